From an optimization exercise on the open Yosys and OpenROAD flow, aimed at small area; shortcuts taken in it are not production practice.
Where RTL was checked, it was by simulation tests only, not by an equivalence proof against the original.
Runs are listed by start time; runs that overlapped did not see each other's results, and the first one shown may already differ from the original design.
Some runs may be left out. An edit can pass the tests and still lose a function that they never use.
Function not checked in runs 1, 12, 13 and 18: the RTL went through the layout flow alone.
Power figures rest on the tool's default switching activity, not on a simulated workload.

**flow/design.v**
```verilog
module e1_steer (
    input  wire        clk,
    input  wire        rst,               
    input  wire [31:0] nominal_interval,  
    input  wire        in_valid,
    output wire        in_ready,
    input  wire [31:0] in_ts,             
    input  wire [31:0] in_tick,           
    output reg         dac_valid,
    input  wire        dac_ready,
    output reg  [11:0] dac_data,
    output wire        done,
    output reg  [3:0]  result,
    output wire [2:0]  st_state,
    output wire [1:0]  st_flags,
    output wire [31:0] dac_center,
    output wire [31:0] pps_loss,
    output wire [31:0] cal_fail
);
    localparam [2:0] ST_INIT   = 3'd0,
                     ST_CALMIN = 3'd1,
                     ST_CALMAX = 3'd2,
                     ST_FREQ   = 3'd3,
                     ST_PHASE  = 3'd4;
    localparam [31:0] GATE_MIN          = 32'd75;
    localparam [31:0] GATE_MAX          = 32'd125;
    localparam [31:0] INIT_DISCARD      = 32'd2;
    localparam [31:0] PERIODS           = 32'd4;
    localparam [31:0] CAL_SETTLE        = 32'd2;
    localparam [31:0] FREQ_LOCK_THRESH  = 32'd5;
    localparam [31:0] PHASE_LOSS_THRESH = 32'd50;
    localparam [31:0] SETTLE            = 32'd30;
    localparam [31:0] DAC_MAX           = 32'd65535;
    localparam [31:0] CAL_DIVIDEND      = 32'd262144;   
    localparam [3:0] RES_OK       = 4'd0,
                     RES_PPS_LOSS = 4'd5,
                     RES_CAL_ERR  = 4'd8;
    localparam [2:0] P_IDLE   = 3'd0,
                     P_EXEC   = 3'd1,
                     P_DIV    = 3'd2,
                     P_CENTER = 3'd3,
                     P_DAC    = 3'd4,
                     P_DONE   = 3'd5;
    reg [2:0]  phase;
    reg [2:0]  state;
    reg [31:0] count;
    reg        has_cal;
    reg        cal_err;
    reg [31:0] center;
    reg [31:0] slope;
    reg [31:0] min_off;
    reg [31:0] max_off;
    reg [31:0] last_ref;
    reg [31:0] last_tick;
    reg [31:0] cnt_pps_loss;
    reg [31:0] cnt_cal_fail;
    reg [31:0] ts_q;
    reg [31:0] tick_q;
    reg [31:0] div_q;
    reg [32:0] div_r;
    reg [31:0] div_d;
    reg [5:0]  div_n;
    assign in_ready   = (phase == P_IDLE);
    assign done       = (phase == P_DONE);
    assign st_state   = state;
    assign st_flags   = {cal_err, has_cal};
    assign dac_center = center;
    assign pps_loss   = cnt_pps_loss;
    assign cal_fail   = cnt_cal_fail;
    wire [31:0] dt       = tick_q - last_tick;
    wire        gate_ok  = (dt >= GATE_MIN) && (dt <= GATE_MAX);
    wire [31:0] offset   = ts_q - last_ref - nominal_interval;
    wire [31:0] abs_off  = offset[31] ? (~offset + 32'd1) : offset;
    wire [31:0] count_m1 = count - 32'd1;
    wire [31:0] min_acc  = (count <= PERIODS) ? (min_off + offset) : min_off;
    wire [31:0] max_acc  = (count <= PERIODS) ? (max_off + offset) : max_off;
    wire        cal_good = min_off[31] && !max_acc[31] && (max_acc != 32'd0);
    wire signed [63:0] p      = $signed(offset) * $signed(slope);
    wire signed [63:0] p_div4 = (p + (p[63] ? 64'sd3 : 64'sd0)) >>> 2;
    wire signed [65:0] p3     = $signed({{2{p[63]}}, p}) * 66'sd3;
    wire signed [65:0] p3_div4 = (p3 + (p3[65] ? 66'sd3 : 66'sd0)) >>> 2;
    wire [31:0]        center_new = center - p_div4[31:0];
    wire signed [65:0] value_new  = $signed({{34{center_new[31]}}, center_new}) - p3_div4;
    wire [15:0]        value_clamp = value_new[65]              ? 16'd0 :
                                     (value_new > 66'sd65535)   ? 16'hFFFF :
                                     value_new[15:0];
    wire signed [63:0] cprod      = -($signed(div_q) * $signed(min_off));
    wire signed [63:0] cprod_div4 = (cprod + (cprod[63] ? 64'sd3 : 64'sd0)) >>> 2;
    wire [31:0]        cal_center = cprod_div4[31:0];
    wire [15:0]        cal_clamp  = cal_center[31]           ? 16'd0 :
                                    (cal_center > DAC_MAX)   ? 16'hFFFF :
                                    cal_center[15:0];
    wire [32:0] div_shift = {div_r[31:0], div_q[31]};
    wire [32:0] div_sub   = div_shift - {1'b0, div_d};
    wire        div_take  = !div_sub[32];
    always @(posedge clk) begin
        if (rst) begin
            phase        <= P_IDLE;
            state        <= ST_INIT;
            count        <= INIT_DISCARD;
            has_cal      <= 1'b0;
            cal_err      <= 1'b0;
            last_ref     <= 32'd0;
            last_tick    <= 32'd0;
            cnt_pps_loss <= 32'd0;
            cnt_cal_fail <= 32'd0;
            dac_valid    <= 1'b0;
            result       <= RES_OK;
        end else begin
            case (phase)
                P_IDLE: begin
                    if (in_valid) begin
                        ts_q   <= in_ts;
                        tick_q <= in_tick;
                        phase  <= P_EXEC;
                    end
                end
                P_EXEC: begin
                    last_tick <= tick_q;
                    result    <= RES_OK;
                    phase     <= P_DONE;
                    if (!gate_ok) begin
                        last_ref     <= ts_q;
                        state        <= ST_INIT;
                        count        <= INIT_DISCARD;
                        cnt_pps_loss <= cnt_pps_loss + 32'd1;
                        result       <= RES_PPS_LOSS;
                    end else begin
                        case (state)
                            ST_INIT: begin
                                last_ref <= ts_q;
                                count    <= count_m1;
                                if (count_m1 == 32'd0) begin
                                    if (has_cal) begin
                                        state <= ST_FREQ;
                                        count <= SETTLE;
                                    end else begin
                                        state     <= ST_CALMIN;
                                        count     <= PERIODS + CAL_SETTLE;
                                        min_off   <= 32'd0;
                                        dac_data  <= 12'd0;
                                        dac_valid <= 1'b1;
                                        phase     <= P_DAC;
                                    end
                                end
                            end
                            ST_CALMIN: begin
                                last_ref <= ts_q;
                                min_off  <= min_acc;
                                count    <= count_m1;
                                if (count_m1 == 32'd0) begin
                                    state     <= ST_CALMAX;
                                    count     <= PERIODS + CAL_SETTLE;
                                    max_off   <= 32'd0;
                                    dac_data  <= 12'hFFF;
                                    dac_valid <= 1'b1;
                                    phase     <= P_DAC;
                                end
                            end
                            ST_CALMAX: begin
                                last_ref <= ts_q;
                                max_off  <= max_acc;
                                count    <= count_m1;
                                if (count_m1 == 32'd0) begin
                                    if (cal_good) begin
                                        div_q <= CAL_DIVIDEND;
                                        div_r <= 33'd0;
                                        div_d <= max_acc - min_off;
                                        div_n <= 6'd0;
                                        phase <= P_DIV;
                                    end else begin
                                        cal_err      <= 1'b1;
                                        has_cal      <= 1'b0;
                                        cnt_cal_fail <= cnt_cal_fail + 32'd1;
                                        state        <= ST_INIT;
                                        count        <= INIT_DISCARD;
                                        result       <= RES_CAL_ERR;
                                    end
                                end
                            end
                            ST_FREQ: begin
                                last_ref  <= ts_q;
                                center    <= center_new;
                                dac_data  <= value_clamp[15:4];
                                dac_valid <= 1'b1;
                                phase     <= P_DAC;
                                if (abs_off > FREQ_LOCK_THRESH)
                                    count <= SETTLE;
                                else if (count_m1 == 32'd0) begin
                                    state <= ST_PHASE;
                                    count <= 32'd0;
                                end else
                                    count <= count_m1;
                            end
                            ST_PHASE: begin
                                last_ref  <= last_ref + nominal_interval;
                                center    <= center_new;
                                dac_data  <= value_clamp[15:4];
                                dac_valid <= 1'b1;
                                phase     <= P_DAC;
                                if (abs_off > PHASE_LOSS_THRESH) begin
                                    state <= ST_FREQ;
                                    count <= SETTLE;
                                end
                            end
                            default: begin
                                state <= ST_INIT;
                                count <= INIT_DISCARD;
                            end
                        endcase
                    end
                end
                P_DIV: begin
                    div_r <= div_take ? div_sub : div_shift;
                    div_q <= {div_q[30:0], div_take};
                    div_n <= div_n + 6'd1;
                    if (div_n == 6'd31) begin
                        phase <= P_CENTER;
                    end
                end
                P_CENTER: begin
                    slope     <= div_q;
                    center    <= cal_center;
                    dac_data  <= cal_clamp[15:4];
                    dac_valid <= 1'b1;
                    has_cal   <= 1'b1;
                    state     <= ST_FREQ;
                    count     <= SETTLE;
                    phase     <= P_DAC;
                end
                P_DAC: begin
                    if (dac_ready) begin
                        dac_valid <= 1'b0;
                        phase     <= P_DONE;
                    end
                end
                P_DONE: begin
                    phase <= P_IDLE;
                end
                default: phase <= P_IDLE;
            endcase
        end
    end
endmodule
```
**flow/run.sh**
```bash
#!/bin/bash
# synth_recipe.tcl (not shown) runs the flow's synth.tcl, then flattens the netlist and writes it again
# the make line also repeats each setting of config.mk as NAME=value (left out here)
make -C /OpenROAD-flow-scripts/flow DESIGN_CONFIG=/design/flow/config.mk WORK_HOME=/design/flow/orfs CLKGATE_MAP_FILE= SYNTH_SCRIPT=/design/flow/synth_recipe.tcl finish
```
**flow/config.mk**
```make
export PLATFORM = sky130hd
export DESIGN_NAME = e1_steer
export DESIGN_NICKNAME = e1_steer
export VERILOG_FILES = /design/flow/design.v
export SDC_FILE = /design/flow/constraint.sdc
export NUM_CORES = 4
export LEC_CHECK = 0
export CAP_MARGIN = 20
export CORE_MARGIN = 2
export CORE_UTILIZATION = 40
export SLEW_MARGIN = 20
```
**flow/constraint.sdc**
```tcl
create_clock -name core_clock -period 30.0 [get_ports {clk}]
set_input_delay 6.0000 -clock core_clock [delete_from_list [all_inputs] [get_ports {clk}]]
set_output_delay 6.0000 -clock core_clock [all_outputs]
set_load 0.01 [all_outputs]
```
==> summary.md, run 1 <==
| Metric | Value |
|---|---|
| Count of clock tree sinks | 477 |
| Synthesis-to-finish area growth | 7.22% |
| Worst Skew | 0.0474 ns |
| Final-stage net count | 16100 |
| Status | timing/DRC/antenna clean |
| Total of buffers placed on input and output ports | 218 |
| Commonest cells after routing, fill and taps aside | 2226 x sky130_fd_sc_hd__inv_1, 2195 x sky130_fd_sc_hd__fa_1, 1303 x sky130_fd_sc_hd__nand2_1, 1280 x sky130_fd_sc_hd__and2_1, 899 x sky130_fd_sc_hd__ha_1 |
| Drc violations | 0 |
| Clock tree buffer depth | 3 |
| Kind of critical path | in2reg |
| Die ar. | 298000 um^2 |
| Actual transition at the worst max-transition pin | 1.13 ns |
| Number of antenna violations at the first check in global routing | 17 |
| Peak fanout along the critical path | 53 |
| Sequential fraction of the synthesis area | 10.7% |
| Max capacitance violation total | 0 |
| Setup-violating endpoint count in the final report | 0 |
| Maximum number of pins on one net before global-route repair | 82 |
| Deepest level of the CTS H-tree | 2 |
| Detail-routed net length per standard cell | 20.3 um |
| Total detailed-routing wirelength | 343000 um |
| Post-cts repair resize count | 0 |
| Vias in the first global route | 92400 |
| Area of the core | 292000 um^2 |
| Crit path required time | 30.36 ns |
| Routed via count | 89400 |
| Netlist area before placement | 117000 um^2 |
| Slowest stage delay, CP | 0.86 ns |
| WP data arrival | 28.59 ns |
| Syn_area_per_cell | 9.02 um^2 |
| Launching element type of the critical path | input pin |
| Fill count | 28700 |
| Number of different library cells in the post-synthesis netlist | 117 |
| Warnings, synthesis | 1 |
| Max-Slew Margin vs Limit | 24.5% |
| Final clock period utilization by the worst path | 94.1% |
| Synth async-reset ratio | 0% |
| Clock slew at reported path FFs | 0.06 ns |
| Routed Antenna Nets | 0 |
| Max frequency | 0.0354 GHz |
| Post-CTS Hold Buffers | 0 |
| Total congestion overflow | 0 |
| Global-route wire length before repair | 542000 um |
| Overall fraction of global-route tracks in use | 23.1% |
| Buffer cell driving the clock tree root | sky130_fd_sc_hd__clkbuf_16 |
| Row count | 198 |
| Dominant synthesized flop cell | sky130_fd_sc_hd__edfxtp_1 |
| Die Ht | 546 um |
| Endpoints failing hold | 0 |
| Setup TNS | 0 ns |
| I/O pin total | 220 |
| Per-cell via count in the routed design | 5.30 |
| Slowest cell on the critical path | sky130_fd_sc_hd__fa_1 |
| Worst Setup End Kind | register |
| Starting density of the core | 40.3% |
| Tmin final | 28.23 ns |
| Global placement routability congestion | 0.959 |
| Most common cell after layout, fill and taps aside | sky130_fd_sc_hd__inv_1 |
| HP Class | reg2reg |
| CTS tree | built |
| Initial detailed-routing violation count | 6401 |
| Final count of pins violating max slew | 0 |
| Share of cells above drive strength 1 | 3.58% |
| TritonCTS buffer count | 52 |
| Number of synthesized register bits | 477 |
| Clock network latency to the later pin of the worst-skew pair | 0.70 ns |
| Detailed-routing iteration count for the pre-antenna-repair pass | 5 |
| RSZ-0062 raised after global routing | false |
| EDFF count, synth | 306 |
| Half-perimeter wire length of the detailed placement result | 270000 um |
| Chip Width | 546 um |
| Number of instances in the synthesized netlist | 13000 |
| Total setup buffers inserted after CTS | 0 |
[synthesized netlist by cell type, types with 24 or more instances]
cell                        number  area (um^2)
sky130_fd_sc_hd__nor2_1        625         2350
sky130_fd_sc_hd__and3_1        110          688
sky130_fd_sc_hd__mux2i_1        66          661
sky130_fd_sc_hd__clkbuf_1      534         2000
sky130_fd_sc_hd__xnor2_1       355         3110
sky130_fd_sc_hd__dfxtp_1       171         3420
sky130_fd_sc_hd__fa_1         2196        44000
sky130_fd_sc_hd__a21boi_0       41          308
sky130_fd_sc_hd__nor4_1         56          350
sky130_fd_sc_hd__xor2_1        175         1530
sky130_fd_sc_hd__o31ai_1        41          308
sky130_fd_sc_hd__nor3b_1        24          180
sky130_fd_sc_hd__o211ai_1       42          315
sky130_fd_sc_hd__o2111ai_1      25          219
sky130_fd_sc_hd__nand4_1        87          544
sky130_fd_sc_hd__inv_1        2227         8360
sky130_fd_sc_hd__nand2b_1       69          432
sky130_fd_sc_hd__edfxtp_1      306         9190
sky130_fd_sc_hd__o21a_1         66          495
sky130_fd_sc_hd__o21bai_1       63          473
sky130_fd_sc_hd__nand2_1      1304         4890
sky130_fd_sc_hd__ha_1          899        11200
sky130_fd_sc_hd__a211oi_1       96          721
sky130_fd_sc_hd__a21oi_1       501         2510
sky130_fd_sc_hd__and2_1       1280         8010
sky130_fd_sc_hd__nor2b_1        96          601
sky130_fd_sc_hd__nor3_1        195          976
sky130_fd_sc_hd__or2_2          54          338
sky130_fd_sc_hd__nand3_1       169          846
sky130_fd_sc_hd__o21ai_0       331         1660
sky130_fd_sc_hd__a31oi_1        62          388
sky130_fd_sc_hd__or4_1          32          240
sky130_fd_sc_hd__a21o_1        181         1360
sky130_fd_sc_hd__or3_1          89          557
[logic make-up (layout without fill, tap and decap cells)]
group                    count (synthesis)  count (layout)  share of synthesized area, %
AND/OR/NAND/NOR                       4281            4281                          18.6
adder cells (fa/ha/maj)               3095            3095                          47.0
buffers and inverters                 2805            2730                          9.02
AO/OA/AOI/OAI                         1746            1746                          9.82
XOR/XNOR                               542             542                          4.14
flip-flops                             477             477                          10.7
multiplexers                            78              78                         0.678
other                                    1               8                       0.00319
[worst paths after layout]
check,start,end,slack (ns),cells past startpoint
max,nominal_interval[0],dac_data[2]$_DFFE_PP_,1.77,85
min,last_tick[12]$_SDFFE_PP0N_,last_tick[12]$_SDFFE_PP0N_,0.45,2
max reg2reg,last_ref[0]$_SDFFE_PP0P_,dac_data[2]$_DFFE_PP_,7.25,84
min reg2reg,last_tick[12]$_SDFFE_PP0N_,last_tick[12]$_SDFFE_PP0N_,0.45,2
[state kept, by name, indices dropped and copies added (netlist names), 6 cells and up]
register      flops
div_q            32
cnt_pps_loss     32
min_off          32
count            32
last_tick        32
div_d            32
div_n             6
cnt_cal_fail     32
div_r            32
center           32
ts_q             32
last_ref         32
dac_data         12
tick_q           32
slope            32
max_off          32
[per-layer routing]
| metal | share of wire [%] | vias to the layer above | track usage (%) |
|---|---|---|---|
| met3 | 5.2 | 473 | 2.23 |
| met4 | 3.6 | 0 | 7.32 |
| met5 | 0 | - | 0 |
| li1 | - | 41100 | - |
| met1 | 43 | 45300 | 30.7 |
| met2 | 49 | 2398 | 39.6 |
[worst max-delay path: cells and delay by family]
family | cells | cell delay (ns)
buffers and inverters | 14 | 2.79
adder cells (fa/ha/maj) | 13 | 6.22
AO/OA/AOI/OAI | 45 | 11.11
AND/OR/NAND/NOR | 6 | 0.76
XOR/XNOR | 7 | 1.66
[stage by stage]
stage | util [%] | worst slack [ns] | instances | hold slack (ns) | instance area (um^2)
2_1_floorplan | - | 3.95 | 13000 | 0.436 | 117000
3_3_place_gp | 42.6 | 1.46 | 16800 | 0.442 | 124000
3_5_place_dp | 42.6 | 1.27 | 16800 | 0.448 | 124000
4_1_cts | 43.2 | 1.89 | 16900 | 0.457 | 126000
5_1_grt | 43.2 | 0.0402 | 16900 | 0.472 | 126000
6_report | 43.2 | 1.77 | 16900 | 0.453 | 126000
[area by class of cell]
| cell class | count | area [um^2] | area share (%) |
|---|---|---|---|
| diodes | 7 | 17.5 | 0.0139 |
| multi-input cells | 9743 | 94600 | 75.2 |
| clock inverters | 31 | 370 | 0.294 |
| inverters | 2230 | 8370 | 6.65 |
| repair buffers | 405 | 3580 | 2.85 |
| flip-flops and latches | 477 | 12600 | 10.0 |
| well taps | 3900 | 4880 | 3.88 |
| clock buffers | 64 | 1440 | 1.14 |
Power of run 1 is left out: the tool's default activity adds up to more than one toggle a clock period on the data nets, which glitch-free logic cannot reach.
==> inputs of run 2 (changes only) <==
==> flow/design.v (replaced) <==
module e1_steer (
    input  wire        clk,
    input  wire        rst,               
    input  wire [31:0] nominal_interval,  
    input  wire        in_valid,
    output wire        in_ready,
    input  wire [31:0] in_ts,             
    input  wire [31:0] in_tick,           
    output wire        dac_valid,
    input  wire        dac_ready,
    output wire [11:0] dac_data,
    output wire        done,
    output wire [3:0]  result,
    output wire [2:0]  st_state,
    output wire [1:0]  st_flags,
    output wire [31:0] dac_center,
    output wire [31:0] pps_loss,
    output wire [31:0] cal_fail
);
    localparam [2:0] ST_INIT   = 3'd0,
                     ST_CALMIN = 3'd1,
                     ST_CALMAX = 3'd2,
                     ST_FREQ   = 3'd3,
                     ST_PHASE  = 3'd4;
    localparam [3:0] Q_IDLE = 4'd0,
                     Q_P0   = 4'd1,
                     Q_P1   = 4'd2,
                     Q_RDY  = 4'd3,
                     Q_INC  = 4'd4,
                     Q_DIV  = 4'd5,
                     Q_WCP  = 4'd6,
                     Q_CP   = 4'd7,
                     Q_DACW = 4'd8,
                     Q_DONE = 4'd9;
    reg [3:0]  seq;
    reg [4:0]  ph;           
    reg        hi;           
    reg [2:0]  state;
    reg [4:0]  count;
    reg        has_cal;
    reg        cal_err;
    reg        fresh;        
    reg [31:0] lt;           
    reg [31:0] lr;           
    reg [31:0] b;            
    reg [31:0] a;            
    reg [31:0] pl;           
    reg [31:0] cf;           
    reg [17:0] q;            
    reg [18:0] m;            
    reg [11:0] raw;          
    reg ge, le;              
    reg le1, le2;            
    reg neg;                 
    reg c_dt, c_sn, c_off, c_acc, c_nd;
    reg c_u, c_v, pd, c_cn, c_val, cns;
    reg over, vsign;         
    reg ci;                  
    reg calcp;               
    reg rcf;                 
    wire p0  = (seq == Q_P0);
    wire p1  = (seq == Q_P1);
    wire rdy = (seq == Q_RDY);
    wire inc = (seq == Q_INC);
    wire dv  = (seq == Q_DIV);
    wire cp  = (seq == Q_CP);
    assign in_ready   = ((seq == Q_IDLE) & ~in_valid) | rdy;
    assign done       = (seq == Q_DONE);
    assign dac_valid  = (seq == Q_DACW);
    assign dac_data   = vsign ? 12'd0 : (over ? 12'hFFF : raw);
    wire   gok        = ge & le;
    assign result     = {rcf, ~gok, 1'b0, ~gok};
    assign st_state   = state;
    assign st_flags   = {cal_err, has_cal};
    assign dac_center = a;
    assign pps_loss   = pl;
    assign cal_fail   = cf;
    wire s_init  = (state == ST_INIT);
    wire s_calmn = (state == ST_CALMIN);
    wire s_calmx = (state == ST_CALMAX);
    wire s_freq  = (state == ST_FREQ);
    wire s_phase = (state == ST_PHASE);
    wire last    = (count == 5'd1);
    wire acc_on  = (count <= 5'd4);
    wire tick_b = in_tick[ph];
    wire ts_b   = in_ts[ph];
    wire n_b    = nominal_interval[ph];
    wire ltr    = lt[0] & fresh;
    wire lrr    = lr[0] & fresh;
    wire dt_b   = tick_b ^ ltr ^ c_dt;
    wire dt_bo  = (~tick_b & (ltr | c_dt)) | (ltr & c_dt);
    wire k75    = (ph == 5'd0) | (ph == 5'd1) | (ph == 5'd3) | (ph == 5'd6);
    wire k125   = (ph == 5'd0) | ((ph >= 5'd2) & (ph <= 5'd6));
    wire ge_p   = (ph == 5'd0) | ge;
    wire le_p   = (ph == 5'd0) | le;
    wire ge_n   = k75  ? (dt_b & ge_p)  : (dt_b | ge_p);
    wire le_n   = k125 ? (~dt_b | le_p) : (~dt_b & le_p);
    wire sn_b   = lrr ^ n_b ^ c_sn;
    wire sn_co  = (lrr & n_b) | (lrr & c_sn) | (n_b & c_sn);
    wire off_b  = ts_b ^ sn_b ^ c_off;
    wire off_bo = (~ts_b & (sn_b | c_off)) | (sn_b & c_off);
    wire accx   = s_calmn ? a[0] : b[0];
    wire og     = off_b & acc_on;
    wire sum_b  = accx ^ og ^ c_acc;
    wire sum_co = (accx & og) | (accx & c_acc) | (og & c_acc);
    wire nd_b   = a[0] ^ sum_b ^ c_nd;
    wire nd_bo  = (~a[0] & (sum_b | c_nd)) | (sum_b & c_nd);
    wire cmpx   = s_calmx ? sum_b : off_b;
    wire k5     = (ph == 5'd0) | (ph == 5'd2);
    wire k50    = (ph == 5'd1) | (ph == 5'd4) | (ph == 5'd5);
    wire kk1    = s_calmx ? 1'b0 : (s_freq ? k5 : k50);
    wire kk2    = s_calmx ? (ph != 5'd31) : ~kk1;
    wire le1_p  = (ph == 5'd0) | le1;
    wire le2_p  = (ph == 5'd0) | le2;
    wire le1_n  = kk1 ? (~cmpx | le1_p) : (~cmpx & le1_p);
    wire le2_n  = kk2 ? (~cmpx | le2_p) : (~cmpx & le2_p);
    wire big    = neg ? le2 : ~le1;           
    wire cal_ok = neg & le2 & ~le1;           
    wire b_in_p1 = s_calmn ? 1'b0 : (s_calmx ? (last ? a[0] : sum_b) : off_b);
    wire a_in_p1 = s_init ? 1'b0 : (s_calmn ? sum_b : (last ? nd_b : a[0]));
    wire        x      = hi ? neg : b[0];
    wire [18:0] yv     = dv ? a[18:0] : ((cp & x) ? {1'b0, q} : 19'd0);
    wire [19:0] s      = {1'b0, m} + {1'b0, yv};
    wire        take   = s[19];
    wire        dbig   = ~&a[31:18];          
    wire        p_b    = s[0];
    wire        kk     = ~hi & (ph < 5'd2);   
    wire        bias   = neg & kk;
    wire        u_b    = p_b ^ bias ^ c_u;
    wire        u_co   = (p_b & bias) | (p_b & c_u) | (bias & c_u);
    wire        v_b    = u_b ^ pd ^ c_v;
    wire        v_co   = (u_b & pd) | (u_b & c_v) | (pd & c_v);
    wire        a_sh   = ~kk & (hi ? (ph <= 5'd1) : 1'b1);    
    wire        cen    = ~calcp & a[0];
    wire        cn_b   = cen ^ u_b ^ c_cn;
    wire        cn_bo  = (~cen & (u_b | c_cn)) | (u_b & c_cn);
    wire        cnx    = a_sh ? cn_b : cns;
    wire        q3     = ~calcp & v_b;
    wire        val_b  = cnx ^ q3 ^ c_val;
    wire        val_bo = (~cnx & (q3 | c_val)) | (q3 & c_val);
    wire        raw_sh = ~hi & (ph >= 5'd6) & (ph <= 5'd17);
    wire        ovr_on = hi | (ph >= 5'd18);
    wire inc_r  = gok ? cf[0] : pl[0];
    always @(posedge clk) begin
        ph <= ph + 5'd1;
        lt <= {(p0 ? tick_b : lt[0]), lt[31:1]};
        lr <= {(p1 ? ((s_phase & gok) ? sn_b : ts_b) : lr[0]), lr[31:1]};
        b  <= {(p1 ? b_in_p1 : b[0]), b[31:1]};
        if ((p1 & ~has_cal) | (cp & a_sh))
            a <= {(p1 ? a_in_p1 : cn_b), a[31:1]};
        if (dv)
            q <= {q[16:0], take & ~dbig};
        if (cp)
            m <= s[19:1];
        else if (dv)
            m <= take ? {s[17:0], ph == 5'd1} : {m[17:0], ph == 5'd1};
        else
            m <= 19'd0;
        if (cp & raw_sh)
            raw <= {val_b, raw[11:1]};
        c_dt  <= p0 & dt_bo;
        c_sn  <= p1 & sn_co;
        c_off <= p1 & off_bo;
        c_acc <= p1 & sum_co;
        c_nd  <= p1 & nd_bo;
        c_u   <= cp & u_co;
        c_v   <= cp & v_co;
        pd    <= cp & p_b;
        c_cn  <= cp & ~kk & cn_bo;
        c_val <= cp & ~kk & val_bo;
        if (cp & hi & (ph == 5'd1))
            cns <= cn_b;
        if (p0) begin
            ge <= ge_n;
            le <= le_n;
        end
        if (p1) begin
            le1 <= le1_n;
            le2 <= le2_n;
            if (ph == 5'd31)
                neg <= b_in_p1;
        end
        if (cp) begin
            if (ph == 5'd31)
                hi <= 1'b1;
            if (~ovr_on)
                over <= 1'b0;
            else
                over <= over | val_b;
            if (hi & (ph == 5'd31))
                vsign <= val_b;
        end else if (~cp)
            hi <= 1'b0;
        ci <= inc ? (ci & inc_r) : 1'b1;
        if (rst) begin
            seq     <= Q_IDLE;
            ph      <= 5'd0;
            state   <= ST_INIT;
            count   <= 5'd2;
            has_cal <= 1'b0;
            cal_err <= 1'b0;
            fresh   <= 1'b0;
            pl      <= 32'd0;
            cf      <= 32'd0;
        end else begin
            if (inc & ~gok)
                pl <= {pl[0] ^ ci, pl[31:1]};
            if (inc & gok)
                cf <= {cf[0] ^ ci, cf[31:1]};
            case (seq)
                Q_IDLE: if (in_valid & (ph == 5'd31)) seq <= Q_P0;
                Q_P0:   if (ph == 5'd31) seq <= Q_P1;
                Q_P1:   if (ph == 5'd31) begin
                            seq   <= Q_RDY;
                            fresh <= 1'b1;
                        end
                Q_RDY: begin
                    rcf   <= 1'b0;
                    calcp <= 1'b0;
                    seq   <= Q_DONE;
                    if (~gok) begin
                        state <= ST_INIT;
                        count <= 5'd2;
                        seq   <= Q_INC;
                    end else begin
                        case (state)
                            ST_INIT: begin
                                count <= count - 5'd1;
                                if (last) begin
                                    if (has_cal) begin
                                        state <= ST_FREQ;
                                        count <= 5'd30;
                                    end else begin
                                        state <= ST_CALMIN;
                                        count <= 5'd6;
                                        vsign <= 1'b1;
                                        seq   <= Q_DACW;
                                    end
                                end
                            end
                            ST_CALMIN: begin
                                count <= count - 5'd1;
                                if (last) begin
                                    state <= ST_CALMAX;
                                    count <= 5'd6;
                                    vsign <= 1'b0;
                                    over  <= 1'b1;
                                    seq   <= Q_DACW;
                                end
                            end
                            ST_CALMAX: begin
                                count <= count - 5'd1;
                                if (last) begin
                                    if (cal_ok) begin
                                        state   <= ST_FREQ;
                                        count   <= 5'd30;
                                        has_cal <= 1'b1;
                                        calcp   <= 1'b1;
                                        seq     <= Q_DIV;
                                    end else begin
                                        cal_err <= 1'b1;
                                        has_cal <= 1'b0;
                                        state   <= ST_INIT;
                                        count   <= 5'd2;
                                        rcf     <= 1'b1;
                                        seq     <= Q_INC;
                                    end
                                end
                            end
                            ST_FREQ: begin
                                seq <= Q_WCP;
                                if (big)
                                    count <= 5'd30;
                                else begin
                                    count <= count - 5'd1;
                                    if (last)
                                        state <= ST_PHASE;
                                end
                            end
                            default: begin   
                                seq <= Q_WCP;
                                if (big) begin
                                    state <= ST_FREQ;
                                    count <= 5'd30;
                                end
                            end
                        endcase
                    end
                end
                Q_INC:  if (ph == 5'd0) seq <= Q_DONE;
                Q_DIV:  if (ph == 5'd20) seq <= Q_WCP;
                Q_WCP:  if (ph == 5'd31) seq <= Q_CP;
                Q_CP:   if (hi & (ph == 5'd31)) seq <= Q_DACW;
                Q_DACW: if (dac_ready) seq <= Q_DONE;
                default: seq <= Q_IDLE;      
            endcase
        end
    end
endmodule
==> run 2 against run 1 <==
Net effect:
- sequential share of layout area up 32 points
- final area down 88%
- clock skew down 0.035 ns
- setup slack better by 15 ns
- die area down 90%
- first-iteration DRC count down 93%
- synthesized cell count down 92%
==> summary.md, run 2 <==
| Metric | Value |
|---|---|
| Ant. Diodes | 0 |
| FF/Latch Area | 6370 um^2 |
| Routed via count | 8697 |
| Synthesis-to-finish area growth | 30.2% |
| Dominant cells by area after synthesis | sky130_fd_sc_hd__dfxtp_1 37%, sky130_fd_sc_hd__edfxtp_1 18%, sky130_fd_sc_hd__nand2_1 6.0%, sky130_fd_sc_hd__mux4_2 5.8%, sky130_fd_sc_hd__a21oi_1 4.7% |
| Switching share of power | 20.5% |
| Total setup buffers inserted after CTS | 0 |
| Final-stage net count | 1426 |
| Syn_area_per_cell | 10.5 um^2 |
| RSZ-0062 raised after global routing | false |
| Leading cell types by count after synthesis | 213 x sky130_fd_sc_hd__dfxtp_1, 186 x sky130_fd_sc_hd__nand2_1, 109 x sky130_fd_sc_hd__a21oi_1 |
| Fill count | 2572 |
| Detailed-routing iteration count for the pre-antenna-repair pass | 5 |
| Starting density of the core | 40.5% |
| Number of different library cells in the post-synthesis netlist | 75 |
| Yosys top cell area share | 36.9% |
| TritonCTS buffer count | 29 |
| Most common cell after layout, fill and taps aside | sky130_fd_sc_hd__clkdlybuf4s50_1 |
| Max frequency | 0.0731 GHz |
| Total Power | 815 uW |
| Final count of pins violating max slew | 0 |
| Worst Setup End Kind | primary output |
| Row count | 62 |
| Kind of critical path | in2out |
| Reported leakage power | 0.00531 uW |
| Worst hold-check slack | 0.325 ns |
| Post-cts repair resize count | 0 |
| Drc violations | 0 |
| Post-CTS Hold Buffers | 0 |
| Deepest level of the CTS H-tree | 1 |
| Commonest cells after routing, fill and taps aside | 217 x sky130_fd_sc_hd__clkdlybuf4s50_1, 212 x sky130_fd_sc_hd__dfxtp_1, 186 x sky130_fd_sc_hd__nand2_1, 109 x sky130_fd_sc_hd__a21oi_1, 83 x sky130_fd_sc_hd__nor2_1 |
| Actual transition at the worst max-transition pin | 1.05 ns |
| Met1 Usage GRT | 24.8% |
| Max capacitance violation total | 0 |
| Dominant synthesized flop cell | sky130_fd_sc_hd__dfxtp_1 |
| Netlist area before placement | 11600 um^2 |
| Synth async-reset ratio | 0% |
| Clock tree buffer depth | 3 |
| Endpoints failing hold | 0 |
| Psw | 167 uW |
| Max-Slew Margin vs Limit | 29.9% |
| EDFF count, synth | 70 |
| Power share of the sequential group | 48.3% |
| Relative contribution of the clock network to total power | 46.6% |
| Count of clock tree sinks | 283 |
| Die Ht | 174 um |
| Setup TNS | 0 ns |
| HP Class | reg2reg |
| Status | timing/DRC/antenna clean |
| Launching element type of the critical path | input pin |
| Warnings, synthesis | 1 |
| Global placement routability congestion | 0.865 |
| Worst slack after detailed placement | 16.33 ns |
| Initial detailed-routing violation count | 466 |
| Final worst slack | 16.32 ns |
| Vias in the first global route | 8777 |
| Die ar. | 30300 um^2 |
| Final clock period utilization by the worst path | 45.6% |
| GRT met2 Usage | 28.8% |
| Met3 GRT Util | 5.36% |
| Area of the multi-input gates | 4810 um^2 |
| Peak fanout along the critical path | 2 |
| I/O pin total | 220 |
| Per-cell via count in the routed design | 5.13 |
| Detail-routed net length per standard cell | 16.3 um |
| Clock network latency to the later pin of the worst-skew pair | 0.54 ns |
| Total congestion overflow | 0 |
| Half-perimeter wire length of the detailed placement result | 19100 um |
| Total detailed-routing wirelength | 27600 um |
| Setup-violating endpoint count in the final report | 0 |
| Cell-internal power | 648 uW |
| Overall fraction of global-route tracks in use | 18.2% |
| WP data arrival | 7.68 ns |
| Clock slew at reported path FFs | 0.06 ns |
| Tmin final | 13.68 ns |
| Maximum number of pins on one net before global-route repair | 89 |
| Crit path required time | 24.00 ns |
| Sequential fraction of the synthesis area | 55.0% |
| Global-route wire length before repair | 45900 um |
| CTS tree | built |
| Synth area leader | sky130_fd_sc_hd__dfxtp_1 |
| Chip Width | 174 um |
| Routed Antenna Nets | 0 |
| Number of instances in the synthesized netlist | 1098 |
| Number of synthesized register bits | 283 |
| Most used routing layer | met2 |
| Total of buffers placed on input and output ports | 218 |
| Combinational share of power | 5.1% |
| Area of the core | 28500 um^2 |
| Number of antenna violations at the first check in global routing | 0 |
| Most frequent cell after synthesis | sky130_fd_sc_hd__dfxtp_1 |
| Buffer cell driving the clock tree root | sky130_fd_sc_hd__clkbuf_16 |
| Share of cells above drive strength 1 | 8.61% |
| Worst Skew | 0.0127 ns |
| Peak supply drop | 0.0000422 V |
| Power per cell area | 54.1 nW/um^2 |
-- run 2: changes by cell type after synthesis, sizes merged, moves of 390 or more --
cell    before  now
fa        2196   10
nand2     1304  186
ha         899   27
a21oi      501  111
inv       2229   28
and2      1286   10
nor2       626   83
clkbuf     534   42
-- run 2: power groups by stage --
stage	clock [uW]	combinational (uW)	sequential (uW)
3_3_place_gp	0	40.8	402
3_5_place_dp	0	41.5	402
5_1_grt	406	45.6	394
4_1_cts	390	41.7	394
2_1_floorplan	0	25.4	399
6_report	380	41.6	393
-- run 2: worst paths after layout --
check / from / end / slack [ns] / cells after the start
setup / recovery: in_valid / in_ready / 16.32 / 4
hold / removal: b[19]$_DFF_P_ / b[18]$_DFF_P_ / 0.33 / 0
setup reg to reg: ph[0]$_SDFF_PP0_ / a[31]$_DFFE_PP_ / 24.57 / 15
hold reg to reg: b[19]$_DFF_P_ / b[18]$_DFF_P_ / 0.33 / 0
-- run 2: final cells by class --
class                   instances  share of cell area [%]
well taps                     384                    3.19
flip-flops and latches        283                    42.3
inverters                      29                   0.723
clock buffers                  36                    5.27
clock inverters                18                    1.55
repair buffers                227                    15.0
multi-input cells             719                    31.9
-- run 2: cell families (layout without fill, tap and decap cells) --
kind of cell	Yosys count	count (layout)	synth area share [%]
and+or+nand+nor	357	357	13.7
DFF	283	283	55.0
AOI/OAI and AO/OA	248	248	13.4
buffers and inverters	96	310	3.66
muxes	51	51	7.67
adders and majority gates	38	38	4.74
xor gates and xnor gates	24	24	1.82
other	1	1	0.0324
-- run 2: per-stage QoR --
step                util (%)  area (um^2)  cells
detailed placement      49.1        14000   1641
floorplan                  -        11600   1098
global route            52.7        15100   1696
finish                  52.7        15100   1696
CTS                     52.7        15000   1695
global placement        49.1        14000   1641
-- run 2: per-layer routing --
metal  up-vias  share of wire [%]
li1       4282                  -
met1      4153                 46
met2       225                 45
met3        37                7.4
met4         0                1.7
met5         -                  0
-- run 2: worst max-delay path: stages --
cell and delay (ns):
sky130_fd_sc_hd__clkdlybuf4s50_1 0.43, sky130_fd_sc_hd__or3_1 0.30, sky130_fd_sc_hd__a21boi_0 0.32, sky130_fd_sc_hd__clkdlybuf4s50_1 0.62
==> inputs of run 3 (changes only) <==
--- a/flow/config.mk
+++ b/flow/config.mk
@@ -10,2 +10,3 @@
 export CORE_UTILIZATION = 40
+export CTS_BUF_LIST = sky130_fd_sc_hd__clkbuf_4
 export SLEW_MARGIN = 20
==> run 3 against run 2 <==
Net effect:
- sequential power about the same
- final cell count up 4.7%
- setup slack better by 0.0042 ns
- clock skew up 0.015 ns
- clock power down 11%
- final area down 0.30%
- synthesized cell count unchanged
- first-iteration DRC count up 2.4%
- total power down 5.0%
- area after synthesis unchanged
- hold slack worse by 0.011 ns
- maximum frequency about the same
- critical path type unchanged
==> summary.md, run 3 <==
| Metric | Value |
|---|---|
| Detail-routed net length per standard cell | 15.9 um |
| Number of different library cells in the post-synthesis netlist | 75 |
| Crit path required time | 24.00 ns |
| Most frequent cell after synthesis | sky130_fd_sc_hd__dfxtp_1 |
| Count of clock tree sinks | 283 |
| Sequential fraction of the synthesis area | 55.0% |
| Post-CTS Hold Buffers | 0 |
| Number of instances in the synthesized netlist | 1098 |
| Setup TNS | 0 ns |
| Max capacitance violation total | 0 |
| Row count | 62 |
| Clock slew at reported path FFs | 0.07 ns |
| Clock tree buffer depth | 3 |
| Power per cell area | 51.6 nW/um^2 |
| Setup-violating endpoint count in the final report | 0 |
| Worst Setup End Kind | primary output |
| Final clock period utilization by the worst path | 45.6% |
| Summed area of non-filler cells in the final layout | 15000 um^2 |
| Drc violations | 0 |
| Netlist area before placement | 11600 um^2 |
| Number of antenna violations at the first check in global routing | 1 |
| Area after DPL | 14000 um^2 |
| Max-Slew Margin vs Limit | 30.7% |
| Buffer cell driving the clock tree root | sky130_fd_sc_hd__clkbuf_4 |
| Start of the worst register-to-register path | ph[0]$_SDFF_PP0_ |
| Overall fraction of global-route tracks in use | 18.9% |
| Total detailed-routing wirelength | 28200 um |
| Status | timing/DRC/antenna clean |
| Half-perimeter wire length of the detailed placement result | 19100 um |
| Max frequency | 0.0731 GHz |
| Maximum number of pins on one net before global-route repair | 89 |
| Final count of pins violating max slew | 0 |
| Endpoint of the worst register-to-register path | a[31]$_DFFE_PP_ |
| Global-route wire length before repair | 46900 um |
| Most common cell after layout, fill and taps aside | sky130_fd_sc_hd__clkdlybuf4s50_1 |
| Endpoints failing hold | 0 |
| Reg2Reg Setup Slack | 24.55 ns |
| Routed Antenna Nets | 0 |
| TritonCTS buffer count | 73 |
| Synthesis-to-finish area growth | 29.8% |
| CTS tree | built |
| Yosys top cell area share | 36.9% |
| Start point of the worst min-delay path | b[19]$_DFF_P_ |
| Vias in the first global route | 9167 |
| Cells on worst reg2reg path | 15 |
| Starting density of the core | 40.5% |
| Final-stage net count | 1470 |
| Area of the core | 28500 um^2 |
| Dominant synthesized flop cell | sky130_fd_sc_hd__dfxtp_1 |
| Global placement routability congestion | 0.865 |
| Routed via count | 8967 |
| Commonest cells after routing, fill and taps aside | 217 x sky130_fd_sc_hd__clkdlybuf4s50_1, 212 x sky130_fd_sc_hd__dfxtp_1, 186 x sky130_fd_sc_hd__nand2_1, 113 x sky130_fd_sc_hd__clkbuf_4, 109 x sky130_fd_sc_hd__a21oi_1 |
| Total congestion overflow | 0 |
| Initial detailed-routing violation count | 477 |
| Warnings, synthesis | 1 |
| WP data arrival | 7.68 ns |
| Worst Hold Depth | 0 |
| Worst-case hold path end point | b[18]$_DFF_P_ |
| Per-cell via count in the routed design | 5.05 |
| Share of cells above drive strength 1 | 13.3% |
| Post-cts repair resize count | 0 |
| Detailed-routing iteration count for the pre-antenna-repair pass | 5 |
| Kind of critical path | in2out |
| Chip Width | 174 um |
| Peak supply drop | 0.0000306 V |
| Tmin final | 13.68 ns |
| Clock network latency to the later pin of the worst-skew pair | 0.69 ns |
| Deepest level of the CTS H-tree | 3 |
| Leading cell types by count after synthesis | 213 x sky130_fd_sc_hd__dfxtp_1, 186 x sky130_fd_sc_hd__nand2_1, 109 x sky130_fd_sc_hd__a21oi_1 |
| Worst Skew | 0.0277 ns |
| RSZ-0062 raised after global routing | false |
| HP Class | reg2reg |
| Peak fanout along the critical path | 2 |
| Number of synthesized register bits | 283 |
| Actual transition at the worst max-transition pin | 1.04 ns |
| Reported leakage power | 0.00538 uW |
| Dominant cells by area after synthesis | sky130_fd_sc_hd__dfxtp_1 37%, sky130_fd_sc_hd__edfxtp_1 18%, sky130_fd_sc_hd__nand2_1 6.0%, sky130_fd_sc_hd__mux4_2 5.8%, sky130_fd_sc_hd__a21oi_1 4.7% |
| Launching element type of the critical path | input pin |
| Total of buffers placed on input and output ports | 218 |
| I/O pin total | 220 |
| Synth area leader | sky130_fd_sc_hd__dfxtp_1 |
| EDFF count, synth | 70 |
| Die Ht | 174 um |
| Die ar. | 30300 um^2 |
| Synth async-reset ratio | 0% |
| Syn_area_per_cell | 10.5 um^2 |
| Total setup buffers inserted after CTS | 0 |
==> run 3: cell counts after synthesis <==
Identical to the previous run, type by type.
==> run 3: kinds of logic (layout without fill, tap and decap cells) <==
| logic type | after synthesis | count (layout) | synth area share [%] |
|---|---|---|---|
| simple gates | 357 | 357 | 13.7 |
| compound gates | 248 | 248 | 13.4 |
| flops | 283 | 283 | 55.0 |
| xor+xnor | 24 | 24 | 1.82 |
| mux | 51 | 51 | 7.67 |
| fa+ha+maj | 38 | 38 | 4.74 |
| buf+inv | 96 | 389 | 3.66 |
| other cells | 1 | 2 | 0.0324 |
==> run 3: worst max-delay path by stage <==
stage          startpoint  endpoint  slack [ns]
4_1_cts          in_valid  in_ready       16.31
5_1_grt          in_valid  in_ready       16.19
6_report         in_valid  in_ready       16.32
2_1_floorplan    in_valid  in_ready       17.40
3_3_place_gp     in_valid  in_ready       16.31
3_5_place_dp     in_valid  in_ready       16.33
==> run 3: cell type report <==
class                   count  area (um^2)
flip-flops and latches    283         6370
clock buffers             113          848
repair buffers            227         2260
diodes                      1         2.50
well taps                 384          480
multi-input cells         719         4810
inverters                  29          109
clock inverters            20          130
fillers                  2623        13500
==> run 3: metal layers <==
| layer | global-route usage [%] | up-vias | wire (um) |
|---|---|---|---|
| li1 | - | 4418 | - |
| met1 | 24.8 | 4246 | 12600 |
| met2 | 29.0 | 255 | 12700 |
| met3 | 6.74 | 48 | 2250 |
| met4 | 6.41 | 0 | 526 |
| met5 | 0 | - | 0 |
==> run 3: where the power goes <==
part | leakage, uW | internal, uW | switching (uW)
registers | 0.00235 | 391 | 2.74
clock network | 0.000573 | 182 | 157
logic | 0.00246 | 26.2 | 15.5
total | 0.00538 | 599 | 175
==> run 3: critical path, cell delays in order <==
cell	delay, ns
sky130_fd_sc_hd__clkdlybuf4s50_1	0.44
sky130_fd_sc_hd__or3_1	0.30
sky130_fd_sc_hd__a21boi_0	0.32
sky130_fd_sc_hd__clkdlybuf4s50_1	0.62
==> run 3: stage by stage <==
stage               instances  setup slack (ns)  hold WS, ns  power (uW)  utilization (%)
CTS                      1774             16.31        0.316         789             52.5
floorplan                1098             17.40        0.310         425                -
finish                   1776             16.32        0.314         774             52.6
global placement         1641             16.31        0.312         443             49.1
detailed placement       1641             16.33        0.312         443             49.1
global route             1776             16.19        0.316         812             52.6
==> inputs of run 4 (changes only) <==
--- a/flow/design.v
+++ b/flow/design.v
@@ -121,5 +121,22 @@
     wire        x      = hi ? neg : b[0];
-    wire [18:0] yv     = dv ? a[18:0] : ((cp & x) ? {1'b0, q} : 19'd0);
-    wire [19:0] s      = {1'b0, m} + {1'b0, yv};
-    wire        take   = s[19];
+    wire        cpx    = cp & x;
+    wire [18:0] yv     = ({19{dv}} & a[18:0]) | ({19{cpx}} & {1'b0, q});
+    wire [19:0] cy;
+    wire [18:0] sv;
+    assign cy[0] = 1'b0;
+    genvar gi;
+    generate
+        for (gi = 0; gi < 19; gi = gi + 1) begin : g_add
+            assign sv[gi]    = m[gi] ^ yv[gi] ^ cy[gi];
+            assign cy[gi+1]  = (m[gi] & yv[gi]) | (m[gi] & cy[gi]) | (yv[gi] & cy[gi]);
+        end
+    endgenerate
+    wire [19:0] s      = {cy[19], sv};
+    wire        take   = cy[19];
+    wire        d_tk   = dv & take;
+    wire        d_nt   = dv & ~take;
+    wire [18:0] m_nx   = ({19{cp}} & s[19:1])
+                       | ({19{d_tk}} & {s[17:0], 1'b0})
+                       | ({19{d_nt}} & {m[17:0], 1'b0})
+                       | {18'd0, dv & (ph == 5'd1)};
     wire        dbig   = ~&a[31:18];          
@@ -143,2 +160,6 @@
     wire inc_r  = gok ? cf[0] : pl[0];
+    wire pl_sh  = ~rst & inc & ~gok;
+    wire pl_hd  = ~rst & ~(inc & ~gok);
+    wire cf_sh  = ~rst & inc & gok;
+    wire cf_hd  = ~rst & ~(inc & gok);
     always @(posedge clk) begin
@@ -152,8 +173,3 @@
             q <= {q[16:0], take & ~dbig};
-        if (cp)
-            m <= s[19:1];
-        else if (dv)
-            m <= take ? {s[17:0], ph == 5'd1} : {m[17:0], ph == 5'd1};
-        else
-            m <= 19'd0;
+        m <= m_nx;
         if (cp & raw_sh)
@@ -194,2 +210,4 @@
         ci <= inc ? (ci & inc_r) : 1'b1;
+        pl <= ({32{pl_sh}} & {pl[0] ^ ci, pl[31:1]}) | ({32{pl_hd}} & pl);
+        cf <= ({32{cf_sh}} & {cf[0] ^ ci, cf[31:1]}) | ({32{cf_hd}} & cf);
         if (rst) begin
@@ -202,9 +220,3 @@
             fresh   <= 1'b0;
-            pl      <= 32'd0;
-            cf      <= 32'd0;
         end else begin
-            if (inc & ~gok)
-                pl <= {pl[0] ^ ci, pl[31:1]};
-            if (inc & gok)
-                cf <= {cf[0] ^ ci, cf[31:1]};
             case (seq)
==> flow/flow/run.sh (new file) <==
#!/bin/bash
# The standard layout (standard.sh: standard synthesis, then ORFS to
# finish), with one change: the port buffers that global placement inserts
# on every input and output use sky130_fd_sc_hd__buf_1.
# Each step's full output goes to its own log file in the work folder.
set -euo pipefail
export BUFFER_PORTS_ARGS="-buffer_cell sky130_fd_sc_hd__buf_1"
bash standard.sh synth > synth.log 2>&1
bash standard.sh finish > layout.log 2>&1
==> flow/standard.sh (new file) <==
#!/bin/bash
# synth_recipe.tcl (not shown) runs the flow's synth.tcl, then flattens the netlist and writes it again
# the make line also repeats each setting of config.mk as NAME=value (left out here)
make -C /OpenROAD-flow-scripts/flow DESIGN_CONFIG=/design/flow/config.mk WORK_HOME=/design/flow/orfs CLKGATE_MAP_FILE= SYNTH_SCRIPT=/design/flow/synth_recipe.tcl "${@:-finish}"
--- a/flow/config.mk
+++ b/flow/config.mk
@@ -10,3 +10,2 @@
 export CORE_UTILIZATION = 40
-export CTS_BUF_LIST = sky130_fd_sc_hd__clkbuf_4
 export SLEW_MARGIN = 20
removed: flow/run.sh
==> run 4 against run 3 <==
Net effect:
- combinational power down 12%
- utilization down 3.9 points
- register-to-register slack worse by 5.0 ns
- final area down 13%
- sequential share of layout area up 6.3 points
==> summary.md, run 4 <==
| Metric | Value |
|---|---|
| Status | timing/DRC/antenna clean |
| Buffer cell driving the clock tree root | sky130_fd_sc_hd__clkbuf_16 |
| Area after DPL | 12000 um^2 |
| Post-cts repair resize count | 0 |
| Clock network latency to the later pin of the worst-skew pair | 0.54 ns |
| Row count | 60 |
| Most common cell after layout, fill and taps aside | sky130_fd_sc_hd__buf_1 |
| Combinational share of power | 4.4% |
| Dominant synthesized flop cell | sky130_fd_sc_hd__dfxtp_1 |
| Half-perimeter wire length of the detailed placement result | 16200 um |
| CTS tree | built |
| Power share of the sequential group | 48.0% |
| Switching share of power | 20.6% |
| Starting density of the core | 40.6% |
| Clock slew at reported path FFs | 0.06 ns |
| Final count of pins violating max slew | 0 |
| Die Ht | 169 um |
| Worst Setup End Kind | primary output |
| Area of the core | 26800 um^2 |
| Total detailed-routing wirelength | 23700 um |
| Number of different library cells in the post-synthesis netlist | 70 |
| Global-route wire length before repair | 37300 um |
| Synth async-reset ratio | 0% |
| Netlist area before placement | 10900 um^2 |
| Reg2Reg Setup Slack | 19.53 ns |
| Syn_area_per_cell | 12.1 um^2 |
| Total setup buffers inserted after CTS | 0 |
| Detail-routed net length per standard cell | 16.2 um |
| Cells on worst reg2reg path | 26 |
| Detailed-routing iteration count for the pre-antenna-repair pass | 5 |
| Number of instances in the synthesized netlist | 898 |
| Die ar. | 28500 um^2 |
| Share of cells above drive strength 1 | 7.94% |
| Worst Skew | 0.00647 ns |
| Start of the worst register-to-register path | seq[1]$_SDFFE_PP0P_ |
| Commonest cells after routing, fill and taps aside | 218 x sky130_fd_sc_hd__buf_1, 212 x sky130_fd_sc_hd__dfxtp_1, 83 x sky130_fd_sc_hd__a22o_1, 70 x sky130_fd_sc_hd__edfxtp_1, 69 x sky130_fd_sc_hd__nor2_1 |
| EDFF count, synth | 70 |
| Tmin final | 12.59 ns |
| Crit path required time | 24.00 ns |
| Max frequency | 0.0794 GHz |
| Total congestion overflow | 0 |
| Number of antenna violations at the first check in global routing | 0 |
| Synthesis-to-finish area growth | 20.0% |
| Max-Slew Margin vs Limit | 38.9% |
| Synth area leader | sky130_fd_sc_hd__dfxtp_1 |
| Post-CTS Hold Buffers | 0 |
| Final clock period utilization by the worst path | 42.0% |
| Deepest level of the CTS H-tree | 1 |
| Drc violations | 0 |
| Count of clock tree sinks | 283 |
| TritonCTS buffer count | 29 |
| Final worst slack | 17.41 ns |
| Routed via count | 7616 |
| Slowest stage delay, CP | 0.17 ns |
| Endpoint of the worst register-to-register path | q[0]$_DFFE_PN_ |
| Chip Width | 169 um |
| Most frequent cell after synthesis | sky130_fd_sc_hd__dfxtp_1 |
| Dominant cells by area after synthesis | sky130_fd_sc_hd__dfxtp_1 39%, sky130_fd_sc_hd__edfxtp_1 19%, sky130_fd_sc_hd__a22o_1 6.7%, sky130_fd_sc_hd__mux2i_1 5.2%, sky130_fd_sc_hd__fa_1 5.0% |
| Overall fraction of global-route tracks in use | 15.9% |
| Setup TNS | 0 ns |
| Actual transition at the worst max-transition pin | 0.908 ns |
| Cell-internal power | 654 uW |
| Max capacitance violation total | 0 |
| Setup-violating endpoint count in the final report | 0 |
| Start point of the worst min-delay path | lr[23]$_DFF_P_ |
| Number of synthesized register bits | 283 |
| Total of buffers placed on input and output ports | 218 |
| Slowest cell on the critical path | sky130_fd_sc_hd__buf_1 |
| Relative contribution of the clock network to total power | 47.6% |
| Kind of critical path | in2out |
| Per-cell via count in the routed design | 5.21 |
| HP Class | reg2reg |
| Worst-case hold path end point | lr[22]$_DFF_P_ |
| Reported leakage power | 0.00476 uW |
| Initial detailed-routing violation count | 420 |
| Maximum number of pins on one net before global-route repair | 41 |
| Clock tree buffer depth | 3 |
| Psw | 170 uW |
| Routed Antenna Nets | 0 |
| RSZ-0062 raised after global routing | false |
| Launching element type of the critical path | input pin |
| Warnings, synthesis | 1 |
| Leading cell types by count after synthesis | 213 x sky130_fd_sc_hd__dfxtp_1, 83 x sky130_fd_sc_hd__a22o_1, 70 x sky130_fd_sc_hd__edfxtp_1 |
| Ant. Diodes | 0 |
| Vias in the first global route | 7179 |
| Worst slack after detailed placement | 17.41 ns |
| Peak supply drop | 0.0000481 V |
| Peak fanout along the critical path | 2 |
| WP data arrival | 6.59 ns |
| Endpoints failing hold | 0 |
| Yosys top cell area share | 39.2% |
| Post-route core utilization | 48.7% |
| Worst hold-check slack | 0.323 ns |
| Summed area of non-filler cells in the final layout | 13100 um^2 |
| Global placement routability congestion | 0.838 |
| Power per cell area | 63.1 nW/um^2 |
| I/O pin total | 220 |
| Crit-path cells | buf_1 -> nor3_1 -> a21oi_1 -> nor3_1 -> buf_1 |
| Final-stage net count | 1234 |
| Sequential fraction of the synthesis area | 58.5% |
| Worst Hold Depth | 0 |
==> run 4: worst max-delay path by stage <==
stage / slack [ns] / cells past startpoint / from / to
final: 17.41 / 5 / in_valid / in_ready
after global routing: 17.32 / 5 / in_valid / in_ready
after CTS: 17.41 / 5 / in_valid / in_ready
after detailed placement: 17.41 / 5 / in_valid / in_ready
after global placement: 17.40 / 5 / in_valid / in_ready
after floorplan: 17.56 / 3 / in_valid / in_ready
==> run 4: power groups by stage <==
stage	combinational [uW]	sequential, uW	clock (uW)
after floorplan	26.9	402	0
after global placement	36.3	404	0
after detailed placement	36.6	404	0
after CTS	36.8	395	401
after global routing	40.7	396	415
final	36.5	395	392
==> run 4: final cells by class <==
| class | instances | area, um^2 |
|---|---|---|
| Fill cell | 2419 | 13700 |
| Inverter | 28 | 105 |
| Sequential cell | 283 | 6370 |
| Tap cell | 341 | 427 |
| Clock inverter | 17 | 219 |
| Multi-Input combinational cell | 526 | 4160 |
| Clock buffer | 37 | 851 |
| Timing Repair Buffer | 230 | 928 |
==> run 4: critical path, delay by kind of cell <==
kind            cells  cell delay, ns
compound gates      1            0.06
buf+inv             2            0.25
simple gates        2            0.29
==> run 4: cells by family after synthesis <==
family,synth area share (%)
compound gates,14.6
xor+xnor,0.563
fa+ha+maj,6.28
buf+inv,3.58
flops,58.5
mux,7.62
other cells,0.0345
simple gates,8.84
==> run 4: per-layer routing <==
layer / part of all wire, % / vias to the layer above / global-route usage [%]
met3: 7.1 / 35 / 3.67
met4: 1.8 / 0 / 3.67
li1: - / 3679 / -
met2: 43 / 249 / 24.5
met1: 48 / 3653 / 22.9
met5: 0 / - / 0
==> run 4: metrics by stage <==
| step | std cells | power (uW) |
|---|---|---|
| final | 1462 | 824 |
| after global placement | 1407 | 440 |
| after global routing | 1462 | 852 |
| after floorplan | 898 | 429 |
| after detailed placement | 1407 | 440 |
| after CTS | 1461 | 833 |
==> inputs of run 5 (changes only) <==
--- a/flow/config.mk
+++ b/flow/config.mk
@@ -10,2 +10,5 @@
 export CORE_UTILIZATION = 40
+export CTS_BUF_LIST = sky130_fd_sc_hd__clkbuf_8
+export CTS_CLUSTER_DIAMETER = 60
+export CTS_CLUSTER_SIZE = 16
 export SLEW_MARGIN = 20
==> run 5 against run 4 <==
Net effect:
- total power is 24% lower
- flip-flop and latch count stayed put
- via count is 0.68% lower
- final cell count is 1.2% lower
- combinational power hardly changed
- clock skew is 0.015 ns higher
- global-route usage is 0.076 points lower
==> summary.md, run 5 <==
| Metric | Value |
|---|---|
| Status | timing/DRC/antenna clean |
| Peak fanout along the critical path | 2 |
| Clock tree buffer depth | 3 |
| Max frequency | 0.0794 GHz |
| Detailed-routing iteration count for the pre-antenna-repair pass | 5 |
| Number of different library cells in the post-synthesis netlist | 70 |
| Netlist area before placement | 10900 um^2 |
| Dominant cells by area after synthesis | sky130_fd_sc_hd__dfxtp_1 39%, sky130_fd_sc_hd__edfxtp_1 19%, sky130_fd_sc_hd__a22o_1 6.7%, sky130_fd_sc_hd__mux2i_1 5.2%, sky130_fd_sc_hd__fa_1 5.0% |
| Deepest level of the CTS H-tree | 1 |
| Actual transition at the worst max-transition pin | 0.928 ns |
| CTS tree | built |
| Endpoints failing hold | 0 |
| Crit-path cells | buf_1 -> nor3_1 -> a21oi_1 -> nor3_1 -> buf_1 |
| Number of synthesized register bits | 283 |
| Worst Setup End Kind | primary output |
| Total of buffers placed on input and output ports | 218 |
| Vias in the first global route | 7142 |
| Total detailed-routing wirelength | 23500 um |
| Final count of pins violating max slew | 0 |
| Number of instances in the synthesized netlist | 898 |
| Peak supply drop | 0.0000287 V |
| Worst hold-check slack | 0.327 ns |
| Total setup buffers inserted after CTS | 0 |
| Total congestion overflow | 0 |
| Overall fraction of global-route tracks in use | 15.8% |
| Max capacitance violation total | 0 |
| Row count | 60 |
| Power per cell area | 50.3 nW/um^2 |
| Final-stage net count | 1227 |
| Ant. Diodes | 0 |
| WP data arrival | 6.59 ns |
| Total Power | 622 uW |
| Dominant synthesized flop cell | sky130_fd_sc_hd__dfxtp_1 |
| Max-Slew Margin vs Limit | 38.1% |
| Post-cts repair resize count | 0 |
| Final clock period utilization by the worst path | 42.0% |
| Die ar. | 28500 um^2 |
| Starting density of the core | 40.6% |
| RSZ-0062 raised after global routing | false |
| Syn_area_per_cell | 12.1 um^2 |
| Count of clock tree sinks | 283 |
| Tmin final | 12.59 ns |
| Die Ht | 169 um |
| Leading cell types by count after synthesis | 213 x sky130_fd_sc_hd__dfxtp_1, 83 x sky130_fd_sc_hd__a22o_1, 70 x sky130_fd_sc_hd__edfxtp_1 |
| Half-perimeter wire length of the detailed placement result | 16200 um |
| Setup-violating endpoint count in the final report | 0 |
| Chip Width | 169 um |
| TritonCTS buffer count | 22 |
| Slowest cell on the critical path | sky130_fd_sc_hd__buf_1 |
| Maximum number of pins on one net before global-route repair | 41 |
| Slowest stage delay, CP | 0.17 ns |
| Clock slew at reported path FFs | 0.10 ns |
| Drc violations | 0 |
| Buffer cell driving the clock tree root | sky130_fd_sc_hd__clkbuf_8 |
| Most frequent cell after synthesis | sky130_fd_sc_hd__dfxtp_1 |
| Crit path required time | 24.00 ns |
| Routed via count | 7564 |
| Global-route wire length before repair | 37100 um |
| Worst Skew | 0.0210 ns |
| Warnings, synthesis | 1 |
| Synthesis-to-finish area growth | 13.6% |
| Post-CTS Hold Buffers | 0 |
| Fill count | 2500 |
| Commonest cells after routing, fill and taps aside | 218 x sky130_fd_sc_hd__buf_1, 212 x sky130_fd_sc_hd__dfxtp_1, 83 x sky130_fd_sc_hd__a22o_1, 70 x sky130_fd_sc_hd__edfxtp_1, 69 x sky130_fd_sc_hd__nor2_1 |
| Detail-routed net length per standard cell | 16.2 um |
| Routed Antenna Nets | 0 |
| Per-cell via count in the routed design | 5.24 |
| Launching element type of the critical path | input pin |
| I/O pin total | 220 |
| Synth area leader | sky130_fd_sc_hd__dfxtp_1 |
| Setup TNS | 0 ns |
| Number of antenna violations at the first check in global routing | 0 |
| Reported leakage power | 0.00448 uW |
| Share of cells above drive strength 1 | 6.17% |
| Post-route core utilization | 46.1% |
| Area of the core | 26800 um^2 |
| Synth async-reset ratio | 0% |
| HP Class | reg2reg |
| Sequential fraction of the synthesis area | 58.5% |
| Global placement routability congestion | 0.838 |
| Initial detailed-routing violation count | 392 |
| Kind of critical path | in2out |
| Most common cell after layout, fill and taps aside | sky130_fd_sc_hd__buf_1 |
| Yosys top cell area share | 39.2% |
| EDFF count, synth | 70 |
| Clock network latency to the later pin of the worst-skew pair | 0.55 ns |
run 5: cell type report:
type / count / area, um^2 / share of cell area [%]
inverter: 28 / 105 / 0.850
tap: 341 / 427 / 3.45
clock inverter: 13 / 58.8 / 0.476
sequential: 283 / 6370 / 51.5
multi-input combinational: 526 / 4160 / 33.7
timing repair buffer: 230 / 928 / 7.51
clock buffer: 23 / 317 / 2.56
run 5: final timing paths:
check / startpoint / endpoint / cells after the start / slack (ns)
worst max-delay path: in_valid / in_ready / 5 / 17.41
worst min-delay path: lr[16]$_DFF_P_ / lr[15]$_DFF_P_ / 0 / 0.33
worst max register to register: seq[1]$_SDFFE_PP0P_ / q[0]$_DFFE_PN_ / 26 / 19.50
worst min register to register: lr[16]$_DFF_P_ / lr[15]$_DFF_P_ / 0 / 0.33
run 5: cells by family (layout without fill, tap and decap cells):
| logic type | Yosys count | in the layout | synth area share (%) |
|---|---|---|---|
| flops | 283 | 283 | 58.5 |
| compound gates | 213 | 213 | 14.6 |
| simple gates | 196 | 196 | 8.84 |
| buf+inv | 89 | 294 | 3.58 |
| mux | 70 | 70 | 7.62 |
| fa+ha+maj | 39 | 39 | 6.28 |
| xor+xnor | 7 | 7 | 0.563 |
| other cells | 1 | 1 | 0.0345 |
run 5: where the power goes:
group          internal (uW)  switching (uW)  leakage [uW]
clock network           72.0             119      0.000230
logic                   17.2            19.3       0.00190
registers                393            2.05       0.00235
run 5: stage by stage:
step / setup slack (ns) / std cells / area (um^2)
4_1_cts: 17.41 / 1443 / 12300
5_1_grt: 17.32 / 1444 / 12400
2_1_floorplan: 17.56 / 898 / 10900
3_5_place_dp: 17.41 / 1407 / 12000
6_report: 17.41 / 1444 / 12400
3_3_place_gp: 17.40 / 1407 / 12000
run 5: routing by layer:
layer	global-route usage [%]	routed length [um]
met5	0	0
met4	4.01	503
met3	3.48	1730
met2	24.2	10000
met1	22.9	11200
run 5: worst max-delay path: cells and delay by family:
family / cells / cell delay [ns]
and+or+nand+nor: 2 / 0.29
buffers and inverters: 2 / 0.25
AOI/OAI and AO/OA: 1 / 0.06
==> inputs of run 6 (changes only) <==
--- a/flow/config.mk
+++ b/flow/config.mk
@@ -10,5 +10,5 @@
 export CORE_UTILIZATION = 40
-export CTS_BUF_LIST = sky130_fd_sc_hd__clkbuf_8
-export CTS_CLUSTER_DIAMETER = 60
-export CTS_CLUSTER_SIZE = 16
+export CTS_BUF_LIST = sky130_fd_sc_hd__clkbuf_16
+export CTS_CLUSTER_DIAMETER = 100
+export CTS_CLUSTER_SIZE = 30
 export SLEW_MARGIN = 20
==> run 6 against run 5 <==
Net effect:
- clock-buffer cell count decreased by 10
- maximum frequency hardly changed
- clock skew is 0.018 ns higher
- combinational power hardly changed
- setup slack improved by 0.0012 ns
- global-route usage decreased by 0.18 points
- final area barely moved
- largest cell class unchanged
==> summary.md, run 6 <==
| Metric | Value |
|---|---|
| Status | timing/DRC/antenna clean |
| Buffer cell driving the clock tree root | sky130_fd_sc_hd__clkbuf_16 |
| Actual transition at the worst max-transition pin | 0.938 ns |
| Total setup buffers inserted after CTS | 0 |
| Launching element type of the critical path | input pin |
| Summed area of non-filler cells in the final layout | 12400 um^2 |
| Clock slew at reported path FFs | 0.11 ns |
| Vias in the first global route | 7001 |
| EDFF count, synth | 70 |
| Setup TNS | 0 ns |
| Endpoints failing hold | 0 |
| Syn_area_per_cell | 12.1 um^2 |
| WP data arrival | 6.59 ns |
| Routed via count | 7411 |
| Row count | 60 |
| Clock network latency to the later pin of the worst-skew pair | 0.49 ns |
| Worst slack after detailed placement | 17.41 ns |
| Number of instances in the synthesized netlist | 898 |
| Starting density of the core | 40.6% |
| Slowest stage delay, CP | 0.17 ns |
| Area after DPL | 12000 um^2 |
| Most frequent cell after synthesis | sky130_fd_sc_hd__dfxtp_1 |
| Synth area leader | sky130_fd_sc_hd__dfxtp_1 |
| Crit path required time | 24.00 ns |
| Sequential fraction of the synthesis area | 58.5% |
| Crit path buffers/inverters | 2 |
| Detail-routed net length per standard cell | 16.3 um |
| Global-route wire length before repair | 36700 um |
| Total congestion overflow | 0 |
| Worst Setup End Kind | primary output |
| Synth async-reset ratio | 0% |
| Total detailed-routing wirelength | 23200 um |
| Global placement routability congestion | 0.838 |
| Reg2Reg Setup Slack | 19.53 ns |
| Number of different library cells in the post-synthesis netlist | 70 |
| I/O pin total | 220 |
| Final clock period utilization by the worst path | 42.0% |
| Final worst slack | 17.41 ns |
| Die ar. | 28500 um^2 |
| Netlist area before placement | 10900 um^2 |
| Crit-path cells | buf_1 -> nor3_1 -> a21oi_1 -> nor3_1 -> buf_1 |
| Setup-violating endpoint count in the final report | 0 |
| Deepest level of the CTS H-tree | 1 |
| Peak supply drop | 0.0000399 V |
| Tmin final | 12.59 ns |
| Kind of critical path | in2out |
| FF/Latch Area | 6370 um^2 |
| Detailed-routing iteration count for the pre-antenna-repair pass | 5 |
| CTS tree | built |
| Most common cell after layout, fill and taps aside | sky130_fd_sc_hd__buf_1 |
| Per-cell via count in the routed design | 5.19 |
| Leading cell types by count after synthesis | 213 x sky130_fd_sc_hd__dfxtp_1, 83 x sky130_fd_sc_hd__a22o_1, 70 x sky130_fd_sc_hd__edfxtp_1 |
| Post-cts repair resize count | 0 |
| Ant. Diodes | 0 |
| Initial detailed-routing violation count | 453 |
| Count of clock tree sinks | 283 |
| Post-CTS Hold Buffers | 0 |
| Warnings, synthesis | 1 |
| Number of synthesized register bits | 283 |
| Total of buffers placed on input and output ports | 218 |
| Yosys top cell area share | 39.2% |
| Dominant synthesized flop cell | sky130_fd_sc_hd__dfxtp_1 |
| Peak fanout along the critical path | 2 |
| Dominant delay contributor by cell family on the critical path | simple AND/OR/NAND/NOR gates |
| Routed Antenna Nets | 0 |
| HP Class | reg2reg |
| Area of the multi-input gates | 4160 um^2 |
| Overall fraction of global-route tracks in use | 15.7% |
| Reported leakage power | 0.00445 uW |
| Half-perimeter wire length of the detailed placement result | 16200 um |
| Area of the core | 26800 um^2 |
| Chip Width | 169 um |
| Max frequency | 0.0794 GHz |
| Max-Slew Margin vs Limit | 37.4% |
| Maximum number of pins on one net before global-route repair | 41 |
| Worst Skew | 0.0386 ns |
| Clock tree buffer depth | 3 |
| Fill count | 2480 |
| Number of antenna violations at the first check in global routing | 0 |
| Power per cell area | 51.1 nW/um^2 |
| Slowest cell on the critical path | sky130_fd_sc_hd__buf_1 |
| TritonCTS buffer count | 13 |
| Share of cells above drive strength 1 | 5.15% |
| RSZ-0062 raised after global routing | false |
| Final count of pins violating max slew | 0 |
| Max capacitance violation total | 0 |
| Die Ht | 169 um |
| Final-stage net count | 1218 |
| Synthesis-to-finish area growth | 13.7% |
| Drc violations | 0 |
| Commonest cells after routing, fill and taps aside | 218 x sky130_fd_sc_hd__buf_1, 212 x sky130_fd_sc_hd__dfxtp_1, 83 x sky130_fd_sc_hd__a22o_1, 70 x sky130_fd_sc_hd__edfxtp_1, 69 x sky130_fd_sc_hd__nor2_1 |
| Dominant cells by area after synthesis | sky130_fd_sc_hd__dfxtp_1 39%, sky130_fd_sc_hd__edfxtp_1 19%, sky130_fd_sc_hd__a22o_1 6.7%, sky130_fd_sc_hd__mux2i_1 5.2%, sky130_fd_sc_hd__fa_1 5.0% |
[run 6: cell counts after synthesis]
Identical to the previous run, type by type.
[run 6: report_power, final]
group	internal (uW)	switching [uW]
combinational	17.2	19.2
clock	85.7	115
sequential	393	2.07
[run 6: final timing paths]
path | startpoint | endpoint | cells after the start
setup / recovery | in_valid | in_ready | 5
hold reg to reg | b[9]$_DFF_P_ | b[8]$_DFF_P_ | 0
setup reg to reg | seq[1]$_SDFFE_PP0P_ | q[0]$_DFFE_PN_ | 26
hold / removal | b[9]$_DFF_P_ | b[8]$_DFF_P_ | 0
[run 6: per-stage QoR]
stage	cells	power, uW	utilization [%]	hold slack (ns)
after global placement	1407	440	44.6	0.310
after floorplan	898	429	-	0.310
after CTS	1427	639	46.0	0.315
after detailed placement	1407	440	44.6	0.312
after global routing	1428	657	46.1	0.323
final	1428	632	46.1	0.318
[run 6: cell families (layout without fill, tap and decap cells)]
group                      Yosys count  in the layout  synth area share [%]
AOI/OAI and AO/OA                  213            213                  14.6
xor gates and xnor gates             7              7                 0.563
adders and majority gates           39             39                  6.28
buffers and inverters               89            278                  3.58
DFF                                283            283                  58.5
muxes                               70             70                  7.62
other                                1              1                0.0345
and+or+nand+nor                    196            196                  8.84
[run 6: final cells by class]
cell class	count	area share [%]
timing repair buffer	230	7.51
sequential	283	51.5
clock inverter	7	0.425
inverter	28	0.850
clock buffer	13	2.63
tap	341	3.45
multi-input combinational	526	33.7
[run 6: per-layer routing]
metal	track usage [%]	vias up	wire [um]
li1	-	3628	-
met1	22.9	3553	11400
met2	24.2	212	10000
met3	3.16	18	1520
met4	3.00	0	287
met5	0	-	0
[run 6: worst register-to-register path: stages (launching register included)]
cell,delay [ns]
sky130_fd_sc_hd__dfxtp_1,0.71
sky130_fd_sc_hd__inv_1,0.24
sky130_fd_sc_hd__nand3_1,0.53
sky130_fd_sc_hd__inv_1,0.13
sky130_fd_sc_hd__buf_4,0.29
sky130_fd_sc_hd__a22oi_1,0.28
sky130_fd_sc_hd__fa_1,0.21
sky130_fd_sc_hd__inv_1,0.05
sky130_fd_sc_hd__fa_1,0.42
sky130_fd_sc_hd__fa_1,0.42
sky130_fd_sc_hd__fa_1,0.44
sky130_fd_sc_hd__fa_1,0.43
sky130_fd_sc_hd__fa_1,0.45
sky130_fd_sc_hd__fa_1,0.44
sky130_fd_sc_hd__fa_1,0.42
sky130_fd_sc_hd__fa_1,0.43
sky130_fd_sc_hd__fa_1,0.42
sky130_fd_sc_hd__fa_1,0.44
sky130_fd_sc_hd__fa_1,0.42
sky130_fd_sc_hd__fa_1,0.42
sky130_fd_sc_hd__fa_1,0.43
sky130_fd_sc_hd__fa_1,0.43
sky130_fd_sc_hd__fa_1,0.43
sky130_fd_sc_hd__fa_1,0.43
sky130_fd_sc_hd__fa_2,0.64
sky130_fd_sc_hd__nand4_1,0.20
sky130_fd_sc_hd__nor4_1,0.08
==> inputs of run 7 (changes only) <==
==> flow/flow/run.sh (replaced) <==
#!/bin/bash
# The standard layout (standard.sh: standard synthesis, then ORFS to
# finish), with two changes: the port buffers that global placement inserts
# on every input and output use sky130_fd_sc_hd__buf_1, and clock tree
# synthesis uses clkbuf_8 clusters without dummy loads.
# Each step's full output goes to its own log file in the work folder.
set -euo pipefail
export BUFFER_PORTS_ARGS="-buffer_cell sky130_fd_sc_hd__buf_1"
export CTS_ARGS="-sink_clustering_enable -repair_clock_nets -buf_list sky130_fd_sc_hd__clkbuf_8 -sink_clustering_size 16 -sink_clustering_max_diameter 60 -dont_use_dummy_load"
bash standard.sh synth > synth.log 2>&1
bash standard.sh finish > layout.log 2>&1
--- a/flow/config.mk
+++ b/flow/config.mk
@@ -10,5 +10,2 @@
 export CORE_UTILIZATION = 40
-export CTS_BUF_LIST = sky130_fd_sc_hd__clkbuf_16
-export CTS_CLUSTER_DIAMETER = 100
-export CTS_CLUSTER_SIZE = 30
 export SLEW_MARGIN = 20
==> run 7 against run 6 <==
Net effect:
- critical endpoint unchanged
- largest cell class unchanged
- clock-buffer cell count rose by 9
- sequential power barely moved
- flip-flop and latch count did not move
- first-iteration DRC count fell by 4.0%
- final area fell by 0.61%
- critical path type unchanged
==> summary.md, run 7 <==
| Metric | Value |
|---|---|
| Number of different library cells in the post-synthesis netlist | 70 |
| Warnings, synthesis | 1 |
| Number of synthesized register bits | 283 |
| Detail-routed net length per standard cell | 16.3 um |
| Dominant synthesized flop cell | sky130_fd_sc_hd__dfxtp_1 |
| Commonest cells after routing, fill and taps aside | 218 x sky130_fd_sc_hd__buf_1, 212 x sky130_fd_sc_hd__dfxtp_1, 83 x sky130_fd_sc_hd__a22o_1, 70 x sky130_fd_sc_hd__edfxtp_1, 69 x sky130_fd_sc_hd__nor2_1 |
| Peak fanout along the critical path | 2 |
| Global placement routability congestion | 0.838 |
| Largest family of logic cells by synthesized area | compound AO/OA/AOI/OAI gates |
| Sequential fraction of the synthesis area | 58.5% |
| Start point of the worst min-delay path | b[2]$_DFF_P_ |
| Count of placed standard cells in the final layout, fillers left out | 1430 |
| Final-stage net count | 1227 |
| Row count | 60 |
| Share of cell area taken by muxes after synthesis | 7.62% |
| Number of instances in the synthesized netlist | 898 |
| Drc violations | 0 |
| Maximum number of pins on one net before global-route repair | 41 |
| TritonCTS buffer count | 22 |
| Crit-path cells | buf_1 -> nor3_1 -> a21oi_1 -> nor3_1 -> buf_1 |
| Netlist area before placement | 10900 um^2 |
| Half-perimeter wire length of the detailed placement result | 16200 um |
| Most common cell after layout, fill and taps aside | sky130_fd_sc_hd__buf_1 |
| Total detailed-routing wirelength | 23300 um |
| Synth async-reset ratio | 0% |
| Endpoints failing hold | 0 |
| Max-Slew Margin vs Limit | 38.6% |
| Launching element type of the critical path | input pin |
| Tmin final | 12.59 ns |
| Arithmetic-cell share of the synthesized area counting full adders, half adders and majority gates | 6.28% |
| Per-cell via count in the routed design | 5.25 |
| Area fraction in and, or, nand and nor cells after synthesis | 8.84% |
| HP Class | reg2reg |
| Clock slew at reported path FFs | 0.09 ns |
| Global-route wire length before repair | 37000 um |
| Total setup buffers inserted after CTS | 0 |
| I/O pin total | 220 |
| Fill count | 2498 |
| Compound-gate portion of the synthesized area | 14.6% |
| Area of the core | 26800 um^2 |
| Routed Antenna Nets | 0 |
| EDFF count, synth | 70 |
| Max capacitance violation total | 0 |
| Die ar. | 28500 um^2 |
| Total of buffers placed on input and output ports | 218 |
| Starting density of the core | 40.6% |
| Dominant cells by area after synthesis | sky130_fd_sc_hd__dfxtp_1 39%, sky130_fd_sc_hd__edfxtp_1 19%, sky130_fd_sc_hd__a22o_1 6.7%, sky130_fd_sc_hd__mux2i_1 5.2%, sky130_fd_sc_hd__fa_1 5.0% |
| Post-cts repair resize count | 0 |
| Clock network latency to the later pin of the worst-skew pair | 0.55 ns |
| Max frequency | 0.0794 GHz |
| Peak supply drop | 0.0000290 V |
| Buffer cell driving the clock tree root | sky130_fd_sc_hd__clkbuf_8 |
| Setup-violating endpoint count in the final report | 0 |
| Kind of critical path | in2out |
| Clock tree buffer depth | 3 |
| Worst Hold Depth | 0 |
| Final count of pins violating max slew | 0 |
| Status | timing/DRC/antenna clean |
| WP data arrival | 6.59 ns |
| Most frequent cell after synthesis | sky130_fd_sc_hd__dfxtp_1 |
| Actual transition at the worst max-transition pin | 0.921 ns |
| Reg2Reg Setup Slack | 19.54 ns |
| Total Power | 610 uW |
| Number of placed instances, taps included | 1407 |
| Yosys top cell area share | 39.2% |
| Slowest stage delay, CP | 0.17 ns |
| Die Ht | 169 um |
| Total congestion overflow | 0 |
| Count of clock tree sinks | 283 |
| Parity-gate share of the synthesized area counting xor and xnor cells | 0.563% |
| Crit path required time | 24.00 ns |
| CTS tree | built |
| Post-CTS Hold Buffers | 0 |
| Worst-case hold path end point | b[1]$_DFF_P_ |
| Vias in the first global route | 7115 |
| Start of the worst register-to-register path | seq[1]$_SDFFE_PP0P_ |
| Synth area leader | sky130_fd_sc_hd__dfxtp_1 |
| Slowest cell on the critical path | sky130_fd_sc_hd__buf_1 |
| Detailed-routing iteration count for the pre-antenna-repair pass | 5 |
| Initial detailed-routing violation count | 435 |
| Final clock period utilization by the worst path | 42.0% |
| Power per cell area | 49.6 nW/um^2 |
| Worst Setup End Kind | primary output |
| RSZ-0062 raised after global routing | false |
| Ant. Diodes | 0 |
| Reported leakage power | 0.00440 uW |
| Share of cells above drive strength 1 | 5.79% |
| Overall fraction of global-route tracks in use | 15.8% |
| Synthesis-to-finish area growth | 13.0% |
| Leading cell types by count after synthesis | 213 x sky130_fd_sc_hd__dfxtp_1, 83 x sky130_fd_sc_hd__a22o_1, 70 x sky130_fd_sc_hd__edfxtp_1 |
| Chip Width | 169 um |
| Syn_area_per_cell | 12.1 um^2 |
| Setup TNS | 0 ns |
| Worst Skew | 0.0361 ns |
| Deepest level of the CTS H-tree | 1 |
| Cells on worst reg2reg path | 26 |
| Routed via count | 7501 |
| Endpoint of the worst register-to-register path | q[0]$_DFFE_PN_ |
| Number of antenna violations at the first check in global routing | 0 |
-- run 7: cell count changes in the layout (fill, tap and decap cells not counted), sizes merged --
cell / before / now
clkbuf: 13 / 22
inv: 33 / 27
bufinv: 1 / 0
-- run 7: where the power goes --
group	total [uW]	switching, uW	internal [uW]	leakage [uW]
clock network	178	112	65.9	0.000158
logic	36.5	19.3	17.2	0.00190
registers	395	2.06	393	0.00235
-- run 7: cell families after synthesis --
family / count (synthesis)
DFF: 283
other: 1
buffers and inverters: 89
xor gates and xnor gates: 7
muxes: 70
AOI/OAI and AO/OA: 213
adders and majority gates: 39
and+or+nand+nor: 196
-- run 7: metrics by stage --
stage / instance area, um^2 / worst slack [ns] / hold slack, ns / utilization, %
final: 12300 / 17.41 / 0.329 / 45.9
after global routing: 12300 / 17.32 / 0.334 / 45.9
after CTS: 12300 / 17.41 / 0.323 / 45.7
after detailed placement: 12000 / 17.41 / 0.312 / 44.6
after global placement: 12000 / 17.40 / 0.310 / 44.6
after floorplan: 10900 / 17.56 / 0.310 / -
-- run 7: cell type report --
cell class	instances	area (um^2)	share of cell area (%)
Clock buffer	22	303	2.46
Sequential cell	283	6370	51.8
Tap cell	341	427	3.47
Inverter	28	105	0.855
Timing Repair Buffer	230	928	7.55
Multi-Input combinational cell	526	4160	33.9
-- run 7: worst max-delay path: cells and delay by family --
kind / cells / cell delay [ns]
AND/OR/NAND/NOR: 2 / 0.28
buffers and inverters: 2 / 0.25
AO/OA/AOI/OAI: 1 / 0.06
-- run 7: routing by layer --
layer  part of all wire, %  track usage [%]  vias to the layer above
li1                      -                -                     3634
met5                     0                0                        -
met1                    48             22.8                     3606
met4                   2.2             4.01                        0
met3                   7.1             3.58                       36
met2                    43             24.1                      225
-- run 7: worst max-delay path by stage --
stage | depth (start not counted) | startpoint | to | slack [ns]
final | 5 | in_valid | in_ready | 17.41
after global placement | 5 | in_valid | in_ready | 17.40
after CTS | 5 | in_valid | in_ready | 17.41
after detailed placement | 5 | in_valid | in_ready | 17.41
after global routing | 5 | in_valid | in_ready | 17.32
after floorplan | 3 | in_valid | in_ready | 17.56
==> inputs of run 8 (changes only) <==
--- a/flow/config.mk
+++ b/flow/config.mk
@@ -9,3 +9,4 @@
 export CORE_MARGIN = 2
-export CORE_UTILIZATION = 40
+export CORE_UTILIZATION = 70
+export PLACE_DENSITY = 0.85
 export SLEW_MARGIN = 20
==> run 8 against run 7 <==
Net effect:
- critical path type unchanged
- final area shrank 2.1%
- sequential power is essentially flat
- highest routed layer unchanged
- clock skew shrank 0.0058 ns
==> summary.md, run 8 <==
| Metric | Value |
|---|---|
| Start of the worst register-to-register path | seq[1]$_SDFFE_PP0P_ |
| Netlist area before placement | 10900 um^2 |
| Syn_area_per_cell | 12.1 um^2 |
| Setup TNS | 0 ns |
| Max-Slew Margin vs Limit | 41.4% |
| Dominant synthesized flop cell | sky130_fd_sc_hd__dfxtp_1 |
| I/O pin total | 220 |
| CTS tree | built |
| Die Ht | 129 um |
| Final clock period utilization by the worst path | 42.0% |
| Ant. Diodes | 0 |
| Initial detailed-routing violation count | 523 |
| Overall fraction of global-route tracks in use | 27.3% |
| Global-route wire length before repair | 36600 um |
| Per-cell via count in the routed design | 6.06 |
| Slowest stage delay, CP | 0.17 ns |
| Half-perimeter wire length of the detailed placement result | 16100 um |
| Worst Skew | 0.0303 ns |
| Start point of the worst min-delay path | lt[18]$_DFF_P_ |
| Slowest cell on the critical path | sky130_fd_sc_hd__buf_1 |
| Max capacitance violation total | 0 |
| Worst Hold Depth | 0 |
| Setup-violating endpoint count in the final report | 0 |
| Maximum number of pins on one net before global-route repair | 48 |
| Area of the core | 15200 um^2 |
| Crit path required time | 24.00 ns |
| Clock slew at reported path FFs | 0.09 ns |
| Routed Antenna Nets | 0 |
| Warnings, synthesis | 1 |
| Final count of pins violating max slew | 0 |
| EDFF count, synth | 70 |
| Total of buffers placed on input and output ports | 218 |
| Global placement routability congestion | 0.827 |
| Count of placed standard cells in the final layout, fillers left out | 1274 |
| Max layer used | met4 |
| Final-stage net count | 1224 |
| Sequential fraction of the synthesis area | 58.5% |
| RSZ-0062 raised after global routing | false |
| Detailed-routing iteration count for the pre-antenna-repair pass | 7 |
| Detail-routed net length per standard cell | 17.9 um |
| Reported leakage power | 0.00438 uW |
| Drc violations | 0 |
| Post-cts repair resize count | 0 |
| Total setup buffers inserted after CTS | 0 |
| Max frequency | 0.0794 GHz |
| Yosys top cell area share | 39.2% |
| Buffer cell driving the clock tree root | sky130_fd_sc_hd__clkbuf_8 |
| Most frequent cell after synthesis | sky130_fd_sc_hd__dfxtp_1 |
| Row count | 45 |
| Number of antenna violations at the first check in global routing | 0 |
| Synthesis-to-finish area growth | 10.6% |
| Routed via count | 7724 |
| Met2 WL | 10600 um |
| Number of instances in the synthesized netlist | 898 |
| Number of synthesized register bits | 283 |
| Share of cells above drive strength 1 | 5.43% |
| Clock network latency to the later pin of the worst-skew pair | 0.53 ns |
| Post-CTS Hold Buffers | 0 |
| Peak supply drop | 0.0000494 V |
| Count of clock tree sinks | 283 |
| Worst Setup End Kind | primary output |
| Tmin final | 12.60 ns |
| Deepest level of the CTS H-tree | 1 |
| Total detailed-routing wirelength | 22800 um |
| Status | timing/DRC/antenna clean |
| Total congestion overflow | 0 |
| Total Power | 601 uW |
| Crit path buffers/inverters | 2 |
| Met1 routed wirelength after detailed routing | 9900 um |
| HP Class | reg2reg |
| Worst-case hold path end point | lt[17]$_DFF_P_ |
| Actual transition at the worst max-transition pin | 0.878 ns |
| Endpoint of the worst register-to-register path | m[17]$_DFF_P_ |
| Synth async-reset ratio | 0% |
| WP data arrival | 6.60 ns |
| Kind of critical path | in2out |
| Number of placed instances, taps included | 1253 |
| Dominant delay contributor by cell family on the critical path | simple AND/OR/NAND/NOR gates |
| Chip Width | 129 um |
| Number of different library cells in the post-synthesis netlist | 70 |
| Power per cell area | 49.9 nW/um^2 |
| Worst slack after detailed placement | 17.41 ns |
| Commonest cells after routing, fill and taps aside | 218 x sky130_fd_sc_hd__buf_1, 212 x sky130_fd_sc_hd__dfxtp_1, 83 x sky130_fd_sc_hd__a22o_1, 70 x sky130_fd_sc_hd__edfxtp_1, 69 x sky130_fd_sc_hd__nor2_1 |
| Cells on worst reg2reg path | 26 |
| Final worst slack | 17.40 ns |
| TritonCTS buffer count | 21 |
| Met3 wire length | 1460 um |
| Most common cell after layout, fill and taps aside | sky130_fd_sc_hd__buf_1 |
| Clock tree buffer depth | 3 |
| Starting density of the core | 71.6% |
| Crit-path cells | buf_1 -> nor3_1 -> a21oi_1 -> nor3_1 -> buf_1 |
| Peak fanout along the critical path | 2 |
| Leading cell types by count after synthesis | 213 x sky130_fd_sc_hd__dfxtp_1, 83 x sky130_fd_sc_hd__a22o_1, 70 x sky130_fd_sc_hd__edfxtp_1 |
| Vias in the first global route | 7468 |
| Die ar. | 16600 um^2 |
| Reg2Reg Setup Slack | 19.56 ns |
| Dominant cells by area after synthesis | sky130_fd_sc_hd__dfxtp_1 39%, sky130_fd_sc_hd__edfxtp_1 19%, sky130_fd_sc_hd__a22o_1 6.7%, sky130_fd_sc_hd__mux2i_1 5.2%, sky130_fd_sc_hd__fa_1 5.0% |
| Launching element type of the critical path | input pin |
| Endpoints failing hold | 0 |
| Synth area leader | sky130_fd_sc_hd__dfxtp_1 |
## run 8: cell counts after synthesis
No cell type changed its count.
## run 8: power breakdown
| part | total [uW] | internal, uW | leakage, uW | switching [uW] |
|---|---|---|---|---|
| Sequential | 395 | 393 | 0.00235 | 2.30 |
| Combinational | 36.3 | 17.2 | 0.00188 | 19.2 |
| Clock | 170 | 63.1 | 0.000151 | 106 |
| Total | 601 | 473 | 0.00438 | 128 |
## run 8: logic make-up after synthesis
group / share of synthesized area (%)
flip-flops: 58.5
AO/OA/AOI/OAI: 14.6
AND/OR/NAND/NOR: 8.84
buffers and inverters: 3.58
multiplexers: 7.62
adder cells (fa/ha/maj): 6.28
XOR/XNOR: 0.563
other: 0.0345
## run 8: area by class of cell
type | instances | area [um^2]
fill | 1009 | 3160
timing repair buffer | 228 | 893
inverter | 28 | 105
tap | 188 | 235
clock buffer | 21 | 289
multi-input combinational | 526 | 4150
sequential | 283 | 6370
## run 8: how the worst max path moves through the flow
stage / start / endpoint / cells past startpoint
after floorplan: in_valid / in_ready / 3
after global placement: in_valid / in_ready / 5
after detailed placement: in_valid / in_ready / 5
after CTS: in_valid / in_ready / 5
after global routing: in_valid / in_ready / 5
final: in_valid / in_ready / 5
## run 8: routing by layer
layer,vias to the layer above,global-route usage (%)
met1,3712,37.9
met5,-,0
met2,314,43.4
met3,67,4.74
met4,0,10.7
li1,3631,-
## run 8: metrics by stage
step,cell area [um^2],utilization [%],hold slack [ns]
detailed placement,11700,77.3,0.312
global route,12000,79.2,0.311
global placement,11700,77.3,0.311
CTS,12000,79.2,0.312
floorplan,10900,-,0.310
finish,12000,79.2,0.304
==> inputs of run 9 (changes only) <==
--- a/flow/config.mk
+++ b/flow/config.mk
@@ -9,4 +9,4 @@
 export CORE_MARGIN = 2
-export CORE_UTILIZATION = 70
-export PLACE_DENSITY = 0.85
+export CORE_UTILIZATION = 80
+export PLACE_DENSITY = 0.92
 export SLEW_MARGIN = 20
==> run 9 against run 8 <==
Net effect:
- register-to-register slack worse by 0.39 ns
- critical path type unchanged
- final area barely moved
- area after synthesis unchanged
- total power rose by 1.3%
- critical endpoint unchanged
- largest cell class unchanged
==> summary.md, run 9 <==
| Metric | Value |
|---|---|
| Buffer cell driving the clock tree root | sky130_fd_sc_hd__clkbuf_8 |
| Post-cts repair resize count | 0 |
| Met3 GRT Util | 9.48% |
| Launching element type of the critical path | input pin |
| Overall fraction of global-route tracks in use | 39.6% |
| Count of clock tree sinks | 283 |
| Number of different library cells in the post-synthesis netlist | 70 |
| Dominant synthesized flop cell | sky130_fd_sc_hd__dfxtp_1 |
| Routed via count | 8368 |
| Peak supply drop | 0.0000603 V |
| EDFF count, synth | 70 |
| Kind of critical path | in2out |
| Worst Skew | 0.0183 ns |
| Area of the core | 13200 um^2 |
| Drc violations | 0 |
| CTS tree | built |
| Clock tree buffer depth | 3 |
| Detail-routed net length per standard cell | 22.4 um |
| Met1 Usage GRT | 48.3% |
| Fill count | 548 |
| Per-cell via count in the routed design | 6.62 |
| Deepest level of the CTS H-tree | 1 |
| Maximum number of pins on one net before global-route repair | 39 |
| Worst Setup End Kind | primary output |
| Vias in the first global route | 8179 |
| Post-CTS Hold Buffers | 0 |
| Number of placed instances, taps included | 1241 |
| Synth async-reset ratio | 0% |
| Reg2Reg Setup Slack | 19.17 ns |
| Number of antenna violations at the first check in global routing | 2 |
| GRT met2 Usage | 66.1% |
| Chip Width | 121 um |
| Die ar. | 14500 um^2 |
| Clock slew at reported path FFs | 0.09 ns |
| Half-perimeter wire length of the detailed placement result | 19800 um |
| Commonest cells after routing, fill and taps aside | 218 x sky130_fd_sc_hd__buf_1, 212 x sky130_fd_sc_hd__dfxtp_1, 83 x sky130_fd_sc_hd__a22o_1, 70 x sky130_fd_sc_hd__edfxtp_1, 69 x sky130_fd_sc_hd__nor2_1 |
| Endpoints failing hold | 0 |
| I/O pin total | 220 |
| Total congestion overflow | 0 |
| Global-route wire length before repair | 44300 um |
| Row count | 42 |
| Total Power | 609 uW |
| Max capacitance violation total | 0 |
| Power per cell area | 50.6 nW/um^2 |
| Global placement routability congestion | 0.931 |
| Dominant cells by area after synthesis | sky130_fd_sc_hd__dfxtp_1 39%, sky130_fd_sc_hd__edfxtp_1 19%, sky130_fd_sc_hd__a22o_1 6.7%, sky130_fd_sc_hd__mux2i_1 5.2%, sky130_fd_sc_hd__fa_1 5.0% |
| Yosys top cell area share | 39.2% |
| Final count of pins violating max slew | 0 |
| Most frequent cell after synthesis | sky130_fd_sc_hd__dfxtp_1 |
| HP Class | reg2reg |
| Area of the multi-input gates | 4150 um^2 |
| Total detailed-routing wirelength | 28300 um |
| Number of synthesized register bits | 283 |
| Max-Slew Margin vs Limit | 30.3% |
| RSZ-0062 raised after global routing | false |
| Routed Antenna Nets | 0 |
| Actual transition at the worst max-transition pin | 1.04 ns |
| Final clock period utilization by the worst path | 42.1% |
| Tmin final | 12.63 ns |
| Synthesis-to-finish area growth | 10.6% |
| Total of buffers placed on input and output ports | 218 |
| Sequential fraction of the synthesis area | 58.5% |
| Leading cell types by count after synthesis | 213 x sky130_fd_sc_hd__dfxtp_1, 83 x sky130_fd_sc_hd__a22o_1, 70 x sky130_fd_sc_hd__edfxtp_1 |
| Warnings, synthesis | 1 |
| Peak fanout along the critical path | 2 |
| Detailed-routing iteration count for the pre-antenna-repair pass | 7 |
| Netlist area before placement | 10900 um^2 |
| Crit path required time | 24.00 ns |
| Status | timing/DRC/antenna clean |
| Final-stage net count | 1224 |
| Syn_area_per_cell | 12.1 um^2 |
| Setup TNS | 0 ns |
| Synth area leader | sky130_fd_sc_hd__dfxtp_1 |
| TritonCTS buffer count | 21 |
| Most used routing layer | met2 |
| Clock network latency to the later pin of the worst-skew pair | 0.52 ns |
| Initial detailed-routing violation count | 1170 |
| Number of instances in the synthesized netlist | 898 |
| Reported leakage power | 0.00438 uW |
| FF/Latch Area | 6370 um^2 |
| WP data arrival | 6.63 ns |
| Share of cells above drive strength 1 | 5.43% |
| Die Ht | 121 um |
| Starting density of the core | 82.2% |
| Most common cell after layout, fill and taps aside | sky130_fd_sc_hd__buf_1 |
| Max frequency | 0.0792 GHz |
| Setup-violating endpoint count in the final report | 0 |
| Total setup buffers inserted after CTS | 0 |
| Count of placed standard cells in the final layout, fillers left out | 1264 |
==> run 9: cell counts after synthesis <==
No cell type changed its count.
==> run 9: metrics by stage <==
step / setup WS [ns] / utilization [%] / instance area [um^2] / hold WS, ns
6_report: 17.37 / 90.8 / 12000 / 0.310
5_1_grt: 17.34 / 90.8 / 12000 / 0.316
4_1_cts: 17.38 / 90.8 / 12000 / 0.312
3_5_place_dp: 17.38 / 88.6 / 11700 / 0.312
3_3_place_gp: 17.42 / 88.6 / 11700 / 0.310
2_1_floorplan: 17.56 / - / 10900 / 0.310
==> run 9: critical path, cell delays in order <==
cell,delay [ns]
sky130_fd_sc_hd__buf_1,0.08
sky130_fd_sc_hd__nor3_1,0.13
sky130_fd_sc_hd__a21oi_1,0.07
sky130_fd_sc_hd__nor3_1,0.17
sky130_fd_sc_hd__buf_1,0.18
==> run 9: kinds of logic (layout without fill, tap and decap cells) <==
group / after synthesis / count (layout) / share of synthesized area [%]
other cells: 1 / 3 / 0.0345
buf+inv: 89 / 277 / 3.58
fa+ha+maj: 39 / 39 / 6.28
simple gates: 196 / 196 / 8.84
compound gates: 213 / 213 / 14.6
flops: 283 / 283 / 58.5
mux: 70 / 70 / 7.62
xor+xnor: 7 / 7 / 0.563
==> run 9: worst paths after layout <==
kind                       start              to  cells after the start
max                     in_valid        in_ready                      5
max reg2reg  seq[1]$_SDFFE_PP0P_    m[9]$_DFF_P_                     26
min reg2reg       lr[26]$_DFF_P_  lr[25]$_DFF_P_                      0
min               lr[26]$_DFF_P_  lr[25]$_DFF_P_                      0
==> run 9: cell type report <==
class / instances / share of cell area [%]
Multi-Input combinational cell: 526 / 34.5
Inverter: 28 / 0.874
Sequential cell: 283 / 52.9
Timing Repair Buffer: 228 / 7.43
Antenna cell: 2 / 0.0416
Tap cell: 176 / 1.83
Clock buffer: 21 / 2.40
==> run 9: per-layer routing <==
layer	wire length (um)	vias up	part of all wire, %
met3	3180	133	11
met1	9750	3961	34
met4	1620	0	5.7
met2	13800	639	49
met5	0	-	0
li1	-	3635	-
==> run 9: report_power, final <==
| part | internal, uW | switching, uW |
|---|---|---|
| Sequential | 393 | 3.10 |
| Combinational | 17.4 | 22.7 |
| Clock | 63.2 | 110 |
| Total | 473 | 136 |
==> inputs of run 10 (changes only) <==
--- a/flow/design.v
+++ b/flow/design.v
@@ -55,7 +55,6 @@
     reg c_dt, c_sn, c_off, c_acc, c_nd;
-    reg c_u, c_v, pd, c_cn, c_val, cns;
+    reg c_u, c_v, pd, c_cn, c_val;
     reg over, vsign;         
     reg ci;                  
-    reg calcp;               
-    reg rcf;                 
+    reg calx;                
     wire p0  = (seq == Q_P0);
@@ -71,3 +70,3 @@
     wire   gok        = ge & le;
-    assign result     = {rcf, ~gok, 1'b0, ~gok};
+    assign result     = {calx & ~has_cal, ~gok, 1'b0, ~gok};
     assign st_state   = state;
@@ -150,7 +149,7 @@
     wire        a_sh   = ~kk & (hi ? (ph <= 5'd1) : 1'b1);    
-    wire        cen    = ~calcp & a[0];
+    wire        cen    = ~calx & a[0];
     wire        cn_b   = cen ^ u_b ^ c_cn;
     wire        cn_bo  = (~cen & (u_b | c_cn)) | (u_b & c_cn);
-    wire        cnx    = a_sh ? cn_b : cns;
-    wire        q3     = ~calcp & v_b;
+    wire        cnx    = a_sh ? cn_b : a[31];    
+    wire        q3     = ~calx & v_b;
     wire        val_b  = cnx ^ q3 ^ c_val;
@@ -159,2 +158,4 @@
     wire        ovr_on = hi | (ph >= 5'd18);
+    wire        a_en   = (p1 & ~has_cal) | (cp & a_sh);
+    wire        r_en   = cp & raw_sh;
     wire inc_r  = gok ? cf[0] : pl[0];
@@ -169,9 +170,6 @@
         b  <= {(p1 ? b_in_p1 : b[0]), b[31:1]};
-        if ((p1 & ~has_cal) | (cp & a_sh))
-            a <= {(p1 ? a_in_p1 : cn_b), a[31:1]};
-        if (dv)
-            q <= {q[16:0], take & ~dbig};
+        a   <= ({32{a_en}} & {(p1 ? a_in_p1 : cn_b), a[31:1]}) | ({32{~a_en}} & a);
+        q   <= ({18{dv}} & {q[16:0], take & ~dbig}) | ({18{~dv}} & q);
         m <= m_nx;
-        if (cp & raw_sh)
-            raw <= {val_b, raw[11:1]};
+        raw <= ({12{r_en}} & {val_b, raw[11:1]}) | ({12{~r_en}} & raw);
         c_dt  <= p0 & dt_bo;
@@ -186,4 +184,2 @@
         c_val <= cp & ~kk & val_bo;
-        if (cp & hi & (ph == 5'd1))
-            cns <= cn_b;
         if (p0) begin
@@ -229,4 +225,3 @@
                 Q_RDY: begin
-                    rcf   <= 1'b0;
-                    calcp <= 1'b0;
+                    calx  <= 1'b0;
                     seq   <= Q_DONE;
@@ -269,3 +264,3 @@
                                         has_cal <= 1'b1;
-                                        calcp   <= 1'b1;
+                                        calx    <= 1'b1;
                                         seq     <= Q_DIV;
@@ -276,3 +271,3 @@
                                         count   <= 5'd2;
-                                        rcf     <= 1'b1;
+                                        calx    <= 1'b1;
                                         seq     <= Q_INC;
--- a/flow/flow/run.sh
+++ b/flow/flow/run.sh
@@ -8,3 +8,3 @@
 export BUFFER_PORTS_ARGS="-buffer_cell sky130_fd_sc_hd__buf_1"
-export CTS_ARGS="-sink_clustering_enable -repair_clock_nets -buf_list sky130_fd_sc_hd__clkbuf_8 -sink_clustering_size 16 -sink_clustering_max_diameter 60 -dont_use_dummy_load"
+export CTS_ARGS="-sink_clustering_enable -repair_clock_nets -buf_list sky130_fd_sc_hd__clkbuf_8 -sink_clustering_size 20 -sink_clustering_max_diameter 70 -dont_use_dummy_load"
 bash standard.sh synth > synth.log 2>&1
--- a/flow/config.mk
+++ b/flow/config.mk
@@ -9,4 +9,4 @@
 export CORE_MARGIN = 2
-export CORE_UTILIZATION = 80
-export PLACE_DENSITY = 0.92
+export CORE_UTILIZATION = 70
+export PLACE_DENSITY = 0.85
 export SLEW_MARGIN = 20
==> run 10 against run 9 <==
Net effect:
- still clean on timing, DRC and antenna
- via count decreased by 11%
- synthesized cell count decreased by 2.7%
- final cell count decreased by 0.71%
- area after synthesis decreased by 1.6%
- clock skew increased by 0.040 ns
- maximum frequency increased by 0.22%
- critical path type unchanged
- largest cell class unchanged
==> summary.md, run 10 <==
| Metric | Value |
|---|---|
| Worst Hold Depth | 0 |
| Warnings, synthesis | 1 |
| Start point of the worst min-delay path | lr[19]$_DFF_P_ |
| Area after DPL | 11600 um^2 |
| I/O pin total | 220 |
| Power per cell area | 49.1 nW/um^2 |
| Deepest level of the CTS H-tree | 1 |
| WP data arrival | 6.60 ns |
| GRT met2 Usage | 43.7% |
| Post-route core utilization | 78.7% |
| Final count of pins violating max slew | 0 |
| Start of the worst register-to-register path | seq[1]$_SDFFE_PP0P_ |
| Crit path required time | 24.00 ns |
| Kind of critical path | in2out |
| Worst Skew | 0.0587 ns |
| Number of instances in the synthesized netlist | 874 |
| Setup TNS | 0 ns |
| Leading cell types by count after synthesis | 213 x sky130_fd_sc_hd__dfxtp_1, 84 x sky130_fd_sc_hd__a22o_1, 70 x sky130_fd_sc_hd__nor2_1 |
| EDFF count, synth | 68 |
| Most frequent cell after synthesis | sky130_fd_sc_hd__dfxtp_1 |
| Drc violations | 0 |
| Detailed-routing iteration count for the pre-antenna-repair pass | 5 |
| Die Ht | 128 um |
| TritonCTS buffer count | 18 |
| HP Class | reg2reg |
| Vias in the first global route | 7090 |
| Total setup buffers inserted after CTS | 0 |
| Final-stage net count | 1205 |
| Fill count | 971 |
| Most common cell after layout, fill and taps aside | sky130_fd_sc_hd__buf_1 |
| RSZ-0062 raised after global routing | false |
| Count of clock tree sinks | 281 |
| Synth area leader | sky130_fd_sc_hd__dfxtp_1 |
| Dominant cells by area after synthesis | sky130_fd_sc_hd__dfxtp_1 40%, sky130_fd_sc_hd__edfxtp_1 19%, sky130_fd_sc_hd__a22o_1 6.9%, sky130_fd_sc_hd__fa_1 5.0%, sky130_fd_sc_hd__mux4_2 3.8% |
| Setup-violating endpoint count in the final report | 0 |
| Max frequency | 0.0794 GHz |
| Number of different library cells in the post-synthesis netlist | 70 |
| Number of antenna violations at the first check in global routing | 0 |
| Routed via count | 7453 |
| Routed Antenna Nets | 0 |
| Endpoints failing hold | 0 |
| Final clock period utilization by the worst path | 42.0% |
| Global-route wire length before repair | 35100 um |
| Worst Setup End Kind | primary output |
| Dominant synthesized flop cell | sky130_fd_sc_hd__dfxtp_1 |
| Launching element type of the critical path | input pin |
| Row count | 45 |
| Met3 GRT Util | 4.17% |
| Half-perimeter wire length of the detailed placement result | 15400 um |
| Die ar. | 16300 um^2 |
| Reg2Reg Setup Slack | 19.62 ns |
| Area of the core | 15100 um^2 |
| Synthesis-to-finish area growth | 10.9% |
| Maximum number of pins on one net before global-route repair | 40 |
| Max-Slew Margin vs Limit | 25.0% |
| Total congestion overflow | 0 |
| Syn_area_per_cell | 12.3 um^2 |
| CTS tree | built |
| Global placement routability congestion | 0.871 |
| Sequential fraction of the synthesis area | 58.9% |
| Post-cts repair resize count | 0 |
| Total of buffers placed on input and output ports | 218 |
| Synth async-reset ratio | 0% |
| Post-CTS Hold Buffers | 0 |
| Ant. Diodes | 0 |
| Commonest cells after routing, fill and taps aside | 218 x sky130_fd_sc_hd__buf_1, 212 x sky130_fd_sc_hd__dfxtp_1, 84 x sky130_fd_sc_hd__a22o_1, 70 x sky130_fd_sc_hd__nor2_1, 68 x sky130_fd_sc_hd__edfxtp_1 |
| Worst hold-check slack | 0.305 ns |
| Most used routing layer | met2 |
| Buffer cell driving the clock tree root | sky130_fd_sc_hd__clkbuf_8 |
| Share of cells above drive strength 1 | 6.09% |
| Actual transition at the worst max-transition pin | 1.12 ns |
| Chip Width | 128 um |
| Summed area of non-filler cells in the final layout | 11900 um^2 |
| Overall fraction of global-route tracks in use | 26.4% |
| Status | timing/DRC/antenna clean |
| Met1 Usage GRT | 37.1% |
| Starting density of the core | 71.0% |
| Clock tree buffer depth | 3 |
| Reported leakage power | 0.00434 uW |
| Clock network latency to the later pin of the worst-skew pair | 0.51 ns |
| Clock slew at reported path FFs | 0.10 ns |
| Tmin final | 12.60 ns |
| Number of synthesized register bits | 281 |
| Initial detailed-routing violation count | 545 |
| Worst-case hold path end point | lr[18]$_DFF_P_ |
| Max capacitance violation total | 0 |
| Yosys top cell area share | 39.8% |
| Peak supply drop | 0.0000459 V |
| Per-cell via count in the routed design | 5.94 |
| Cells on worst reg2reg path | 26 |
| Netlist area before placement | 10700 um^2 |
| Total detailed-routing wirelength | 21800 um |
| Peak fanout along the critical path | 2 |
| Detail-routed net length per standard cell | 17.3 um |
## run 10: through the flow
stage	worst slack (ns)	total power [uW]	std cells
global route	17.33	604	1255
finish	17.40	583	1255
detailed placement	17.41	434	1237
CTS	17.40	587	1255
floorplan	17.56	424	874
global placement	17.42	433	1237
## run 10: metal layers
metal	routed length [um]	share of wire, %
met1	9370	43
met3	1440	6.6
met4	381	1.8
met2	10600	49
met5	0	0
## run 10: critical path, stage by stage
cell and delay, ns:
sky130_fd_sc_hd__buf_1 0.08, sky130_fd_sc_hd__nor3_1 0.13, sky130_fd_sc_hd__a21oi_1 0.06, sky130_fd_sc_hd__nor3_1 0.16
sky130_fd_sc_hd__buf_1 0.17
## run 10: kinds of logic after synthesis
| family | after synthesis | share of synthesized area, % |
|---|---|---|
| AOI/OAI and AO/OA | 196 | 13.6 |
| adders and majority gates | 38 | 6.29 |
| muxes | 62 | 7.94 |
| xor gates and xnor gates | 6 | 0.491 |
| other | 1 | 0.0350 |
| and+or+nand+nor | 212 | 9.60 |
| buffers and inverters | 78 | 3.18 |
| DFF | 281 | 58.9 |
## run 10: how the worst max path moves through the flow
stage                to  depth (start not counted)  startpoint
2_1_floorplan  in_ready                          3    in_valid
3_3_place_gp   in_ready                          5    in_valid
3_5_place_dp   in_ready                          5    in_valid
4_1_cts        in_ready                          5    in_valid
5_1_grt        in_ready                          5    in_valid
6_report       in_ready                          5    in_valid
## run 10: final cells by class
class | count | area [um^2] | area share [%]
Multi-Input combinational cell | 515 | 4090 | 34.5
Tap cell | 188 | 235 | 1.98
Inverter | 23 | 86.3 | 0.727
Clock buffer | 18 | 248 | 2.09
Sequential cell | 281 | 6310 | 53.1
Timing Repair Buffer | 230 | 908 | 7.65
## run 10: power by group
part | switching (uW) | leakage [uW] | total [uW] | internal [uW]
logic | 16.9 | 0.00189 | 34.5 | 17.6
registers | 2.94 | 0.00232 | 391 | 388
clock network | 103 | 0.000129 | 158 | 54.5
==> inputs of run 11 (changes only) <==
--- a/flow/flow/run.sh
+++ b/flow/flow/run.sh
@@ -4,3 +4,4 @@
 # on every input and output use sky130_fd_sc_hd__buf_1, and clock tree
-# synthesis uses clkbuf_8 clusters without dummy loads.
+# synthesis uses clkbuf_8 clusters without dummy loads, and the timing
+# repair after global routing recovers power (downsizes cells with slack).
 # Each step's full output goes to its own log file in the work folder.
@@ -9,2 +10,3 @@
 export CTS_ARGS="-sink_clustering_enable -repair_clock_nets -buf_list sky130_fd_sc_hd__clkbuf_8 -sink_clustering_size 20 -sink_clustering_max_diameter 70 -dont_use_dummy_load"
+export RECOVER_POWER=100
 bash standard.sh synth > synth.log 2>&1
==> run 11 against run 10 <==
Net effect:
- the layout now fails its checks (max-capacitance violations, max-slew violations)
- sequential power barely moved
- clock power about the same
- non-clock buffer count unchanged
- routed wire length is 0.53% higher
- critical path type unchanged
- largest cell class unchanged
==> summary.md, run 11 <==
| Metric | Value |
|---|---|
| Deepest level of the CTS H-tree | 1 |
| Crit. path cell count | 5 |
| Syn_area_per_cell | 12.3 um^2 |
| Power per cell area | 49.3 nW/um^2 |
| Overall fraction of global-route tracks in use | 26.4% |
| Most frequent cell after synthesis | sky130_fd_sc_hd__dfxtp_1 |
| Share of cell area taken by muxes after synthesis | 7.94% |
| Total detailed-routing wirelength | 21900 um |
| Post-cts repair resize count | 0 |
| Synth area leader | sky130_fd_sc_hd__dfxtp_1 |
| Starting density of the core | 71.0% |
| Clock network latency to the later pin of the worst-skew pair | 0.51 ns |
| Total setup buffers inserted after CTS | 0 |
| Largest family of logic cells by synthesized area | compound AO/OA/AOI/OAI gates |
| Area of the core | 15100 um^2 |
| Chip Width | 128 um |
| Dominant cells by area after synthesis | sky130_fd_sc_hd__dfxtp_1 40%, sky130_fd_sc_hd__edfxtp_1 19%, sky130_fd_sc_hd__a22o_1 6.9%, sky130_fd_sc_hd__fa_1 5.0%, sky130_fd_sc_hd__mux4_2 3.8% |
| Parity-gate share of the synthesized area counting xor and xnor cells | 0.491% |
| Final clock period utilization by the worst path | 42.0% |
| Reg2Reg Setup Slack | 18.67 ns |
| Sequential fraction of the synthesis area | 58.9% |
| Setup TNS | 0 ns |
| Maximum number of pins on one net before global-route repair | 40 |
| Worst Setup End Kind | primary output |
| Routed Antenna Nets | 0 |
| Max-Slew Margin vs Limit | -35.9% |
| Detail-routed net length per standard cell | 17.4 um |
| Crit-path cells | buf_1 -> nor3_1 -> a21oi_1 -> nor3_1 -> buf_1 |
| Commonest cells after routing, fill and taps aside | 218 x sky130_fd_sc_hd__buf_1, 213 x sky130_fd_sc_hd__dfxtp_1, 84 x sky130_fd_sc_hd__a22o_1, 70 x sky130_fd_sc_hd__nor2_1, 68 x sky130_fd_sc_hd__edfxtp_1 |
| Routed via count | 7479 |
| Actual transition at the worst max-transition pin | 2.04 ns |
| Row count | 45 |
| Post-CTS Hold Buffers | 0 |
| Final-stage net count | 1205 |
| Summed area of non-filler cells in the final layout | 11800 um^2 |
| Crit path buffers/inverters | 2 |
| Reported leakage power | 0.00430 uW |
| Total of buffers placed on input and output ports | 218 |
| Number of instances in the synthesized netlist | 874 |
| Dominant delay contributor by cell family on the critical path | simple AND/OR/NAND/NOR gates |
| Crit path required time | 24.00 ns |
| Vias in the first global route | 7090 |
| Count of clock tree sinks | 281 |
| FF/Latch Area | 6310 um^2 |
| Slowest cell on the critical path | sky130_fd_sc_hd__buf_1 |
| Kind of critical path | in2out |
| Clock tree buffer depth | 3 |
| Area of the multi-input gates | 4070 um^2 |
| Arithmetic-cell share of the synthesized area counting full adders, half adders and majority gates | 6.29% |
| Leading cell types by count after synthesis | 213 x sky130_fd_sc_hd__dfxtp_1, 84 x sky130_fd_sc_hd__a22o_1, 70 x sky130_fd_sc_hd__nor2_1 |
| Warnings, synthesis | 1 |
| Endpoints failing hold | 0 |
| Ant. Diodes | 0 |
| Half-perimeter wire length of the detailed placement result | 15400 um |
| Share of cells above drive strength 1 | 4.59% |
| Global placement routability congestion | 0.871 |
| Yosys top cell area share | 39.8% |
| Die ar. | 16300 um^2 |
| Number of antenna violations at the first check in global routing | 0 |
| Peak supply drop | 0.0000459 V |
| Peak fanout along the critical path | 2 |
| Launching element type of the critical path | input pin |
| Area fraction in and, or, nand and nor cells after synthesis | 9.60% |
| Clock slew at reported path FFs | 0.10 ns |
| Tmin final | 12.60 ns |
| Area after DPL | 11600 um^2 |
| Number of synthesized register bits | 281 |
| Fill count | 984 |
| Netlist area before placement | 10700 um^2 |
| Dominant synthesized flop cell | sky130_fd_sc_hd__dfxtp_1 |
| Layout check fault list | max-capacitance violations, max-slew violations |
| CTS tree | built |
| Timing startpoint of the critical path | in_valid |
| Max frequency | 0.0794 GHz |
| Most common cell after layout, fill and taps aside | sky130_fd_sc_hd__buf_1 |
| Slowest stage delay, CP | 0.17 ns |
| Synth async-reset ratio | 0% |
| Status | finished with violations |
| EDFF count, synth | 68 |
| Post-route core utilization | 78.4% |
| Total congestion overflow | 0 |
| Compound-gate portion of the synthesized area | 13.6% |
| Worst Skew | 0.0588 ns |
| HP Class | reg2reg |
| Setup-violating endpoint count in the final report | 0 |
| Start of the worst register-to-register path | seq[1]$_SDFFE_PP0P_ |
| RSZ-0062 raised after global routing | false |
| Capture point of the worst path | in_ready |
| Initial detailed-routing violation count | 571 |
| Synthesis-to-finish area growth | 10.4% |
| Buffer cell driving the clock tree root | sky130_fd_sc_hd__clkbuf_8 |
| Number of different library cells in the post-synthesis netlist | 70 |
| Per-cell via count in the routed design | 5.96 |
| Final count of pins violating max slew | 125 |
| Cells on worst reg2reg path | 26 |
| Global-route wire length before repair | 35100 um |
| WP data arrival | 6.60 ns |
| TritonCTS buffer count | 18 |
| I/O pin total | 220 |
| Detailed-routing iteration count for the pre-antenna-repair pass | 5 |
| Die Ht | 128 um |
| Max capacitance violation total | 4 |
| Drc violations | 0 |
==> run 11: cell count changes in the layout (fill, tap and decap cells not counted), sizes merged <==
cell    previous run  this run
buf              230       222
clkbuf            18        26
==> run 11: stage by stage <==
step	total power (uW)	instances	hold slack, ns	setup WS [ns]
after CTS	587	1255	0.308	17.40
after global placement	433	1237	0.311	17.42
after detailed placement	434	1237	0.312	17.41
after floorplan	424	874	0.310	17.56
after global routing	604	1255	0.304	17.33
final	584	1255	0.305	17.40
==> run 11: worst min path at each step <==
| stage | startpoint | endpoint | cells after the start |
|---|---|---|---|
| finish | lr[19]$_DFF_P_ | lr[18]$_DFF_P_ | 0 |
| floorplan | b[1]$_DFF_P_ | b[0]$_DFF_P_ | 0 |
| detailed placement | b[5]$_DFF_P_ | b[4]$_DFF_P_ | 0 |
| global route | lr[19]$_DFF_P_ | lr[18]$_DFF_P_ | 0 |
| global placement | lt[7]$_DFF_P_ | lt[6]$_DFF_P_ | 0 |
| CTS | lr[19]$_DFF_P_ | lr[18]$_DFF_P_ | 0 |
==> run 11: where the power goes <==
group          switching [uW]  internal [uW]  leakage, uW
Clock                     103           54.5     0.000129
Combinational            17.0           17.8      0.00185
Sequential               2.93            388      0.00232
==> run 11: logic make-up after synthesis <==
family | count (synthesis)
flops | 281
other cells | 1
simple gates | 212
xor+xnor | 6
fa+ha+maj | 38
compound gates | 196
mux | 62
buf+inv | 78
==> run 11: layout make-up <==
type | instances | area share (%)
multi-input cells | 515 | 34.4
well taps | 188 | 1.99
repair buffers | 230 | 7.43
flip-flops and latches | 281 | 53.3
inverters | 23 | 0.730
clock buffers | 18 | 2.09
==> run 11: layer usage <==
| layer | GRT usage, % | part of all wire (%) | wire [um] |
|---|---|---|---|
| met1 | 37.1 | 44 | 9580 |
| met2 | 43.7 | 48 | 10600 |
| met3 | 4.17 | 6.2 | 1360 |
| met4 | 6.85 | 1.7 | 380 |
| met5 | 0 | 0 | 0 |
==> inputs of run 12 (changes only) <==
--- a/flow/design.v
+++ b/flow/design.v
@@ -124,3 +124,8 @@
     wire [18:0] sv;
+    wire [18:0] m_nx;
     assign cy[0] = 1'b0;
+    wire        take   = cy[19];
+    wire [19:0] s      = {cy[19], sv};
+    wire        d_tk   = dv & take;
+    wire        d_nt   = dv & ~take;
     genvar gi;
@@ -128,14 +133,13 @@
         for (gi = 0; gi < 19; gi = gi + 1) begin : g_add
-            assign sv[gi]    = m[gi] ^ yv[gi] ^ cy[gi];
-            assign cy[gi+1]  = (m[gi] & yv[gi]) | (m[gi] & cy[gi]) | (yv[gi] & cy[gi]);
+            e1_steer_add u_add (.m(m[gi]), .y(yv[gi]), .ci(cy[gi]),
+                                .s(sv[gi]), .co(cy[gi+1]));
+            if (gi == 0) begin : g_lo
+                assign m_nx[gi] = (cp & s[gi+1]) | (dv & (ph == 5'd1));
+            end else begin : g_hi
+                e1_steer_sel u_sel (.a(cp), .b(d_tk), .c(d_nt),
+                                    .x(s[gi+1]), .y(s[gi-1]), .z(m[gi-1]),
+                                    .o(m_nx[gi]));
+            end
         end
     endgenerate
-    wire [19:0] s      = {cy[19], sv};
-    wire        take   = cy[19];
-    wire        d_tk   = dv & take;
-    wire        d_nt   = dv & ~take;
-    wire [18:0] m_nx   = ({19{cp}} & s[19:1])
-                       | ({19{d_tk}} & {s[17:0], 1'b0})
-                       | ({19{d_nt}} & {m[17:0], 1'b0})
-                       | {18'd0, dv & (ph == 5'd1)};
     wire        dbig   = ~&a[31:18];          
@@ -306 +310,18 @@
 endmodule
+module e1_steer_add (
+    input  wire m,
+    input  wire y,
+    input  wire ci,
+    output wire s,
+    output wire co
+);
+    assign s  = m ^ y ^ ci;
+    assign co = (m & y) | (m & ci) | (y & ci);
+endmodule
+module e1_steer_sel (
+    input  wire a, b, c,
+    input  wire x, y, z,
+    output wire o
+);
+    assign o = (a & x) | (b & y) | (c & z);
+endmodule
--- a/flow/flow/run.sh
+++ b/flow/flow/run.sh
@@ -4,4 +4,3 @@
 # on every input and output use sky130_fd_sc_hd__buf_1, and clock tree
-# synthesis uses clkbuf_8 clusters without dummy loads, and the timing
-# repair after global routing recovers power (downsizes cells with slack).
+# synthesis uses clkbuf_8 clusters without dummy loads.
 # Each step's full output goes to its own log file in the work folder.
@@ -10,3 +9,2 @@
 export CTS_ARGS="-sink_clustering_enable -repair_clock_nets -buf_list sky130_fd_sc_hd__clkbuf_8 -sink_clustering_size 20 -sink_clustering_max_diameter 70 -dont_use_dummy_load"
-export RECOVER_POWER=100
 bash standard.sh synth > synth.log 2>&1
==> run 12 against run 11 <==
Net effect:
- now clean on timing, DRC and antenna
- synthesized cell count is 0.57% higher
- die area is 0.72% higher
- highest routed layer unchanged
- total power hardly changed
==> summary.md, run 12 <==
| Metric | Value |
|---|---|
| Status | timing/DRC/antenna clean |
| Crit-path cells | buf_1 -> nor3_1 -> a21oi_1 -> nor3_1 -> buf_1 |
| Number of different library cells in the post-synthesis netlist | 73 |
| Dominant synthesized flop cell | sky130_fd_sc_hd__dfxtp_1 |
| Post-CTS Hold Buffers | 0 |
| Syn_area_per_cell | 12.3 um^2 |
| Summed area of non-filler cells in the final layout | 11900 um^2 |
| Max capacitance violation total | 0 |
| Number of antenna violations at the first check in global routing | 0 |
| Die Ht | 128 um |
| Sequential fraction of the synthesis area | 58.4% |
| Share of cells above drive strength 1 | 5.15% |
| Cells on worst reg2reg path | 27 |
| Per-cell via count in the routed design | 6.01 |
| Slowest cell on the critical path | sky130_fd_sc_hd__buf_1 |
| Initial detailed-routing violation count | 643 |
| I/O pin total | 220 |
| HP Class | reg2reg |
| Final-stage net count | 1206 |
| TritonCTS buffer count | 18 |
| Deepest level of the CTS H-tree | 1 |
| Area of the core | 15100 um^2 |
| Routed via count | 7543 |
| Dominant cells by area after synthesis | sky130_fd_sc_hd__dfxtp_1 40%, sky130_fd_sc_hd__edfxtp_1 19%, sky130_fd_sc_hd__a22o_1 6.6%, sky130_fd_sc_hd__fa_1 5.0%, sky130_fd_sc_hd__mux2i_1 4.5% |
| Clock tree buffer depth | 3 |
| Most frequent cell after synthesis | sky130_fd_sc_hd__dfxtp_1 |
| Most common cell after layout, fill and taps aside | sky130_fd_sc_hd__buf_1 |
| Max-Slew Margin vs Limit | 44.5% |
| Max frequency | 0.0794 GHz |
| Worst hold-check slack | 0.326 ns |
| Actual transition at the worst max-transition pin | 0.826 ns |
| Total setup buffers inserted after CTS | 0 |
| Synth async-reset ratio | 0% |
| Routed Antenna Nets | 0 |
| Netlist area before placement | 10800 um^2 |
| Peak fanout along the critical path | 2 |
| Crit path required time | 24.00 ns |
| Final clock period utilization by the worst path | 42.0% |
| Clock slew at reported path FFs | 0.12 ns |
| Buffer cell driving the clock tree root | sky130_fd_sc_hd__clkbuf_8 |
| Setup TNS | 0 ns |
| Number of instances in the synthesized netlist | 879 |
| Global-route wire length before repair | 35500 um |
| Synthesis-to-finish area growth | 10.4% |
| Total detailed-routing wirelength | 22200 um |
| Commonest cells after routing, fill and taps aside | 218 x sky130_fd_sc_hd__buf_1, 212 x sky130_fd_sc_hd__dfxtp_1, 81 x sky130_fd_sc_hd__a22o_1, 68 x sky130_fd_sc_hd__edfxtp_1, 66 x sky130_fd_sc_hd__nor2_1 |
| Tmin final | 12.59 ns |
| Overall fraction of global-route tracks in use | 26.8% |
| Endpoints failing hold | 0 |
| Peak supply drop | 0.0000416 V |
| Global placement routability congestion | 0.855 |
| Maximum number of pins on one net before global-route repair | 41 |
| Drc violations | 0 |
| Worst Setup End Kind | primary output |
| WP data arrival | 6.59 ns |
| Setup-violating endpoint count in the final report | 0 |
| Die ar. | 16400 um^2 |
| Post-cts repair resize count | 0 |
| Row count | 45 |
| Area after DPL | 11700 um^2 |
| Final count of pins violating max slew | 0 |
| Half-perimeter wire length of the detailed placement result | 15600 um |
| Synth area leader | sky130_fd_sc_hd__dfxtp_1 |
| Launching element type of the critical path | input pin |
| EDFF count, synth | 68 |
| Vias in the first global route | 7095 |
| Total congestion overflow | 0 |
| Detailed-routing iteration count for the pre-antenna-repair pass | 7 |
| Leading cell types by count after synthesis | 213 x sky130_fd_sc_hd__dfxtp_1, 81 x sky130_fd_sc_hd__a22o_1, 68 x sky130_fd_sc_hd__edfxtp_1 |
| Total of buffers placed on input and output ports | 218 |
| Reported leakage power | 0.00455 uW |
| Number of synthesized register bits | 281 |
| Detail-routed net length per standard cell | 17.7 um |
| Post-route core utilization | 78.6% |
| Kind of critical path | in2out |
| Chip Width | 128 um |
| Power per cell area | 49.0 nW/um^2 |
| Count of clock tree sinks | 281 |
| Slowest stage delay, CP | 0.17 ns |
| Worst Skew | 0.0727 ns |
| Clock network latency to the later pin of the worst-skew pair | 0.51 ns |
| Ant. Diodes | 0 |
| Warnings, synthesis | 1 |
| Yosys top cell area share | 39.5% |
| Starting density of the core | 71.2% |
| CTS tree | built |
| Worst Hold Depth | 0 |
| RSZ-0062 raised after global routing | false |
-- run 12: worst paths after layout --
path | slack (ns) | from | end
setup reg to reg | 19.47 | seq[1]$_SDFFE_PP0P_ | m[11]$_DFF_P_
hold reg to reg | 0.33 | lr[19]$_DFF_P_ | lr[18]$_DFF_P_
setup / recovery | 17.41 | in_valid | in_ready
hold / removal | 0.33 | lr[19]$_DFF_P_ | lr[18]$_DFF_P_
-- run 12: final cells by class --
cell class | instances | area (um^2)
inverters | 29 | 109
multi-input cells | 512 | 4120
fillers | 981 | 3240
well taps | 188 | 235
flip-flops and latches | 281 | 6310
repair buffers | 228 | 893
clock buffers | 18 | 248
-- run 12: metal layers --
metal	track usage, %	wire (um)	part of all wire, %	vias up
li1	-	-	-	3561
met2	44.0	10300	47	318
met4	6.53	398	1.8	0
met3	4.38	1710	7.7	37
met1	38.1	9730	44	3627
met5	0	0	0	-
-- run 12: through the flow --
stage / power (uW) / setup WS, ns / std cells
after CTS: 587 / 17.42 / 1256
after detailed placement: 433 / 17.43 / 1238
after global placement: 432 / 17.42 / 1238
after floorplan: 423 / 17.56 / 879
final: 583 / 17.41 / 1256
after global routing: 604 / 17.34 / 1256
-- run 12: power by group --
part | internal [uW] | leakage [uW] | switching, uW
logic | 17.0 | 0.00205 | 18.4
registers | 387 | 0.00236 | 2.16
clock network | 54.5 | 0.000129 | 104
-- run 12: worst max-delay path, delay by kind of cell --
kind / cells / cell delay (ns)
simple gates: 2 / 0.28
compound gates: 1 / 0.06
buf+inv: 2 / 0.25
-- run 12: kinds of logic (layout without fill, tap and decap cells) --
| logic type | count (synthesis) | in the layout | share of synthesized area [%] |
|---|---|---|---|
| buffers and inverters | 86 | 275 | 3.77 |
| DFF | 281 | 281 | 58.4 |
| adders and majority gates | 38 | 38 | 6.24 |
| xor gates and xnor gates | 6 | 6 | 0.487 |
| muxes | 67 | 67 | 8.20 |
| AOI/OAI and AO/OA | 207 | 207 | 14.2 |
| and+or+nand+nor | 193 | 193 | 8.67 |
| other | 1 | 1 | 0.0348 |
==> inputs of run 13 (changes only) <==
--- a/flow/config.mk
+++ b/flow/config.mk
@@ -12 +12,3 @@
 export SLEW_MARGIN = 20
+export SYNTH_HIERARCHICAL = 1
+export SYNTH_MINIMUM_KEEP_SIZE = 0
==> run 13 against run 12 <==
Net effect:
- utilization increased by 0.18 points
- setup slack got worse by 0.29 ns
- via count decreased by 1.4%
- critical path type unchanged
- largest cell class unchanged
- critical endpoint unchanged
- maximum frequency decreased by 2.3%
- global-route usage decreased by 0.12 points
- highest routed layer unchanged
==> summary.md, run 13 <==
| Metric | Value |
|---|---|
| Launching element type of the critical path | input pin |
| Final clock period utilization by the worst path | 42.9% |
| Start of the worst register-to-register path | seq[1]$_SDFFE_PP0P_ |
| Share of cell area taken by muxes after synthesis | 6.82% |
| I/O pin total | 220 |
| Dominant cells by area after synthesis | sky130_fd_sc_hd__dfxtp_1 40%, sky130_fd_sc_hd__edfxtp_1 19%, sky130_fd_sc_hd__a22o_1 6.7%, sky130_fd_sc_hd__fa_1 5.3%, sky130_fd_sc_hd__mux4_2 3.6% |
| Leading cell types by count after synthesis | 213 x sky130_fd_sc_hd__dfxtp_1, 82 x sky130_fd_sc_hd__a22o_1, 69 x sky130_fd_sc_hd__nor2_1 |
| Die ar. | 16200 um^2 |
| Routed via count | 7441 |
| Maximum number of pins on one net before global-route repair | 38 |
| Number of instances in the synthesized netlist | 862 |
| Max frequency | 0.0776 GHz |
| Parity-gate share of the synthesized area counting xor and xnor cells | 0.493% |
| Dominant delay contributor by cell family on the critical path | simple AND/OR/NAND/NOR gates |
| Max-Slew Margin vs Limit | 49.7% |
| Max capacitance violation total | 0 |
| Dominant synthesized flop cell | sky130_fd_sc_hd__dfxtp_1 |
| Buffer cell driving the clock tree root | sky130_fd_sc_hd__clkbuf_8 |
| Sequential fraction of the synthesis area | 59.1% |
| Global-route wire length before repair | 34700 um |
| Chip Width | 127 um |
| Per-cell via count in the routed design | 5.97 |
| Worst Hold Depth | 0 |
| Vias in the first global route | 6973 |
| Cell-internal power | 460 uW |
| Largest family of logic cells by synthesized area | compound AO/OA/AOI/OAI gates |
| Reported leakage power | 0.00455 uW |
| Number of synthesized register bits | 281 |
| Synth async-reset ratio | 0% |
| Count of clock tree sinks | 281 |
| EDFF count, synth | 68 |
| Synthesis-to-finish area growth | 11.1% |
| Status | timing/DRC/antenna clean |
| Crit path required time | 24.00 ns |
| WP data arrival | 6.88 ns |
| Drc violations | 0 |
| Cells on worst reg2reg path | 26 |
| TritonCTS buffer count | 18 |
| Peak supply drop | 0.0000544 V |
| Setup TNS | 0 ns |
| Overall fraction of global-route tracks in use | 26.7% |
| Half-perimeter wire length of the detailed placement result | 15500 um |
| Start point of the worst min-delay path | lt[3]$_DFF_P_ |
| RSZ-0062 raised after global routing | false |
| Worst Skew | 0.0780 ns |
| Setup-violating endpoint count in the final report | 0 |
| Routed Antenna Nets | 0 |
| Clock tree buffer depth | 3 |
| HP Class | reg2reg |
| Crit-path cells | buf_1 -> or3_1 -> a21boi_0 -> buf_1 |
| Detailed-routing iteration count for the pre-antenna-repair pass | 6 |
| CTS tree | built |
| Synth area leader | sky130_fd_sc_hd__dfxtp_1 |
| Worst hold-check slack | 0.328 ns |
| Total congestion overflow | 0 |
| Slowest stage delay, CP | 0.30 ns |
| Most common cell after layout, fill and taps aside | sky130_fd_sc_hd__buf_1 |
| Peak fanout along the critical path | 2 |
| Syn_area_per_cell | 12.4 um^2 |
| Detail-routed net length per standard cell | 17.7 um |
| Initial detailed-routing violation count | 619 |
| Psw | 124 uW |
| Cell repeated most along the worst path | sky130_fd_sc_hd__buf_1 |
| Crit path buffers/inverters | 2 |
| Relative contribution of the clock network to total power | 27.0% |
| Row count | 45 |
| Worst Setup End Kind | primary output |
| Actual transition at the worst max-transition pin | 0.748 ns |
| Netlist area before placement | 10700 um^2 |
| Total setup buffers inserted after CTS | 0 |
| Area fraction in and, or, nand and nor cells after synthesis | 8.82% |
| Switching share of power | 21.3% |
| Power share of the sequential group | 66.5% |
| Clock slew at reported path FFs | 0.12 ns |
| Area of the core | 15000 um^2 |
| Worst-case hold path end point | lt[2]$_DFF_P_ |
| Final-stage net count | 1196 |
| Clock network latency to the later pin of the worst-skew pair | 0.54 ns |
| Endpoint of the worst register-to-register path | m[4]$_DFF_P_ |
| Combinational share of power | 6.5% |
| Global placement routability congestion | 0.856 |
| Total of buffers placed on input and output ports | 218 |
| Tmin final | 12.88 ns |
| Ant. Diodes | 0 |
| Slowest cell on the critical path | sky130_fd_sc_hd__or3_1 |
| Power per cell area | 49.3 nW/um^2 |
| Post-CTS Hold Buffers | 0 |
| Deepest level of the CTS H-tree | 1 |
| Share of cells above drive strength 1 | 6.81% |
| Number of different library cells in the post-synthesis netlist | 65 |
| Number of antenna violations at the first check in global routing | 1 |
| Kind of critical path | in2out |
| Total Power | 584 uW |
| Compound-gate portion of the synthesized area | 14.5% |
| Most frequent cell after synthesis | sky130_fd_sc_hd__dfxtp_1 |
| Post-cts repair resize count | 0 |
| Yosys top cell area share | 40.0% |
| Commonest cells after routing, fill and taps aside | 218 x sky130_fd_sc_hd__buf_1, 212 x sky130_fd_sc_hd__dfxtp_1, 82 x sky130_fd_sc_hd__a22o_1, 68 x sky130_fd_sc_hd__edfxtp_1, 67 x sky130_fd_sc_hd__nor2_1 |
| Endpoints failing hold | 0 |
| Warnings, synthesis | 7 |
| Total detailed-routing wirelength | 22000 um |
| Arithmetic-cell share of the synthesized area counting full adders, half adders and majority gates | 6.48% |
| Die Ht | 127 um |
| Reg2Reg Setup Slack | 19.73 ns |
| Final count of pins violating max slew | 0 |
| Starting density of the core | 70.9% |
==> run 13: cell types whose count changed in the layout (fill, tap and decap cells not counted), sizes merged, moves of 7 or more <==
cell	change
mux2i	-27
inv	+11
mux2	+7
nor3	+7
o21ai	-19
nand2	-17
a22oi	-10
a222oi	+17
==> run 13: per-module statistics from Yosys, one instance, submodules excluded <==
module	flops+latches	cell area [um^2]	times used	cells
e1_steer_add	0	20.0	19	1
e1_steer	281	10000	1	807
e1_steer_sel	0	13.8	18	2
==> run 13: power by group through the flow <==
stage	Clock, uW	Combinational [uW]	Sequential, uW
2_1_floorplan	0	28.2	395
3_5_place_dp	0	37.7	397
4_1_cts	161	38.0	388
5_1_grt	174	41.9	388
3_3_place_gp	0	36.7	397
6_report	158	37.9	388
==> run 13: cell type report <==
class	count	area, um^2
Sequential cell	281	6310
Timing Repair Buffer	230	908
Inverter	41	154
Fill cell	964	3190
Clock buffer	18	248
Tap cell	188	235
Multi-Input combinational cell	488	4000
==> run 13: per-stage QoR <==
step	instances	cell area [um^2]	setup slack (ns)	util, %
6_report	1246	11800	17.12	78.8
3_3_place_gp	1228	11600	17.08	77.1
2_1_floorplan	863	10700	17.40	-
3_5_place_dp	1228	11600	17.10	77.1
4_1_cts	1246	11800	17.09	78.8
5_1_grt	1246	11800	17.08	78.8
==> run 13: metal layers <==
layer | vias to the layer above | GRT usage (%) | wire length [um]
li1 | 3520 | - | -
met1 | 3520 | 35.9 | 9190
met2 | 360 | 44.6 | 10400
met3 | 41 | 5.82 | 1950
met4 | 0 | 7.11 | 512
met5 | - | 0 | 0
==> run 13: logic make-up (layout without fill, tap and decap cells) <==
family,Yosys count,after routing
fa+ha+maj,39,39
mux,50,50
compound gates,201,201
flops,281,281
buf+inv,94,289
simple gates,190,190
other cells,1,2
xor+xnor,6,6
==> run 13: how the worst max path moves through the flow <==
stage | to | depth (start not counted) | start | slack (ns)
3_3_place_gp | in_ready | 4 | in_valid | 17.08
5_1_grt | in_ready | 4 | in_valid | 17.08
3_5_place_dp | in_ready | 4 | in_valid | 17.10
2_1_floorplan | in_ready | 2 | in_valid | 17.40
4_1_cts | in_ready | 4 | in_valid | 17.09
6_report | in_ready | 4 | in_valid | 17.12
==> inputs of run 14 (changes only) <==
--- a/flow/design.v
+++ b/flow/design.v
@@ -33,3 +33,5 @@
                      Q_DACW = 4'd8,
-                     Q_DONE = 4'd9;
+                     Q_DONE = 4'd9,
+                     Q_WCPY = 4'd14,
+                     Q_CPY  = 4'd15;
     reg [3:0]  seq;
@@ -50,3 +52,2 @@
     reg [18:0] m;            
-    reg [11:0] raw;          
     reg ge, le;              
@@ -55,3 +56,3 @@
     reg c_dt, c_sn, c_off, c_acc, c_nd;
-    reg c_u, c_v, pd, c_cn, c_val;
+    reg c_u, c_v, pd, c_cn, c_val, cns;
     reg over, vsign;         
@@ -68,3 +69,3 @@
     assign dac_valid  = (seq == Q_DACW);
-    assign dac_data   = vsign ? 12'd0 : (over ? 12'hFFF : raw);
+    assign dac_data   = vsign ? 12'd0 : (over ? 12'hFFF : a[15:4]);
     wire   gok        = ge & le;
@@ -124,8 +125,3 @@
     wire [18:0] sv;
-    wire [18:0] m_nx;
     assign cy[0] = 1'b0;
-    wire        take   = cy[19];
-    wire [19:0] s      = {cy[19], sv};
-    wire        d_tk   = dv & take;
-    wire        d_nt   = dv & ~take;
     genvar gi;
@@ -133,13 +129,14 @@
         for (gi = 0; gi < 19; gi = gi + 1) begin : g_add
-            e1_steer_add u_add (.m(m[gi]), .y(yv[gi]), .ci(cy[gi]),
-                                .s(sv[gi]), .co(cy[gi+1]));
-            if (gi == 0) begin : g_lo
-                assign m_nx[gi] = (cp & s[gi+1]) | (dv & (ph == 5'd1));
-            end else begin : g_hi
-                e1_steer_sel u_sel (.a(cp), .b(d_tk), .c(d_nt),
-                                    .x(s[gi+1]), .y(s[gi-1]), .z(m[gi-1]),
-                                    .o(m_nx[gi]));
-            end
+            assign sv[gi]    = m[gi] ^ yv[gi] ^ cy[gi];
+            assign cy[gi+1]  = (m[gi] & yv[gi]) | (m[gi] & cy[gi]) | (yv[gi] & cy[gi]);
         end
     endgenerate
+    wire [19:0] s      = {cy[19], sv};
+    wire        take   = cy[19];
+    wire        d_tk   = dv & take;
+    wire        d_nt   = dv & ~take;
+    wire [18:0] m_nx   = ({19{cp}} & s[19:1])
+                       | ({19{d_tk}} & {s[17:0], 1'b0})
+                       | ({19{d_nt}} & {m[17:0], 1'b0})
+                       | {18'd0, dv & (ph == 5'd1)};
     wire        dbig   = ~&a[31:18];          
@@ -156,3 +153,3 @@
     wire        cn_bo  = (~cen & (u_b | c_cn)) | (u_b & c_cn);
-    wire        cnx    = a_sh ? cn_b : a[31];    
+    wire        cnx    = a_sh ? cn_b : cns;
     wire        q3     = ~calx & v_b;
@@ -160,6 +157,8 @@
     wire        val_bo = (~cnx & (q3 | c_val)) | (q3 & c_val);
-    wire        raw_sh = ~hi & (ph >= 5'd6) & (ph <= 5'd17);
     wire        ovr_on = hi | (ph >= 5'd18);
-    wire        a_en   = (p1 & ~has_cal) | (cp & a_sh);
-    wire        r_en   = cp & raw_sh;
+    wire        cpy    = (seq == Q_CPY);
+    wire        pass   = (seq[2:0] == 3'b111);    
+    wire        a_en   = (p1 & ~has_cal) | (cp & a_sh) | cpy;
+    wire        a_in   = p1 ? a_in_p1 : (cp ? val_b : b[0]);
+    wire        b_in   = p1 ? b_in_p1 : ((cp & a_sh) ? cn_b : b[0]);
     wire inc_r  = gok ? cf[0] : pl[0];
@@ -173,7 +172,8 @@
         lr <= {(p1 ? ((s_phase & gok) ? sn_b : ts_b) : lr[0]), lr[31:1]};
-        b  <= {(p1 ? b_in_p1 : b[0]), b[31:1]};
-        a   <= ({32{a_en}} & {(p1 ? a_in_p1 : cn_b), a[31:1]}) | ({32{~a_en}} & a);
+        b  <= {b_in, b[31:1]};
+        a   <= ({32{a_en}} & {a_in, a[31:1]}) | ({32{~a_en}} & a);
         q   <= ({18{dv}} & {q[16:0], take & ~dbig}) | ({18{~dv}} & q);
         m <= m_nx;
-        raw <= ({12{r_en}} & {val_b, raw[11:1]}) | ({12{~r_en}} & raw);
+        if (cp & hi & (ph == 5'd1))
+            cns <= cn_b;
         c_dt  <= p0 & dt_bo;
@@ -198,5 +198,7 @@
         end
+        if (pass & (ph == 5'd31))
+            hi <= 1'b1;
+        else if (~pass)
+            hi <= 1'b0;
         if (cp) begin
-            if (ph == 5'd31)
-                hi <= 1'b1;
             if (~ovr_on)
@@ -207,4 +209,3 @@
                 vsign <= val_b;
-        end else if (~cp)
-            hi <= 1'b0;
+        end
         ci <= inc ? (ci & inc_r) : 1'b1;
@@ -304,3 +305,5 @@
                 Q_CP:   if (hi & (ph == 5'd31)) seq <= Q_DACW;
-                Q_DACW: if (dac_ready) seq <= Q_DONE;
+                Q_DACW: if (dac_ready) seq <= (s_freq | s_phase) ? Q_WCPY : Q_DONE;
+                Q_WCPY: if (ph == 5'd31) seq <= Q_CPY;
+                Q_CPY:  if (hi & (ph == 5'd1)) seq <= Q_DONE;    
                 default: seq <= Q_IDLE;      
@@ -310,18 +313 @@
 endmodule
-module e1_steer_add (
-    input  wire m,
-    input  wire y,
-    input  wire ci,
-    output wire s,
-    output wire co
-);
-    assign s  = m ^ y ^ ci;
-    assign co = (m & y) | (m & ci) | (y & ci);
-endmodule
-module e1_steer_sel (
-    input  wire a, b, c,
-    input  wire x, y, z,
-    output wire o
-);
-    assign o = (a & x) | (b & y) | (c & z);
-endmodule
--- a/flow/config.mk
+++ b/flow/config.mk
@@ -12,3 +12 @@
 export SLEW_MARGIN = 20
-export SYNTH_HIERARCHICAL = 1
-export SYNTH_MINIMUM_KEEP_SIZE = 0
==> run 14 against run 13 <==
Net effect:
- area after synthesis shrank 2.2%
- clock skew shrank 0.048 ns
- final cell count shrank 0.40%
- sequential power shrank 4%
- routed wire length grew 3.4%
- largest cell class unchanged
- combinational power shrank 8.2%
- flip-flop and latch count shrank 11
- clock power shrank 4%
- first-iteration DRC count grew 31%
- global-route usage grew 1.6 points
- non-clock buffer count shrank 1
- via count grew 2.2%
==> summary.md, run 14 <==
| Metric | Value |
|---|---|
| Status | timing/DRC/antenna clean |
| Worst Setup End Kind | primary output |
| Area of the core | 14500 um^2 |
| Total of buffers placed on input and output ports | 218 |
| Fill count | 909 |
| Dominant synthesized flop cell | sky130_fd_sc_hd__dfxtp_1 |
| Endpoint of the worst register-to-register path | m[16]$_DFF_P_ |
| Sequential fraction of the synthesis area | 57.3% |
| RSZ-0062 raised after global routing | false |
| Cells on worst reg2reg path | 28 |
| Die Ht | 126 um |
| Total detailed-routing wirelength | 22800 um |
| Routed via count | 7607 |
| HP Class | reg2reg |
| Parity-gate share of the synthesized area counting xor and xnor cells | 0.588% |
| Arithmetic-cell share of the synthesized area counting full adders, half adders and majority gates | 6.36% |
| Actual transition at the worst max-transition pin | 0.878 ns |
| Detail-routed net length per standard cell | 18.4 um |
| Per-cell via count in the routed design | 6.13 |
| Dominant delay contributor by cell family on the critical path | simple AND/OR/NAND/NOR gates |
| Total setup buffers inserted after CTS | 0 |
| FF/Latch Area | 5980 um^2 |
| Worst-case hold path end point | lt[5]$_DFF_P_ |
| Commonest cells after routing, fill and taps aside | 218 x sky130_fd_sc_hd__buf_1, 212 x sky130_fd_sc_hd__dfxtp_1, 82 x sky130_fd_sc_hd__a22o_1, 67 x sky130_fd_sc_hd__nor2_1, 57 x sky130_fd_sc_hd__edfxtp_1 |
| Overall fraction of global-route tracks in use | 28.3% |
| Post-cts repair resize count | 0 |
| Worst Hold Depth | 0 |
| Half-perimeter wire length of the detailed placement result | 16100 um |
| Start of the worst register-to-register path | seq[3]$_SDFFE_PP0P_ |
| Clock network latency to the later pin of the worst-skew pair | 0.51 ns |
| Max-Slew Margin vs Limit | 41.4% |
| Chip Width | 126 um |
| Synthesis-to-finish area growth | 11.2% |
| Ant. Diodes | 0 |
| Worst Skew | 0.0296 ns |
| Deepest level of the CTS H-tree | 1 |
| Yosys top cell area share | 40.9% |
| Reg2Reg Setup Slack | 19.36 ns |
| Area fraction in and, or, nand and nor cells after synthesis | 9.67% |
| Total congestion overflow | 0 |
| Drc violations | 0 |
| Most common cell after layout, fill and taps aside | sky130_fd_sc_hd__buf_1 |
| Endpoints failing hold | 0 |
| Global placement routability congestion | 0.868 |
| Warnings, synthesis | 1 |
| Crit-path cells | buf_1 -> nor3_1 -> a21oi_1 -> nor3_1 -> buf_1 |
| Row count | 44 |
| Slowest cell on the critical path | sky130_fd_sc_hd__buf_1 |
| Setup TNS | 0 ns |
| Clock slew at reported path FFs | 0.12 ns |
| Leading cell types by count after synthesis | 213 x sky130_fd_sc_hd__dfxtp_1, 82 x sky130_fd_sc_hd__a22o_1, 67 x sky130_fd_sc_hd__nor2_1 |
| Number of instances in the synthesized netlist | 867 |
| Crit path required time | 24.00 ns |
| Compound-gate portion of the synthesized area | 14.3% |
| Power per cell area | 48.3 nW/um^2 |
| Worst slack after detailed placement | 17.42 ns |
| Count of clock tree sinks | 270 |
| Setup-violating endpoint count in the final report | 0 |
| Dominant cells by area after synthesis | sky130_fd_sc_hd__dfxtp_1 41%, sky130_fd_sc_hd__edfxtp_1 16%, sky130_fd_sc_hd__a22o_1 6.9%, sky130_fd_sc_hd__fa_1 5.2%, sky130_fd_sc_hd__mux4_2 4.8% |
| Tmin final | 12.59 ns |
| WP data arrival | 6.59 ns |
| Detailed-routing iteration count for the pre-antenna-repair pass | 5 |
| CTS tree | built |
| Final-stage net count | 1195 |
| Die ar. | 15900 um^2 |
| Clock tree buffer depth | 3 |
| TritonCTS buffer count | 17 |
| Syn_area_per_cell | 12.0 um^2 |
| Number of different library cells in the post-synthesis netlist | 63 |
| Final count of pins violating max slew | 0 |
| Synth async-reset ratio | 0% |
| Netlist area before placement | 10400 um^2 |
| Most frequent cell after synthesis | sky130_fd_sc_hd__dfxtp_1 |
| Crit path buffers/inverters | 2 |
| Share of cell area taken by muxes after synthesis | 8.53% |
| Peak supply drop | 0.0000443 V |
| Max frequency | 0.0794 GHz |
| Number of antenna violations at the first check in global routing | 0 |
| Buffer cell driving the clock tree root | sky130_fd_sc_hd__clkbuf_8 |
| Synth area leader | sky130_fd_sc_hd__dfxtp_1 |
| Final worst slack | 17.41 ns |
| Reported leakage power | 0.00420 uW |
| Global-route wire length before repair | 37000 um |
| Routed Antenna Nets | 0 |
| Largest family of logic cells by synthesized area | compound AO/OA/AOI/OAI gates |
| I/O pin total | 220 |
| Launching element type of the critical path | input pin |
| Slowest stage delay, CP | 0.17 ns |
| EDFF count, synth | 57 |
| Vias in the first global route | 7481 |
| Starting density of the core | 71.7% |
| Total Power | 560 uW |
| Initial detailed-routing violation count | 809 |
| Maximum number of pins on one net before global-route repair | 41 |
| Share of cells above drive strength 1 | 6.53% |
| Peak fanout along the critical path | 2 |
| Max capacitance violation total | 0 |
| Area of the multi-input gates | 4140 um^2 |
| Start point of the worst min-delay path | lt[6]$_DFF_P_ |
| Final clock period utilization by the worst path | 42.0% |
| Post-CTS Hold Buffers | 0 |
| Kind of critical path | in2out |
| Number of synthesized register bits | 270 |
[run 14: cell families (layout without fill, tap and decap cells)]
family	count (synthesis)	after routing
xor gates and xnor gates	7	7
adders and majority gates	37	37
DFF	270	270
and+or+nand+nor	211	211
other	1	1
buffers and inverters	80	270
muxes	61	61
AOI/OAI and AO/OA	200	200
[run 14: metal layers]
layer	wire, um	track usage, %	share of wire [%]	vias to the layer above
met3	2140	5.56	9.4	35
met2	10800	46.6	48	402
li1	-	-	-	3496
met1	9440	39.3	41	3674
met5	0	0	0	-
met4	384	6.92	1.7	0
[run 14: worst max-delay path by stage]
stage | from | end | slack [ns] | depth (start not counted)
4_1_cts | in_valid | in_ready | 17.41 | 5
3_5_place_dp | in_valid | in_ready | 17.42 | 5
3_3_place_gp | in_valid | in_ready | 17.42 | 5
2_1_floorplan | in_valid | in_ready | 17.56 | 3
6_report | in_valid | in_ready | 17.41 | 5
5_1_grt | in_valid | in_ready | 17.33 | 5
[run 14: stage by stage]
stage / std cells / area (um^2) / util [%] / hold slack (ns)
2_1_floorplan: 867 / 10400 / - / 0.310
3_3_place_gp: 1223 / 11300 / 78.0 / 0.312
3_5_place_dp: 1223 / 11300 / 78.0 / 0.312
4_1_cts: 1240 / 11600 / 79.6 / 0.332
5_1_grt: 1241 / 11600 / 79.8 / 0.334
6_report: 1241 / 11600 / 79.8 / 0.328
[run 14: power breakdown]
group / leakage (uW) / internal [uW] / switching, uW
Sequential: 0.00223 / 371 / 3.01
Combinational: 0.00184 / 17.9 / 16.9
Clock: 0.000122 / 51.6 / 100
[run 14: cell type report]
type                            instances  share of cell area [%]
Inverter                               24                   0.777
Clock buffer                           17                    2.02
Tap cell                              184                    1.98
Timing Repair Buffer                  229                    7.94
Sequential cell                       270                    51.6
Multi-Input combinational cell        517                    35.7
[run 14: worst reg2reg max path, delay by kind of cell (launching register included)]
family	cells	cell delay, ns
AO/OA/AOI/OAI	2	0.56
AND/OR/NAND/NOR	2	0.66
flip-flops	1	0.65
buffers and inverters	4	0.48
multiplexers	1	0.21
adder cells (fa/ha/maj)	19	8.03
==> inputs of run 15 (changes only) <==
--- a/flow/config.mk
+++ b/flow/config.mk
@@ -7,3 +7,3 @@
 export LEC_CHECK = 0
-export CAP_MARGIN = 20
+export CAP_MARGIN = 0
 export CORE_MARGIN = 2
@@ -11,2 +11,2 @@
 export PLACE_DENSITY = 0.85
-export SLEW_MARGIN = 20
+export SLEW_MARGIN = 0
==> run 15 against run 14 <==
Net effect:
- synthesized cell count unchanged
- die area unchanged
- global-route usage unchanged
- critical path depth stayed put
- critical path type unchanged
- still clean on timing, DRC and antenna
- flip-flop and latch count stayed put
- largest cell class unchanged
==> summary.md, run 15 <==
| Metric | Value |
|---|---|
| Tmin final | 12.59 ns |
| Row count | 44 |
| Yosys top cell area share | 40.9% |
| Start of the worst register-to-register path | seq[3]$_SDFFE_PP0P_ |
| Number of synthesized register bits | 270 |
| Peak fanout along the critical path | 2 |
| FF/Latch Area | 5980 um^2 |
| Cell-internal power | 441 uW |
| Power per cell area | 48.5 nW/um^2 |
| Synth area leader | sky130_fd_sc_hd__dfxtp_1 |
| Final count of pins violating max slew | 0 |
| Post-CTS Hold Buffers | 0 |
| Number of placed instances, taps included | 1223 |
| Most common cell after layout, fill and taps aside | sky130_fd_sc_hd__buf_1 |
| Psw | 120 uW |
| Actual transition at the worst max-transition pin | 1.25 ns |
| Max capacitance violation total | 0 |
| Reported leakage power | 0.00419 uW |
| Crit path required time | 24.00 ns |
| Kind of critical path | in2out |
| Launching element type of the critical path | input pin |
| Count of clock tree sinks | 270 |
| Endpoints failing hold | 0 |
| Max frequency | 0.0794 GHz |
| Routed via count | 7580 |
| Clock tree buffer depth | 3 |
| Final clock period utilization by the worst path | 42.0% |
| Deepest level of the CTS H-tree | 1 |
| Sequential fraction of the synthesis area | 57.3% |
| Total detailed-routing wirelength | 22900 um |
| Post-cts repair resize count | 0 |
| Dominant cells by area after synthesis | sky130_fd_sc_hd__dfxtp_1 41%, sky130_fd_sc_hd__edfxtp_1 16%, sky130_fd_sc_hd__a22o_1 6.9%, sky130_fd_sc_hd__fa_1 5.2%, sky130_fd_sc_hd__mux4_2 4.8% |
| CTS tree | built |
| Netlist area before placement | 10400 um^2 |
| WP data arrival | 6.59 ns |
| Most frequent cell after synthesis | sky130_fd_sc_hd__dfxtp_1 |
| Number of instances in the synthesized netlist | 867 |
| Peak supply drop | 0.0000446 V |
| Total congestion overflow | 0 |
| RSZ-0062 raised after global routing | false |
| Synth async-reset ratio | 0% |
| Total setup buffers inserted after CTS | 0 |
| Worst hold-check slack | 0.321 ns |
| Clock network latency to the later pin of the worst-skew pair | 0.51 ns |
| Final-stage net count | 1194 |
| Area of the core | 14500 um^2 |
| Global placement routability congestion | 0.868 |
| Commonest cells after routing, fill and taps aside | 218 x sky130_fd_sc_hd__buf_1, 212 x sky130_fd_sc_hd__dfxtp_1, 82 x sky130_fd_sc_hd__a22o_1, 67 x sky130_fd_sc_hd__nor2_1, 57 x sky130_fd_sc_hd__edfxtp_1 |
| Die Ht | 126 um |
| Count of placed standard cells in the final layout, fillers left out | 1240 |
| Vias in the first global route | 7481 |
| HP Class | reg2reg |
| I/O pin total | 220 |
| Routed Antenna Nets | 0 |
| Starting density of the core | 71.7% |
| Fill count | 913 |
| Die ar. | 15900 um^2 |
| Initial detailed-routing violation count | 782 |
| Switching share of power | 21.5% |
| Setup-violating endpoint count in the final report | 0 |
| Status | timing/DRC/antenna clean |
| Number of different library cells in the post-synthesis netlist | 63 |
| Detail-routed net length per standard cell | 18.4 um |
| Detailed-routing iteration count for the pre-antenna-repair pass | 5 |
| Global-route wire length before repair | 37000 um |
| Relative contribution of the clock network to total power | 27.2% |
| Warnings, synthesis | 1 |
| Per-cell via count in the routed design | 6.11 |
| Share of cells above drive strength 1 | 6.34% |
| Worst Skew | 0.0300 ns |
| Power share of the sequential group | 66.7% |
| TritonCTS buffer count | 17 |
| Post-route core utilization | 79.6% |
| EDFF count, synth | 57 |
| Synthesis-to-finish area growth | 10.9% |
| Total of buffers placed on input and output ports | 218 |
| Area of the multi-input gates | 4140 um^2 |
| Setup TNS | 0 ns |
| Start point of the worst min-delay path | lt[6]$_DFF_P_ |
| Clock slew at reported path FFs | 0.12 ns |
| Ant. Diodes | 0 |
| Total Power | 561 uW |
| Combinational share of power | 6.2% |
| Leading cell types by count after synthesis | 213 x sky130_fd_sc_hd__dfxtp_1, 82 x sky130_fd_sc_hd__a22o_1, 67 x sky130_fd_sc_hd__nor2_1 |
| Overall fraction of global-route tracks in use | 28.3% |
| Drc violations | 0 |
| Worst Setup End Kind | primary output |
| Maximum number of pins on one net before global-route repair | 41 |
| Number of antenna violations at the first check in global routing | 0 |
| Timing startpoint of the critical path | in_valid |
| Half-perimeter wire length of the detailed placement result | 16100 um |
| Max-Slew Margin vs Limit | 16.4% |
| Chip Width | 126 um |
| Syn_area_per_cell | 12.0 um^2 |
| Buffer cell driving the clock tree root | sky130_fd_sc_hd__clkbuf_8 |
| Dominant synthesized flop cell | sky130_fd_sc_hd__dfxtp_1 |
-- run 15: cell counts after synthesis --
Identical to the previous run, type by type.
-- run 15: cell families (layout without fill, tap and decap cells) --
kind of cell / Yosys count / count (layout) / synth area share, %
flip-flops: 270 / 270 / 57.3
AND/OR/NAND/NOR: 211 / 211 / 9.67
AO/OA/AOI/OAI: 200 / 200 / 14.3
buffers and inverters: 80 / 269 / 3.24
multiplexers: 61 / 61 / 8.53
adder cells (fa/ha/maj): 37 / 37 / 6.36
XOR/XNOR: 7 / 7 / 0.588
other: 1 / 1 / 0.0360
-- run 15: final timing paths --
check             depth (start not counted)       endpoint  slack, ns
setup / recovery                          5       in_ready      17.41
hold / removal                            0  lt[5]$_DFF_P_       0.32
setup reg to reg                         28  m[16]$_DFF_P_      19.05
hold reg to reg                           0  lt[5]$_DFF_P_       0.32
-- run 15: routing by layer --
layer	GRT usage (%)	vias up	part of all wire (%)
met4	6.92	0	1.6
li1	-	3500	-
met3	5.56	33	9.7
met2	46.6	393	47
met1	39.3	3654	41
met5	0	-	0
-- run 15: through the flow --
step,setup slack [ns],cell area (um^2)
final,17.41,11600
after global routing,17.33,11600
after CTS,17.41,11600
after detailed placement,17.42,11300
after global placement,17.42,11300
after floorplan,17.56,10400
-- run 15: worst max-delay path: stages --
cell	delay (ns)
sky130_fd_sc_hd__buf_1	0.08
sky130_fd_sc_hd__nor3_1	0.13
sky130_fd_sc_hd__a21oi_1	0.06
sky130_fd_sc_hd__nor3_1	0.15
sky130_fd_sc_hd__buf_1	0.17
-- run 15: final cells by class --
type                            instances  share of cell area, %
Multi-Input combinational cell        517                   35.8
Timing Repair Buffer                  228                   7.72
Clock buffer                           17                   2.02
Sequential cell                       270                   51.7
Inverter                               24                  0.779
Tap cell                              184                   1.99
-- run 15: power groups by stage --
stage / combinational [uW] / clock [uW] / sequential (uW)
floorplan: 26.3 / 0 / 380
global placement: 33.2 / 0 / 382
detailed placement: 34.2 / 0 / 382
CTS: 34.4 / 155 / 374
global route: 38.0 / 166 / 375
finish: 34.6 / 152 / 374
==> inputs of run 16 (changes only) <==
--- a/flow/config.mk
+++ b/flow/config.mk
@@ -10,2 +10,3 @@
 export CORE_UTILIZATION = 70
+export GPL_TIMING_DRIVEN = 0
 export PLACE_DENSITY = 0.85
==> run 16 against run 15 <==
Net effect:
- sequential power is essentially flat
- via count is 3.1% higher
- routed wire length increased by 4.6%
- still clean
- largest power group unchanged
- final cell count rose by 4.2%
- sequential share of layout area down 0.93 points
- critical path depth unchanged
- die area unchanged
- combinational power up 12%
- clock-buffer cell count rose by 1
==> summary.md, run 16 <==
| Metric | Value |
|---|---|
| Peak fanout along the critical path | 2 |
| Global placement routability congestion | 0.956 |
| Endpoints failing hold | 0 |
| Routed Antenna Nets | 0 |
| Peak supply drop | 0.0000349 V |
| Setup-violating endpoint count in the final report | 0 |
| EDFF count, synth | 57 |
| Netlist area before placement | 10400 um^2 |
| Number of instances in the synthesized netlist | 867 |
| Clock tree buffer depth | 3 |
| CTS tree | built |
| Final clock period utilization by the worst path | 42.2% |
| Number of antenna violations at the first check in global routing | 3 |
| Per-cell via count in the routed design | 6.05 |
| Count of placed standard cells in the final layout, fillers left out | 1292 |
| Status | timing/DRC/antenna clean |
| Area of the core | 14500 um^2 |
| Final-stage net count | 1243 |
| Tmin final | 12.66 ns |
| Reported leakage power | 0.00429 uW |
| Maximum number of pins on one net before global-route repair | 32 |
| Number of synthesized register bits | 270 |
| Clock network latency to the later pin of the worst-skew pair | 0.53 ns |
| Final count of pins violating max slew | 0 |
| Max frequency | 0.0790 GHz |
| Post-CTS Hold Buffers | 0 |
| Launching element type of the critical path | input pin |
| Overall fraction of global-route tracks in use | 30.1% |
| Buffer cell driving the clock tree root | sky130_fd_sc_hd__clkbuf_8 |
| Max capacitance violation total | 0 |
| Post-route core utilization | 81.0% |
| Most common cell after layout, fill and taps aside | sky130_fd_sc_hd__buf_1 |
| Crit path required time | 24.00 ns |
| Setup TNS | 0 ns |
| Chip Width | 126 um |
| Vias in the first global route | 7786 |
| Synthesis-to-finish area growth | 12.9% |
| RSZ-0062 raised after global routing | false |
| I/O pin total | 220 |
| Syn_area_per_cell | 12.0 um^2 |
| Half-perimeter wire length of the detailed placement result | 17400 um |
| Leading cell types by count after synthesis | 213 x sky130_fd_sc_hd__dfxtp_1, 82 x sky130_fd_sc_hd__a22o_1, 67 x sky130_fd_sc_hd__nor2_1 |
| Worst Skew | 0.0994 ns |
| Power share of the sequential group | 65.6% |
| WP data arrival | 6.66 ns |
| Initial detailed-routing violation count | 615 |
| Dominant synthesized flop cell | sky130_fd_sc_hd__dfxtp_1 |
| Dominant cells by area after synthesis | sky130_fd_sc_hd__dfxtp_1 41%, sky130_fd_sc_hd__edfxtp_1 16%, sky130_fd_sc_hd__a22o_1 6.9%, sky130_fd_sc_hd__fa_1 5.2%, sky130_fd_sc_hd__mux4_2 4.8% |
| Warnings, synthesis | 1 |
| Synth async-reset ratio | 0% |
| Synth area leader | sky130_fd_sc_hd__dfxtp_1 |
| Fill count | 902 |
| Cell-internal power | 444 uW |
| Kind of critical path | in2out |
| Total detailed-routing wirelength | 23900 um |
| Psw | 123 uW |
| Commonest cells after routing, fill and taps aside | 222 x sky130_fd_sc_hd__buf_1, 213 x sky130_fd_sc_hd__dfxtp_1, 82 x sky130_fd_sc_hd__a22o_1, 67 x sky130_fd_sc_hd__nor2_1, 57 x sky130_fd_sc_hd__edfxtp_1 |
| Number of different library cells in the post-synthesis netlist | 63 |
| Clock slew at reported path FFs | 0.11 ns |
| Yosys top cell area share | 40.9% |
| Die ar. | 15900 um^2 |
| Total of buffers placed on input and output ports | 218 |
| Detail-routed net length per standard cell | 18.5 um |
| Sequential fraction of the synthesis area | 57.3% |
| Routed via count | 7812 |
| Switching share of power | 21.7% |
| Die Ht | 126 um |
| Combinational share of power | 6.8% |
| Count of clock tree sinks | 270 |
| Drc violations | 0 |
| Share of cells above drive strength 1 | 6.52% |
| Global-route wire length before repair | 39000 um |
| Max-Slew Margin vs Limit | 26.1% |
| HP Class | reg2reg |
| Total congestion overflow | 0 |
| Most frequent cell after synthesis | sky130_fd_sc_hd__dfxtp_1 |
| Actual transition at the worst max-transition pin | 1.09 ns |
| Total setup buffers inserted after CTS | 0 |
| Power per cell area | 48.2 nW/um^2 |
| Deepest level of the CTS H-tree | 1 |
| TritonCTS buffer count | 18 |
| Number of placed instances, taps included | 1270 |
| Reg2Reg Setup Slack | 19.68 ns |
| Row count | 44 |
| Detailed-routing iteration count for the pre-antenna-repair pass | 5 |
| Starting density of the core | 71.7% |
| Worst Setup End Kind | primary output |
| Relative contribution of the clock network to total power | 27.6% |
| Post-cts repair resize count | 0 |
[run 16: critical path, cell delays in order]
cell,delay (ns)
sky130_fd_sc_hd__buf_1,0.10
sky130_fd_sc_hd__nor3_1,0.13
sky130_fd_sc_hd__a21oi_1,0.06
sky130_fd_sc_hd__nor3_1,0.19
sky130_fd_sc_hd__buf_1,0.18
[run 16: through the flow]
stage	area, um^2	total power [uW]	hold slack (ns)	setup slack [ns]
2_1_floorplan	10400	406	0.310	17.56
3_3_place_gp	11500	417	0.311	17.41
3_5_place_dp	11500	418	0.312	17.36
4_1_cts	11800	568	0.286	17.36
5_1_grt	11800	587	0.279	17.28
6_report	11800	567	0.281	17.34
[run 16: cells by family after synthesis]
logic type	after synthesis	synth area share, %
AO/OA/AOI/OAI	200	14.3
XOR/XNOR	7	0.588
adder cells (fa/ha/maj)	37	6.36
buffers and inverters	80	3.24
flip-flops	270	57.3
multiplexers	61	8.53
other	1	0.0360
AND/OR/NAND/NOR	211	9.67
[run 16: final cells by class]
| cell class | instances | area [um^2] | share of cell area [%] |
|---|---|---|---|
| buffer | 56 | 248 | 2.10 |
| inverter | 24 | 90.1 | 0.765 |
| timing repair buffer | 220 | 853 | 7.25 |
| antenna | 3 | 7.51 | 0.0637 |
| multi-input combinational | 517 | 4120 | 35.0 |
| clock buffer | 18 | 248 | 2.10 |
| sequential | 270 | 5980 | 50.7 |
| tap | 184 | 230 | 1.95 |
[run 16: layer usage]
metal	up-vias	share of wire, %	track usage, %
li1	3599	-	-
met1	3757	41	41.1
met2	393	46	48.3
met3	63	9.4	6.80
met4	0	2.9	10.5
met5	-	0	0
[run 16: worst paths after layout]
check	depth (start not counted)	from	endpoint
max	5	in_valid	in_ready
min	0	lt[19]$_DFF_P_	lt[18]$_DFF_P_
max reg2reg	28	seq[3]$_SDFFE_PP0P_	m[17]$_DFF_P_
min reg2reg	0	lt[19]$_DFF_P_	lt[18]$_DFF_P_
[run 16: power groups by stage]
stage,Combinational (uW),Sequential (uW),Clock [uW]
3_5_place_dp,37.7,380,0
4_1_cts,38.0,372,158
6_report,38.6,372,157
2_1_floorplan,26.3,380,0
3_3_place_gp,36.6,380,0
5_1_grt,42.6,372,172
==> inputs of run 17 (changes only) <==
--- a/flow/config.mk
+++ b/flow/config.mk
@@ -9,5 +9,4 @@
 export CORE_MARGIN = 2
-export CORE_UTILIZATION = 70
-export GPL_TIMING_DRIVEN = 0
-export PLACE_DENSITY = 0.85
+export CORE_UTILIZATION = 75
+export PLACE_DENSITY = 0.95
 export SLEW_MARGIN = 0
==> run 17 against run 16 <==
Net effect:
- die area down 6.5%
- largest power group unchanged
- register-to-register slack got worse by 0.75 ns
- hold slack better by 0.012 ns
- sequential share of layout area is 0.92 points higher
- highest routed layer unchanged
- via count fell by 2.0%
==> summary.md, run 17 <==
| Metric | Value |
|---|---|
| Status | timing/DRC/antenna clean |
| Max frequency | 0.0792 GHz |
| Crit path buffers/inverters | 2 |
| Dominant synthesized flop cell | sky130_fd_sc_hd__dfxtp_1 |
| Worst Hold Depth | 0 |
| Final-stage net count | 1195 |
| Final worst slack | 17.38 ns |
| Ant. Diodes | 0 |
| Syn_area_per_cell | 12.0 um^2 |
| Share of cells above drive strength 1 | 6.43% |
| Routed via count | 7654 |
| Worst hold-check slack | 0.293 ns |
| WP data arrival | 6.62 ns |
| Number of synthesized register bits | 270 |
| Area of the multi-input gates | 4140 um^2 |
| HP Class | reg2reg |
| Max capacitance violation total | 0 |
| Sequential fraction of the synthesis area | 57.3% |
| Clock tree buffer depth | 3 |
| Detail-routed net length per standard cell | 19.1 um |
| Endpoints failing hold | 0 |
| Detailed-routing iteration count for the pre-antenna-repair pass | 5 |
| Slowest stage delay, CP | 0.17 ns |
| Total setup buffers inserted after CTS | 0 |
| Reported leakage power | 0.00419 uW |
| Most common cell after layout, fill and taps aside | sky130_fd_sc_hd__buf_1 |
| Chip Width | 122 um |
| TritonCTS buffer count | 17 |
| Worst slack after detailed placement | 17.40 ns |
| Number of antenna violations at the first check in global routing | 0 |
| Kind of critical path | in2out |
| Worst Skew | 0.0343 ns |
| Number of different library cells in the post-synthesis netlist | 63 |
| Dominant delay contributor by cell family on the critical path | simple AND/OR/NAND/NOR gates |
| Fill count | 703 |
| Total of buffers placed on input and output ports | 218 |
| Per-cell via count in the routed design | 6.19 |
| Synth async-reset ratio | 0% |
| Buffer cell driving the clock tree root | sky130_fd_sc_hd__clkbuf_8 |
| Half-perimeter wire length of the detailed placement result | 16400 um |
| EDFF count, synth | 57 |
| CTS tree | built |
| Routed Antenna Nets | 0 |
| Max-Slew Margin vs Limit | 22.8% |
| FF/Latch Area | 5980 um^2 |
| Yosys top cell area share | 40.9% |
| Setup TNS | 0 ns |
| Vias in the first global route | 7450 |
| Post-CTS Hold Buffers | 0 |
| Synthesis-to-finish area growth | 11.0% |
| Leading cell types by count after synthesis | 213 x sky130_fd_sc_hd__dfxtp_1, 82 x sky130_fd_sc_hd__a22o_1, 67 x sky130_fd_sc_hd__nor2_1 |
| Total Power | 563 uW |
| Peak supply drop | 0.0000414 V |
| Area of the core | 13700 um^2 |
| Total congestion overflow | 0 |
| Global-route wire length before repair | 37200 um |
| Peak fanout along the critical path | 2 |
| Netlist area before placement | 10400 um^2 |
| Most frequent cell after synthesis | sky130_fd_sc_hd__dfxtp_1 |
| Cells on worst reg2reg path | 28 |
| Crit path required time | 24.00 ns |
| Warnings, synthesis | 1 |
| Launching element type of the critical path | input pin |
| Power per cell area | 48.7 nW/um^2 |
| I/O pin total | 220 |
| Setup-violating endpoint count in the final report | 0 |
| Crit-path cells | buf_1 -> nor3_1 -> a21oi_1 -> nor3_1 -> buf_1 |
| Starting density of the core | 76.0% |
| Slowest cell on the critical path | sky130_fd_sc_hd__nor3_1 |
| Final count of pins violating max slew | 0 |
| Total detailed-routing wirelength | 23600 um |
| Maximum number of pins on one net before global-route repair | 41 |
| Crit. path cell count | 5 |
| Final clock period utilization by the worst path | 42.1% |
| Clock slew at reported path FFs | 0.10 ns |
| Post-cts repair resize count | 0 |
| Overall fraction of global-route tracks in use | 31.7% |
| Tmin final | 12.62 ns |
| Die ar. | 14900 um^2 |
| Initial detailed-routing violation count | 912 |
| Commonest cells after routing, fill and taps aside | 218 x sky130_fd_sc_hd__buf_1, 212 x sky130_fd_sc_hd__dfxtp_1, 82 x sky130_fd_sc_hd__a22o_1, 67 x sky130_fd_sc_hd__nor2_1, 57 x sky130_fd_sc_hd__edfxtp_1 |
| Drc violations | 0 |
| Actual transition at the worst max-transition pin | 1.15 ns |
| RSZ-0062 raised after global routing | false |
| Dominant cells by area after synthesis | sky130_fd_sc_hd__dfxtp_1 41%, sky130_fd_sc_hd__edfxtp_1 16%, sky130_fd_sc_hd__a22o_1 6.9%, sky130_fd_sc_hd__fa_1 5.2%, sky130_fd_sc_hd__mux4_2 4.8% |
| Worst Setup End Kind | primary output |
| Number of instances in the synthesized netlist | 867 |
| Count of clock tree sinks | 270 |
| Global placement routability congestion | 0.915 |
| Row count | 43 |
| Clock network latency to the later pin of the worst-skew pair | 0.49 ns |
| Synth area leader | sky130_fd_sc_hd__dfxtp_1 |
| Deepest level of the CTS H-tree | 1 |
| Die Ht | 122 um |
==> run 17: worst paths after layout <==
kind	slack, ns	endpoint	startpoint
worst max register to register	18.93	m[10]$_DFF_P_	seq[3]$_SDFFE_PP0P_
worst max-delay path	17.38	in_ready	in_valid
worst min register to register	0.29	lr[26]$_DFF_P_	lr[27]$_DFF_P_
worst min-delay path	0.29	lr[26]$_DFF_P_	lr[27]$_DFF_P_
==> run 17: cell type report <==
| cell class | count | area share, % |
|---|---|---|
| Sequential cell | 270 | 51.7 |
| Multi-Input combinational cell | 517 | 35.8 |
| Tap cell | 180 | 1.95 |
| Inverter | 24 | 0.779 |
| Clock buffer | 17 | 2.02 |
| Timing Repair Buffer | 229 | 7.79 |
==> run 17: logic make-up (layout without fill, tap and decap cells) <==
family                   after synthesis  after routing  synth area share (%)
adder cells (fa/ha/maj)               37             37                  6.36
AO/OA/AOI/OAI                        200            200                  14.3
other                                  1              1                0.0360
AND/OR/NAND/NOR                      211            211                  9.67
XOR/XNOR                               7              7                 0.588
flip-flops                           270            270                  57.3
multiplexers                          61             61                  8.53
buffers and inverters                 80            270                  3.24
==> run 17: power by group <==
part	internal (uW)	switching, uW
Combinational	18.1	19.1
Sequential	371	1.26
Clock	51.7	102
==> run 17: worst reg2reg max path: cells and delay by family (launching register included) <==
family,cells,cell delay (ns)
fa+ha+maj,19,8.21
simple gates,2,0.73
flops,1,0.68
buf+inv,4,0.46
compound gates,2,0.46
mux,1,0.42
==> run 17: layer usage <==
layer  vias to the layer above  GRT usage [%]  wire length [um]
li1                       3503              -                 -
met1                      3733           43.4              9570
met2                       364           52.8             11600
met3                        54           5.01              1850
met4                         0           9.55               599
met5                         -              0                 0
==> run 17: per-stage QoR <==
| step | instance area [um^2] | util, % | cells |
|---|---|---|---|
| 2_1_floorplan | 10400 | - | 867 |
| 3_3_place_gp | 11300 | 82.6 | 1220 |
| 3_5_place_dp | 11300 | 82.6 | 1220 |
| 4_1_cts | 11600 | 84.3 | 1237 |
| 5_1_grt | 11600 | 84.3 | 1237 |
| 6_report | 11600 | 84.3 | 1237 |
==> inputs of run 18 (changes only) <==
--- a/flow/design.v
+++ b/flow/design.v
@@ -55,4 +55,4 @@
     reg neg;                 
-    reg c_dt, c_sn, c_off, c_acc, c_nd;
-    reg c_u, c_v, pd, c_cn, c_val, cns;
+    reg c_dt, pd, cns;
+    reg f1, f2, f3, f4;      
     reg over, vsign;         
@@ -97,2 +97,6 @@
     wire le_n   = k125 ? (~dt_b | le_p) : (~dt_b & le_p);
+    wire c_sn   = f1;
+    wire c_off  = f2;
+    wire c_acc  = f3;
+    wire c_nd   = f4;
     wire sn_b   = lrr ^ n_b ^ c_sn;
@@ -145,2 +149,6 @@
     wire        bias   = neg & kk;
+    wire        c_u    = f1;
+    wire        c_v    = f2;
+    wire        c_cn   = f3;
+    wire        c_val  = f4;
     wire        u_b    = p_b ^ bias ^ c_u;
@@ -179,11 +187,7 @@
         c_dt  <= p0 & dt_bo;
-        c_sn  <= p1 & sn_co;
-        c_off <= p1 & off_bo;
-        c_acc <= p1 & sum_co;
-        c_nd  <= p1 & nd_bo;
-        c_u   <= cp & u_co;
-        c_v   <= cp & v_co;
+        f1    <= (p1 & sn_co)  | (cp & u_co);
+        f2    <= (p1 & off_bo) | (cp & v_co);
+        f3    <= (p1 & sum_co) | (cp & ~kk & cn_bo);
+        f4    <= (p1 & nd_bo)  | (cp & ~kk & val_bo);
         pd    <= cp & p_b;
-        c_cn  <= cp & ~kk & cn_bo;
-        c_val <= cp & ~kk & val_bo;
         if (p0) begin
--- a/flow/config.mk
+++ b/flow/config.mk
@@ -9,4 +9,4 @@
 export CORE_MARGIN = 2
-export CORE_UTILIZATION = 75
-export PLACE_DENSITY = 0.95
+export CORE_UTILIZATION = 70
+export PLACE_DENSITY = 0.85
 export SLEW_MARGIN = 0
==> run 18 against run 17 <==
Net effect:
- non-clock buffer count up 1
- register-to-register slack better by 0.09 ns
- final area is 0.61% lower
- via count shrank 1.1%
- clock skew increased by 0.033 ns
- clock-buffer cell count is the same
- setup slack got worse by 0.074 ns
- critical path depth fell by 1
- maximum frequency fell by 0.58%
- critical path type unchanged
- critical endpoint unchanged
- largest cell class unchanged
==> summary.md, run 18 <==
| Metric | Value |
|---|---|
| Post-CTS Hold Buffers | 0 |
| Total Power | 554 uW |
| Detail-routed net length per standard cell | 17.9 um |
| Netlist area before placement | 10400 um^2 |
| Count of clock tree sinks | 266 |
| Final count of pins violating max slew | 0 |
| Count of placed standard cells in the final layout, fillers left out | 1255 |
| Max frequency | 0.0788 GHz |
| WP data arrival | 6.70 ns |
| Clock network latency to the later pin of the worst-skew pair | 0.51 ns |
| Chip Width | 126 um |
| Cells on worst reg2reg path | 28 |
| Total detailed-routing wirelength | 22400 um |
| Synth async-reset ratio | 0% |
| Worst-case hold path end point | lt[0]$_DFF_P_ |
| Peak fanout along the critical path | 2 |
| Most common cell after layout, fill and taps aside | sky130_fd_sc_hd__buf_1 |
| Total setup buffers inserted after CTS | 0 |
| Die ar. | 15800 um^2 |
| Setup TNS | 0 ns |
| Post-cts repair resize count | 0 |
| Deepest level of the CTS H-tree | 1 |
| Status | timing/DRC/antenna clean |
| Starting density of the core | 71.4% |
| Maximum number of pins on one net before global-route repair | 42 |
| I/O pin total | 220 |
| Kind of critical path | in2out |
| Setup-violating endpoint count in the final report | 0 |
| Max capacitance violation total | 0 |
| Crit path required time | 24.00 ns |
| RSZ-0062 raised after global routing | false |
| Sequential fraction of the synthesis area | 56.8% |
| Worst hold-check slack | 0.301 ns |
| EDFF count, synth | 57 |
| Number of antenna violations at the first check in global routing | 0 |
| Leading cell types by count after synthesis | 209 x sky130_fd_sc_hd__dfxtp_1, 84 x sky130_fd_sc_hd__a22o_1, 70 x sky130_fd_sc_hd__nor2_1 |
| Worst Hold Depth | 0 |
| Reg2Reg Setup Slack | 19.02 ns |
| Most frequent cell after synthesis | sky130_fd_sc_hd__dfxtp_1 |
| Start of the worst register-to-register path | seq[3]$_SDFFE_PP0P_ |
| Buffer cell driving the clock tree root | sky130_fd_sc_hd__clkbuf_8 |
| Global-route wire length before repair | 36600 um |
| Yosys top cell area share | 40.3% |
| Actual transition at the worst max-transition pin | 1.15 ns |
| Launching element type of the critical path | input pin |
| HP Class | reg2reg |
| Share of cells above drive strength 1 | 5.51% |
| Syn_area_per_cell | 11.8 um^2 |
| Global placement routability congestion | 0.894 |
| Half-perimeter wire length of the detailed placement result | 16200 um |
| Clock slew at reported path FFs | 0.10 ns |
| Reported leakage power | 0.00418 uW |
| Area of the multi-input gates | 4110 um^2 |
| Max-Slew Margin vs Limit | 23.4% |
| Final clock period utilization by the worst path | 42.3% |
| Final-stage net count | 1209 |
| Fill count | 923 |
| Power per cell area | 48.2 nW/um^2 |
| Overall fraction of global-route tracks in use | 28.1% |
| Endpoint of the worst register-to-register path | m[8]$_DFF_P_ |
| Number of synthesized register bits | 266 |
| Number of different library cells in the post-synthesis netlist | 63 |
| Per-cell via count in the routed design | 6.03 |
| Total of buffers placed on input and output ports | 218 |
| Warnings, synthesis | 1 |
| Ant. Diodes | 0 |
| Row count | 44 |
| Vias in the first global route | 7279 |
| Synth area leader | sky130_fd_sc_hd__dfxtp_1 |
| Number of instances in the synthesized netlist | 882 |
| Dominant cells by area after synthesis | sky130_fd_sc_hd__dfxtp_1 40%, sky130_fd_sc_hd__edfxtp_1 16%, sky130_fd_sc_hd__a22o_1 7.1%, sky130_fd_sc_hd__fa_1 5.2%, sky130_fd_sc_hd__mux2i_1 4.7% |
| CTS tree | built |
| Routed Antenna Nets | 0 |
| Area after DPL | 11300 um^2 |
| Worst Setup End Kind | primary output |
| Synthesis-to-finish area growth | 10.8% |
| Initial detailed-routing violation count | 627 |
| Start point of the worst min-delay path | lt[1]$_DFF_P_ |
| Routed via count | 7566 |
| Worst Skew | 0.0675 ns |
| Drc violations | 0 |
| Total congestion overflow | 0 |
| Dominant synthesized flop cell | sky130_fd_sc_hd__dfxtp_1 |
| Peak supply drop | 0.0000451 V |
| Detailed-routing iteration count for the pre-antenna-repair pass | 5 |
| Summed area of non-filler cells in the final layout | 11500 um^2 |
| Endpoints failing hold | 0 |
| Number of placed instances, taps included | 1238 |
| Commonest cells after routing, fill and taps aside | 218 x sky130_fd_sc_hd__buf_1, 208 x sky130_fd_sc_hd__dfxtp_1, 84 x sky130_fd_sc_hd__a22o_1, 70 x sky130_fd_sc_hd__nor2_1, 57 x sky130_fd_sc_hd__edfxtp_1 |
| Clock tree buffer depth | 3 |
| TritonCTS buffer count | 17 |
| Tmin final | 12.70 ns |
| Area of the core | 14500 um^2 |
| FF/Latch Area | 5900 um^2 |
| Die Ht | 126 um |
run 18: cell types whose count changed in the layout (fill, tap and decap cells not counted), moves of 4 or more:
cell,delta
sky130_fd_sc_hd__or3_1,+4
sky130_fd_sc_hd__dfxtp_1,-4
sky130_fd_sc_hd__a211oi_1,-4
sky130_fd_sc_hd__nand3_1,-4
sky130_fd_sc_hd__o211ai_1,-5
sky130_fd_sc_hd__mux4_2,-7
sky130_fd_sc_hd__inv_1,+9
sky130_fd_sc_hd__mux2i_1,+13
sky130_fd_sc_hd__o21ai_0,+7
sky130_fd_sc_hd__o221ai_1,+4
run 18: worst max-delay path: stages:
cell and delay (ns):
sky130_fd_sc_hd__buf_1 0.08, sky130_fd_sc_hd__or3_1 0.29, sky130_fd_sc_hd__a21boi_0 0.16, sky130_fd_sc_hd__buf_1 0.17
run 18: how the worst max path moves through the flow:
stage / start / end / slack [ns]
6_report: in_valid / in_ready / 17.30
5_1_grt: in_valid / in_ready / 17.22
4_1_cts: in_valid / in_ready / 17.30
3_5_place_dp: in_valid / in_ready / 17.30
3_3_place_gp: in_valid / in_ready / 17.30
2_1_floorplan: in_valid / in_ready / 17.40
run 18: area by class of cell:
cell class,instances,area share (%)
inverter,32,1.04
tap,184,2.00
sequential,266,51.3
multi-input combinational,526,35.7
timing repair buffer,230,7.90
clock buffer,17,2.03
run 18: cells by family (layout without fill, tap and decap cells):
group | Yosys count | count (layout) | share of synthesized area (%)
buffers and inverters | 90 | 279 | 3.77
DFF | 266 | 266 | 56.8
and+or+nand+nor | 208 | 208 | 9.62
xor gates and xnor gates | 5 | 5 | 0.422
adders and majority gates | 37 | 37 | 6.39
AOI/OAI and AO/OA | 206 | 206 | 14.4
other | 1 | 1 | 0.0361
muxes | 69 | 69 | 8.52
run 18: metrics by stage:
stage / worst slack (ns) / util, %
after detailed placement: 17.30 / 77.5
after CTS: 17.30 / 79.1
final: 17.30 / 79.1
after global routing: 17.22 / 79.1
after floorplan: 17.40 / -
after global placement: 17.30 / 77.5
run 18: power by group:
group	switching (uW)	internal (uW)	leakage (uW)
logic	20.0	17.7	0.00187
clock network	97.9	51.6	0.000122
registers	2.00	365	0.00219
total	120	434	0.00418
run 18: per-layer routing:
| metal | GRT usage [%] | vias to the layer above | share of wire, % | wire [um] |
|---|---|---|---|---|
| met2 | 44.5 | 326 | 47 | 10600 |
| met1 | 40.2 | 3642 | 43 | 9720 |
| met5 | 0 | - | 0 | 0 |
| met3 | 4.97 | 56 | 6.6 | 1480 |
| met4 | 8.86 | 0 | 2.9 | 648 |
| li1 | - | 3542 | - | - |
==> inputs of run 19 (changes only) <==
--- a/flow/design.v
+++ b/flow/design.v
@@ -53,8 +53,10 @@
     reg ge, le;              
-    reg le1, le2;            
     reg neg;                 
-    reg c_dt, pd, cns;
     reg f1, f2, f3, f4;      
-    reg over, vsign;         
-    reg ci;                  
+    reg fa;                  
+    reg fb;                  
+    reg fc;                  
+    reg fd;                  
+    wire le1 = fa, vsign = fa, le2 = fb, over = fb;
+    wire c_dt = fc, cns = fc, pd = fd, ci = ~fd;
     reg calx;                
@@ -184,5 +186,3 @@
         m <= m_nx;
-        if (cp & hi & (ph == 5'd1))
-            cns <= cn_b;
-        c_dt  <= p0 & dt_bo;
+        fc    <= (p0 & dt_bo) | (cp & ((hi & (ph == 5'd1)) ? cn_b : fc));
         f1    <= (p1 & sn_co)  | (cp & u_co);
@@ -191,3 +191,3 @@
         f4    <= (p1 & nd_bo)  | (cp & ~kk & val_bo);
-        pd    <= cp & p_b;
+        fd    <= (cp & p_b) | (inc & (fd | ~inc_r));
         if (p0) begin
@@ -197,4 +197,4 @@
         if (p1) begin
-            le1 <= le1_n;
-            le2 <= le2_n;
+            fa  <= le1_n;
+            fb  <= le2_n;
             if (ph == 5'd31)
@@ -208,9 +208,8 @@
             if (~ovr_on)
-                over <= 1'b0;
+                fb <= 1'b0;
             else
-                over <= over | val_b;
+                fb <= over | val_b;
             if (hi & (ph == 5'd31))
-                vsign <= val_b;
+                fa <= val_b;
         end
-        ci <= inc ? (ci & inc_r) : 1'b1;
         pl <= ({32{pl_sh}} & {pl[0] ^ ci, pl[31:1]}) | ({32{pl_hd}} & pl);
@@ -251,3 +250,3 @@
                                         count <= 5'd6;
-                                        vsign <= 1'b1;
+                                        fa    <= 1'b1;    
                                         seq   <= Q_DACW;
@@ -261,4 +260,4 @@
                                     count <= 5'd6;
-                                    vsign <= 1'b0;
-                                    over  <= 1'b1;
+                                    fa    <= 1'b0;    
+                                    fb    <= 1'b1;
                                     seq   <= Q_DACW;
==> run 19 against run 18 <==
Net effect:
- critical endpoint unchanged
- global-route usage decreased by 0.83 points
- routed wire length shrank 2.7%
- maximum frequency is 0.58% lower
- highest routed layer unchanged
- flip-flop and latch count fell by 4
- register-to-register slack better by 0.11 ns
- largest cell class unchanged
- first-iteration DRC count is 3.5% higher
- sequential power down 2%
- final cell count decreased by 1.2%
- hold slack worse by 0.0064 ns
- via count about the same
- die area down 0.82%
- sequential share of layout area down 0.47 points
==> summary.md, run 19 <==
| Metric | Value |
|---|---|
| Commonest cells after routing, fill and taps aside | 218 x sky130_fd_sc_hd__buf_1, 207 x sky130_fd_sc_hd__dfxtp_1, 82 x sky130_fd_sc_hd__a22o_1, 61 x sky130_fd_sc_hd__nor2_1, 61 x sky130_fd_sc_hd__nand2_1 |
| I/O pin total | 220 |
| Dominant synthesized flop cell | sky130_fd_sc_hd__dfxtp_1 |
| Vias in the first global route | 7206 |
| Chip Width | 125 um |
| Deepest level of the CTS H-tree | 1 |
| Detail-routed net length per standard cell | 17.6 um |
| Ant. Diodes | 0 |
| Routed via count | 7559 |
| Peak fanout along the critical path | 2 |
| Setup TNS | 0 ns |
| Global-route wire length before repair | 35300 um |
| Status | timing/DRC/antenna clean |
| Synthesis-to-finish area growth | 10.7% |
| Clock network latency to the later pin of the worst-skew pair | 0.52 ns |
| Max capacitance violation total | 0 |
| Leading cell types by count after synthesis | 208 x sky130_fd_sc_hd__dfxtp_1, 82 x sky130_fd_sc_hd__a22o_1, 61 x sky130_fd_sc_hd__nand2_1, 61 x sky130_fd_sc_hd__nor2_1, 54 x sky130_fd_sc_hd__edfxtp_1 |
| Number of antenna violations at the first check in global routing | 0 |
| Count of clock tree sinks | 262 |
| Starting density of the core | 71.3% |
| Number of instances in the synthesized netlist | 872 |
| Global placement routability congestion | 0.901 |
| Dominant cells by area after synthesis | sky130_fd_sc_hd__dfxtp_1 40%, sky130_fd_sc_hd__edfxtp_1 16%, sky130_fd_sc_hd__a22o_1 7.0%, sky130_fd_sc_hd__fa_1 5.3%, sky130_fd_sc_hd__mux4_2 4.8% |
| Die ar. | 15700 um^2 |
| Total of buffers placed on input and output ports | 218 |
| Power share of the sequential group | 66.0% |
| TritonCTS buffer count | 17 |
| Maximum number of pins on one net before global-route repair | 40 |
| Die Ht | 125 um |
| Clock slew at reported path FFs | 0.11 ns |
| Number of synthesized register bits | 262 |
| Row count | 44 |
| Peak supply drop | 0.0000492 V |
| Synth async-reset ratio | 0% |
| Sequential fraction of the synthesis area | 56.2% |
| Post-cts repair resize count | 0 |
| Switching share of power | 21.7% |
| Reported leakage power | 0.00409 uW |
| Most frequent cell after synthesis | sky130_fd_sc_hd__dfxtp_1 |
| Worst Skew | 0.0346 ns |
| WP data arrival | 6.77 ns |
| Power per cell area | 47.9 nW/um^2 |
| Synth area leader | sky130_fd_sc_hd__dfxtp_1 |
| Relative contribution of the clock network to total power | 27.4% |
| Slowest stage delay, CP | 0.31 ns |
| Warnings, synthesis | 1 |
| HP Class | reg2reg |
| Cell-internal power | 428 uW |
| Share of cells above drive strength 1 | 6.34% |
| Routed Antenna Nets | 0 |
| Final clock period utilization by the worst path | 42.6% |
| Area after DPL | 11200 um^2 |
| Cell repeated most along the worst path | sky130_fd_sc_hd__buf_1 |
| Tmin final | 12.77 ns |
| Initial detailed-routing violation count | 649 |
| Total detailed-routing wirelength | 21800 um |
| Yosys top cell area share | 40.5% |
| Slowest cell on the critical path | sky130_fd_sc_hd__or3_1 |
| Total congestion overflow | 0 |
| Combinational share of power | 6.5% |
| Drc violations | 0 |
| Final count of pins violating max slew | 0 |
| Psw | 118 uW |
| Crit-path cells | buf_1 -> or3_1 -> a211oi_1 -> buf_1 |
| Buffer cell driving the clock tree root | sky130_fd_sc_hd__clkbuf_8 |
| Launching element type of the critical path | input pin |
| Detailed-routing iteration count for the pre-antenna-repair pass | 6 |
| Crit path required time | 24.00 ns |
| RSZ-0062 raised after global routing | false |
| EDFF count, synth | 54 |
| Total setup buffers inserted after CTS | 0 |
| Actual transition at the worst max-transition pin | 1.16 ns |
| Post-CTS Hold Buffers | 0 |
| Clock tree buffer depth | 3 |
| Overall fraction of global-route tracks in use | 27.3% |
| Number of different library cells in the post-synthesis netlist | 61 |
| Endpoints failing hold | 0 |
| Syn_area_per_cell | 11.8 um^2 |
| Final-stage net count | 1194 |
| Max frequency | 0.0783 GHz |
| Worst Setup End Kind | primary output |
| Per-cell via count in the routed design | 6.10 |
| Summed area of non-filler cells in the final layout | 11400 um^2 |
| Area of the core | 14400 um^2 |
| Setup-violating endpoint count in the final report | 0 |
| CTS tree | built |
| Kind of critical path | in2out |
| Half-perimeter wire length of the detailed placement result | 15600 um |
| Netlist area before placement | 10300 um^2 |
| Worst hold-check slack | 0.295 ns |
| Most common cell after layout, fill and taps aside | sky130_fd_sc_hd__buf_1 |
| Fill count | 911 |
| Max-Slew Margin vs Limit | 22.4% |
run 19: layout make-up:
class,count,area [um^2],area share [%]
clock buffers,17,234,2.05
well taps,184,230,2.02
repair buffers,229,901,7.91
inverters,21,78.8,0.692
multi-input cells,527,4160,36.5
flip-flops and latches,262,5790,50.8
run 19: cell families after synthesis:
kind of cell             Yosys count  synth area share [%]
AO/OA/AOI/OAI                    206                  14.3
other                              1                0.0364
flip-flops                       262                  56.2
XOR/XNOR                           8                 0.681
adder cells (fa/ha/maj)           36                  6.35
buffers and inverters             83                  3.66
AND/OR/NAND/NOR                  215                  10.1
multiplexers                      61                  8.69
run 19: per-layer routing:
layer	share of wire, %	vias to the layer above	wire (um)	GRT usage, %
met5	0	-	0	0
met4	3.1	0	685	8.76
met3	7.2	65	1580	5.13
met2	47	357	10200	43.6
met1	43	3626	9360	38.3
li1	-	3511	-	-
run 19: worst paths after layout:
check	end	startpoint	slack, ns	cells past startpoint
max	in_ready	in_valid	17.23	4
min	lt[6]$_DFF_P_	lt[7]$_DFF_P_	0.29	0
max reg2reg	m[3]$_DFF_P_	seq[1]$_SDFFE_PP0P_	19.13	26
min reg2reg	lt[6]$_DFF_P_	lt[7]$_DFF_P_	0.29	0
run 19: power groups by stage:
| stage | sequential (uW) | combinational (uW) | clock, uW |
|---|---|---|---|
| 3_3_place_gp | 368 | 34.3 | 0 |
| 5_1_grt | 361 | 39.2 | 164 |
| 2_1_floorplan | 367 | 26.0 | 0 |
| 4_1_cts | 360 | 35.5 | 152 |
| 3_5_place_dp | 368 | 35.4 | 0 |
| 6_report | 360 | 35.7 | 150 |
run 19: stage by stage:
step           setup slack [ns]  cells  total power, uW  utilization (%)
2_1_floorplan             17.36    872              393                -
3_3_place_gp              17.24   1223              403             77.3
3_5_place_dp              17.22   1223              404             77.3
4_1_cts                   17.21   1240              548             79.0
5_1_grt                   17.14   1240              564             79.0
6_report                  17.23   1240              546             79.0
run 19: critical path: cells and delay by family:
family | cells | cell delay (ns)
simple gates | 1 | 0.31
compound gates | 1 | 0.20
buf+inv | 2 | 0.25
==> inputs of run 20 (changes only) <==
--- a/flow/design.v
+++ b/flow/design.v
@@ -38,3 +38,2 @@
     reg [4:0]  ph;           
-    reg        hi;           
     reg [2:0]  state;
@@ -52,3 +51,5 @@
     reg [18:0] m;            
-    reg ge, le;              
+    reg fe;                  
+    reg fh;                  
+    wire ge = fe, le = fh, hi = fh;
     reg neg;                 
@@ -58,5 +59,4 @@
     reg fc;                  
-    reg fd;                  
     wire le1 = fa, vsign = fa, le2 = fb, over = fb;
-    wire c_dt = fc, cns = fc, pd = fd, ci = ~fd;
+    wire c_dt = fc, cns = fc, pd = fe, ci = ~fe;
     reg calx;                
@@ -72,4 +72,3 @@
     assign dac_data   = vsign ? 12'd0 : (over ? 12'hFFF : a[15:4]);
-    wire   gok        = ge & le;
-    assign result     = {calx & ~has_cal, ~gok, 1'b0, ~gok};
+    wire   gok        = ge & le;           
     assign st_state   = state;
@@ -86,2 +85,4 @@
     wire acc_on  = (count <= 5'd4);
+    wire gfail   = s_init & (count == 5'd2) & ~calx;
+    assign result     = {calx & ~has_cal, gfail, 1'b0, gfail};
     wire tick_b = in_tick[ph];
@@ -173,7 +174,7 @@
     wire        b_in   = p1 ? b_in_p1 : ((cp & a_sh) ? cn_b : b[0]);
-    wire inc_r  = gok ? cf[0] : pl[0];
-    wire pl_sh  = ~rst & inc & ~gok;
-    wire pl_hd  = ~rst & ~(inc & ~gok);
-    wire cf_sh  = ~rst & inc & gok;
-    wire cf_hd  = ~rst & ~(inc & gok);
+    wire inc_r  = calx ? cf[0] : pl[0];
+    wire pl_sh  = ~rst & inc & ~calx;
+    wire pl_hd  = ~rst & ~(inc & ~calx);
+    wire cf_sh  = ~rst & inc & calx;
+    wire cf_hd  = ~rst & ~(inc & calx);
     always @(posedge clk) begin
@@ -191,6 +192,8 @@
         f4    <= (p1 & nd_bo)  | (cp & ~kk & val_bo);
-        fd    <= (cp & p_b) | (inc & (fd | ~inc_r));
         if (p0) begin
-            ge <= ge_n;
-            le <= le_n;
+            fe <= ge_n;
+            fh <= le_n;
+        end else if (~p1) begin
+            fe <= (cp & p_b) | (inc & (fe | ~inc_r));
+            fh <= pass & ((ph == 5'd31) | fh);
         end
@@ -202,6 +205,2 @@
         end
-        if (pass & (ph == 5'd31))
-            hi <= 1'b1;
-        else if (~pass)
-            hi <= 1'b0;
         if (cp) begin
==> run 20 against run 19 <==
Net effect:
- still clean
- register-to-register slack improved by 0.06 ns
- clock-buffer cell count is the same
- setup slack better by 0.17 ns
==> summary.md, run 20 <==
| Metric | Value |
|---|---|
| Status | timing/DRC/antenna clean |
| Buffer cell driving the clock tree root | sky130_fd_sc_hd__clkbuf_8 |
| Routed Antenna Nets | 0 |
| RSZ-0062 raised after global routing | false |
| Count of clock tree sinks | 260 |
| Half-perimeter wire length of the detailed placement result | 15800 um |
| Total Power | 539 uW |
| Synth area leader | sky130_fd_sc_hd__dfxtp_1 |
| Setup-violating endpoint count in the final report | 0 |
| Most frequent cell after synthesis | sky130_fd_sc_hd__dfxtp_1 |
| Commonest cells after routing, fill and taps aside | 218 x sky130_fd_sc_hd__buf_1, 205 x sky130_fd_sc_hd__dfxtp_1, 82 x sky130_fd_sc_hd__a22o_1, 60 x sky130_fd_sc_hd__nand2_1, 58 x sky130_fd_sc_hd__nor2_1 |
| Syn_area_per_cell | 11.8 um^2 |
| Drc violations | 0 |
| Area after DPL | 11100 um^2 |
| I/O pin total | 220 |
| Final worst slack | 17.40 ns |
| Global-route wire length before repair | 36700 um |
| EDFF count, synth | 54 |
| Crit path required time | 24.00 ns |
| Worst Setup End Kind | primary output |
| Clock tree buffer depth | 3 |
| Area of the core | 14400 um^2 |
| Kind of critical path | in2out |
| Starting density of the core | 71.2% |
| Summed area of non-filler cells in the final layout | 11400 um^2 |
| Cells on worst reg2reg path | 26 |
| Deepest level of the CTS H-tree | 1 |
| Max frequency | 0.0794 GHz |
| Met3 GRT Util | 5.22% |
| Synthesis-to-finish area growth | 10.6% |
| Worst Hold Depth | 0 |
| Number of antenna violations at the first check in global routing | 0 |
| Final clock period utilization by the worst path | 42.0% |
| Yosys top cell area share | 40.2% |
| Worst-case hold path end point | lt[11]$_DFF_P_ |
| Maximum number of pins on one net before global-route repair | 41 |
| Sequential fraction of the synthesis area | 55.9% |
| Worst Skew | 0.0546 ns |
| Dominant synthesized flop cell | sky130_fd_sc_hd__dfxtp_1 |
| Tmin final | 12.60 ns |
| Leading cell types by count after synthesis | 206 x sky130_fd_sc_hd__dfxtp_1, 82 x sky130_fd_sc_hd__a22o_1, 60 x sky130_fd_sc_hd__nand2_1 |
| HP Class | reg2reg |
| CTS tree | built |
| Start point of the worst min-delay path | lt[12]$_DFF_P_ |
| Dominant cells by area after synthesis | sky130_fd_sc_hd__dfxtp_1 40%, sky130_fd_sc_hd__edfxtp_1 16%, sky130_fd_sc_hd__a22o_1 7.0%, sky130_fd_sc_hd__fa_1 5.3%, sky130_fd_sc_hd__mux2i_1 4.0% |
| Routed via count | 7577 |
| Ant. Diodes | 0 |
| Endpoints failing hold | 0 |
| Overall fraction of global-route tracks in use | 28.4% |
| Initial detailed-routing violation count | 785 |
| Actual transition at the worst max-transition pin | 1.16 ns |
| Final count of pins violating max slew | 0 |
| Die ar. | 15700 um^2 |
| Max-Slew Margin vs Limit | 22.6% |
| Power per cell area | 47.5 nW/um^2 |
| Post-cts repair resize count | 0 |
| Per-cell via count in the routed design | 6.13 |
| Vias in the first global route | 7226 |
| Reported leakage power | 0.00409 uW |
| Number of instances in the synthesized netlist | 870 |
| Total setup buffers inserted after CTS | 0 |
| Max capacitance violation total | 0 |
| Number of synthesized register bits | 260 |
| Most common cell after layout, fill and taps aside | sky130_fd_sc_hd__buf_1 |
| Total of buffers placed on input and output ports | 218 |
| Synth async-reset ratio | 0% |
| Worst hold-check slack | 0.311 ns |
| Share of cells above drive strength 1 | 6.18% |
| Row count | 44 |
| Setup TNS | 0 ns |
| Peak fanout along the critical path | 2 |
| Peak supply drop | 0.0000436 V |
| Total detailed-routing wirelength | 22500 um |
| WP data arrival | 6.60 ns |
| GRT met2 Usage | 44.4% |
| Detail-routed net length per standard cell | 18.2 um |
| Detailed-routing iteration count for the pre-antenna-repair pass | 5 |
| Clock slew at reported path FFs | 0.10 ns |
| Clock network latency to the later pin of the worst-skew pair | 0.51 ns |
| Fill count | 955 |
| TritonCTS buffer count | 17 |
| Start of the worst register-to-register path | seq[3]$_SDFFE_PP0P_ |
| Chip Width | 125 um |
| Die Ht | 125 um |
| Netlist area before placement | 10300 um^2 |
| Met1 Usage GRT | 41.5% |
| Total congestion overflow | 0 |
| Worst slack after detailed placement | 17.40 ns |
| Global placement routability congestion | 0.937 |
| Post-CTS Hold Buffers | 0 |
| Most used routing layer | met2 |
| Number of different library cells in the post-synthesis netlist | 67 |
| Reg2Reg Setup Slack | 19.19 ns |
| Launching element type of the critical path | input pin |
| Final-stage net count | 1191 |
| Warnings, synthesis | 1 |
[run 20: logic make-up (layout without fill, tap and decap cells)]
| kind of cell | count (synthesis) | after routing | share of synthesized area (%) |
|---|---|---|---|
| buffers and inverters | 84 | 266 | 3.58 |
| xor gates and xnor gates | 8 | 8 | 0.682 |
| and+or+nand+nor | 202 | 202 | 9.60 |
| adders and majority gates | 37 | 37 | 6.48 |
| DFF | 260 | 260 | 55.9 |
| muxes | 66 | 66 | 8.71 |
| AOI/OAI and AO/OA | 212 | 212 | 15.0 |
| other | 1 | 1 | 0.0365 |
[run 20: power by group]
part | switching [uW] | total [uW] | internal, uW
combinational | 15.1 | 31.6 | 16.5
sequential | 3.46 | 359 | 355
clock | 97.3 | 149 | 51.6
total | 116 | 539 | 423
[run 20: cell type report]
type	count	area, um^2	share of cell area [%]
Clock buffer	17	234	2.06
Inverter	23	86.3	0.760
Multi-Input combinational cell	526	4190	36.8
Sequential cell	260	5750	50.6
Tap cell	184	230	2.03
Timing Repair Buffer	226	878	7.73
[run 20: worst max-delay path by stage]
stage                     slack [ns]      from  cells after the start  endpoint
after floorplan                17.56  in_valid                      3  in_ready
after global placement         17.42  in_valid                      5  in_ready
after detailed placement       17.40  in_valid                      5  in_ready
after CTS                      17.39  in_valid                      5  in_ready
after global routing           17.31  in_valid                      5  in_ready
final                          17.40  in_valid                      5  in_ready
[run 20: worst max-delay path, cell delays in order]
cell                      delay (ns)
sky130_fd_sc_hd__buf_1          0.08
sky130_fd_sc_hd__nor3_1         0.13
sky130_fd_sc_hd__a21oi_1        0.06
sky130_fd_sc_hd__nor3_1         0.15
sky130_fd_sc_hd__buf_1          0.17
[run 20: through the flow]
stage / util (%) / instances
after CTS: 78.8 / 1236
after floorplan: - / 870
after global routing: 78.8 / 1236
after global placement: 77.1 / 1219
after detailed placement: 77.1 / 1219
final: 78.8 / 1236
[run 20: metal layers]
layer | up-vias | share of wire, %
li1 | 3510 | -
met5 | - | 0
met4 | 0 | 2.0
met1 | 3701 | 44
met3 | 41 | 7.2
met2 | 325 | 47

## separate check: timing with driven ports
How much do the figures lean on ideal ports? The routed layouts below were timed once more, with nothing changed but the port constraints. Step 1, drivers: a clkbuf_16 drives clk and a buf_2 each remaining input, both assumed. Step 2 also shifts input and output timing later by t, the mid clock arrival at the registers, as if the neighbouring blocks saw the same clock. Slacks: ideal / step 1 / step 2; pairs: ideal / step 1.
run | t, ns | setup slack, ns | clock arrival spread, ns | worst data-port slew with drivers (ns) | cell pins on the clock port's net
run 1 | 0.764 | 1.773 / 1.814 / 1.050 | 0.052 / 0.052 | 0.10 | 1
run 2 | 0.573 | 16.321 / 16.283 / 16.283 | 0.015 / 0.015 | 0.06 | 1
run 3 | 0.717 | 16.325 / 16.287 / 16.287 | 0.036 / 0.036 | 0.06 | 1
run 4 | 0.586 | 17.407 / 17.388 / 17.388 | 0.010 / 0.010 | 0.04 | 1
run 5 | 0.585 | 17.407 / 17.388 / 17.388 | 0.022 / 0.022 | 0.04 | 1
run 6 | 0.522 | 17.408 / 17.389 / 17.389 | 0.040 / 0.040 | 0.04 | 1
run 7 | 0.569 | 17.409 / 17.390 / 17.390 | 0.037 / 0.036 | 0.04 | 1
run 8 | 0.549 | 17.402 / 17.381 / 17.381 | 0.031 / 0.031 | 0.06 | 1
run 9 | 0.557 | 17.374 / 17.347 / 17.347 | 0.029 / 0.029 | 0.14 | 1
run 10 | 0.520 | 17.402 / 17.383 / 17.383 | 0.058 / 0.059 | 0.05 | 1
run 11 | 0.522 | 17.400 / 17.381 / 17.381 | 0.059 / 0.059 | 0.05 | 1
run 12 | 0.515 | 17.410 / 17.384 / 17.384 | 0.074 / 0.074 | 0.06 | 1
run 13 | 0.540 | 17.117 / 17.097 / 17.097 | 0.078 / 0.078 | 0.06 | 1
run 14 | 0.530 | 17.408 / 17.388 / 17.388 | 0.030 / 0.029 | 0.06 | 1
run 15 | 0.529 | 17.406 / 17.386 / 17.386 | 0.030 / 0.030 | 0.06 | 1
run 16 | 0.523 | 17.344 / 17.311 / 17.311 | 0.100 / 0.100 | 0.08 | 1
run 17 | 0.526 | 17.378 / 17.355 / 17.355 | 0.059 / 0.060 | 0.04 | 1
run 18 | 0.520 | 17.304 / 17.284 / 17.284 | 0.068 / 0.067 | 0.05 | 1
run 19 | 0.540 | 17.229 / 17.209 / 17.209 | 0.035 / 0.035 | 0.09 | 1
run 20 | 0.525 | 17.403 / 17.383 / 17.383 | 0.055 / 0.054 | 0.09 | 1
The setup slack of run 1, which loses most, moves by +0.041 ns with the drivers and by -0.723 ns with both steps.
